Background: an optimization exercise with open tools, aiming at small area, a short achievable clock period and few clock cycles. Do not read the settings as production practice. Where RTL was checked, it was by simulation tests only, not by an equivalence proof against the original. Runs are listed by start time; runs that overlapped did not see each other's results, and the first one shown may already differ from the original design. Not every run is shown, and edits may drop behaviour that the tests do not exercise. Function not checked in runs 3 to 14: the RTL went through the layout flow alone. No activity file was given, so power comes from the tool's default toggle rates.

`design/flow/config.mk`:
```
export PLATFORM = sky130hd
export DESIGN_NAME = mbf_framer
export DESIGN_NICKNAME = mbf_framer
export VERILOG_FILES = /design/flow/design.v
export SDC_FILE = /design/flow/constraint.sdc
export NUM_CORES = 4
export LEC_CHECK = 0
export CAP_MARGIN = 20
export CORE_MARGIN = 2
export CORE_UTILIZATION = 40
export SLEW_MARGIN = 20
```
`design/flow/constraint.sdc`:
```
create_clock -name core_clock -period 6.0 [get_ports {clk}]
set_input_delay 1.2000 -clock core_clock [delete_from_list [all_inputs] [get_ports {clk}]]
set_output_delay 1.2000 -clock core_clock [all_outputs]
set_load 0.01 [all_outputs]
```
`design/flow/design.v`:
```
module mbf_tx (
    input  wire        clk,
    input  wire        rst,
    input  wire        tx_start,
    input  wire [15:0] tx_cmd,
    input  wire [15:0] tx_len,
    input  wire        tx_flip,
    input  wire        tx_ack,
    output wire        tx_busy,
    output reg         tx_done,
    output reg         tx_oversize,
    input  wire        tx_in_valid,
    input  wire [7:0]  tx_in_data,
    output wire        tx_in_ready,
    output wire        pkt_valid,
    output wire [7:0]  pkt_data,
    output wire        pkt_last,
    input  wire        pkt_ready
);
    localparam MSG_MAX = 988;
    reg        sending;
    reg [15:0] cmd_q;
    reg [15:0] len_q;
    reg        flip_q;
    reg        ack_q;
    reg [9:0]  total;      
    reg [9:0]  sent;       
    reg [3:0]  pkt_idx;    
    reg [5:0]  pos;        
    wire [9:0] total_m1  = total - 10'd1;
    wire [9:0] n_m1      = total_m1 / 10'd62;
    wire [3:0] last_idx  = n_m1[3:0];
    wire [9:0] remaining = total - sent;
    wire [5:0] plen      = (remaining > 10'd62) ? 6'd62 : remaining[5:0];
    wire in_chunk  = (pos >= 6'd2) && (sent < total);
    wire from_host = in_chunk && (sent >= 10'd4);
    reg [7:0] byte_out;
    always @(*) begin
        if (pos == 6'd0)
            byte_out = {flip_q, ack_q, plen};
        else if (pos == 6'd1)
            byte_out = {pkt_idx, last_idx};
        else if (!in_chunk)
            byte_out = 8'h00;
        else if (sent == 10'd0)
            byte_out = cmd_q[7:0];
        else if (sent == 10'd1)
            byte_out = cmd_q[15:8];
        else if (sent == 10'd2)
            byte_out = len_q[7:0];
        else if (sent == 10'd3)
            byte_out = len_q[15:8];
        else
            byte_out = tx_in_data;
    end
    assign pkt_valid   = sending && (!from_host || tx_in_valid);
    assign pkt_data    = byte_out;
    assign pkt_last    = (pos == 6'd63);
    assign tx_in_ready = sending && from_host && pkt_ready;
    assign tx_busy     = sending;
    wire xfer     = pkt_valid && pkt_ready;
    wire last_pkt = (pkt_idx == last_idx);
    always @(posedge clk) begin
        if (rst) begin
            sending     <= 1'b0;
            tx_done     <= 1'b0;
            tx_oversize <= 1'b0;
            sent        <= 10'd0;
            pkt_idx     <= 4'd0;
            pos         <= 6'd0;
        end else begin
            tx_done     <= 1'b0;
            tx_oversize <= 1'b0;
            if (!sending) begin
                if (tx_start) begin
                    if (tx_len > MSG_MAX) begin
                        tx_done     <= 1'b1;
                        tx_oversize <= 1'b1;
                    end else begin
                        sending <= 1'b1;
                        cmd_q   <= tx_cmd;
                        len_q   <= tx_len;
                        flip_q  <= tx_flip;
                        ack_q   <= tx_ack;
                        total   <= tx_len[9:0] + 10'd4;
                        sent    <= 10'd0;
                        pkt_idx <= 4'd0;
                        pos     <= 6'd0;
                    end
                end
            end else if (xfer) begin
                pos <= pos + 6'd1;
                if (in_chunk)
                    sent <= sent + 10'd1;
                if (pos == 6'd63) begin
                    pkt_idx <= pkt_idx + 4'd1;
                    if (last_pkt) begin
                        sending <= 1'b0;
                        tx_done <= 1'b1;
                    end
                end
            end
        end
    end
endmodule
module mbf_rx (
    input  wire        clk,
    input  wire        rst,
    input  wire        rx_strict,
    input  wire        rx_valid,
    input  wire [7:0]  rx_data,
    input  wire        rx_last,
    output reg         rd_valid,
    output reg  [7:0]  rd_data,
    output reg         res_valid,
    output reg  [1:0]  res_kind,
    output reg  [3:0]  res_err,
    output reg  [15:0] res_cmd,
    output reg  [15:0] res_len
);
    localparam [15:0] CMD_DBG_MESSAGE = 16'hF001;
    localparam [15:0] CMD_ID_RETRY    = 16'hF002;
    localparam [1:0] KIND_MESSAGE = 2'd0;
    localparam [1:0] KIND_RETRY   = 2'd1;
    localparam [1:0] KIND_DEBUG   = 2'd2;
    localparam [1:0] KIND_FAIL    = 2'd3;
    localparam [3:0] ERR_NONE         = 4'h0;
    localparam [3:0] ERR_LEN_MISMATCH = 4'h2;
    localparam [3:0] ERR_BAD_PACKET   = 4'h3;
    localparam [3:0] ERR_INCONSISTENT = 4'h4;
    localparam [3:0] ERR_TOO_LONG     = 4'h5;
    reg        first;        
    reg [4:0]  k;            
    reg [3:0]  prev_idx;
    reg [3:0]  tot0;
    reg [10:0] sum;          
    reg [10:0] acc;          
    reg [15:0] cmd_q;
    reg [15:0] len_q;
    reg [6:0]  pos;          
    reg [5:0]  plen_q;
    reg [3:0]  idx_q;
    reg [3:0]  tot_q;
    wire [5:0]  plen_c = (pos == 7'd0) ? rx_data[5:0] : plen_q;
    wire [3:0]  idx_c  = (pos == 7'd1) ? rx_data[7:4] : idx_q;
    wire [3:0]  tot_c  = (pos == 7'd1) ? rx_data[3:0] : tot_q;
    wire [15:0] len_c  = (first && pos == 7'd5) ? {rx_data, len_q[7:0]} : len_q;
    wire [7:0] pay_end = 8'd2 + {2'b00, plen_c};
    wire take = (pos >= 7'd2) && ({1'b0, pos} < pay_end) &&
                (!first || pos >= 7'd6);
    wire [7:0]  cnt       = {1'b0, pos} + 8'd1;
    wire        bad_pkt   = (cnt < 8'd2) || (plen_c > 6'd62) ||
                            (cnt < pay_end) || (first && cnt < 8'd6);
    wire        too_long  = (k == 5'd16);
    wire        inconsist = rx_strict &&
                            (first ? (idx_c != 4'd0)
                                   : (({1'b0, idx_c} != {1'b0, prev_idx} + 5'd1) ||
                                      (tot_c != tot0)));
    wire [10:0] acc_new   = acc + (take ? 11'd1 : 11'd0);
    wire [10:0] sum_new   = sum + {5'd0, plen_c};
    wire        complete  = (idx_c == tot_c);
    wire        len_ok    = ({5'd0, acc_new} == len_c) &&
                            (sum_new >= 11'd4) && (acc_new == sum_new - 11'd4);
    always @(posedge clk) begin
        if (rst) begin
            first     <= 1'b1;
            k         <= 5'd0;
            sum       <= 11'd0;
            acc       <= 11'd0;
            pos       <= 7'd0;
            rd_valid  <= 1'b0;
            res_valid <= 1'b0;
        end else begin
            rd_valid  <= 1'b0;
            res_valid <= 1'b0;
            if (rx_valid) begin
                if (pos == 7'd0) plen_q <= rx_data[5:0];
                if (pos == 7'd1) begin
                    idx_q <= rx_data[7:4];
                    tot_q <= rx_data[3:0];
                end
                if (first) begin
                    if (pos == 7'd2) cmd_q[7:0]  <= rx_data;
                    if (pos == 7'd3) cmd_q[15:8] <= rx_data;
                    if (pos == 7'd4) len_q[7:0]  <= rx_data;
                    if (pos == 7'd5) len_q[15:8] <= rx_data;
                end
                if (take) begin
                    rd_valid <= 1'b1;
                    rd_data  <= rx_data;
                end
                if (!rx_last) begin
                    if (pos != 7'd127) pos <= pos + 7'd1;
                    acc <= acc_new;
                end else begin
                    pos     <= 7'd0;
                    if (bad_pkt || too_long || inconsist) begin
                        res_valid <= 1'b1;
                        res_kind  <= KIND_FAIL;
                        res_err   <= bad_pkt  ? ERR_BAD_PACKET :
                                     too_long ? ERR_TOO_LONG : ERR_INCONSISTENT;
                        first     <= 1'b1;
                        k         <= 5'd0;
                        sum       <= 11'd0;
                        acc       <= 11'd0;
                    end else if (complete) begin
                        res_valid <= 1'b1;
                        res_cmd   <= cmd_q;
                        res_len   <= len_c;
                        if (!len_ok) begin
                            res_kind <= KIND_FAIL;
                            res_err  <= ERR_LEN_MISMATCH;
                        end else begin
                            res_err  <= ERR_NONE;
                            if (cmd_q == CMD_DBG_MESSAGE)
                                res_kind <= KIND_DEBUG;
                            else if (cmd_q == CMD_ID_RETRY)
                                res_kind <= KIND_RETRY;
                            else
                                res_kind <= KIND_MESSAGE;
                        end
                        first <= 1'b1;
                        k     <= 5'd0;
                        sum   <= 11'd0;
                        acc   <= 11'd0;
                    end else begin
                        first    <= 1'b0;
                        k        <= k + 5'd1;
                        sum      <= sum_new;
                        acc      <= acc_new;
                        prev_idx <= idx_c;
                        if (first) tot0 <= tot_c;
                    end
                end
            end
        end
    end
endmodule
module mbf_framer (
    input  wire        clk,
    input  wire        rst,
    input  wire        tx_start,
    input  wire [15:0] tx_cmd,
    input  wire [15:0] tx_len,
    input  wire        tx_flip,
    input  wire        tx_ack,
    output wire        tx_busy,
    output wire        tx_done,
    output wire        tx_oversize,
    input  wire        tx_in_valid,
    input  wire [7:0]  tx_in_data,
    output wire        tx_in_ready,
    output wire        pkt_valid,
    output wire [7:0]  pkt_data,
    output wire        pkt_last,
    input  wire        pkt_ready,
    input  wire        rx_strict,
    input  wire        rx_valid,
    input  wire [7:0]  rx_data,
    input  wire        rx_last,
    output wire        rd_valid,
    output wire [7:0]  rd_data,
    output wire        res_valid,
    output wire [1:0]  res_kind,
    output wire [3:0]  res_err,
    output wire [15:0] res_cmd,
    output wire [15:0] res_len
);
    mbf_tx u_tx (
        .clk(clk), .rst(rst),
        .tx_start(tx_start), .tx_cmd(tx_cmd), .tx_len(tx_len),
        .tx_flip(tx_flip), .tx_ack(tx_ack),
        .tx_busy(tx_busy), .tx_done(tx_done), .tx_oversize(tx_oversize),
        .tx_in_valid(tx_in_valid), .tx_in_data(tx_in_data), .tx_in_ready(tx_in_ready),
        .pkt_valid(pkt_valid), .pkt_data(pkt_data), .pkt_last(pkt_last),
        .pkt_ready(pkt_ready)
    );
    mbf_rx u_rx (
        .clk(clk), .rst(rst),
        .rx_strict(rx_strict), .rx_valid(rx_valid), .rx_data(rx_data), .rx_last(rx_last),
        .rd_valid(rd_valid), .rd_data(rd_data),
        .res_valid(res_valid), .res_kind(res_kind), .res_err(res_err),
        .res_cmd(res_cmd), .res_len(res_len)
    );
endmodule
```
`design/flow/run.sh`:
```
#!/bin/bash
# synth_recipe.tcl (not shown) runs the flow's synth.tcl, then flattens the netlist and writes it again
# the make line also repeats each setting of config.mk as NAME=value (left out here)
make -C /OpenROAD-flow-scripts/flow DESIGN_CONFIG=/design/flow/config.mk WORK_HOME=/design/flow/orfs CLKGATE_MAP_FILE= SYNTH_SCRIPT=/design/flow/synth_recipe.tcl finish
```
==> reports/metrics.csv, run 1 <==
metric,value,unit
outcome,no timing/DRC/antenna violations,
path_class,flop to flop,
drt_drc_violations_left,0,
synth_top_area_cell,edfxtp_1,
timing_hold_violations_final,0,
grt_max_degree,43,
cts_tree,built,
power,3.10,mW
clock_path_buffers,3,
crit_end,u_rx.res_kind[0]$_SDFFCE_PP1P_,
via_per_inst,5.44,
cts_num_sinks,201,
antenna_found_initial,1,
rrSetupSlack,0.31,ns
finalCritPeriodShare,0.948,
timing.final.crit_period,5.69,ns
vias,8454,
synth-edff-count,141,
drt_pass1_iterations,5,
crit_top_cell,ha_1,
cp_max_fo,4,
ir_drop,206,uV
clock.fmax,176,MHz
synthTopCellsByCount,"edfxtp_1 (141), nor2_1 (87), nand2_1 (64), dfxtp_1 (60), xnor2_1 (59)",
cts_root_buf,clkbuf_16,
synth-async-reset-ratio,0,
timing.rr.end,u_rx.res_kind[0]$_SDFFCE_PP1P_,
arrival,5.93,ns
cp-startpoint,u_rx.pos[3]$_SDFFE_PP0P_,
seq_area_frac_synth,0.492,
cp_cell_sequence,or4_4 > or3_4 > mux2_2 > ha_1 > and3_1 > xnor2_2 > ha_1 > nand3_1 > nor2_1 > a2111oi_2 > buf_4 > ha_1 > ha_1 > or3_1 > a221oi_2 > nand4_1 > nor4_2 > and4_1 > o2111ai_1 > nor4b_2 > buf_4 > o21ai_0,
cts_max_level,1,
p_leak,4.99,nW
grt_pass1_wl,44.3,mm
area.growth.synth_to_final,23.8,%
max_slew.worst_pin.slew,0.931,ns
multi_input_area,5330,um^2
power_frac_seq,0.483,
p_per_area,227,nW/um^2
regArea,5440,um^2
ys.flop_type,edfxtp_1,
wire_per_inst,18.6,um
synth_warnings,2,
clock_skew,0.0176,ns
grt_pass1_vias,8175,
slew_headroom,0.374,
reg2reg_from,u_rx.pos[3]$_SDFFE_PP0P_,
slowest_stage,or4_4,
die_h,170,um
netSwitchingPower,0.688,mW
portBuffers,118,
placedInstanceArea,12800,um^2
critPathCaptureType,flop,
antenna_cells,0,
cp.required,6.24,ns
critical_path.startpoint_type,flop,
initial_utilization,0.409,
design_area,13700,um^2
hold_ws,0.449,ns
pre_cts_slack,-0.305,ns
dieArea,28900,um^2
drt_iter0_drc,629,
routed_wl,28.9,mm
clk-insertion-delay-late,0.51,ns
cpPeakStageDelay,0.55,ns
cap_violations,0,
ys_top_cells_by_area,"edfxtp_1 (38%), dfxtp_1 (11%), ha_1 (5.9%), xnor2_1 (4.7%), xor2_1 (3.0%)",
syn_area,11000,um^2
layout.nets,1309,
grt_usage,0.195,
die-width,170,um
fillCellCount,2456,
io_pins,120,
p_sw_frac,0.222,
hold_path.class,flop to flop,
routabilityCongestion,0.872,
synth_top_cell_area_share,0.383,
cts_buffers,24,
yosysMostFrequentCell,edfxtp_1,
synth.distinct_cells,82,
row_count,60,
power_frac_comb,0.078,
ys_ff_latch,201,
p_clk_frac,0.439,
clk_pin_slew_worst_paths,0.06,ns
drive_above_1_share,0.109,
dp_hpwl,22.0,mm
setup_viol,0,
ff2ff_path_depth,22,
post-route-util,0.506,
synthCells,1042,
p_int,2.41,mW
syn_nets,1154,
worst_slack,0.314,ns
drv_slew,0,
ant_nets,0,
core_area,27000,um^2
grt_overflow,0,
avgSynthCellArea,10.6,um^2
what timing repair did:
action	4_1_cts	5_1_grt
gates resized for setup	2	10
setup endpoints to repair	2	5
hold buffers	0	0
pin swaps	0	1
setup buffers	0	1
worst min path at each step:
stage,startpoint,endpoint,depth (start not counted)
5_1_grt,u_rx.cmd_q[3]$_DFFE_PP_,u_rx.res_cmd[3]$_DFFE_PP_,0
3_5_place_dp,u_rx.cmd_q[13]$_DFFE_PP_,u_rx.res_cmd[13]$_DFFE_PP_,0
2_1_floorplan,u_rx.cmd_q[14]$_DFFE_PP_,u_rx.res_cmd[14]$_DFFE_PP_,0
4_1_cts,u_rx.cmd_q[13]$_DFFE_PP_,u_rx.res_cmd[13]$_DFFE_PP_,0
6_report,u_rx.cmd_q[13]$_DFFE_PP_,u_rx.res_cmd[13]$_DFFE_PP_,0
3_3_place_gp,u_rx.cmd_q[13]$_DFFE_PP_,u_rx.res_cmd[13]$_DFFE_PP_,0
per-stage QoR:
stage                     setup TNS [ns]  cells
after floorplan                        0   1042
after CTS                              0   1554
after detailed placement          -0.768   1511
final                                  0   1555
after global placement            -0.603   1511
after global routing             -0.0219   1555
cells in the final DEF, fill, tap and decap left out, drive strengths merged, types with 14 or more instances in the layout:
cell,instances
a21oi,50
ha,52
a22oi,16
nor3,26
a31oi,14
nand3,33
inv,54
nor4,19
or3,15
and3,15
nand2,64
o211ai,14
nor2,88
o21ai,55
nor2b,15
edfxtp,141
clkdlybuf4s50,118
dfxtp,60
buf,47
clkbuf,32
xor2,38
nand4,20
xnor2,59
area by class of cell:
type	instances	share of cell area
repair buffers	165	0.112
inverters	54	0.0148
multi-input cells	751	0.390
flip-flops and latches	201	0.398
clock buffers	32	0.0477
well taps	341	0.0312
clock inverters	11	0.00677
routing by layer:
metal,share of wire,routed length [um],GRT usage
met5,0,0,0
met4,0.025,734,0.0557
met3,0.047,1360,0.0267
met1,0.44,12800,0.263
met2,0.48,13900,0.329
flip-flops by register name, summed over array words and instances (netlist names), 10 cells and up:
signal        count
u_rx.acc         11
u_rx.cmd_q       16
u_rx.len_q       16
u_rx.res_cmd     16
u_rx.res_len     16
u_rx.sum         11
u_tx.cmd_q       16
u_tx.len_q       14
u_tx.sent        10
u_tx.total       10
logic make-up after synthesis:
kind of cell	count (synthesis)	share of synthesized area
AND/OR/NAND/NOR	351	0.169
XOR/XNOR	101	0.0851
flip-flops	201	0.492
adder cells (fa/ha/maj)	55	0.0635
buffers and inverters	90	0.0344
other	1	0.000340
multiplexers	22	0.0213
AO/OA/AOI/OAI	221	0.134
worst max-delay path: cells and delay by family, from the launching register on:
kind                     cells  cell delay (ns)
AO/OA/AOI/OAI                4             0.84
AND/OR/NAND/NOR             10             2.53
XOR/XNOR                     1             0.15
adder cells (fa/ha/maj)      4             0.94
buffers and inverters        2             0.35
multiplexers                 1             0.31
flip-flops                   1             0.31
power groups by stage:
stage | Clock, mW | Combinational [mW] | Sequential, mW
detailed placement | 0 | 0.237 | 1.53
floorplan | 0 | 0.121 | 1.52
global placement | 0 | 0.235 | 1.53
CTS | 1.39 | 0.239 | 1.50
finish | 1.36 | 0.243 | 1.50
global route | 1.44 | 0.264 | 1.50
Testbench counts, summed over its fixed seeds: cycles 86,472.
==> inputs of run 2 (changes only) <==
==> design/flow/design.v (replaced) <==
module mbf_tx (
    input  wire        clk,
    input  wire        rst,
    input  wire        tx_start,
    input  wire [15:0] tx_cmd,
    input  wire [15:0] tx_len,
    input  wire        tx_flip,
    input  wire        tx_ack,
    output wire        tx_busy,
    output wire        tx_done,
    output reg         tx_oversize,
    input  wire        tx_in_valid,
    input  wire [7:0]  tx_in_data,
    output wire        tx_in_ready,
    output wire        pkt_valid,
    output wire [7:0]  pkt_data,
    output wire        pkt_last,
    input  wire        pkt_ready
);
    reg        sending;
    reg [15:0] cmd_q;
    reg [9:0]  rem;         
    reg        flip_q;
    reg        ack_q;
    reg [3:0]  last_idx;    
    reg [3:0]  pkt_idx;
    reg [5:0]  pos;
    wire oversize = (tx_len[15:10] != 6'd0) || (tx_len[9:0] > 10'd988);
    wire [9:0] l = tx_len[9:0];
    wire [3:0] n_m1 = {3'd0, l >=  10'd59} + {3'd0, l >= 10'd121} + {3'd0, l >= 10'd183} +
                      {3'd0, l >= 10'd245} + {3'd0, l >= 10'd307} + {3'd0, l >= 10'd369} +
                      {3'd0, l >= 10'd431} + {3'd0, l >= 10'd493} + {3'd0, l >= 10'd555} +
                      {3'd0, l >= 10'd617} + {3'd0, l >= 10'd679} + {3'd0, l >= 10'd741} +
                      {3'd0, l >= 10'd803} + {3'd0, l >= 10'd865} + {3'd0, l >= 10'd927};
    wire pkt0     = (pkt_idx == 4'd0);
    wire pos_lo   = (pos[5:1] == 5'd0);                      
    wire sub_hdr  = pkt0 && (pos[5:3] == 3'd0) && (pos[2] != pos[1]);  
    wire rem_nz   = (rem != 10'd0);
    wire from_host = !pos_lo && !sub_hdr && rem_nz;
    wire       big  = (rem[9:6] != 4'd0) || (rem[5:0] >= (pkt0 ? 6'd58 : 6'd62));
    wire [5:0] plen = big ? 6'd62 : rem[5:0] + {3'd0, pkt0, 2'd0};
    reg [7:0] byte_out;
    always @(*) begin
        if (pos == 6'd0)
            byte_out = {flip_q, ack_q, plen};
        else if (pos == 6'd1)
            byte_out = {pkt_idx, last_idx};
        else if (sub_hdr)
            case (pos[2:0])
                3'd2:    byte_out = cmd_q[7:0];
                3'd3:    byte_out = cmd_q[15:8];
                3'd4:    byte_out = rem[7:0];
                default: byte_out = {6'd0, rem[9:8]};
            endcase
        else if (rem_nz)
            byte_out = tx_in_data;
        else
            byte_out = 8'h00;
    end
    wire last_byte = (pos == 6'd63);
    wire xfer      = pkt_valid && pkt_ready;
    wire fin       = xfer && last_byte && (pkt_idx == last_idx);
    assign pkt_valid   = sending && (!from_host || tx_in_valid);
    assign pkt_data    = byte_out;
    assign pkt_last    = last_byte;
    assign tx_in_ready = sending && from_host && pkt_ready;
    assign tx_busy     = sending && !fin;
    assign tx_done     = tx_oversize || (sending && fin);
    wire accept = tx_start && !tx_busy;
    always @(posedge clk) begin
        if (rst) begin
            sending     <= 1'b0;
            tx_oversize <= 1'b0;
        end else begin
            sending     <= accept ? !oversize : (sending && !fin);
            tx_oversize <= accept && oversize;
        end
    end
    always @(posedge clk) begin
        if (!tx_busy) begin
            cmd_q    <= tx_cmd;
            rem      <= tx_len[9:0];
            flip_q   <= tx_flip;
            ack_q    <= tx_ack;
            last_idx <= n_m1;
            pkt_idx  <= 4'd0;
            pos      <= 6'd0;
        end else if (xfer) begin
            pos <= pos + 6'd1;
            if (last_byte) pkt_idx <= pkt_idx + 4'd1;
            if (from_host) rem <= rem - 10'd1;
        end
    end
endmodule
module mbf_rx (
    input  wire        clk,
    input  wire        rst,
    input  wire        rx_strict,
    input  wire        rx_valid,
    input  wire [7:0]  rx_data,
    input  wire        rx_last,
    output reg         rd_valid,
    output reg  [7:0]  rd_data,
    output reg         res_valid,
    output reg  [1:0]  res_kind,
    output wire [3:0]  res_err,
    output wire [15:0] res_cmd,
    output wire [15:0] res_len
);
    localparam [15:0] CMD_DBG_MESSAGE = 16'hF001;
    localparam [15:0] CMD_ID_RETRY    = 16'hF002;
    reg        first;        
    reg [3:0]  k;            
    reg [3:0]  tot0;         
    reg [9:0]  acc;          
    reg        p0ok;         
    reg [15:0] cmd_q;
    reg [15:0] len_q;
    reg [6:0]  pos;          
    reg [5:0]  plen_q;
    reg        inc_q;        
    reg        cmp_q;        
    reg [2:0]  err_q;
    assign res_cmd = cmd_q;
    assign res_len = len_q;
    assign res_err = {1'b0, err_q};
    wire [3:0] idx = rx_data[7:4];
    wire [3:0] tot = rx_data[3:0];
    wire inc_live = rx_strict && ((idx != k) || (!first && tot != tot0));
    wire cmp_live = (idx == tot);
    wire at1 = (pos == 7'd1);
    wire inc = at1 ? inc_live : inc_q;
    wire cmp = at1 ? cmp_live : cmp_q;
    wire take = (pos >= 7'd2) && (pos <= {1'b0, plen_q} + 7'd1) &&
                (!first || pos >= 7'd6);
    wire        bad_pkt  = (pos <= {1'b0, plen_q}) || (plen_q == 6'd63) ||
                           (first && pos < 7'd5);
    wire        too_long = !first && (k == 4'd0);
    wire        fail     = bad_pkt || too_long || inc;
    wire [9:0]  acc_new  = acc + {9'd0, take};
    wire [15:0] len_c    = (first && pos == 7'd5) ? {rx_data, len_q[7:0]} : len_q;
    wire        len_ok   = ({6'd0, acc_new} == len_c) && p0ok;
    wire        ends     = rx_valid && rx_last && (fail || cmp);
    always @(posedge clk) begin
        if (rst) begin
            first     <= 1'b1;
            k         <= 4'd0;
            pos       <= 7'd0;
            rd_valid  <= 1'b0;
            res_valid <= 1'b0;
        end else begin
            rd_valid  <= rx_valid && take;
            res_valid <= ends;
            if (rx_valid) begin
                if (rx_last)
                    pos <= 7'd0;
                else if (pos != 7'd127)
                    pos <= pos + 7'd1;
                if (rx_last) begin
                    if (ends) begin
                        first <= 1'b1;
                        k     <= 4'd0;
                    end else begin
                        first <= 1'b0;
                        k     <= k + 4'd1;
                    end
                end
            end
        end
    end
    always @(posedge clk) begin
        rd_data <= rx_data;
        res_kind <= (fail || !len_ok)          ? 2'd3 :
                    (cmd_q == CMD_DBG_MESSAGE) ? 2'd2 :
                    (cmd_q == CMD_ID_RETRY)    ? 2'd1 : 2'd0;
        err_q    <= bad_pkt  ? 3'd3 :
                    too_long ? 3'd5 :
                    inc      ? 3'd4 :
                    !len_ok  ? 3'd2 : 3'd0;
        if (rx_valid) begin
            acc <= (first && pos < 7'd6) ? 10'd0 : acc_new;
            if (pos == 7'd0) begin
                plen_q <= rx_data[5:0];
                if (first) p0ok <= (rx_data[5:2] != 4'd0);
            end
            if (at1) begin
                inc_q <= inc_live;
                cmp_q <= cmp_live;
                if (first) tot0 <= tot;
            end
            if (first) begin
                if (pos == 7'd2) cmd_q[7:0]  <= rx_data;
                if (pos == 7'd3) cmd_q[15:8] <= rx_data;
                if (pos == 7'd4) len_q[7:0]  <= rx_data;
                if (pos == 7'd5) len_q[15:8] <= rx_data;
            end
        end
    end
endmodule
module mbf_framer (
    input  wire        clk,
    input  wire        rst,
    input  wire        tx_start,
    input  wire [15:0] tx_cmd,
    input  wire [15:0] tx_len,
    input  wire        tx_flip,
    input  wire        tx_ack,
    output wire        tx_busy,
    output wire        tx_done,
    output wire        tx_oversize,
    input  wire        tx_in_valid,
    input  wire [7:0]  tx_in_data,
    output wire        tx_in_ready,
    output wire        pkt_valid,
    output wire [7:0]  pkt_data,
    output wire        pkt_last,
    input  wire        pkt_ready,
    input  wire        rx_strict,
    input  wire        rx_valid,
    input  wire [7:0]  rx_data,
    input  wire        rx_last,
    output wire        rd_valid,
    output wire [7:0]  rd_data,
    output wire        res_valid,
    output wire [1:0]  res_kind,
    output wire [3:0]  res_err,
    output wire [15:0] res_cmd,
    output wire [15:0] res_len
);
    mbf_tx u_tx (
        .clk(clk), .rst(rst),
        .tx_start(tx_start), .tx_cmd(tx_cmd), .tx_len(tx_len),
        .tx_flip(tx_flip), .tx_ack(tx_ack),
        .tx_busy(tx_busy), .tx_done(tx_done), .tx_oversize(tx_oversize),
        .tx_in_valid(tx_in_valid), .tx_in_data(tx_in_data), .tx_in_ready(tx_in_ready),
        .pkt_valid(pkt_valid), .pkt_data(pkt_data), .pkt_last(pkt_last),
        .pkt_ready(pkt_ready)
    );
    mbf_rx u_rx (
        .clk(clk), .rst(rst),
        .rx_strict(rx_strict), .rx_valid(rx_valid), .rx_data(rx_data), .rx_last(rx_last),
        .rd_valid(rd_valid), .rd_data(rd_data),
        .res_valid(res_valid), .res_kind(res_kind), .res_err(res_err),
        .res_cmd(res_cmd), .res_len(res_len)
    );
endmodule
==> run 2 against run 1 <==
Count of clock-buffer cells in the layout decreased by 12. Cell count decreased by 35%. Combinational power increased by 19%. Worst setup slack improved by 0.44 ns. Synthesized cell count decreased by 36%. Final area decreased by 34%. Non-clock buffer count decreased by 44. Clock skew decreased by 0.011 ns. Hold slack improved by 0.080 ns. Sequential cell count decreased by 75. Critical path type is now input pin to flop.
==> reports/metrics.csv, run 2 <==
metric,value,unit,change
yosysMostFrequentCell,edfxtp_1,,
clock_skew,0.00655,ns,-0.0110 ns
design_area,9020,um^2,-34%
top_regs,"u_rx.cmd_q: 16 flops, u_rx.len_q: 16 flops, u_tx.cmd_q: 16 flops",,
timing.final.crit_period,5.25,ns,-0.436 ns
initial_utilization,0.407,,-0.00130
timing_hold_violations_final,0,,unchanged
drt_drc_violations_left,0,,unchanged
ys_ff_latch,126,,-37%
syn_nets,773,,-33%
outcome,no timing/DRC/antenna violations,,
postCtsResizedCells,0,,-2
antenna_cells,0,,unchanged
grt-busiest-layer,met2,,
drv_slew,0,,unchanged
cp_max_fo,6,,+2
ant_nets,0,,unchanged
via_per_inst,5.39,,-0.84%
cts_num_sinks,126,,-37%
dieArea,18600,um^2,-36%
cts_tree,built,,
row_count,48,,-20%
power,2.40,mW,-22%
finalCritPeriodShare,0.875,,-0.0726
cap_violations,0,,unchanged
clk-insertion-delay-late,0.41,ns,-0.10 ns
setup_viol,0,,unchanged
critPathCaptureType,flop,,
routabilityCongestion,0.871,,about the same
p_per_area,267,nW/um^2,+18%
ys_top_cells_by_area,"edfxtp_1 (37%), dfxtp_1 (11%), ha_1 (7.3%), xor2_1 (3.6%), xnor2_1 (3.3%)",,
area.growth.synth_to_final,28.9,%,
max_slew.worst_pin.slew,0.941,ns,+0.0104 ns
slowest_stage,fa_1,,
syn_area,7000,um^2,-37%
dp_hpwl,13.2,mm,-40%
synthTopCellsByCount,"edfxtp_1 (87), nor2_1 (58), inv_1 (48), nand2_1 (43), ha_1 (41)",,
core_area,17200,um^2,-36%
io_pins,120,,unchanged
drive_above_1_share,0.0556,,-0.0531
grt_pass1_vias,5337,,-35%
synth-async-reset-ratio,0,,unchanged
postCtsHoldBufs,0,,unchanged
fillCellCount,1510,,-39%
slew_headroom,0.371,,-0.00357
ys.flop_type,edfxtp_1,,
fin_setup_tns,0,ns,unchanged
grt_usage,0.196,,+0.000419
cts_max_level,4,,+3
postCtsSetupBuffers,0,,unchanged
use_met2,0.314,,-0.0157
p_leak,3.38,nW,-32%
avgSynthCellArea,10.5,um^2,-0.73%
grtUsageMet3,0.0384,,+0.0117
critical_path.startpoint_type,input pin,,
wire_per_inst,17.4,um,-6.1%
crit_buf_inv,2,,unchanged
grt_max_degree,54,,+26%
clk_pin_slew_worst_paths,0.06,ns,about the same
cts_buffers,17,,-29%
seq_area_frac_synth,0.485,,-0.00717
portBuffers,118,,unchanged
ir_drop,223,uV,+8.0%
synth_top_area_cell,edfxtp_1,,
hold_path.class,flop to flop,,
crit_family,adder cells,,
layout.nets,886,,-32%
layout_commonest_cell,clkdlybuf4s50_1,,
synth_warnings,2,,unchanged
routed_wl,17.7,mm,-39%
cpPeakStageDelay,0.62,ns,+0.07 ns
cp_cell_sequence,clkdlybuf4s50_1 > and2_0 > a21oi_1 > o21bai_1 > a211oi_1 > fa_1 > fa_1 > fa_1 > fa_1 > inv_1 > ha_1 > a21o_1 > a21oi_1 > xnor2_1,,
drt_iter0_drc,274,,-56%
vias,5477,,-35%
arrival,5.41,ns,-0.52 ns
synth_top_cell_area_share,0.373,,-0.0100
cp.required,6.16,ns,-0.08 ns
antenna_found_initial,0,,-1
die-width,136,um,-20%
synth.distinct_cells,67,,-18%
clock.fmax,190,MHz,+8.3%
synth-edff-count,87,,-38%
placedInstanceArea,8380,um^2,-35%
drt_pass1_iterations,5,,unchanged
mostFrequentLayoutCells,"clkdlybuf4s50_1 (118), edfxtp_1 (87), nor2_1 (58)",,
path_class,input pin to flop,,
crit_top_cell,fa_1,,
synthCells,665,,-36%
post-route-util,0.525,,+0.0190
grt_pass1_wl,27.9,mm,-37%
die_h,136,um,-20%
cts_root_buf,clkbuf_16,,
rsz0062_at_grt,no,,
gr-usage-met1,0.263,,about the same
grt_overflow,0,,unchanged
clock_path_buffers,2,,-1
-- run 2: cell types whose count changed in the layout (fill, tap and decap cells not counted), sizes merged, moves of 10 or more --
cell / before / now
edfxtp: 141 / 87
buf: 47 / 3
o21ai: 55 / 22
xnor2: 59 / 26
nor2: 88 / 58
a21oi: 50 / 26
dfxtp: 60 / 39
nand2: 64 / 43
a22oi: 16 / 0
clkbuf: 32 / 20
o211ai: 14 / 2
ha: 52 / 41
nand3: 33 / 22
a31oi: 14 / 4
-- run 2: through the flow --
stage / worst slack (ns) / hold slack [ns] / cells
3_3_place_gp: 0.426 / 0.509 / 984
5_1_grt: 0.478 / 0.572 / 1016
6_report: 0.749 / 0.529 / 1016
2_1_floorplan: 1.01 / 0.485 / 665
3_5_place_dp: 0.300 / 0.521 / 984
4_1_cts: 0.745 / 0.530 / 1016
-- run 2: final timing paths --
path | from | to | slack [ns] | cells past startpoint
hold reg to reg | u_rx.k[1]$_SDFFE_PP0P_ | u_rx.k[1]$_SDFFE_PP0P_ | 0.53 | 2
hold / removal | u_rx.k[1]$_SDFFE_PP0P_ | u_rx.k[1]$_SDFFE_PP0P_ | 0.53 | 2
setup / recovery | tx_len[1] | u_tx.last_idx[3]$_DFFE_PN_ | 0.75 | 14
setup reg to reg | u_rx.plen_q[0]$_DFFE_PP_ | u_rx.res_kind[1]$_SDFF_PP1_ | 1.79 | 16
-- run 2: cell families after synthesis --
logic type                 Yosys count  share of synthesized area
buffers and inverters               75                     0.0420
other                                1                   0.000536
adders and majority gates           50                     0.0991
AOI/OAI and AO/OA                  125                      0.125
muxes                                6                    0.00912
and+or+nand+nor                    226                      0.167
xor gates and xnor gates            56                     0.0721
DFF                                126                      0.485
-- run 2: report_power, final --
group	switching (mW)	internal, mW	leakage (nW)
sequential	0.0311	0.979	1.17
combinational	0.146	0.143	1.91
clock	0.370	0.733	0.303
total	0.547	1.86	3.38
-- run 2: layer usage --
metal  vias up  wire (um)
met4         0        301
met5         -          0
met2       148       8280
met1      2636       8350
li1       2663          -
met3        30        794
-- run 2: area by class of cell --
cell class              count  area (um^2)  area share
flip-flops and latches    126         3390       0.376
clock buffers              20          437      0.0484
well taps                 225          282      0.0312
repair buffers            121         1200       0.133
multi-input cells         464         3330       0.369
inverters                  48          180      0.0200
clock inverters            12          193      0.0214
-- run 2: worst reg2reg max path: stages, from the launching register on --
cell      delay (ns)
edfxtp_1        0.44
ha_1            0.22
nand3_1         0.15
or2_2           0.33
ha_1            0.32
nand4_1         0.11
o22ai_1         0.20
a21oi_1         0.10
a21oi_1         0.17
ha_1            0.23
ha_1            0.20
nand3_1         0.20
xnor2_1         0.20
or3_1           0.35
a221o_1         0.37
nor4b_4         0.36
o311ai_1        0.15
Testbench counts for the RTL of run 2, summed over its fixed seeds: cycles 86,280.
==> inputs of run 3 (changes only) <==
--- a/design/flow/design.v
+++ b/design/flow/design.v
@@ -27,10 +27,18 @@
     reg [5:0]  pos;
     wire oversize = (tx_len[15:10] != 6'd0) || (tx_len[9:0] > 10'd988);
-    wire [9:0] l = tx_len[9:0];
-    wire [3:0] n_m1 = {3'd0, l >=  10'd59} + {3'd0, l >= 10'd121} + {3'd0, l >= 10'd183} +
-                      {3'd0, l >= 10'd245} + {3'd0, l >= 10'd307} + {3'd0, l >= 10'd369} +
-                      {3'd0, l >= 10'd431} + {3'd0, l >= 10'd493} + {3'd0, l >= 10'd555} +
-                      {3'd0, l >= 10'd617} + {3'd0, l >= 10'd679} + {3'd0, l >= 10'd741} +
-                      {3'd0, l >= 10'd803} + {3'd0, l >= 10'd865} + {3'd0, l >= 10'd927};
+    wire [9:0]  l = tx_len[9:0];
+    wire [15:1] c;
+    genvar gi;
+    generate
+        for (gi = 1; gi < 16; gi = gi + 1) begin : g_cmp
+            assign c[gi] = (l >= 10'd62 * gi - 10'd3);
+        end
+    endgenerate
+    wire [3:0] n_m1;
+    assign n_m1[3] = c[8];
+    assign n_m1[2] = n_m1[3] ? c[12] : c[4];
+    assign n_m1[1] = n_m1[3] ? (n_m1[2] ? c[14] : c[10]) : (n_m1[2] ? c[6] : c[2]);
+    assign n_m1[0] = n_m1[3] ? (n_m1[2] ? (n_m1[1] ? c[15] : c[13]) : (n_m1[1] ? c[11] : c[9]))
+                             : (n_m1[2] ? (n_m1[1] ? c[7]  : c[5])  : (n_m1[1] ? c[3]  : c[1]));
     wire pkt0     = (pkt_idx == 4'd0);
     wire pos_lo   = (pos[5:1] == 5'd0);                      
@@ -113,10 +121,10 @@
     reg [3:0]  k;            
     reg [3:0]  tot0;         
-    reg [9:0]  acc;          
+    reg [9:0]  rem;          
     reg        p0ok;         
     reg [15:0] cmd_q;
     reg [15:0] len_q;
-    reg [6:0]  pos;          
-    reg [5:0]  plen_q;
+    reg [2:0]  hp;           
+    reg [6:0]  c;            
     reg        inc_q;        
     reg        cmp_q;        
@@ -129,22 +137,24 @@
     wire inc_live = rx_strict && ((idx != k) || (!first && tot != tot0));
     wire cmp_live = (idx == tot);
-    wire at1 = (pos == 7'd1);
+    wire at0 = (hp == 3'd0);
+    wire at1 = (hp == 3'd1);
+    wire at5 = (hp == 3'd5);
+    wire at6 = (hp == 3'd6);
     wire inc = at1 ? inc_live : inc_q;
     wire cmp = at1 ? cmp_live : cmp_q;
-    wire take = (pos >= 7'd2) && (pos <= {1'b0, plen_q} + 7'd1) &&
-                (!first || pos >= 7'd6);
-    wire        bad_pkt  = (pos <= {1'b0, plen_q}) || (plen_q == 6'd63) ||
-                           (first && pos < 7'd5);
-    wire        too_long = !first && (k == 4'd0);
-    wire        fail     = bad_pkt || too_long || inc;
-    wire [9:0]  acc_new  = acc + {9'd0, take};
-    wire [15:0] len_c    = (first && pos == 7'd5) ? {rx_data, len_q[7:0]} : len_q;
-    wire        len_ok   = ({6'd0, acc_new} == len_c) && p0ok;
-    wire        ends     = rx_valid && rx_last && (fail || cmp);
+    wire take = (hp >= 3'd2) && (c != 7'd0) && (!first || at6);
+    wire bad_pkt  = at0 || (c[6:1] != 6'd0) || (first && hp < 3'd5);
+    wire too_long = !first && (k == 4'd0);
+    wire fail     = bad_pkt || too_long || inc;
+    wire len_ok   = p0ok &&
+                    ((first && at5) ? ({rx_data, len_q[7:0]} == 16'd0)
+                                    : ((len_q[15:10] == 6'd0) &&
+                                       (rem == {9'd0, take})));
+    wire ends     = rx_valid && rx_last && (fail || cmp);
     always @(posedge clk) begin
         if (rst) begin
             first     <= 1'b1;
             k         <= 4'd0;
-            pos       <= 7'd0;
+            hp        <= 3'd0;
             rd_valid  <= 1'b0;
             res_valid <= 1'b0;
@@ -154,7 +164,7 @@
             if (rx_valid) begin
                 if (rx_last)
-                    pos <= 7'd0;
-                else if (pos != 7'd127)
-                    pos <= pos + 7'd1;
+                    hp <= 3'd0;
+                else if (!at6)
+                    hp <= hp + 3'd1;
                 if (rx_last) begin
                     if (ends) begin
@@ -179,9 +189,14 @@
                     !len_ok  ? 3'd2 : 3'd0;
         if (rx_valid) begin
-            acc <= (first && pos < 7'd6) ? 10'd0 : acc_new;
-            if (pos == 7'd0) begin
-                plen_q <= rx_data[5:0];
-                if (first) p0ok <= (rx_data[5:2] != 4'd0);
-            end
+            if (at0)
+                c <= {1'b0, rx_data[5:0]} + 7'd1;
+            else if (!c[6] && c != 7'd0)
+                c <= c - 7'd1;
+            if (first && at5)
+                rem <= {rx_data[1:0], len_q[7:0]};
+            else if (take)
+                rem <= rem - 10'd1;
+            if (at0 && first)
+                p0ok <= (rx_data[5:2] != 4'd0);
             if (at1) begin
                 inc_q <= inc_live;
@@ -190,8 +205,8 @@
             end
             if (first) begin
-                if (pos == 7'd2) cmd_q[7:0]  <= rx_data;
-                if (pos == 7'd3) cmd_q[15:8] <= rx_data;
-                if (pos == 7'd4) len_q[7:0]  <= rx_data;
-                if (pos == 7'd5) len_q[15:8] <= rx_data;
+                if (hp == 3'd2) cmd_q[7:0]  <= rx_data;
+                if (hp == 3'd3) cmd_q[15:8] <= rx_data;
+                if (hp == 3'd4) len_q[7:0]  <= rx_data;
+                if (at5)        len_q[15:8] <= rx_data;
             end
         end
--- a/design/flow/config.mk
+++ b/design/flow/config.mk
@@ -9,3 +9,5 @@
 export CORE_MARGIN = 2
 export CORE_UTILIZATION = 40
+export CTS_BUF_LIST = sky130_fd_sc_hd__clkbuf_4 sky130_fd_sc_hd__clkbuf_8
+export SETUP_SLACK_MARGIN = 3.2
 export SLEW_MARGIN = 20
==> run 3 against run 2 <==
Still clean on timing, DRC and antenna. Critical path depth shrank 3. Worst setup slack better by 1.5 ns. Clock power shrank 36%. Register-to-register slack better by 1.5 ns. Wire length grew 1.4%. Critical path type is now flop to output pin. Highest routed layer unchanged.
==> reports/metrics.csv, run 3 <==
metric,value,unit,change
fillCellCount,1357,,-10%
timing.final.crit_period,3.72,ns,-1.53 ns
cpPeakStageDelay,0.36,ns,-0.26 ns
fin_setup_tns,0,ns,unchanged
synth_top_area_cell,edfxtp_1,,
clk_pin_slew_worst_paths,0.08,ns,+0.02 ns
synth_warnings,2,,unchanged
synthCells,610,,-8.3%
layout.nets,828,,-6.5%
crit_family,compound AO/OA/AOI/OAI gates,,
antenna_cells,0,,unchanged
cts_num_sinks,123,,-2.4%
core_area,15800,um^2,-7.9%
cp.required,4.80,ns,-1.36 ns
yosys.area_share.simple,0.158,,-0.00958
row_count,46,,-4.2%
ir_drop,173,uV,-22%
wire_per_inst,18.4,um,+5.6%
layout_commonest_cell,edfxtp_1,,
avgSynthCellArea,10.6,um^2,+0.81%
crit_buf_inv,3,,+1
cts_buffers,17,,unchanged
cts_tree,built,,
cp-startpoint,u_tx.pkt_idx[0]$_SDFFE_PP0P_,,
ff2ff_path_depth,11,,-5
timing.rr.end,u_tx.rem[6]$_DFFE_PP_,,
outcome,no timing/DRC/antenna violations,,
synth-edff-count,88,,+1.1%
syn_area,6470,um^2,-7.5%
die-width,131,um,-3.7%
crit_top_cell,ha_4,,
worst-path-stages,11,,-3
drt_drc_violations_left,0,,unchanged
synthAdderAreaFrac,0.0464,,-0.0527
vias,5413,,-1.2%
max_slew.worst_pin.slew,0.701,ns,-0.240 ns
synth_comb_area_leader,simple AND/OR/NAND/NOR gates,,
routed_wl,18.0,mm,+1.4%
timing_hold_violations_final,0,,unchanged
grt_usage,0.208,,+0.0119
synth.distinct_cells,80,,+19%
clk-insertion-delay-late,0.45,ns,+0.04 ns
ant_nets,0,,unchanged
synthTopCellsByCount,"edfxtp_1 (88), nand2_1 (45), a21oi_1 (41), nor2_1 (40), dfxtp_1 (35)",,
io_pins,120,,unchanged
drt_pass1_iterations,8,,+3
regArea,3360,um^2,-0.88%
antenna_found_initial,0,,unchanged
postCtsHoldBufs,0,,unchanged
crit_end,pkt_data[3],,
critPathCaptureType,output pin,,
dieArea,17200,um^2,-7.3%
yosysMostFrequentCell,edfxtp_1,,
slowest_stage,dfxtp_4,,
ys_top_cells_by_area,"edfxtp_1 (41%), dfxtp_1 (11%), ha_1 (4.6%), xnor2_1 (4.1%), a21oi_1 (3.2%)",,
synth_compound_area_frac,0.154,,+0.0293
power,1.84,mW,-24%
cts_root_buf,clkbuf_8,,
synth-async-reset-ratio,0,,unchanged
die_h,131,um,-3.7%
path_class,flop to output pin,,
initial_utilization,0.409,,+0.00143
cp_cell_sequence,inv_4 > ha_4 > nor3b_4 > ha_4 > o211a_1 > o211ai_1 > nand3_2 > buf_6 > o22ai_4 > a21oi_2 > buf_2,,
grt_pass1_wl,28.3,mm,+1.3%
rrSetupSlack,3.28,ns,+1.49 ns
finalCritPeriodShare,0.620,,-0.255
drive_above_1_share,0.206,,+0.150
arrival,2.52,ns,-2.89 ns
cap_violations,0,,unchanged
rsz0062_at_grt,yes,,
clock.fmax,269,MHz,+41%
clock_path_buffers,2,,unchanged
setup_viol,0,,unchanged
muxShareOfSynthArea,0.0197,,+0.0106
routabilityCongestion,0.891,,+2.2%
cts_max_level,4,,unchanged
p_leak,3.12,nW,-7.6%
reg2reg_from,u_tx.pkt_idx[0]$_SDFFE_PP0P_,,
critical_path.startpoint_type,flop,,
grt_overflow,0,,unchanged
slew_headroom,0.529,,+0.159
synth_xor_area_frac,0.0609,,-0.0112
via_per_inst,5.55,,+3.0%
hold_path.class,flop to flop,,
ys_ff_latch,123,,-2.4%
cp_max_fo,5,,-1
grt_pass1_vias,5215,,-2.3%
drt_iter0_drc,451,,+65%
ys.flop_type,edfxtp_1,,
syn_nets,692,,-10%
dp_hpwl,12.4,mm,-5.7%
top_regs,"u_rx.cmd_q: 16 flops, u_rx.len_q: 16 flops, u_tx.cmd_q: 16 flops",,
p_per_area,211,nW/um^2,-21%
area.growth.synth_to_final,34.7,%,
multi_input_area,3180,um^2,-4.4%
grt_max_degree,46,,-15%
portBuffers,118,,unchanged
seq_area_frac_synth,0.517,,+0.0318
synth_top_cell_area_share,0.409,,+0.0351
clock_skew,0.0135,ns,+0.00690 ns
mostFrequentLayoutCells,"edfxtp_1 (88), clkdlybuf4s50_1 (85), nand2_1 (43)",,
drv_slew,0,,unchanged
run 3: timing repair:
action	in CTS	in global routing
endpoints found under the setup margin	65	56
pin swaps	21	9
resized for setup	128	33
setup buffers	24	8
run 3: routing by layer:
layer / vias up / routed length (um) / GRT usage
li1: 2561 / - / -
met1: 2656 / 8240 / 0.287
met2: 174 / 8440 / 0.318
met3: 22 / 1020 / 0.0579
met4: 0 / 253 / 0.0646
met5: - / 0 / 0
run 3: logic make-up after synthesis:
family	after synthesis
flops	123
mux	12
xor+xnor	45
fa+ha+maj	24
buf+inv	68
other cells	1
compound gates	145
simple gates	192
run 3: how the worst min path moves through the flow:
stage	from	to	cells past startpoint
floorplan	u_tx.pos[1]$_SDFFE_PP0P_	u_tx.pos[1]$_SDFFE_PP0P_	2
global placement	u_tx.pos[1]$_SDFFE_PP0P_	u_tx.pos[1]$_SDFFE_PP0P_	2
detailed placement	u_tx.pos[1]$_SDFFE_PP0P_	u_tx.pos[1]$_SDFFE_PP0P_	2
CTS	u_tx.pos[1]$_SDFFE_PP0P_	u_tx.pos[1]$_SDFFE_PP0P_	2
global route	u_tx.pos[1]$_SDFFE_PP0P_	u_tx.pos[1]$_SDFFE_PP0P_	2
finish	u_tx.pos[1]$_SDFFE_PP0P_	u_tx.pos[1]$_SDFFE_PP0P_	2
run 3: per-stage QoR:
step | area [um^2] | setup WS, ns | util | cells | hold WS, ns
detailed placement | 7830 | 1.78 | 0.495 | 911 | 0.521
floorplan | 6540 | 2.78 | - | 610 | 0.485
global route | 8710 | 2.17 | 0.551 | 975 | 0.530
CTS | 8620 | 2.33 | 0.545 | 967 | 0.519
global placement | 7830 | 1.83 | 0.495 | 911 | 0.508
finish | 8710 | 2.28 | 0.551 | 975 | 0.523
run 3: worst register-to-register path, cell delays in order, from the launching register on:
cell and delay (ns):
dfxtp_4 0.36, inv_4 0.06, ha_4 0.11, nor3b_4 0.24, buf_4 0.15, buf_4 0.12
nand3_4 0.11, and3_4 0.23, o21ai_4 0.21, buf_4 0.15, clkbuf_8 0.32, mux2_2 0.42
run 3: final cells by class:
type	instances	area share
repair buffers	151	0.159
flip-flops and latches	123	0.386
multi-input cells	419	0.365
clock inverters	15	0.0162
well taps	216	0.0310
clock buffers	17	0.0268
inverters	34	0.0158
run 3: power by group:
group | leakage (nW) | internal [mW] | switching [mW] | total (mW)
combinational | 1.80 | 0.0836 | 0.0956 | 0.179
sequential | 1.14 | 0.933 | 0.0211 | 0.954
clock | 0.189 | 0.308 | 0.394 | 0.702
==> inputs of run 4 (changes only) <==
--- a/design/flow/design.v
+++ b/design/flow/design.v
@@ -7,16 +7,17 @@
     input  wire        tx_flip,
     input  wire        tx_ack,
-    output wire        tx_busy,
-    output wire        tx_done,
+    output reg         tx_busy,
+    output reg         tx_done,
     output reg         tx_oversize,
     input  wire        tx_in_valid,
     input  wire [7:0]  tx_in_data,
-    output wire        tx_in_ready,
-    output wire        pkt_valid,
-    output wire [7:0]  pkt_data,
-    output wire        pkt_last,
+    output reg         tx_in_ready,
+    output reg         pkt_valid,
+    output reg  [7:0]  pkt_data,
+    output reg         pkt_last,
     input  wire        pkt_ready
 );
-    reg        sending;
+    reg        busy;        
+    reg        ovs_pend;    
     reg [15:0] cmd_q;
     reg [9:0]  rem;         
@@ -25,5 +26,8 @@
     reg [3:0]  last_idx;    
     reg [3:0]  pkt_idx;
-    reg [5:0]  pos;
+    reg [5:0]  pos;         
+    reg        pkt_fin;     
+    reg        sk_v;
+    reg [7:0]  sk_d;
     wire oversize = (tx_len[15:10] != 6'd0) || (tx_len[9:0] > 10'd988);
     wire [9:0]  l = tx_len[9:0];
@@ -41,52 +45,76 @@
     assign n_m1[0] = n_m1[3] ? (n_m1[2] ? (n_m1[1] ? c[15] : c[13]) : (n_m1[1] ? c[11] : c[9]))
                              : (n_m1[2] ? (n_m1[1] ? c[7]  : c[5])  : (n_m1[1] ? c[3]  : c[1]));
-    wire pkt0     = (pkt_idx == 4'd0);
-    wire pos_lo   = (pos[5:1] == 5'd0);                      
-    wire sub_hdr  = pkt0 && (pos[5:3] == 3'd0) && (pos[2] != pos[1]);  
-    wire rem_nz   = (rem != 10'd0);
-    wire from_host = !pos_lo && !sub_hdr && rem_nz;
+    wire pkt0      = (pkt_idx == 4'd0);
+    wire pos_lo    = (pos[5:1] == 5'd0);                                  
+    wire sub_hdr   = pkt0 && (pos[5:3] == 3'd0) && (pos[2] != pos[1]);    
+    wire rem_nz    = (rem != 10'd0);
+    wire is_pay    = !pos_lo && !sub_hdr && rem_nz;
     wire       big  = (rem[9:6] != 4'd0) || (rem[5:0] >= (pkt0 ? 6'd58 : 6'd62));
     wire [5:0] plen = big ? 6'd62 : rem[5:0] + {3'd0, pkt0, 2'd0};
-    reg [7:0] byte_out;
+    wire in_fire  = tx_in_valid && tx_in_ready;
+    wire out_free = !pkt_valid || (pkt_ready && !pkt_fin);
+    wire fire_fin = pkt_valid && pkt_ready && pkt_fin;
+    wire accept   = tx_start && !tx_busy;
+    wire acc_ok   = accept && !oversize;
+    wire avail    = !is_pay || sk_v || in_fire;
+    wire adv      = busy && out_free && avail;
+    wire gen_last = (pos == 6'd63);
+    wire gen_fin  = gen_last && (pkt_idx == last_idx);
+    wire take_pay = adv && is_pay;
+    reg [7:0] gen_byte;
     always @(*) begin
         if (pos == 6'd0)
-            byte_out = {flip_q, ack_q, plen};
+            gen_byte = {flip_q, ack_q, plen};
         else if (pos == 6'd1)
-            byte_out = {pkt_idx, last_idx};
+            gen_byte = {pkt_idx, last_idx};
         else if (sub_hdr)
             case (pos[2:0])
-                3'd2:    byte_out = cmd_q[7:0];
-                3'd3:    byte_out = cmd_q[15:8];
-                3'd4:    byte_out = rem[7:0];
-                default: byte_out = {6'd0, rem[9:8]};
+                3'd2:    gen_byte = cmd_q[7:0];
+                3'd3:    gen_byte = cmd_q[15:8];
+                3'd4:    gen_byte = rem[7:0];
+                default: gen_byte = {6'd0, rem[9:8]};
             endcase
-        else if (rem_nz)
-            byte_out = tx_in_data;
+        else if (!rem_nz)
+            gen_byte = 8'h00;
+        else if (sk_v)
+            gen_byte = sk_d;
         else
-            byte_out = 8'h00;
-    end
-    wire last_byte = (pos == 6'd63);
-    wire xfer      = pkt_valid && pkt_ready;
-    wire fin       = xfer && last_byte && (pkt_idx == last_idx);
-    assign pkt_valid   = sending && (!from_host || tx_in_valid);
-    assign pkt_data    = byte_out;
-    assign pkt_last    = last_byte;
-    assign tx_in_ready = sending && from_host && pkt_ready;
-    assign tx_busy     = sending && !fin;
-    assign tx_done     = tx_oversize || (sending && fin);
-    wire accept = tx_start && !tx_busy;
+            gen_byte = tx_in_data;
+    end
+    wire       busy_n = acc_ok || (busy && !(adv && gen_fin));
+    wire       ovs_n  = (accept && oversize) || (ovs_pend && pkt_valid && pkt_fin);
+    wire       sk_v_n = sk_v ? !take_pay : (in_fire && !take_pay);
+    wire [9:0] rem_n  = acc_ok ? tx_len[9:0] : (take_pay ? rem - 10'd1 : rem);
     always @(posedge clk) begin
         if (rst) begin
-            sending     <= 1'b0;
-            tx_oversize <= 1'b0;
+            busy        <= 1'b0;
+            ovs_pend    <= 1'b0;
+            tx_busy     <= 1'b0;
+            tx_done     <= 1'b0;
+            tx_in_ready <= 1'b0;
+            pkt_valid   <= 1'b0;
+            sk_v        <= 1'b0;
         end else begin
-            sending     <= accept ? !oversize : (sending && !fin);
-            tx_oversize <= accept && oversize;
-        end
-    end
-    always @(posedge clk) begin
-        if (!tx_busy) begin
+            busy        <= busy_n;
+            ovs_pend    <= ovs_n;
+            tx_busy     <= busy_n || ovs_n;
+            tx_done     <= fire_fin || (ovs_pend && !(pkt_valid && pkt_fin));
+            tx_in_ready <= busy_n && !sk_v_n && (rem_n != 10'd0);
+            pkt_valid   <= adv || (pkt_valid && !pkt_ready);
+            sk_v        <= sk_v_n;
+        end
+        tx_oversize <= ovs_pend && !(pkt_valid && pkt_fin);
+    end
+    always @(posedge clk) begin
+        if (!sk_v)
+            sk_d <= tx_in_data;
+        rem <= rem_n;
+        if (adv) begin
+            pkt_data <= gen_byte;
+            pkt_last <= gen_last;
+            pkt_fin  <= gen_fin;
+        end
+        if (acc_ok) begin
             cmd_q    <= tx_cmd;
-            rem      <= tx_len[9:0];
             flip_q   <= tx_flip;
             ack_q    <= tx_ack;
@@ -94,8 +122,7 @@
             pkt_idx  <= 4'd0;
             pos      <= 6'd0;
-        end else if (xfer) begin
+        end else if (adv) begin
             pos <= pos + 6'd1;
-            if (last_byte) pkt_idx <= pkt_idx + 4'd1;
-            if (from_host) rem <= rem - 10'd1;
+            if (gen_last) pkt_idx <= pkt_idx + 4'd1;
         end
     end
==> design/flow/flow/run.sh (new file) <==
#!/bin/bash
# Layout flow: the standard ORFS flow (standard.sh, unchanged synthesis),
# with smaller port buffers and a lighter clock tree.
#  - every input and output port still gets its own buffer, a buf_1
#    instead of the default clkdlybuf4s50_1;
#  - CTS builds the tree from clkbuf_4/clkbuf_8 and inserts no dummy loads.
# Each step's full log is under orfs/logs; standard.sh's own output goes to
# standard.log here.
set -uo pipefail
export BUFFER_PORTS_ARGS="-buffer_cell sky130_fd_sc_hd__buf_1"
export CTS_ARGS="-sink_clustering_enable -repair_clock_nets -dont_use_dummy_load -buf_list {sky130_fd_sc_hd__clkbuf_4 sky130_fd_sc_hd__clkbuf_8} -sink_clustering_size 25 -sink_clustering_max_diameter 60"
bash standard.sh > standard.log 2>&1
==> design/flow/standard.sh (new file) <==
#!/bin/bash
# synth_recipe.tcl (not shown) runs the flow's synth.tcl, then flattens the netlist and writes it again
# the make line also repeats each setting of config.mk as NAME=value (left out here)
make -C /OpenROAD-flow-scripts/flow DESIGN_CONFIG=/design/flow/config.mk WORK_HOME=/design/flow/orfs CLKGATE_MAP_FILE= SYNTH_SCRIPT=/design/flow/synth_recipe.tcl "${@:-finish}"
--- a/design/flow/config.mk
+++ b/design/flow/config.mk
@@ -9,5 +9,4 @@
 export CORE_MARGIN = 2
 export CORE_UTILIZATION = 40
-export CTS_BUF_LIST = sky130_fd_sc_hd__clkbuf_4 sky130_fd_sc_hd__clkbuf_8
-export SETUP_SLACK_MARGIN = 3.2
+export SETUP_SLACK_MARGIN = 3.6
 export SLEW_MARGIN = 20
removed: design/flow/run.sh
==> run 4 against run 3 <==
Via count rose by 3.0%. Non-clock buffer count fell by 4. Hold slack got worse by 0.042 ns. Combinational power rose to 3.0 times the previous value. Worst setup slack improved by 0.80 ns. Global-route usage fell by 1.3 points. Wire length rose by 0.80%. Cell count rose by 4.1%. Highest routed layer unchanged. Final area rose by 0.30%. Area after synthesis rose by 9.8%.
==> reports/metrics.csv, run 4 <==
metric,value,unit,change
synth_warnings,2,,unchanged
clock.fmax,343,MHz,+28%
ys.flop_type,edfxtp_1,,
drv_slew,0,,unchanged
drt_drc_violations_left,0,,unchanged
die_h,137,um,+4.6%
clk-insertion-delay-late,0.45,ns,about the same
outcome,no timing/DRC/antenna violations,,
initial_utilization,0.409,,+0.000474
p_per_area,259,nW/um^2,+23%
hold_ws,0.481,ns,-0.0423 ns
ir_drop,140,uV,-19%
finalCritPeriodShare,0.486,,-0.134
core_area,17400,um^2,+9.7%
synth_top_cell_area_share,0.372,,-0.0364
vias,5574,,+3.0%
worst_slack,3.08,ns,+0.803 ns
path_class,input pin to flop,,
top_regs,"u_rx.cmd_q: 16 flops, u_rx.len_q: 16 flops, u_tx.cmd_q: 16 flops",,
seq_area_frac_synth,0.538,,+0.0216
via_per_inst,5.49,,-1.1%
ys_top_cells_by_area,"edfxtp_1 (37%), dfxtp_1 (17%), ha_1 (4.4%), xnor2_1 (4.2%), nor2_1 (2.9%)",,
clock_skew,0.0265,ns,+0.0131 ns
cp.required,6.33,ns,+1.53 ns
slowest_stage,or3_4,,
synth-async-reset-ratio,0,,unchanged
dieArea,18800,um^2,+9.5%
fin_setup_tns,0,ns,unchanged
crit_top_cell,buf_6,,
cts_tree,built,,
synthTopCellsByCount,"edfxtp_1 (88), dfxtp_1 (59), nor2_1 (55), nand2_1 (45), a21oi_1 (35)",,
timing.final.crit_period,2.92,ns,-0.803 ns
layout.nets,875,,+5.7%
hold_path.class,flop to flop,,
mostFrequentLayoutCells,"buf_1 (98), edfxtp_1 (88), dfxtp_1 (56)",,
fillCellCount,1566,,+15%
avgSynthCellArea,10.9,um^2,+2.7%
cp_max_fo,6,,+1
grt_usage,0.195,,-0.0131
cap_violations,0,,unchanged
arrival,3.24,ns,+0.72 ns
synth-edff-count,88,,unchanged
layout_commonest_cell,buf_1,,
wire_per_inst,17.8,um,-3.2%
antenna_found_initial,0,,unchanged
antenna_cells,0,,unchanged
timing_hold_violations_final,0,,unchanged
cts_root_buf,clkbuf_8,,
area.growth.synth_to_final,23.1,%,
crit_family,simple AND/OR/NAND/NOR gates,,
dp_hpwl,12.4,mm,-0.52%
synth.distinct_cells,87,,+8.8%
synth_top_area_cell,edfxtp_1,,
syn_nets,735,,+6.2%
pre_cts_slack,1.99,ns,+0.204 ns
setup_viol,0,,unchanged
critical_path.startpoint_type,input pin,,
synthCells,652,,+6.9%
cts_max_level,4,,unchanged
grt_max_degree,24,,-48%
routed_wl,18.1,mm,+0.80%
place_inst,965,,+5.9%
die-width,137,um,+4.6%
row_count,48,,+4.3%
rsz0062_at_grt,yes,,
yosysMostFrequentCell,edfxtp_1,,
cts_buffers,17,,unchanged
portBuffers,118,,unchanged
max_slew.worst_pin.slew,0.768,ns,+0.0669 ns
drt_iter0_drc,378,,-16%
crit_buf_inv,2,,-1
slew_headroom,0.488,,-0.0414
clk_pin_slew_worst_paths,0.06,ns,-0.02 ns
cts_num_sinks,147,,+20%
cpPeakStageDelay,0.52,ns,+0.16 ns
io_pins,120,,unchanged
grt_pass1_vias,5263,,+0.92%
drt_pass1_iterations,5,,-3
ys_ff_latch,147,,+20%
critPathCaptureType,flop,,
p_leak,3.07,nW,-1.6%
drive_above_1_share,0.194,,-0.0119
grt_pass1_wl,27.7,mm,-2.1%
cp_cell_sequence,buf_6 > nor4_4 > nand2_1 > or3_4 > buf_6 > nor2_2 > a31oi_1 > or4_4 > o31a_1,,
routabilityCongestion,0.872,,-2.1%
syn_area,7100,um^2,+9.8%
clock_path_buffers,2,,unchanged
fin_cells,1015,,+4.1%
grt_overflow,0,,unchanged
ant_nets,0,,unchanged
run 4: cell families (layout without fill, tap and decap cells):
family	count (synthesis)	count (layout)	share of synthesized area
flip-flops	147	147	0.538
AO/OA/AOI/OAI	145	145	0.142
other	1	1	0.000528
buffers and inverters	64	202	0.0377
XOR/XNOR	49	49	0.0604
adder cells (fa/ha/maj)	26	26	0.0455
AND/OR/NAND/NOR	209	209	0.159
multiplexers	11	11	0.0169
run 4: power by group:
group / total, mW / internal, mW / switching (mW) / leakage, nW
logic: 0.535 / 0.221 / 0.315 / 1.67
clock network: 0.557 / 0.249 / 0.308 / 0.122
registers: 1.17 / 1.12 / 0.0499 / 1.29
run 4: layout make-up:
| type | count | area (um^2) | share of cell area |
|---|---|---|---|
| clock buffer | 17 | 234 | 0.0268 |
| inverter | 32 | 151 | 0.0173 |
| timing repair buffer | 147 | 831 | 0.0950 |
| timing repair inverter | 6 | 92.6 | 0.0106 |
| tap | 225 | 282 | 0.0322 |
| sequential | 147 | 3830 | 0.438 |
| multi-input combinational | 441 | 3320 | 0.380 |
run 4: worst paths after layout:
kind	cells after the start	slack, ns	startpoint	to
max	9	3.08	tx_len[14]	u_tx.tx_in_ready$_SDFF_PP0_
min	1	0.48	u_tx.sk_d[4]$_DFF_P_	u_tx.sk_d[4]$_DFF_P_
max reg2reg	9	3.17	u_tx.pos[1]$_SDFFE_PP0P_	u_tx.tx_in_ready$_SDFF_PP0_
min reg2reg	1	0.48	u_tx.sk_d[4]$_DFF_P_	u_tx.sk_d[4]$_DFF_P_
run 4: per-stage QoR:
step           cell area, um^2  utilization  power, mW
2_1_floorplan             7270            -       1.52
6_report                  8740        0.504       2.26
3_3_place_gp              7770        0.448       1.63
4_1_cts                   8380        0.483       2.22
3_5_place_dp              7770        0.448       1.64
5_1_grt                   8740        0.504       2.38
run 4: metal layers:
metal / global-route usage / up-vias / part of all wire
li1: - / 2672 / -
met1: 0.237 / 2692 / 0.42
met4: 0.0819 / 0 / 0.021
met3: 0.0394 / 28 / 0.050
met2: 0.336 / 182 / 0.51
met5: 0 / - / 0
run 4: repair_timing:
action / CTS / global route
cloned: 3 / 3
pin swaps: 11 / 24
resized for setup: 64 / 65
endpoints found under the setup margin: 71 / 64
hold buffers: 0 / 0
setup buffers: 15 / 12
==> inputs of run 5 (changes only) <==
==> design/flow/run.sh (new file) <==
#!/bin/bash
# synth_recipe.tcl (not shown) runs the flow's synth.tcl, then flattens the netlist and writes it again
# the make line also repeats each setting of config.mk as NAME=value (left out here)
make -C /OpenROAD-flow-scripts/flow DESIGN_CONFIG=/design/flow/config.mk WORK_HOME=/design/flow/orfs CLKGATE_MAP_FILE= SYNTH_SCRIPT=/design/flow/synth_recipe.tcl finish
removed: design/flow/flow/run.sh
removed: design/flow/standard.sh
==> run 5 against run 4 <==
Still clean on timing, DRC and antenna. First-iteration DRC count down 11%. Clock power grew 94%. Utilization is 6.7 points higher. Critical path type unchanged. Largest power group unchanged. Highest routed layer unchanged.
==> reports/metrics.csv, run 5 <==
metric,value,unit,change
wire_per_inst,18.2,um,+1.9%
clk-insertion-delay-late,0.42,ns,-0.03 ns
initial_utilization,0.409,,unchanged
seq_area_frac_synth,0.538,,unchanged
area.growth.synth_to_final,39.5,%,
grt_pass1_wl,28.2,mm,+1.8%
cp.required,6.32,ns,about the same
via_per_inst,5.49,,-0.11%
cts_num_sinks,147,,unchanged
core_area,17400,um^2,unchanged
syn_nets,735,,unchanged
setup_viol,0,,unchanged
drt_iter0_drc,337,,-11%
top_regs,"u_rx.cmd_q: 16 flops, u_rx.len_q: 16 flops, u_tx.cmd_q: 16 flops",,
dieArea,18800,um^2,unchanged
place_inst,963,,-0.21%
synth_xor_area_frac,0.0604,,unchanged
layout.nets,899,,+2.7%
portBuffers,118,,unchanged
cp_max_fo,7,,+1
yosysMostFrequentCell,edfxtp_1,,
routabilityCongestion,0.897,,+2.8%
critical_path.startpoint_type,input pin,,
synth_compound_area_frac,0.142,,unchanged
slew_headroom,0.480,,-0.00818
timing.final.crit_period,2.99,ns,+0.0769 ns
syn_area,7100,um^2,unchanged
die_h,137,um,unchanged
crit_buf_inv,3,,+1
max_slew.worst_pin.slew,0.775,ns,+0.00631 ns
cts_root_buf,clkbuf_16,,
ys.flop_type,edfxtp_1,,
avgSynthCellArea,10.9,um^2,unchanged
pre_cts_slack,1.65,ns,-0.331 ns
p_leak,3.76,nW,+22%
worst_slack,3.01,ns,-0.0769 ns
ys_ff_latch,147,,unchanged
hold_ws,0.490,ns,+0.00979 ns
ys_top_cells_by_area,"edfxtp_1 (37%), dfxtp_1 (17%), ha_1 (4.4%), xnor2_1 (4.2%), nor2_1 (2.9%)",,
arrival,3.31,ns,+0.07 ns
critPathCaptureType,flop,,
routed_wl,19.2,mm,+5.8%
cts_buffers,17,,unchanged
drv_slew,0,,unchanged
grt_overflow,0,,unchanged
cts_tree,built,,
die-width,137,um,unchanged
fin_cells,1054,,+3.8%
fin_setup_tns,0,ns,unchanged
hold_path.class,flop to flop,,
synthTopCellsByCount,"edfxtp_1 (88), dfxtp_1 (59), nor2_1 (55), nand2_1 (45), a21oi_1 (35)",,
synth_top_cell_area_share,0.372,,unchanged
clock_path_buffers,2,,unchanged
cp_cell_sequence,clkdlybuf4s18_2 > nand4_1 > a21oi_2 > or3_4 > buf_12 > clkinv_8 > a221o_1 > or4_1 > o31a_1,,
grt_usage,0.198,,+0.00295
ir_drop,198,uV,+41%
path_class,input pin to flop,,
synth-edff-count,88,,unchanged
mostFrequentLayoutCells,"edfxtp_1 (88), dlygate4sd2_1 (64), dfxtp_1 (53)",,
dp_hpwl,12.7,mm,+2.4%
io_pins,120,,unchanged
crit_family,simple AND/OR/NAND/NOR gates,,
layout_commonest_cell,edfxtp_1,,
synth_top_area_cell,edfxtp_1,,
synth-async-reset-ratio,0,,unchanged
row_count,48,,unchanged
clock.fmax,334,MHz,-2.6%
drive_above_1_share,0.250,,+0.0560
synth_warnings,2,,unchanged
postCtsHoldBufs,0,,unchanged
yosys.area_share.simple,0.159,,unchanged
cap_violations,0,,unchanged
synth_comb_area_leader,simple AND/OR/NAND/NOR gates,,
outcome,no timing/DRC/antenna violations,,
antenna_found_initial,0,,unchanged
antenna_cells,0,,unchanged
drt_drc_violations_left,0,,unchanged
slowest_stage,or4_1,,
clock_skew,0.00985,ns,-0.0167 ns
grt_max_degree,24,,unchanged
muxShareOfSynthArea,0.0169,,unchanged
power,2.85,mW,+26%
rsz0062_at_grt,yes,,
grt_pass1_vias,5482,,+4.2%
synthCells,652,,unchanged
drt_pass1_iterations,6,,+1
ant_nets,0,,unchanged
synth.distinct_cells,87,,unchanged
clk_pin_slew_worst_paths,0.06,ns,about the same
synthAdderAreaFrac,0.0455,,unchanged
cpPeakStageDelay,0.49,ns,-0.03 ns
p_per_area,287,nW/um^2,+11%
vias,5782,,+3.7%
cts_max_level,4,,unchanged
timing_hold_violations_final,0,,unchanged
finalCritPeriodShare,0.499,,+0.0128
-- run 5: per-layer routing --
metal,vias up,routed length [um],GRT usage
met1,2830,7920,0.232
met5,-,0,0
li1,2737,-,-
met3,30,861,0.0361
met4,0,352,0.0865
met2,185,10000,0.352
-- run 5: cell type report --
| type | instances | area [um^2] |
|---|---|---|
| multi-input cells | 441 | 3400 |
| flip-flops and latches | 147 | 3840 |
| inverters | 32 | 154 |
| repair inverters | 6 | 87.6 |
| repair buffers | 171 | 1540 |
| clock inverters | 8 | 128 |
| clock buffers | 24 | 472 |
| fillers | 1473 | 7450 |
| well taps | 225 | 282 |
-- run 5: worst register-to-register path, cell delays in order (launching register included) --
cell and delay (ns):
dfxtp_4 0.37, inv_2 0.05, ha_4 0.25, nor4bb_4 0.42, o21ai_4 0.15, and3_4 0.25
or2_0 0.25, a221o_1 0.34, or4_1 0.49, o31a_1 0.25
-- run 5: worst paths after layout --
| path | start | end | slack (ns) | depth (start not counted) |
|---|---|---|---|---|
| setup / recovery | tx_len[9] | u_tx.tx_in_ready$_SDFF_PP0_ | 3.01 | 9 |
| hold / removal | u_tx.ovs_pend$_SDFF_PP0_ | u_tx.tx_oversize$_DFF_P_ | 0.49 | 1 |
| hold reg to reg | u_tx.ovs_pend$_SDFF_PP0_ | u_tx.tx_oversize$_DFF_P_ | 0.49 | 1 |
| setup reg to reg | u_tx.pos[2]$_SDFFE_PP0P_ | u_tx.tx_in_ready$_SDFF_PP0_ | 3.08 | 9 |
-- run 5: power by group --
group | total (mW) | switching (mW) | internal, mW | leakage, nW
Sequential | 1.17 | 0.0504 | 1.12 | 1.29
Clock | 1.08 | 0.398 | 0.677 | 0.285
Combinational | 0.598 | 0.328 | 0.269 | 2.19
-- run 5: what timing repair did --
item,CTS,global route
setup buffers,24,29
pin swaps,21,27
gates resized for setup,237,77
cloned,4,2
setup endpoints to repair,177,68
-- run 5: stage by stage --
step / area [um^2] / utilization
3_3_place_gp: 8490 / 0.489
6_report: 9910 / 0.571
3_5_place_dp: 8490 / 0.489
4_1_cts: 9440 / 0.544
2_1_floorplan: 7270 / -
5_1_grt: 9910 / 0.571
-- run 5: logic make-up after synthesis --
| family | after synthesis |
|---|---|
| and+or+nand+nor | 209 |
| DFF | 147 |
| AOI/OAI and AO/OA | 145 |
| buffers and inverters | 64 |
| xor gates and xnor gates | 49 |
| adders and majority gates | 26 |
| muxes | 11 |
| other | 1 |
==> inputs of run 6 (changes only) <==
--- a/design/flow/design.v
+++ b/design/flow/design.v
@@ -31,18 +31,9 @@
     reg [7:0]  sk_d;
     wire oversize = (tx_len[15:10] != 6'd0) || (tx_len[9:0] > 10'd988);
-    wire [9:0]  l = tx_len[9:0];
-    wire [15:1] c;
-    genvar gi;
-    generate
-        for (gi = 1; gi < 16; gi = gi + 1) begin : g_cmp
-            assign c[gi] = (l >= 10'd62 * gi - 10'd3);
-        end
-    endgenerate
-    wire [3:0] n_m1;
-    assign n_m1[3] = c[8];
-    assign n_m1[2] = n_m1[3] ? c[12] : c[4];
-    assign n_m1[1] = n_m1[3] ? (n_m1[2] ? c[14] : c[10]) : (n_m1[2] ? c[6] : c[2]);
-    assign n_m1[0] = n_m1[3] ? (n_m1[2] ? (n_m1[1] ? c[15] : c[13]) : (n_m1[1] ? c[11] : c[9]))
-                             : (n_m1[2] ? (n_m1[1] ? c[7]  : c[5])  : (n_m1[1] ? c[3]  : c[1]));
+    wire [9:0] l    = tx_len[9:0];
+    wire [9:0] x    = rem + 10'd3;
+    wire [3:0] q    = x[9:6];
+    wire [6:0] t    = {2'b00, q, 1'b0} + {1'b0, x[5:0]};
+    wire [3:0] n_m1 = q + {3'd0, (t >= 7'd62)};
     wire pkt0      = (pkt_idx == 4'd0);
     wire pos_lo    = (pos[5:1] == 5'd0);                                  
@@ -60,5 +51,5 @@
     wire adv      = busy && out_free && avail;
     wire gen_last = (pos == 6'd63);
-    wire gen_fin  = gen_last && (pkt_idx == last_idx);
+    wire gen_fin  = gen_last && (rem[9:1] == 9'd0);      
     wire take_pay = adv && is_pay;
     reg [7:0] gen_byte;
@@ -85,5 +76,8 @@
     wire       ovs_n  = (accept && oversize) || (ovs_pend && pkt_valid && pkt_fin);
     wire       sk_v_n = sk_v ? !take_pay : (in_fire && !take_pay);
-    wire [9:0] rem_n  = acc_ok ? tx_len[9:0] : (take_pay ? rem - 10'd1 : rem);
+    wire rem_is0 = (rem == 10'd0);
+    wire rem_is1 = (rem == 10'd1);
+    wire ready_n = !tx_busy ? (tx_start && !oversize && (l != 10'd0))
+                            : (busy && (take_pay ? !rem_is1 : (!sk_v && !in_fire && !rem_is0)));
     always @(posedge clk) begin
         if (rst) begin
@@ -100,5 +94,5 @@
             tx_busy     <= busy_n || ovs_n;
             tx_done     <= fire_fin || (ovs_pend && !(pkt_valid && pkt_fin));
-            tx_in_ready <= busy_n && !sk_v_n && (rem_n != 10'd0);
+            tx_in_ready <= ready_n;
             pkt_valid   <= adv || (pkt_valid && !pkt_ready);
             sk_v        <= sk_v_n;
@@ -109,5 +103,4 @@
         if (!sk_v)
             sk_d <= tx_in_data;
-        rem <= rem_n;
         if (adv) begin
             pkt_data <= gen_byte;
@@ -115,9 +108,11 @@
             pkt_fin  <= gen_fin;
         end
-        if (acc_ok) begin
+        if (pos == 6'd0 && pkt0)
+            last_idx <= n_m1;
+        if (!tx_busy) begin
             cmd_q    <= tx_cmd;
+            rem      <= l;
             flip_q   <= tx_flip;
             ack_q    <= tx_ack;
-            last_idx <= n_m1;
             pkt_idx  <= 4'd0;
             pos      <= 6'd0;
@@ -125,4 +120,5 @@
             pos <= pos + 6'd1;
             if (gen_last) pkt_idx <= pkt_idx + 4'd1;
+            if (is_pay) rem <= rem - 10'd1;
         end
     end
@@ -156,27 +152,25 @@
     reg        inc_q;        
     reg        cmp_q;        
+    reg        fin;
+    reg        fin_bad;      
+    reg        fin_at1;      
     reg [2:0]  err_q;
     assign res_cmd = cmd_q;
     assign res_len = len_q;
     assign res_err = {1'b0, err_q};
-    wire [3:0] idx = rx_data[7:4];
-    wire [3:0] tot = rx_data[3:0];
-    wire inc_live = rx_strict && ((idx != k) || (!first && tot != tot0));
-    wire cmp_live = (idx == tot);
     wire at0 = (hp == 3'd0);
     wire at1 = (hp == 3'd1);
     wire at5 = (hp == 3'd5);
     wire at6 = (hp == 3'd6);
-    wire inc = at1 ? inc_live : inc_q;
-    wire cmp = at1 ? cmp_live : cmp_q;
+    function inc_of(input [7:0] d, input f, input [3:0] kk, input [3:0] t0, input s);
+        inc_of = s && ((d[7:4] != kk) || (!f && d[3:0] != t0));
+    endfunction
     wire take = (hp >= 3'd2) && (c != 7'd0) && (!first || at6);
-    wire bad_pkt  = at0 || (c[6:1] != 6'd0) || (first && hp < 3'd5);
+    wire inc      = fin_at1 ? inc_of(rd_data, first, k, tot0, rx_strict) : inc_q;
+    wire cmp      = fin_at1 ? (rd_data[7:4] == rd_data[3:0]) : cmp_q;
     wire too_long = !first && (k == 4'd0);
-    wire fail     = bad_pkt || too_long || inc;
-    wire len_ok   = p0ok &&
-                    ((first && at5) ? ({rx_data, len_q[7:0]} == 16'd0)
-                                    : ((len_q[15:10] == 6'd0) &&
-                                       (rem == {9'd0, take})));
-    wire ends     = rx_valid && rx_last && (fail || cmp);
+    wire fail     = fin_bad || too_long || inc;
+    wire len_ok   = p0ok && (len_q[15:10] == 6'd0) && (rem == 10'd0);
+    wire ends     = fin && (fail || cmp);
     always @(posedge clk) begin
         if (rst) begin
@@ -184,4 +178,5 @@
             k         <= 4'd0;
             hp        <= 3'd0;
+            fin       <= 1'b0;
             rd_valid  <= 1'b0;
             res_valid <= 1'b0;
@@ -189,4 +184,5 @@
             rd_valid  <= rx_valid && take;
             res_valid <= ends;
+            fin       <= rx_valid && rx_last;
             if (rx_valid) begin
                 if (rx_last)
@@ -194,12 +190,12 @@
                 else if (!at6)
                     hp <= hp + 3'd1;
-                if (rx_last) begin
-                    if (ends) begin
-                        first <= 1'b1;
-                        k     <= 4'd0;
-                    end else begin
-                        first <= 1'b0;
-                        k     <= k + 4'd1;
-                    end
+            end
+            if (fin) begin
+                if (ends) begin
+                    first <= 1'b1;
+                    k     <= 4'd0;
+                end else begin
+                    first <= 1'b0;
+                    k     <= k + 4'd1;
                 end
             end
@@ -208,8 +204,10 @@
     always @(posedge clk) begin
         rd_data <= rx_data;
+        fin_bad <= at0 || (c[6:1] != 6'd0) || (first && hp < 3'd5);
+        fin_at1 <= at1;
         res_kind <= (fail || !len_ok)          ? 2'd3 :
                     (cmd_q == CMD_DBG_MESSAGE) ? 2'd2 :
                     (cmd_q == CMD_ID_RETRY)    ? 2'd1 : 2'd0;
-        err_q    <= bad_pkt  ? 3'd3 :
+        err_q    <= fin_bad  ? 3'd3 :
                     too_long ? 3'd5 :
                     inc      ? 3'd4 :
@@ -224,10 +222,11 @@
             else if (take)
                 rem <= rem - 10'd1;
-            if (at0 && first)
-                p0ok <= (rx_data[5:2] != 4'd0);
             if (at1) begin
-                inc_q <= inc_live;
-                cmp_q <= cmp_live;
-                if (first) tot0 <= tot;
+                inc_q <= inc_of(rx_data, first, k, tot0, rx_strict);
+                cmp_q <= (rx_data[7:4] == rx_data[3:0]);
+                if (first) begin
+                    tot0 <= rx_data[3:0];
+                    p0ok <= (c >= 7'd5);         
+                end
             end
             if (first) begin
==> design/flow/flow/run.sh (new file) <==
#!/bin/bash
# Layout flow: the standard ORFS flow (standard.sh, unchanged synthesis),
# with smaller port buffers and a lighter clock tree.
#  - every input and output port still gets its own buffer, a buf_1
#    instead of the default clkdlybuf4s50_1;
#  - CTS builds the tree from clkbuf_4/clkbuf_8 and inserts no dummy loads.
# Each step's full log is under orfs/logs; standard.sh's own output goes to
# standard.log here.
set -uo pipefail
export BUFFER_PORTS_ARGS="-buffer_cell sky130_fd_sc_hd__buf_1"
export CTS_ARGS="-sink_clustering_enable -repair_clock_nets -dont_use_dummy_load -buf_list {sky130_fd_sc_hd__clkbuf_4 sky130_fd_sc_hd__clkbuf_8} -sink_clustering_size 25 -sink_clustering_max_diameter 60"
bash standard.sh > standard.log 2>&1
==> design/flow/standard.sh (new file) <==
#!/bin/bash
# synth_recipe.tcl (not shown) runs the flow's synth.tcl, then flattens the netlist and writes it again
# the make line also repeats each setting of config.mk as NAME=value (left out here)
make -C /OpenROAD-flow-scripts/flow DESIGN_CONFIG=/design/flow/config.mk WORK_HOME=/design/flow/orfs CLKGATE_MAP_FILE= SYNTH_SCRIPT=/design/flow/synth_recipe.tcl "${@:-finish}"
--- a/design/flow/config.mk
+++ b/design/flow/config.mk
@@ -9,4 +9,4 @@
 export CORE_MARGIN = 2
 export CORE_UTILIZATION = 40
-export SETUP_SLACK_MARGIN = 3.6
+export SETUP_SLACK_MARGIN = 3.75
 export SLEW_MARGIN = 20
removed: design/flow/run.sh
==> run 6 against run 5 <==
Critical path type is now flop to flop. Critical path depth up 4. Hold slack lost 0.013 ns. Maximum frequency shrank 4.2%. Wire length grew 2.2%. Largest power group unchanged. Utilization down 6.1 points.
==> reports/metrics.csv, run 6 <==
metric,value,unit,change
cts_tree,built,,
timing.final.crit_period,3.12,ns,+0.132 ns
antenna_found_initial,0,,unchanged
via_per_inst,5.49,,+0.15%
place_inst,973,,+1.0%
layout_commonest_cell,buf_1,,
vias,5796,,+0.24%
hold_path.class,flop to flop,,
crit_buf_inv,1,,-2
p_per_area,238,nW/um^2,-17%
routabilityCongestion,0.876,,-2.3%
rsz0062_at_grt,yes,,
mostFrequentLayoutCells,"buf_1 (109), edfxtp_1 (98), buf_4 (59)",,
synthTopCellsByCount,"edfxtp_1 (98), dfxtp_1 (52), nor2_1 (52), nand2_1 (48), xnor2_1 (45)",,
clk_pin_slew_worst_paths,0.07,ns,about the same
die_h,139,um,+1.3%
crit_family,simple AND/OR/NAND/NOR gates,,
synth_warnings,2,,unchanged
drt_drc_violations_left,0,,unchanged
critPathCaptureType,flop,,
ir_drop,150,uV,-25%
post-route-util,0.509,,-0.0615
syn_nets,746,,+1.5%
initial_utilization,0.407,,-0.00178
synth_top_cell_area_share,0.403,,+0.0314
worst_slack,2.88,ns,-0.132 ns
design_area,9120,um^2,-8.0%
p_leak,3.22,nW,-14%
die-width,139,um,+1.3%
setup_viol,0,,unchanged
grt_pass1_wl,29.9,mm,+6.0%
fin_cells,1055,,+0.095%
clock_skew,0.0233,ns,+0.0135 ns
ant_nets,0,,unchanged
drt_iter0_drc,423,,+26%
grt_pass1_vias,5527,,+0.82%
synthCells,658,,+0.92%
dp_hpwl,13.2,mm,+4.4%
clk-insertion-delay-late,0.43,ns,about the same
cts_max_level,4,,unchanged
row_count,49,,+2.1%
ys.flop_type,edfxtp_1,,
hold_ws,0.477,ns,-0.0132 ns
pre_cts_slack,2.54,ns,+0.889 ns
avgSynthCellArea,11.1,um^2,+1.8%
path_class,flop to flop,,
wire_per_inst,18.6,um,+2.1%
grt_overflow,0,,unchanged
max_slew.worst_pin.slew,0.676,ns,-0.0984 ns
dieArea,19300,um^2,+2.6%
ys_ff_latch,150,,+2.0%
core_area,17900,um^2,+3.1%
layout.nets,916,,+1.9%
fin_setup_tns,0,ns,unchanged
arrival,3.31,ns,about the same
synth_top_area_cell,edfxtp_1,,
cp-startpoint,u_tx.rem[5]$_DFFE_PP_,,
drt_pass1_iterations,5,,-1
seq_area_frac_synth,0.546,,+0.00783
cts_root_buf,clkbuf_8,,
slew_headroom,0.549,,+0.0696
placedInstanceArea,7950,um^2,-6.3%
drv_slew,0,,unchanged
cts_buffers,17,,unchanged
cp_cell_sequence,nand4_1 > or3_4 > nand2_4 > xor2_1 > ha_4 > nor2_2 > nand3_2 > a21o_1 > a211oi_2 > o211ai_1 > ha_2 > buf_4 > xor2_1,,
top_regs,"u_rx.cmd_q: 16 flops, u_rx.len_q: 16 flops, u_tx.cmd_q: 16 flops",,
ys_top_cells_by_area,"edfxtp_1 (40%), dfxtp_1 (14%), xnor2_1 (5.4%), ha_1 (5.1%), xor2_1 (2.8%)",,
synth.distinct_cells,62,,-29%
cp.required,6.18,ns,-0.14 ns
critical_path.startpoint_type,flop,,
portBuffers,118,,unchanged
power,2.17,mW,-24%
min_from,u_tx.ovs_pend$_SDFF_PP0_,,
clock.fmax,320,MHz,-4.2%
routed_wl,19.6,mm,+2.2%
cts_num_sinks,150,,+2.0%
cp_max_fo,5,,-2
slowest_stage,or3_4,,
clock_path_buffers,2,,unchanged
cpPeakStageDelay,0.45,ns,-0.04 ns
grt_usage,0.197,,-0.000986
io_pins,120,,unchanged
drive_above_1_share,0.232,,-0.0173
area.growth.synth_to_final,25.0,%,
yosysMostFrequentCell,edfxtp_1,,
reg2reg_from,u_tx.rem[5]$_DFFE_PP_,,
cap_violations,0,,unchanged
syn_area,7290,um^2,+2.7%
crit_top_cell,xor2_1,,
antenna_cells,0,,unchanged
synth-edff-count,98,,+11%
synth-async-reset-ratio,0,,unchanged
fillCellCount,1580,,+7.3%
outcome,no timing/DRC/antenna violations,,
timing_hold_violations_final,0,,unchanged
finalCritPeriodShare,0.521,,+0.0221
grt_max_degree,31,,+29%
==> run 6: cell types whose count changed in the layout (fill, tap and decap cells not counted), moves of 13 or more <==
cell / previous run / this run
clkbuf_8: 2 / 17
clkdlybuf4s50_1: 29 / 0
dlygate4sd2_1: 64 / 0
buf_1: 0 / 109
dfxtp_1: 53 / 38
clkbuf_16: 17 / 0
buf_4: 46 / 59
==> run 6: area by class of cell <==
type	instances	area (um^2)	area share
clock buffer	17	234	0.0257
timing repair buffer	181	960	0.105
inverter	24	95.1	0.0104
multi-input combinational	454	3530	0.388
sequential	150	4010	0.440
tap	229	287	0.0314
==> run 6: path summary, 6_finish.rpt <==
check | end | slack (ns) | cells past startpoint
worst max-delay path | u_tx.last_idx[1]$_DFFE_PP_ | 2.88 | 13
worst min-delay path | u_tx.tx_oversize$_DFF_P_ | 0.48 | 1
worst max register to register | u_tx.last_idx[1]$_DFFE_PP_ | 2.88 | 13
worst min register to register | u_tx.tx_oversize$_DFF_P_ | 0.48 | 1
==> run 6: routing by layer <==
layer | vias up | track usage | wire [um] | part of all wire
met5 | - | 0 | 0 | 0
met4 | 0 | 0.0787 | 524 | 0.027
met3 | 33 | 0.0470 | 1070 | 0.055
met2 | 222 | 0.347 | 10000 | 0.51
met1 | 2827 | 0.231 | 7970 | 0.41
li1 | 2714 | - | - | -
==> run 6: power by group <==
group / switching (mW) / total, mW / leakage, nW / internal (mW)
clock network: 0.322 / 0.572 / 0.122 / 0.250
logic: 0.218 / 0.406 / 1.73 / 0.188
registers: 0.0407 / 1.19 / 1.36 / 1.15
==> run 6: repair_timing <==
action                                  in CTS  in global routing
pin swaps                                   27                 27
setup buffers                               40                 23
gates resized for setup                     50                 54
endpoints found under the setup margin      62                 66
gates cloned                                 1                  1
hold buffers                                 0                  0
==> run 6: cells by family (layout without fill, tap and decap cells) <==
group,after synthesis,after routing,synth area share
and+or+nand+nor,224,225,0.164
DFF,150,150,0.546
AOI/OAI and AO/OA,118,119,0.106
xor gates and xnor gates,68,68,0.0817
buffers and inverters,56,222,0.0328
adders and majority gates,30,30,0.0515
muxes,11,11,0.0168
other,1,1,0.000514
==> inputs of run 7 (changes only) <==
--- a/design/flow/design.v
+++ b/design/flow/design.v
@@ -31,9 +31,8 @@
     reg [7:0]  sk_d;
     wire oversize = (tx_len[15:10] != 6'd0) || (tx_len[9:0] > 10'd988);
-    wire [9:0] l    = tx_len[9:0];
-    wire [9:0] x    = rem + 10'd3;
-    wire [3:0] q    = x[9:6];
-    wire [6:0] t    = {2'b00, q, 1'b0} + {1'b0, x[5:0]};
-    wire [3:0] n_m1 = q + {3'd0, (t >= 7'd62)};
+    wire [9:0] l     = tx_len[9:0];
+    wire       up_in = ({2'b00, l[9:6], 1'b0} + {1'b0, l[5:0]}) >= 7'd59;
+    reg        up_q;
+    wire [3:0] n_m1  = rem[9:6] + {3'd0, up_q};
     wire pkt0      = (pkt_idx == 4'd0);
     wire pos_lo    = (pos[5:1] == 5'd0);                                  
@@ -111,4 +110,5 @@
             last_idx <= n_m1;
         if (!tx_busy) begin
+            up_q     <= up_in;
             cmd_q    <= tx_cmd;
             rem      <= l;
--- a/design/flow/config.mk
+++ b/design/flow/config.mk
@@ -9,4 +9,4 @@
 export CORE_MARGIN = 2
 export CORE_UTILIZATION = 40
-export SETUP_SLACK_MARGIN = 3.75
+export SETUP_SLACK_MARGIN = 3.85
 export SLEW_MARGIN = 20
==> run 7 against run 6 <==
Still clean on timing, DRC and antenna. Worst setup slack gained 0.68 ns. Count of clock-buffer cells in the layout stayed put. Sequential power is essentially flat. Global-route usage is 0.72 points lower. Total power fell by 9.5%. Hold slack better by 0.0027 ns. Non-clock buffer count down 18. Wire length fell by 7.7%. Clock power about the same. Critical path type is now input pin to flop. Highest routed layer unchanged.
==> reports/metrics.csv, run 7 <==
metric,value,unit,change
power,1.96,mW,-9.5%
min_from,u_tx.sk_d[1]$_DFF_P_,,
clock_path_buffers,2,,unchanged
clk-insertion-delay-late,0.46,ns,+0.03 ns
cp_max_fo,4,,-1
synthCells,620,,-5.8%
rsz0062_at_grt,yes,,
drt_pass1_iterations,5,,unchanged
grt_usage,0.189,,-0.00722
initial_utilization,0.411,,+0.00324
mostFrequentLayoutCells,"edfxtp_1 (99), buf_1 (47), clkbuf_2 (43)",,
grt_pass1_vias,5208,,-5.8%
yosysMostFrequentCell,edfxtp_1,,
portBuffers,118,,unchanged
hold_ws,0.480,ns,+0.00268 ns
die_h,138,um,-0.95%
path_class,input pin to flop,,
fin_setup_tns,0,ns,unchanged
postCtsHoldBufs,0,,unchanged
cts_buffers,17,,unchanged
routed_wl,18.1,mm,-7.7%
syn_nets,711,,-4.7%
synth.distinct_cells,68,,+9.7%
synth-async-reset-ratio,0,,unchanged
drt_iter0_drc,335,,-21%
ff2ff_path_depth,9,,-4
cts_root_buf,clkbuf_8,,
core_area,17400,um^2,-2.7%
seq_area_frac_synth,0.561,,+0.0150
vias,5412,,-6.6%
dp_hpwl,12.3,mm,-6.8%
row_count,48,,-2.0%
grt-busiest-layer,met2,,
drive_above_1_share,0.275,,+0.0430
reg2reg_from,u_tx.pkt_idx[0]$_SDFFE_PN0P_,,
outcome,no timing/DRC/antenna violations,,
arrival,2.64,ns,-0.67 ns
crit_top_cell,buf_4,,
slowest_stage,ha_2,,
clk_pin_slew_worst_paths,0.07,ns,about the same
cts_max_level,4,,unchanged
slew_headroom,0.395,,-0.154
synth-edff-count,99,,+1.0%
synthTopCellsByCount,"edfxtp_1 (99), dfxtp_1 (52), nand2_1 (43), nor2_1 (42), ha_1 (32)",,
antenna_found_initial,0,,unchanged
ir_drop,139,uV,-6.9%
finalCritPeriodShare,0.408,,-0.113
syn_area,7150,um^2,-1.9%
cp_cell_sequence,buf_1 > ha_2 > a21oi_4 > buf_4 > buf_4 > a21o_1 > a221oi_2 > o31ai_1,,
ant_nets,0,,unchanged
die-width,138,um,-0.95%
use_met2,0.297,,-0.0495
layout.nets,870,,-5.0%
timing.final.crit_period,2.45,ns,-0.675 ns
gr-usage-met1,0.263,,+0.0320
cp.required,6.19,ns,about the same
area.growth.synth_to_final,25.3,%,
grtUsageMet3,0.0390,,-0.00796
ys_ff_latch,151,,+0.67%
timing_hold_violations_final,0,,unchanged
wire_per_inst,18.0,um,-2.9%
p_leak,3.35,nW,+4.1%
hold_path.class,flop to flop,,
dieArea,19000,um^2,-1.9%
layout_commonest_cell,edfxtp_1,,
rrSetupSlack,3.89,ns,+1.01 ns
min_delay_worst_endpoint,u_tx.sk_d[1]$_DFF_P_,,
ys.flop_type,edfxtp_1,,
setup_viol,0,,unchanged
io_pins,120,,unchanged
critical_path.startpoint_type,input pin,,
synth_warnings,2,,unchanged
min_path_cells,1,,unchanged
grt_overflow,0,,unchanged
p_per_area,219,nW/um^2,-7.9%
grt_pass1_wl,27.1,mm,-9.2%
synth_top_cell_area_share,0.416,,+0.0122
cap_violations,0,,unchanged
cts_num_sinks,151,,+0.67%
drv_slew,0,,unchanged
antenna_cells,0,,unchanged
timing.rr.end,u_tx.pkt_data[5]$_DFFE_PP_,,
ys_top_cells_by_area,"edfxtp_1 (42%), dfxtp_1 (15%), ha_1 (5.6%), xnor2_1 (3.6%), xor2_1 (3.3%)",,
avgSynthCellArea,11.5,um^2,+4.1%
critPathCaptureType,flop,,
cpPeakStageDelay,0.43,ns,-0.02 ns
drt_drc_violations_left,0,,unchanged
grt_max_degree,26,,-16%
cts_tree,built,,
clock.fmax,408,MHz,+28%
top_regs,"u_rx.cmd_q: 16 flops, u_rx.len_q: 16 flops, u_tx.cmd_q: 16 flops",,
routabilityCongestion,0.890,,+1.6%
max_slew.worst_pin.slew,0.907,ns,+0.231 ns
via_per_inst,5.40,,-1.7%
synth_top_area_cell,edfxtp_1,,
clock_skew,0.0306,ns,+0.00729 ns
[run 7: cell type report]
cell class / count / area, um^2
Sequential cell: 151 / 4050
Fill cell: 1537 / 8460
Clock buffer: 17 / 234
Tap cell: 225 / 282
Inverter: 23 / 86.3
Multi-Input combinational cell: 423 / 3270
Timing Repair Buffer: 163 / 1040
[run 7: cell families after synthesis]
kind of cell / count (synthesis) / share of synthesized area
simple gates: 201 / 0.149
buf+inv: 48 / 0.0266
compound gates: 110 / 0.106
other cells: 1 / 0.000524
xor+xnor: 56 / 0.0686
mux: 20 / 0.0297
fa+ha+maj: 33 / 0.0588
flops: 151 / 0.561
[run 7: worst max path at each step]
stage | start | endpoint | slack, ns | cells after the start
after CTS | tx_len[6] | u_tx.up_q$_DFFE_PN_ | 3.58 | 8
final | tx_len[3] | u_tx.up_q$_DFFE_PN_ | 3.55 | 8
after detailed placement | tx_len[1] | u_tx.up_q$_DFFE_PN_ | 3.02 | 8
after floorplan | tx_len[1] | u_tx.up_q$_DFFE_PN_ | 3.32 | 7
after global placement | pkt_ready | u_tx.pkt_idx[1]$_SDFFE_PN0P_ | 2.83 | 6
after global routing | tx_len[6] | u_tx.up_q$_DFFE_PN_ | 3.55 | 8
[run 7: per-stage QoR]
stage	worst slack [ns]	utilization	instance area, um^2	instances
after detailed placement	3.02	0.453	7890	940
after floorplan	3.32	-	7250	620
after CTS	3.58	0.494	8610	989
final	3.55	0.515	8960	1002
after global routing	3.55	0.515	8960	1002
after global placement	2.83	0.452	7880	940
[run 7: timing repair]
item / 4_1_cts / 5_1_grt
cloned: 3 / 1
resized for setup: 73 / 86
endpoints found under the setup margin: 102 / 110
setup buffers: 29 / 12
pin swaps: 11 / 11
[run 7: per-layer routing]
| layer | wire length (um) | vias up |
|---|---|---|
| met1 | 8360 | 2620 |
| met5 | 0 | - |
| li1 | - | 2589 |
| met3 | 968 | 26 |
| met4 | 251 | 0 |
| met2 | 8480 | 177 |
[run 7: report_power, final]
| group | switching [mW] | total, mW | internal, mW | leakage [nW] |
|---|---|---|---|---|
| combinational | 0.108 | 0.199 | 0.0912 | 1.86 |
| clock | 0.323 | 0.572 | 0.249 | 0.122 |
| sequential | 0.0392 | 1.19 | 1.15 | 1.37 |
| total | 0.470 | 1.96 | 1.49 | 3.35 |
[run 7: critical path, delay by kind of cell]
kind            cells  cell delay, ns
fa+ha+maj           1            0.43
compound gates      4            0.62
buf+inv             3            0.40
==> inputs of run 8 (changes only) <==
--- a/design/flow/config.mk
+++ b/design/flow/config.mk
@@ -9,4 +9,4 @@
 export CORE_MARGIN = 2
 export CORE_UTILIZATION = 40
-export SETUP_SLACK_MARGIN = 3.85
+export SETUP_SLACK_MARGIN = 3.75
 export SLEW_MARGIN = 20
==> run 8 against run 7 <==
Worst setup slack improved by 0.058 ns. Global-route usage decreased by 0.38 points. Maximum frequency increased by 2.4%.
==> reports/metrics.csv, run 8 <==
metric,value,unit,change
cts_tree,built,,
via_per_inst,5.46,,+1.1%
syn_area,7150,um^2,unchanged
ys_top_cells_by_area,"edfxtp_1 (42%), dfxtp_1 (15%), ha_1 (5.6%), xnor2_1 (3.6%), xor2_1 (3.3%)",,
fin_setup_tns,0,ns,unchanged
row_count,48,,unchanged
p_leak,3.00,nW,-10%
cts_num_sinks,151,,unchanged
hold_ws,0.480,ns,+0.000194 ns
dp_hpwl,12.4,mm,+0.29%
grt_pass1_vias,5178,,-0.58%
drv_slew,0,,unchanged
cp_max_fo,3,,-1
yosysMostFrequentCell,edfxtp_1,,
grt_usage,0.186,,-0.00382
area.growth.synth_to_final,19.0,%,
grt_max_degree,26,,unchanged
synth-async-reset-ratio,0,,unchanged
antenna_found_initial,0,,unchanged
drt_drc_violations_left,0,,unchanged
slew_headroom,0.316,,-0.0791
power,1.95,mW,-0.80%
drt_pass1_iterations,5,,unchanged
ys_ff_latch,151,,unchanged
ys.flop_type,edfxtp_1,,
postCtsHoldBufs,0,,unchanged
design_area,8510,um^2,-5.0%
path_class,input pin to flop,,
cts_max_level,4,,unchanged
grt_overflow,0,,unchanged
setup_viol,0,,unchanged
timing_hold_violations_final,0,,unchanged
avgSynthCellArea,11.5,um^2,unchanged
critPathCaptureType,flop,,
grt_pass1_wl,26.8,mm,-1.1%
arrival,2.58,ns,-0.06 ns
routed_wl,17.4,mm,-3.6%
timing.final.crit_period,2.39,ns,-0.0584 ns
vias,5306,,-2.0%
cp.required,6.19,ns,about the same
synthCells,620,,unchanged
syn_nets,711,,unchanged
top_regs,"u_rx.cmd_q: 16 flops, u_rx.len_q: 16 flops, u_tx.cmd_q: 16 flops",,
synth_top_area_cell,edfxtp_1,,
core_area,17400,um^2,unchanged
synthTopCellsByCount,"edfxtp_1 (99), dfxtp_1 (52), nand2_1 (43), nor2_1 (42), ha_1 (32)",,
drive_above_1_share,0.153,,-0.123
io_pins,120,,unchanged
mostFrequentLayoutCells,"buf_1 (104), edfxtp_1 (99), nand2_1 (43)",,
clock_path_buffers,2,,unchanged
initial_utilization,0.411,,unchanged
clock_skew,0.0264,ns,-0.00423 ns
clk-insertion-delay-late,0.44,ns,-0.02 ns
portBuffers,118,,unchanged
layout_commonest_cell,buf_1,,
clk_pin_slew_worst_paths,0.08,ns,about the same
critical_path.startpoint_type,input pin,,
die-width,138,um,unchanged
ant_nets,0,,unchanged
max_slew.worst_pin.slew,1.02,ns,+0.118 ns
die_h,138,um,unchanged
ir_drop,148,uV,+6.4%
hold_path.class,flop to flop,,
antenna_cells,0,,unchanged
rsz0062_at_grt,yes,,
drt_iter0_drc,420,,+25%
routabilityCongestion,0.906,,+1.8%
clock.fmax,418,MHz,+2.4%
outcome,no timing/DRC/antenna violations,,
dieArea,19000,um^2,unchanged
placedInstanceArea,7870,um^2,-0.19%
p_per_area,229,nW/um^2,+4.4%
finalCritPeriodShare,0.399,,-0.00974
seq_area_frac_synth,0.561,,unchanged
cts_root_buf,clkbuf_8,,
synth-edff-count,99,,unchanged
synth_top_cell_area_share,0.416,,unchanged
synth.distinct_cells,68,,unchanged
layout.nets,840,,-3.4%
synth_warnings,2,,unchanged
cts_buffers,17,,unchanged
cap_violations,0,,unchanged
wire_per_inst,17.9,um,-0.62%
## run 8: cell counts after synthesis
Identical to the previous run, type by type.
## run 8: timing repair
item	in CTS	in global routing
hold endpoints to repair	0	0
cloned	2	1
resized for setup	35	37
setup endpoints to repair	48	67
setup buffers	11	2
pin swaps	9	4
## run 8: path summary, 6_finish.rpt
check | start | end | slack [ns] | depth (start not counted)
worst min register to register | u_tx.sk_d[3]$_DFF_P_ | u_tx.sk_d[3]$_DFF_P_ | 0.48 | 1
worst max register to register | u_tx.pos[1]$_SDFFE_PN0P_ | u_tx.pkt_data[1]$_DFFE_PP_ | 3.84 | 7
worst max-delay path | tx_len[1] | u_tx.up_q$_DFFE_PN_ | 3.61 | 8
worst min-delay path | u_tx.sk_d[3]$_DFF_P_ | u_tx.sk_d[3]$_DFF_P_ | 0.48 | 1
## run 8: final cells by class
type | count | area (um^2)
fill | 1523 | 8910
sequential | 151 | 4040
multi-input combinational | 423 | 3220
timing repair buffer | 133 | 656
tap | 225 | 282
clock buffer | 17 | 234
inverter | 23 | 86.3
## run 8: cells by family (layout without fill, tap and decap cells)
kind of cell	after synthesis	in the layout	share of synthesized area
compound gates	110	111	0.106
flops	151	151	0.561
simple gates	201	202	0.149
mux	20	20	0.0297
other cells	1	1	0.000524
fa+ha+maj	33	33	0.0588
xor+xnor	56	56	0.0686
buf+inv	48	173	0.0266
## run 8: per-layer routing
metal,vias to the layer above,wire [um],GRT usage
met5,-,0,0
li1,2524,-,-
met3,25,971,0.0368
met2,182,8180,0.291
met4,0,281,0.0590
met1,2575,7980,0.259
## run 8: worst max-delay path, stage by stage
cell and delay [ns]:
buf_8 0.10, ha_4 0.15, fa_2 0.36, a21oi_4 0.20
a2111oi_4 0.05, a21o_1 0.18, a221oi_2 0.25, o31ai_1 0.09
## run 8: stage by stage
step | std cells | setup slack [ns] | utilization
4_1_cts | 969 | 3.64 | 0.481
6_report | 972 | 3.61 | 0.489
2_1_floorplan | 620 | 3.32 | -
5_1_grt | 972 | 3.56 | 0.489
3_5_place_dp | 939 | 3.03 | 0.452
3_3_place_gp | 939 | 2.86 | 0.451
## run 8: where the power goes
| group | internal [mW] | leakage, nW | switching [mW] |
|---|---|---|---|
| sequential | 1.15 | 1.37 | 0.0399 |
| combinational | 0.0815 | 1.51 | 0.103 |
| clock | 0.250 | 0.122 | 0.320 |
| total | 1.48 | 3.00 | 0.463 |
==> inputs of run 9 (changes only) <==
--- a/design/flow/design.v
+++ b/design/flow/design.v
@@ -27,4 +27,5 @@
     reg [3:0]  pkt_idx;
     reg [5:0]  pos;         
+    reg        pay_q;       
     reg        pkt_fin;     
     reg        sk_v;
@@ -32,6 +33,6 @@
     wire oversize = (tx_len[15:10] != 6'd0) || (tx_len[9:0] > 10'd988);
     wire [9:0] l     = tx_len[9:0];
-    wire       up_in = ({2'b00, l[9:6], 1'b0} + {1'b0, l[5:0]}) >= 7'd59;
     reg        up_q;
+    wire       up_c  = ({2'b00, rem[9:6], 1'b0} + {1'b0, rem[5:0]}) >= 7'd59;
     wire [3:0] n_m1  = rem[9:6] + {3'd0, up_q};
     wire pkt0      = (pkt_idx == 4'd0);
@@ -39,5 +40,5 @@
     wire sub_hdr   = pkt0 && (pos[5:3] == 3'd0) && (pos[2] != pos[1]);    
     wire rem_nz    = (rem != 10'd0);
-    wire is_pay    = !pos_lo && !sub_hdr && rem_nz;
+    wire is_pay    = pay_q;      
     wire       big  = (rem[9:6] != 4'd0) || (rem[5:0] >= (pkt0 ? 6'd58 : 6'd62));
     wire [5:0] plen = big ? 6'd62 : rem[5:0] + {3'd0, pkt0, 2'd0};
@@ -57,5 +58,5 @@
             gen_byte = {flip_q, ack_q, plen};
         else if (pos == 6'd1)
-            gen_byte = {pkt_idx, last_idx};
+            gen_byte = {pkt_idx, pkt0 ? n_m1 : last_idx};
         else if (sub_hdr)
             case (pos[2:0])
@@ -77,6 +78,8 @@
     wire rem_is0 = (rem == 10'd0);
     wire rem_is1 = (rem == 10'd1);
-    wire ready_n = !tx_busy ? (tx_start && !oversize && (l != 10'd0))
-                            : (busy && (take_pay ? !rem_is1 : (!sk_v && !in_fire && !rem_is0)));
+    wire pay_nx  = !(pos == 6'd63 || pos == 6'd0) &&
+                   !(pkt0 && (pos == 6'd1 || pos == 6'd2 || pos == 6'd3 || pos == 6'd4)) &&
+                   (pay_q ? !rem_is1 : !rem_is0);
+    wire ready_n = busy && (take_pay ? !rem_is1 : (!sk_v && !in_fire && !rem_is0));
     always @(posedge clk) begin
         if (rst) begin
@@ -91,5 +94,6 @@
             busy        <= busy_n;
             ovs_pend    <= ovs_n;
-            tx_busy     <= busy_n || ovs_n;
+            tx_busy     <= accept || (busy && !(adv && gen_fin)) ||
+                           (ovs_pend && pkt_valid && pkt_fin);    
             tx_done     <= fire_fin || (ovs_pend && !(pkt_valid && pkt_fin));
             tx_in_ready <= ready_n;
@@ -108,7 +112,8 @@
         end
         if (pos == 6'd0 && pkt0)
+            up_q <= up_c;
+        if (pos == 6'd1 && pkt0)
             last_idx <= n_m1;
         if (!tx_busy) begin
-            up_q     <= up_in;
             cmd_q    <= tx_cmd;
             rem      <= l;
@@ -117,6 +122,8 @@
             pkt_idx  <= 4'd0;
             pos      <= 6'd0;
+            pay_q    <= 1'b0;
         end else if (adv) begin
-            pos <= pos + 6'd1;
+            pos   <= pos + 6'd1;
+            pay_q <= pay_nx;
             if (gen_last) pkt_idx <= pkt_idx + 4'd1;
             if (is_pay) rem <= rem - 10'd1;
==> run 9 against run 8 <==
Area after synthesis is 0.63% higher. Global-route usage is 0.45 points lower. Hold slack better by 0.0020 ns. Register-to-register slack better by 0.04 ns. Critical path depth is 7 lower. Still clean. Utilization is 2.0 points lower. Clock power is 2% higher. Maximum frequency is 6.5% higher. Synthesized cell count is 2.1% higher.
==> reports/metrics.csv, run 9 <==
metric,value,unit,change
min_from,u_tx.sk_d[7]$_DFF_P_,,
portBuffers,118,,unchanged
cp_max_fo,2,,-1
ant_nets,0,,unchanged
avgSynthCellArea,11.4,um^2,-1.4%
cpPeakStageDelay,0.43,ns,+0.07 ns
drt_pass1_iterations,4,,-1
timing.final.crit_period,2.25,ns,-0.145 ns
layout.nets,860,,+2.4%
grt_overflow,0,,unchanged
ys.flop_type,edfxtp_1,,
p_leak,2.95,nW,-1.5%
rsz0062_at_grt,yes,,
synth_top_area_cell,edfxtp_1,,
io_pins,120,,unchanged
critPathCaptureType,output pin,,
slew_headroom,0.350,,+0.0342
crit_family,flip-flops,,
grt_usage,0.181,,-0.00452
ys_ff_latch,152,,+0.66%
layout_commonest_cell,buf_1,,
dp_hpwl,12.5,mm,+0.96%
rrSetupSlack,3.88,ns,+0.04 ns
routabilityCongestion,0.878,,-3.1%
cts_max_level,4,,unchanged
clock_path_buffers,2,,unchanged
route.met2.wl,8.82,mm,+7.8%
cp.required,4.80,ns,-1.39 ns
synth-async-reset-ratio,0,,unchanged
min_delay_worst_endpoint,u_tx.sk_d[7]$_DFF_P_,,
synthCells,633,,+2.1%
crit_buf_inv,1,,unchanged
routed_wl,17.4,mm,-0.25%
cts_num_sinks,152,,+0.66%
yosysMostFrequentCell,edfxtp_1,,
grt_max_degree,31,,+19%
top_regs,"u_rx.cmd_q: 16 flops, u_rx.len_q: 16 flops, u_tx.cmd_q: 16 flops",,
ff2ff_path_depth,6,,-1
mostFrequentLayoutCells,"buf_1 (103), edfxtp_1 (99), nor2_1 (48)",,
hold_path.class,flop to flop,,
clock_skew,0.0422,ns,+0.0158 ns
ir_drop,148,uV,-0.27%
met3_length,926,um,-4.6%
arrival,1.05,ns,-1.53 ns
drt_iter0_drc,413,,-1.7%
finalCritPeriodShare,0.374,,-0.0242
power,1.98,mW,+1.5%
syn_nets,724,,+1.8%
core_area,17800,um^2,+2.1%
top_layer,met4,,
min_path_cells,1,,unchanged
synth_top_cell_area_share,0.413,,-0.00260
cap_violations,0,,unchanged
timing_hold_violations_final,0,,unchanged
p_per_area,237,nW/um^2,+3.7%
antenna_cells,0,,unchanged
critical_path.startpoint_type,flop,,
dieArea,19100,um^2,+0.61%
row_count,49,,+2.1%
drive_above_1_share,0.125,,-0.0274
cp-startpoint,u_rx.len_q[7]$_DFFE_PP_,,
via_per_inst,5.28,,-3.3%
clk_pin_slew_worst_paths,0.10,ns,+0.02 ns
cp_cell_sequence,clkbuf_2,,
seq_area_frac_synth,0.561,,-0.000731
cts_root_buf,clkbuf_8,,
synth.distinct_cells,60,,-12%
initial_utilization,0.405,,-0.00585
cts_buffers,17,,unchanged
setup_viol,0,,unchanged
outcome,no timing/DRC/antenna violations,,
die_h,138,um,+0.30%
cts_tree,built,,
path_class,flop to output pin,,
antenna_found_initial,0,,unchanged
synth_warnings,2,,unchanged
reg2reg_from,u_tx.pos[0]$_SDFFE_PN0P_,,
area.growth.synth_to_final,15.8,%,
drt-met1-wl,7.26,mm,-9.0%
fin_setup_tns,0,ns,unchanged
synthTopCellsByCount,"edfxtp_1 (99), dfxtp_1 (53), nand2_1 (49), nor2_1 (49), xnor2_1 (34)",,
grt_pass1_vias,5232,,+1.0%
timing.rr.end,u_tx.pkt_data[4]$_DFFE_PP_,,
ys_top_cells_by_area,"edfxtp_1 (41%), dfxtp_1 (15%), ha_1 (5.6%), xnor2_1 (4.1%), xor2_1 (3.3%)",,
clock.fmax,445,MHz,+6.5%
syn_area,7200,um^2,+0.63%
grt_pass1_wl,27.6,mm,+2.8%
drv_slew,0,,unchanged
clk-insertion-delay-late,0.46,ns,+0.02 ns
die-width,138,um,+0.30%
slowest_stage,edfxtp_1,,
synth-edff-count,99,,unchanged
wire_per_inst,17.4,um,-2.7%
vias,5259,,-0.89%
drt_drc_violations_left,0,,unchanged
max_slew.worst_pin.slew,0.968,ns,-0.0561 ns
## run 9: layer usage
| metal | global-route usage | vias to the layer above |
|---|---|---|
| met3 | 0.0388 | 31 |
| met1 | 0.222 | 2501 |
| met2 | 0.313 | 169 |
| met5 | 0 | - |
| met4 | 0.0704 | 0 |
| li1 | - | 2558 |
## run 9: area by class of cell
| cell class | count | area (um^2) |
|---|---|---|
| Fill cell | 1674 | 9450 |
| Sequential cell | 152 | 4040 |
| Multi-Input combinational cell | 429 | 3000 |
| Timing Repair Buffer | 141 | 653 |
| Tap cell | 229 | 287 |
| Clock buffer | 17 | 234 |
| Inverter | 27 | 106 |
| Timing Repair inverter | 1 | 5.00 |
## run 9: where the power goes
| group | total [mW] | internal, mW | switching [mW] |
|---|---|---|---|
| Combinational | 0.207 | 0.0883 | 0.119 |
| Sequential | 1.19 | 1.16 | 0.0327 |
| Clock | 0.580 | 0.250 | 0.331 |
## run 9: metrics by stage
step	hold WS, ns	util	instances	area (um^2)	setup slack (ns)
after detailed placement	0.465	0.442	956	7850	3.15
after floorplan	0.433	-	633	7230	3.49
after global placement	0.462	0.442	956	7850	3.22
final	0.482	0.469	996	8330	3.75
after global routing	0.510	0.469	996	8330	3.71
after CTS	0.484	0.460	982	8180	3.73
## run 9: cell families (layout without fill, tap and decap cells)
logic type	after synthesis	in the layout	share of synthesized area
compound gates	116	116	0.109
mux	14	14	0.0212
simple gates	204	204	0.147
xor+xnor	61	61	0.0742
fa+ha+maj	33	33	0.0584
other cells	1	1	0.000521
flops	152	152	0.561
buf+inv	52	186	0.0296
## run 9: worst max-delay path by stage
stage,to,slack [ns],cells after the start
after CTS,tx_busy,3.73,1
after detailed placement,u_tx.rem[3]$_DFFE_PP_,3.15,7
final,res_len[7],3.75,1
after global placement,u_tx.rem[2]$_DFFE_PP_,3.22,7
after floorplan,u_tx.busy$_SDFF_PP0_,3.49,4
after global routing,res_len[7],3.71,1
## run 9: repair_timing
action / CTS / global route
hold buffers: 0 / 0
gates cloned: 0 / 1
pin swaps: 0 / 1
gates resized for setup: 13 / 21
endpoints found under the setup margin: 27 / 44
setup buffers: 9 / 13
==> inputs of run 10 (changes only) <==
--- a/design/flow/design.v
+++ b/design/flow/design.v
@@ -106,6 +106,6 @@
         if (!sk_v)
             sk_d <= tx_in_data;
+        pkt_data <= pkt_data ^ ((gen_byte ^ pkt_data) & {8{adv}});
         if (adv) begin
-            pkt_data <= gen_byte;
             pkt_last <= gen_last;
             pkt_fin  <= gen_fin;
@@ -156,5 +156,5 @@
     reg [15:0] len_q;
     reg [2:0]  hp;           
-    reg [6:0]  c;            
+    reg [6:0]  d;            
     reg        inc_q;        
     reg        cmp_q;        
@@ -173,5 +173,5 @@
         inc_of = s && ((d[7:4] != kk) || (!f && d[3:0] != t0));
     endfunction
-    wire take = (hp >= 3'd2) && (c != 7'd0) && (!first || at6);
+    wire take = (hp >= 3'd2) && !d[6] && (!first || at6);
     wire inc      = fin_at1 ? inc_of(rd_data, first, k, tot0, rx_strict) : inc_q;
     wire cmp      = fin_at1 ? (rd_data[7:4] == rd_data[3:0]) : cmp_q;
@@ -209,7 +209,18 @@
         end
     end
+    wire       cap   = rx_valid && first;
+    wire [7:0] en_c0 = {8{cap && hp == 3'd2}};
+    wire [7:0] en_c1 = {8{cap && hp == 3'd3}};
+    wire [7:0] en_l0 = {8{cap && hp == 3'd4}};
+    wire [7:0] en_l1 = {8{cap && at5}};
+    always @(posedge clk) begin
+        cmd_q[7:0]  <= cmd_q[7:0]  ^ ((rx_data ^ cmd_q[7:0])  & en_c0);
+        cmd_q[15:8] <= cmd_q[15:8] ^ ((rx_data ^ cmd_q[15:8]) & en_c1);
+        len_q[7:0]  <= len_q[7:0]  ^ ((rx_data ^ len_q[7:0])  & en_l0);
+        len_q[15:8] <= len_q[15:8] ^ ((rx_data ^ len_q[15:8]) & en_l1);
+    end
     always @(posedge clk) begin
         rd_data <= rx_data;
-        fin_bad <= at0 || (c[6:1] != 6'd0) || (first && hp < 3'd5);
+        fin_bad <= at0 || (!d[6] && d[5:0] != 6'd0) || (first && hp < 3'd5);
         fin_at1 <= at1;
         res_kind <= (fail || !len_ok)          ? 2'd3 :
@@ -222,7 +233,7 @@
         if (rx_valid) begin
             if (at0)
-                c <= {1'b0, rx_data[5:0]} + 7'd1;
-            else if (!c[6] && c != 7'd0)
-                c <= c - 7'd1;
+                d <= {1'b0, rx_data[5:0]};
+            else if (d[5:0] != 6'd63)
+                d <= d - 7'd1;
             if (first && at5)
                 rem <= {rx_data[1:0], len_q[7:0]};
@@ -234,12 +245,6 @@
                 if (first) begin
                     tot0 <= rx_data[3:0];
-                    p0ok <= (c >= 7'd5);         
+                    p0ok <= !d[6] && (d[5:2] != 4'd0);    
                 end
-            end
-            if (first) begin
-                if (hp == 3'd2) cmd_q[7:0]  <= rx_data;
-                if (hp == 3'd3) cmd_q[15:8] <= rx_data;
-                if (hp == 3'd4) len_q[7:0]  <= rx_data;
-                if (at5)        len_q[15:8] <= rx_data;
             end
         end
==> run 10 against run 9 <==
Still clean. Area after synthesis down 0.43%. Global-route usage up 0.82 points. Via count up 0.99%. Critical endpoint is now res_cmd[13]. Largest power group unchanged. Highest routed layer unchanged.
==> reports/metrics.csv, run 10 <==
metric,value,unit,change
grt_max_degree,26,,-16%
p_int,1.49,mW,-0.20%
avgSynthCellArea,11.5,um^2,+1.2%
ant_nets,0,,unchanged
regArea,4050,um^2,+0.12%
setup_viol,0,,unchanged
critical_path.startpoint_type,flop,,
grt_pass1_wl,27.0,mm,-2.1%
ir_drop,145,uV,-2.3%
yosysMostFrequentCell,edfxtp_1,,
initial_utilization,0.411,,+0.00664
routabilityCongestion,0.917,,+4.5%
drt_drc_violations_left,0,,unchanged
layout_commonest_cell,edfxtp_1,,
p_per_area,236,nW/um^2,-0.47%
synth_xor_area_frac,0.0721,,-0.00212
io_pins,120,,unchanged
synth_top_cell_area_share,0.415,,+0.00180
synth-async-reset-ratio,0,,unchanged
synth-edff-count,99,,unchanged
ys.flop_type,edfxtp_1,,
ys_ff_latch,152,,unchanged
cap_violations,0,,unchanged
netSwitchingPower,0.470,mW,-2.6%
drt_iter0_drc,352,,-15%
crit_family,flip-flops,,
row_count,48,,-2.0%
layout.nets,846,,-1.6%
cts_buffers,17,,unchanged
drive_above_1_share,0.143,,+0.0177
slowest_stage,edfxtp_1,,
syn_nets,711,,-1.8%
hold_path.class,flop to flop,,
syn_area,7170,um^2,-0.43%
synth_top_area_cell,edfxtp_1,,
antenna_cells,0,,unchanged
critPathCaptureType,output pin,,
synth_comb_area_leader,simple AND/OR/NAND/NOR gates,,
synth.distinct_cells,67,,+12%
cts_max_level,4,,unchanged
timing_hold_violations_final,0,,unchanged
postCtsHoldBufs,0,,unchanged
clk-insertion-delay-late,0.45,ns,about the same
power_frac_comb,0.102,,-0.003
via_per_inst,5.41,,+2.5%
clock_skew,0.0227,ns,-0.0195 ns
slew_headroom,0.438,,+0.0879
clk_pin_slew_worst_paths,0.09,ns,about the same
post-route-util,0.477,,+0.00825
die_h,138,um,-0.21%
synth_compound_area_frac,0.107,,-0.00179
p_sw_frac,0.240,,-0.00445
cts_root_buf,clkbuf_8,,
arrival,1.03,ns,-0.02 ns
finalCritPeriodShare,0.372,,-0.00229
synth_warnings,2,,unchanged
rsz0062_at_grt,yes,,
rrSetupSlack,3.83,ns,-0.05 ns
p_clk_frac,0.289,,-0.005
dieArea,19000,um^2,-0.42%
ys_top_cells_by_area,"edfxtp_1 (41%), dfxtp_1 (15%), ha_1 (5.1%), xnor2_1 (4.3%), xor2_1 (2.9%)",,
synthTopCellsByCount,"edfxtp_1 (99), dfxtp_1 (53), nand2_1 (51), nor2_1 (42), xnor2_1 (35)",,
clock_path_buffers,2,,unchanged
drt_pass1_iterations,5,,+1
multi_input_area,2990,um^2,-0.54%
routed_wl,17.8,mm,+2.3%
grt_usage,0.189,,+0.00816
synthAdderAreaFrac,0.0534,,-0.00498
cpPeakStageDelay,0.43,ns,about the same
mostFrequentLayoutCells,"edfxtp_1 (99), buf_1 (97), nand2_1 (49)",,
cp.required,4.80,ns,about the same
muxShareOfSynthArea,0.0227,,+0.00149
max_slew.worst_pin.slew,0.839,ns,-0.129 ns
antenna_found_initial,0,,unchanged
synthCells,623,,-1.6%
cp_cell_sequence,buf_6,,
seq_area_frac_synth,0.563,,+0.00245
grt_pass1_vias,5101,,-2.5%
outcome,no timing/DRC/antenna violations,,
clock.fmax,448,MHz,+0.62%
area.growth.synth_to_final,15.9,%,
cts_tree,built,,
p_leak,2.93,nW,-0.58%
crit_buf_inv,1,,unchanged
path_class,flop to output pin,,
die-width,138,um,-0.21%
wire_per_inst,18.1,um,+3.9%
drv_slew,0,,unchanged
vias,5311,,+0.99%
core_area,17400,um^2,-2.0%
grt_overflow,0,,unchanged
fillCellCount,1634,,-2.4%
power_frac_seq,0.609,,+0.007
cts_num_sinks,152,,unchanged
fin_setup_tns,0,ns,unchanged
portBuffers,118,,unchanged
dp_hpwl,12.8,mm,+2.8%
timing.final.crit_period,2.23,ns,-0.0137 ns
yosys.area_share.simple,0.150,,+0.00309
cp_max_fo,2,,unchanged
## run 10: metrics by stage
step	cells	worst slack [ns]	hold WS [ns]	area (um^2)	power (mW)
global placement	944	3.30	0.470	7820	1.39
detailed placement	944	3.25	0.477	7820	1.40
global route	981	3.71	0.504	8310	2.05
finish	981	3.77	0.491	8310	1.96
CTS	966	3.63	0.495	8130	1.97
floorplan	623	3.50	0.442	7210	1.33
## run 10: cells by family (layout without fill, tap and decap cells)
| group | Yosys count | after routing |
|---|---|---|
| other | 1 | 1 |
| xor gates and xnor gates | 59 | 59 |
| buffers and inverters | 53 | 186 |
| DFF | 152 | 152 |
| muxes | 15 | 15 |
| and+or+nand+nor | 198 | 198 |
| AOI/OAI and AO/OA | 115 | 115 |
| adders and majority gates | 30 | 30 |
## run 10: final cells by class
type                    instances  area share
well taps                     225      0.0339
flip-flops and latches        152       0.487
multi-input cells             418       0.360
clock buffers                  17      0.0282
repair buffers                140      0.0771
inverters                      29      0.0137
## run 10: per-layer routing
metal  up-vias  track usage  share of wire
met3        29       0.0449          0.056
met2       179        0.325           0.51
met1      2564        0.229           0.41
met4         0       0.0737          0.024
met5         -            0              0
li1       2539            -              -
## run 10: power groups by stage
stage | Combinational (mW) | Sequential (mW) | Clock [mW]
4_1_cts | 0.186 | 1.20 | 0.586
3_5_place_dp | 0.173 | 1.22 | 0
5_1_grt | 0.223 | 1.20 | 0.634
3_3_place_gp | 0.164 | 1.22 | 0
6_report | 0.201 | 1.19 | 0.567
2_1_floorplan | 0.125 | 1.20 | 0
## run 10: worst paths after layout
path,end,cells after the start,start
worst max-delay path,res_cmd[13],1,flop
worst min register to register,u_tx.sk_d[0]$_DFF_P_,1,u_tx.sk_d[0]$_DFF_P_
worst max register to register,u_tx.up_q$_DFFE_PP_,6,u_tx.rem[4]$_DFFE_PP_
worst min-delay path,u_tx.sk_d[0]$_DFF_P_,1,u_tx.sk_d[0]$_DFF_P_
## run 10: timing repair
action	CTS	global route
setup endpoints to repair	34	51
setup buffers	5	15
gates resized for setup	15	33
==> inputs of run 11 (changes only) <==
==> design/flow/flow/run.sh (replaced) <==
#!/bin/bash
# Layout flow: the standard ORFS flow (standard.sh, unchanged synthesis),
# with smaller port buffers and a lighter clock tree.
#  - every input and output port still gets its own buffer, a buf_1
#    instead of the default clkdlybuf4s50_1;
#  - CTS builds the tree from clkbuf_4/clkbuf_8 under a clkbuf_16 root and inserts no dummy loads.
# Each step's full log is under orfs/logs; standard.sh's own output goes to
# standard.log here.
set -uo pipefail
export BUFFER_PORTS_ARGS="-buffer_cell sky130_fd_sc_hd__buf_1"
export CTS_ARGS="-sink_clustering_enable -repair_clock_nets -dont_use_dummy_load -buf_list {sky130_fd_sc_hd__clkbuf_4 sky130_fd_sc_hd__clkbuf_8} -root_buf sky130_fd_sc_hd__clkbuf_16 -sink_clustering_size 25 -sink_clustering_max_diameter 60"
bash standard.sh > standard.log 2>&1
==> run 11 against run 10 <==
Global-route usage barely moved. Count of clock-buffer cells in the layout did not move. Sequential power hardly changed. Area after synthesis unchanged. Cell count decreased by 0.71%. Critical path depth rose by 4. Utilization decreased by 0.37 points. Synthesized cell count unchanged. Die area unchanged. Highest routed layer unchanged.
==> reports/metrics.csv, run 11 <==
metric,value,unit,change
cp.required,6.22,ns,+1.42 ns
die-width,138,um,unchanged
dieArea,19000,um^2,unchanged
synth-edff-count,99,,unchanged
fin_setup_tns,0,ns,unchanged
wire_per_inst,18.3,um,+0.80%
min_path_cells,1,,unchanged
crit_buf_inv,1,,unchanged
synth_top_cell_area_share,0.415,,unchanged
cts_buffers,17,,unchanged
ys.flop_type,edfxtp_1,,
grt_usage,0.189,,about the same
cp_max_fo,2,,unchanged
power_frac_comb,0.101,,about the same
synth.distinct_cells,67,,unchanged
grt_pass1_vias,5104,,+0.059%
layout_commonest_cell,buf_1,,
cap_violations,0,,unchanged
synth_top_area_cell,edfxtp_1,,
p_per_area,240,nW/um^2,+1.7%
ir_drop,161,uV,+11%
finalCritPeriodShare,0.377,,+0.00492
ys_top_cells_by_area,"edfxtp_1 (41%), dfxtp_1 (15%), ha_1 (5.1%), xnor2_1 (4.3%), xor2_1 (2.9%)",,
mostFrequentLayoutCells,"buf_1 (118), edfxtp_1 (99), dfxtp_1 (51)",,
grt_max_degree,26,,unchanged
rsz0062_at_grt,yes,,
p_leak,2.84,nW,-3.1%
routabilityCongestion,0.917,,unchanged
vias,5295,,-0.30%
critical_path.startpoint_type,input pin,,
synth-async-reset-ratio,0,,unchanged
synthCells,623,,unchanged
worst_slack,3.74,ns,-0.0295 ns
seq_area_frac_synth,0.563,,unchanged
initial_utilization,0.411,,unchanged
rrSetupSlack,3.84,ns,about the same
drv_slew,0,,unchanged
clock.fmax,442,MHz,-1.3%
critPathCaptureType,flop,,
clock_skew,0.0220,ns,-0.000798 ns
cp-startpoint,tx_len[11],,
cts_num_sinks,152,,unchanged
avgSynthCellArea,11.5,um^2,unchanged
timing_hold_violations_final,0,,unchanged
drt_pass1_iterations,7,,+2
grt_pass1_wl,27.0,mm,about the same
crit_family,simple AND/OR/NAND/NOR gates,,
drt_drc_violations_left,0,,unchanged
syn_nets,711,,unchanged
ff2ff_path_depth,6,,unchanged
reg2reg_from,u_tx.rem[4]$_DFFE_PP_,,
clock_path_buffers,2,,unchanged
routed_wl,17.8,mm,about the same
slowest_stage,or4_1,,
row_count,48,,unchanged
antenna_found_initial,0,,unchanged
clk_pin_slew_worst_paths,0.07,ns,-0.02 ns
max_slew.worst_pin.slew,0.818,ns,-0.0213 ns
io_pins,120,,unchanged
hold_path.class,flop to flop,,
outcome,no timing/DRC/antenna violations,,
synth_warnings,2,,unchanged
dp_hpwl,12.8,mm,unchanged
pre_cts_slack,3.25,ns,unchanged
cts_root_buf,clkbuf_16,,
drive_above_1_share,0.100,,-0.0427
drt_iter0_drc,366,,+4.0%
slew_headroom,0.455,,+0.0163
setup_viol,0,,unchanged
clk-insertion-delay-late,0.38,ns,-0.07 ns
hold_ws,0.492,ns,+0.00153 ns
yosysMostFrequentCell,edfxtp_1,,
min_from,u_tx.sk_d[5]$_DFF_P_,,
timing.final.crit_period,2.26,ns,+0.0295 ns
fillCellCount,1635,,+0.061%
synthTopCellsByCount,"edfxtp_1 (99), dfxtp_1 (53), nand2_1 (51), nor2_1 (42), xnor2_1 (35)",,
antenna_cells,0,,unchanged
netSwitchingPower,0.472,mW,+0.45%
via_per_inst,5.44,,+0.42%
core_area,17400,um^2,unchanged
power,1.98,mW,+0.94%
cpPeakStageDelay,0.50,ns,+0.07 ns
syn_area,7170,um^2,unchanged
cts_tree,built,,
ant_nets,0,,unchanged
ys_ff_latch,152,,unchanged
layout.nets,839,,-0.83%
path_class,input pin to flop,,
cp_cell_sequence,buf_1 > or4_1 > or4_4 > a32oi_1 > nor2_1,,
p_clk_frac,0.296,,+0.007
postCtsHoldBufs,0,,unchanged
power_frac_seq,0.603,,-0.006
cts_max_level,4,,unchanged
portBuffers,118,,unchanged
die_h,138,um,unchanged
p_sw_frac,0.238,,-0.00117
p_int,1.51,mW,+1.1%
grt_overflow,0,,unchanged
min_delay_worst_endpoint,u_tx.sk_d[5]$_DFF_P_,,
timing.rr.end,u_tx.up_q$_DFFE_PP_,,
arrival,2.48,ns,+1.45 ns
area.growth.synth_to_final,15.0,%,
==> run 11: cell counts after synthesis <==
Identical to the previous run, type by type.
==> run 11: stage by stage <==
stage                      util  std cells  cell area, um^2
after floorplan               -        623             7210
after global placement    0.449        944             7820
after detailed placement  0.449        944             7820
after CTS                 0.467        966             8140
after global routing      0.473        974             8240
final                     0.473        974             8240
==> run 11: cell families (layout without fill, tap and decap cells) <==
| group | count (synthesis) | in the layout | synth area share |
|---|---|---|---|
| AOI/OAI and AO/OA | 115 | 115 | 0.107 |
| other | 1 | 1 | 0.000523 |
| buffers and inverters | 53 | 179 | 0.0314 |
| adders and majority gates | 30 | 30 | 0.0534 |
| xor gates and xnor gates | 59 | 59 | 0.0721 |
| muxes | 15 | 15 | 0.0227 |
| and+or+nand+nor | 198 | 198 | 0.150 |
| DFF | 152 | 152 | 0.563 |
==> run 11: layout make-up <==
class / instances / area, um^2 / share of cell area
Inverter: 29 / 114 / 0.0138
Multi-Input combinational cell: 418 / 3010 / 0.365
Tap cell: 225 / 282 / 0.0342
Timing Repair inverter: 1 / 5.00 / 0.000607
Clock buffer: 17 / 245 / 0.0298
Timing Repair Buffer: 132 / 548 / 0.0665
Sequential cell: 152 / 4040 / 0.490
==> run 11: per-layer routing <==
metal	GRT usage	up-vias	share of wire
met1	0.228	2567	0.41
met2	0.327	178	0.51
met3	0.0449	27	0.057
met4	0.0737	0	0.023
li1	-	2523	-
met5	0	-	0
==> run 11: power groups by stage <==
stage               clock network [mW]  logic, mW  registers (mW)
finish                           0.585      0.199            1.19
global route                     0.651      0.221            1.20
CTS                              0.604      0.186            1.20
detailed placement                   0      0.173            1.22
global placement                     0      0.164            1.22
floorplan                            0      0.125            1.20
==> run 11: how the worst max path moves through the flow <==
stage	end	slack (ns)	cells past startpoint
floorplan	u_tx.busy$_SDFF_PP0_	3.50	4
global placement	u_tx.pkt_idx[3]$_SDFFE_PN0P_	3.30	8
detailed placement	u_tx.pkt_idx[3]$_SDFFE_PN0P_	3.25	8
CTS	tx_busy	3.72	1
global route	u_tx.ovs_pend$_SDFF_PP0_	3.70	5
finish	u_tx.ovs_pend$_SDFF_PP0_	3.74	5
==> run 11: timing repair <==
item	in CTS	in global routing
pin swaps	0	1
gates resized for setup	9	14
setup buffers	5	7
endpoints found under the setup margin	39	52
gates cloned	0	1
==> inputs of run 12 (changes only) <==
--- a/design/flow/design.v
+++ b/design/flow/design.v
@@ -19,10 +19,8 @@
 );
     reg        busy;        
-    reg        ovs_pend;    
     reg [15:0] cmd_q;
     reg [9:0]  rem;         
     reg        flip_q;
     reg        ack_q;
-    reg [3:0]  last_idx;    
     reg [3:0]  pkt_idx;
     reg [5:0]  pos;         
@@ -32,8 +30,10 @@
     reg [7:0]  sk_d;
     wire oversize = (tx_len[15:10] != 6'd0) || (tx_len[9:0] > 10'd988);
+    wire ovs_pend = tx_busy && !busy;     
     wire [9:0] l     = tx_len[9:0];
+    reg  [3:0] a_q;
     reg        up_q;
     wire       up_c  = ({2'b00, rem[9:6], 1'b0} + {1'b0, rem[5:0]}) >= 7'd59;
-    wire [3:0] n_m1  = rem[9:6] + {3'd0, up_q};
+    wire [3:0] n_m1  = a_q + {3'd0, up_q};
     wire pkt0      = (pkt_idx == 4'd0);
     wire pos_lo    = (pos[5:1] == 5'd0);                                  
@@ -58,5 +58,5 @@
             gen_byte = {flip_q, ack_q, plen};
         else if (pos == 6'd1)
-            gen_byte = {pkt_idx, pkt0 ? n_m1 : last_idx};
+            gen_byte = {pkt_idx, n_m1};
         else if (sub_hdr)
             case (pos[2:0])
@@ -74,5 +74,4 @@
     end
     wire       busy_n = acc_ok || (busy && !(adv && gen_fin));
-    wire       ovs_n  = (accept && oversize) || (ovs_pend && pkt_valid && pkt_fin);
     wire       sk_v_n = sk_v ? !take_pay : (in_fire && !take_pay);
     wire rem_is0 = (rem == 10'd0);
@@ -85,5 +84,4 @@
         if (rst) begin
             busy        <= 1'b0;
-            ovs_pend    <= 1'b0;
             tx_busy     <= 1'b0;
             tx_done     <= 1'b0;
@@ -93,7 +91,6 @@
         end else begin
             busy        <= busy_n;
-            ovs_pend    <= ovs_n;
             tx_busy     <= accept || (busy && !(adv && gen_fin)) ||
-                           (ovs_pend && pkt_valid && pkt_fin);    
+                           (ovs_pend && pkt_valid && pkt_fin);
             tx_done     <= fire_fin || (ovs_pend && !(pkt_valid && pkt_fin));
             tx_in_ready <= ready_n;
@@ -101,11 +98,11 @@
             sk_v        <= sk_v_n;
         end
-        tx_oversize <= ovs_pend && !(pkt_valid && pkt_fin);
+        tx_oversize <= !fire_fin;        
     end
     always @(posedge clk) begin
         if (!sk_v)
             sk_d <= tx_in_data;
-        pkt_data <= pkt_data ^ ((gen_byte ^ pkt_data) & {8{adv}});
         if (adv) begin
+            pkt_data <= gen_byte;
             pkt_last <= gen_last;
             pkt_fin  <= gen_fin;
@@ -113,8 +110,7 @@
         if (pos == 6'd0 && pkt0)
             up_q <= up_c;
-        if (pos == 6'd1 && pkt0)
-            last_idx <= n_m1;
         if (!tx_busy) begin
             cmd_q    <= tx_cmd;
+            a_q      <= l[9:6];
             rem      <= l;
             flip_q   <= tx_flip;
@@ -161,5 +157,4 @@
     reg        fin;
     reg        fin_bad;      
-    reg        fin_at1;      
     reg [2:0]  err_q;
     assign res_cmd = cmd_q;
@@ -170,10 +165,7 @@
     wire at5 = (hp == 3'd5);
     wire at6 = (hp == 3'd6);
-    function inc_of(input [7:0] d, input f, input [3:0] kk, input [3:0] t0, input s);
-        inc_of = s && ((d[7:4] != kk) || (!f && d[3:0] != t0));
-    endfunction
     wire take = (hp >= 3'd2) && !d[6] && (!first || at6);
-    wire inc      = fin_at1 ? inc_of(rd_data, first, k, tot0, rx_strict) : inc_q;
-    wire cmp      = fin_at1 ? (rd_data[7:4] == rd_data[3:0]) : cmp_q;
+    wire inc      = inc_q;       
+    wire cmp      = cmp_q;
     wire too_long = !first && (k == 4'd0);
     wire fail     = fin_bad || too_long || inc;
@@ -209,19 +201,7 @@
         end
     end
-    wire       cap   = rx_valid && first;
-    wire [7:0] en_c0 = {8{cap && hp == 3'd2}};
-    wire [7:0] en_c1 = {8{cap && hp == 3'd3}};
-    wire [7:0] en_l0 = {8{cap && hp == 3'd4}};
-    wire [7:0] en_l1 = {8{cap && at5}};
-    always @(posedge clk) begin
-        cmd_q[7:0]  <= cmd_q[7:0]  ^ ((rx_data ^ cmd_q[7:0])  & en_c0);
-        cmd_q[15:8] <= cmd_q[15:8] ^ ((rx_data ^ cmd_q[15:8]) & en_c1);
-        len_q[7:0]  <= len_q[7:0]  ^ ((rx_data ^ len_q[7:0])  & en_l0);
-        len_q[15:8] <= len_q[15:8] ^ ((rx_data ^ len_q[15:8]) & en_l1);
-    end
     always @(posedge clk) begin
         rd_data <= rx_data;
         fin_bad <= at0 || (!d[6] && d[5:0] != 6'd0) || (first && hp < 3'd5);
-        fin_at1 <= at1;
         res_kind <= (fail || !len_ok)          ? 2'd3 :
                     (cmd_q == CMD_DBG_MESSAGE) ? 2'd2 :
@@ -241,5 +221,6 @@
                 rem <= rem - 10'd1;
             if (at1) begin
-                inc_q <= inc_of(rx_data, first, k, tot0, rx_strict);
+                inc_q <= rx_strict && ((rx_data[7:4] != k) ||
+                                       (!first && rx_data[3:0] != tot0));
                 cmp_q <= (rx_data[7:4] == rx_data[3:0]);
                 if (first) begin
@@ -247,4 +228,10 @@
                     p0ok <= !d[6] && (d[5:2] != 4'd0);    
                 end
+            end
+            if (first) begin
+                if (hp == 3'd2) cmd_q[7:0]  <= rx_data;
+                if (hp == 3'd3) cmd_q[15:8] <= rx_data;
+                if (hp == 3'd4) len_q[7:0]  <= rx_data;
+                if (at5)        len_q[15:8] <= rx_data;
             end
         end
==> design/flow/flow/run.sh (replaced) <==
#!/bin/bash
# Layout flow: the standard ORFS flow (standard.sh, unchanged synthesis),
# with smaller port buffers and a lighter clock tree.
#  - every input and output port still gets its own buffer, a buf_1
#    instead of the default clkdlybuf4s50_1;
#  - CTS builds the tree from clkbuf_4/clkbuf_8 and inserts no dummy loads.
# Each step's full log is under orfs/logs; standard.sh's own output goes to
# standard.log here.
set -uo pipefail
export BUFFER_PORTS_ARGS="-buffer_cell sky130_fd_sc_hd__buf_1"
export CTS_ARGS="-sink_clustering_enable -repair_clock_nets -dont_use_dummy_load -buf_list {sky130_fd_sc_hd__clkbuf_4 sky130_fd_sc_hd__clkbuf_8} -sink_clustering_size 25 -sink_clustering_max_diameter 60"
bash standard.sh > standard.log 2>&1
==> run 12 against run 11 <==
Area after synthesis is 3.2% lower. Die area down 3.1%. First-iteration DRC count shrank 8.5%. Register-to-register slack improved by 0.02 ns. Final area decreased by 0.70%. Non-clock buffer count grew 14. Synthesized cell count down 3.9%. Total power down 3.0%. Sequential power barely moved. Via count shrank 0.83%. Wire length shrank 5.6%.
==> reports/metrics.csv, run 12 <==
metric,value,unit,change
wire_per_inst,17.4,um,-5.0%
p_per_area,235,nW/um^2,-2.3%
p_leak,2.89,nW,+1.8%
cp_max_fo,20,,+18
die-width,136,um,-1.6%
routabilityCongestion,0.867,,-5.5%
syn_nets,689,,-3.1%
grt_pass1_wl,26.4,mm,-2.1%
antenna_found_initial,0,,unchanged
ant_nets,0,,unchanged
hold_path.class,flop to flop,,
hold_ws,0.486,ns,-0.00618 ns
vias,5251,,-0.83%
cts_buffers,17,,unchanged
fillCellCount,1614,,-1.3%
clk-insertion-delay-late,0.44,ns,+0.06 ns
crit_family,flip-flops,,
grt_overflow,0,,unchanged
ys_top_cells_by_area,"edfxtp_1 (43%), dfxtp_1 (15%), ha_1 (5.6%), xnor2_1 (2.8%), xor2_1 (2.4%)",,
layout.nets,834,,-0.60%
area.growth.synth_to_final,17.9,%,
clk_pin_slew_worst_paths,0.07,ns,about the same
synth-edff-count,99,,unchanged
synth_warnings,2,,unchanged
slowest_stage,dfxtp_4,,
core_area,17100,um^2,-1.7%
fin_cells,967,,-0.72%
seq_area_frac_synth,0.576,,+0.0127
grt_pass1_vias,5191,,+1.7%
fin_setup_tns,0,ns,unchanged
timing_hold_violations_final,0,,unchanged
finalCritPeriodShare,0.382,,+0.00524
antenna_cells,0,,unchanged
grt_max_degree,25,,-3.8%
rrSetupSlack,3.86,ns,+0.02 ns
dieArea,18400,um^2,-3.1%
drt_pass1_iterations,5,,-2
clock_skew,0.0243,ns,+0.00239 ns
pre_cts_slack,3.04,ns,-0.209 ns
synth_top_area_cell,edfxtp_1,,
top_regs,"u_rx.cmd_q: 16 flops, u_rx.len_q: 16 flops, u_tx.cmd_q: 16 flops",,
arrival,1.09,ns,-1.39 ns
place_inst,923,,-2.2%
drive_above_1_share,0.133,,+0.0333
cts_tree,built,,
cp.required,4.80,ns,-1.42 ns
yosysMostFrequentCell,edfxtp_1,,
synth.distinct_cells,67,,unchanged
slew_headroom,0.518,,+0.0637
path_class,flop to output pin,,
cts_num_sinks,150,,-1.3%
ys.flop_type,edfxtp_1,,
crit_buf_inv,1,,unchanged
synthTopCellsByCount,"edfxtp_1 (99), dfxtp_1 (51), nor2_1 (44), nand2_1 (42)",,
ys_ff_latch,150,,-1.3%
max_slew.worst_pin.slew,0.712,ns,-0.106 ns
setup_viol,0,,unchanged
cap_violations,0,,unchanged
layout_commonest_cell,buf_1,,
rsz0062_at_grt,yes,,
synth_top_cell_area_share,0.428,,+0.0136
post-route-util,0.478,,+0.00494
row_count,48,,unchanged
syn_area,6940,um^2,-3.2%
critPathCaptureType,output pin,,
portBuffers,118,,unchanged
avgSynthCellArea,11.6,um^2,+0.70%
die_h,136,um,-1.6%
worst_slack,3.71,ns,-0.0314 ns
cpPeakStageDelay,0.48,ns,-0.02 ns
cts_max_level,4,,unchanged
drv_slew,0,,unchanged
outcome,no timing/DRC/antenna violations,,
drt_drc_violations_left,0,,unchanged
dp_hpwl,12.1,mm,-5.7%
critical_path.startpoint_type,flop,,
timing.final.crit_period,2.29,ns,+0.0314 ns
cts_root_buf,clkbuf_8,,
cp_cell_sequence,buf_1,,
routed_wl,16.8,mm,-5.6%
clock.fmax,436,MHz,-1.4%
synthCells,599,,-3.9%
drt_iter0_drc,335,,-8.5%
io_pins,120,,unchanged
grt_usage,0.188,,-0.00167
ir_drop,138,uV,-14%
mostFrequentLayoutCells,"buf_1 (104), edfxtp_1 (99), dfxtp_1 (46)",,
initial_utilization,0.405,,-0.00609
clock_path_buffers,2,,unchanged
via_per_inst,5.43,,-0.11%
synth-async-reset-ratio,0,,unchanged
## run 12: cell count changes in the layout (fill, tap and decap cells not counted), moves of 6 or more
cell      previous run  this run
a221o_1              0         6
clkbuf_2             0        14
xnor2_1             35        22
buf_1              118       104
and3_1               9        15
buf_4               14        27
nand2_1             48        42
## run 12: stage by stage
| step | instance area [um^2] | total power [mW] |
|---|---|---|
| 4_1_cts | 7970 | 1.93 |
| 2_1_floorplan | 6970 | 1.30 |
| 3_3_place_gp | 7610 | 1.36 |
| 5_1_grt | 8180 | 2.01 |
| 6_report | 8180 | 1.92 |
| 3_5_place_dp | 7610 | 1.37 |
## run 12: per-layer routing
metal | GRT usage | part of all wire
met3 | 0.0419 | 0.060
met5 | 0 | 0
met4 | 0.0712 | 0.016
met1 | 0.218 | 0.41
met2 | 0.336 | 0.51
## run 12: worst paths after layout
path | start | end | depth (start not counted)
max | u_tx.tx_busy$_SDFF_PP0_ | tx_busy | 1
min | u_tx.sk_d[6]$_DFF_P_ | u_tx.sk_d[6]$_DFF_P_ | 1
max reg2reg | u_tx.rem[6]$_DFFE_PP_ | u_tx.pkt_data[0]$_DFFE_PP_ | 5
min reg2reg | u_tx.sk_d[6]$_DFF_P_ | u_tx.sk_d[6]$_DFF_P_ | 1
## run 12: area by class of cell
| class | instances | area (um^2) | share of cell area |
|---|---|---|---|
| Clock buffer | 17 | 234 | 0.0286 |
| Sequential cell | 150 | 4010 | 0.490 |
| Multi-Input combinational cell | 398 | 2860 | 0.349 |
| Inverter | 31 | 120 | 0.0147 |
| Timing Repair Buffer | 146 | 683 | 0.0835 |
| Tap cell | 225 | 282 | 0.0344 |
## run 12: power breakdown
part,internal (mW),switching [mW]
logic,0.0789,0.107
registers,1.14,0.0361
clock network,0.249,0.309
## run 12: cell families after synthesis
kind of cell / count (synthesis) / share of synthesized area
AOI/OAI and AO/OA: 120 / 0.118
xor gates and xnor gates: 41 / 0.0518
adders and majority gates: 32 / 0.0588
buffers and inverters: 51 / 0.0289
DFF: 150 / 0.576
muxes: 12 / 0.0189
other: 1 / 0.000541
and+or+nand+nor: 192 / 0.148
## run 12: what timing repair did
item / CTS / global route
cloned: 0 / 0
pin swaps: 0 / 4
endpoints found under the setup margin: 47 / 62
gates resized for setup: 15 / 28
setup buffers: 9 / 18
hold buffers: 0 / 0
==> inputs of run 13 (changes only) <==
--- a/design/flow/design.v
+++ b/design/flow/design.v
@@ -23,8 +23,8 @@
     reg        flip_q;
     reg        ack_q;
+    reg [3:0]  last_idx;    
     reg [3:0]  pkt_idx;
     reg [5:0]  pos;         
     reg        pay_q;       
-    reg        pkt_fin;     
     reg        sk_v;
     reg [7:0]  sk_d;
@@ -32,9 +32,9 @@
     wire ovs_pend = tx_busy && !busy;     
     wire [9:0] l     = tx_len[9:0];
-    reg  [3:0] a_q;
     reg        up_q;
     wire       up_c  = ({2'b00, rem[9:6], 1'b0} + {1'b0, rem[5:0]}) >= 7'd59;
-    wire [3:0] n_m1  = a_q + {3'd0, up_q};
+    wire [3:0] n_m1  = rem[9:6] + {3'd0, up_q};
     wire pkt0      = (pkt_idx == 4'd0);
+    wire pkt_fin   = pkt_last && (!busy || pkt0);
     wire pos_lo    = (pos[5:1] == 5'd0);                                  
     wire sub_hdr   = pkt0 && (pos[5:3] == 3'd0) && (pos[2] != pos[1]);    
@@ -58,5 +58,5 @@
             gen_byte = {flip_q, ack_q, plen};
         else if (pos == 6'd1)
-            gen_byte = {pkt_idx, n_m1};
+            gen_byte = {pkt_idx, pkt0 ? n_m1 : last_idx};
         else if (sub_hdr)
             case (pos[2:0])
@@ -106,11 +106,11 @@
             pkt_data <= gen_byte;
             pkt_last <= gen_last;
-            pkt_fin  <= gen_fin;
         end
         if (pos == 6'd0 && pkt0)
             up_q <= up_c;
+        if (pos == 6'd1 && pkt0)
+            last_idx <= n_m1;
         if (!tx_busy) begin
             cmd_q    <= tx_cmd;
-            a_q      <= l[9:6];
             rem      <= l;
             flip_q   <= tx_flip;
==> run 13 against run 12 <==
Largest cell class unchanged. Final area is 0.54% lower. Via count down 4.1%. Total power grew 0.34%. Critical path depth up 7. Non-clock buffer count fell by 6. Sequential share of layout area fell by 0.12 points. Worst setup slack gained 0.026 ns. Maximum frequency grew 1.2%. Clock power up 0.9%. Still clean on timing, DRC and antenna. Largest power group unchanged. Count of clock-buffer cells in the layout unchanged. Die area fell by 1.2%. First-iteration DRC count down 6.3%.
==> reports/metrics.csv, run 13 <==
metric,value,unit,change
synth-edff-count,98,,-1.0%
die-width,135,um,-0.62%
ys_ff_latch,149,,-0.67%
initial_utilization,0.412,,+0.00629
antenna_cells,0,,unchanged
rsz0062_at_grt,yes,,
area.growth.synth_to_final,18.8,%,
clock.fmax,441,MHz,+1.2%
synth_top_area_cell,edfxtp_1,,
cp_max_fo,2,,-90%
syn_area,6850,um^2,-1.3%
clk_pin_slew_worst_paths,0.07,ns,about the same
fin_setup_tns,0,ns,unchanged
critical_path.startpoint_type,flop,,
cts_num_sinks,149,,-0.67%
row_count,47,,-2.1%
syn_nets,684,,-0.73%
setup_viol,0,,unchanged
drive_above_1_share,0.155,,+0.0212
top_regs,"u_rx.cmd_q: 16 flops, u_rx.len_q: 16 flops, u_tx.cmd_q: 16 flops",,
p_sw_frac,0.238,,+0.00271
antenna_found_initial,0,,unchanged
grt_pass1_vias,4993,,-3.8%
cts_max_level,4,,unchanged
power_frac_seq,0.604,,-0.008
timing.final.crit_period,2.27,ns,-0.0263 ns
ys_top_cells_by_area,"edfxtp_1 (43%), dfxtp_1 (15%), ha_1 (5.7%), nor2_1 (3.6%), xnor2_1 (2.8%)",,
core_area,16600,um^2,-2.8%
synth_warnings,2,,unchanged
vias,5037,,-4.1%
arrival,2.51,ns,+1.42 ns
hold_path.class,flop to flop,,
synth.distinct_cells,63,,-6.0%
grtUsageMet3,0.0432,,+0.00127
p_leak,2.82,nW,-2.4%
yosysMostFrequentCell,edfxtp_1,,
ys.flop_type,edfxtp_1,,
clock_skew,0.0271,ns,+0.00273 ns
finalCritPeriodShare,0.378,,-0.00439
ant_nets,0,,unchanged
synthTopCellsByCount,"edfxtp_1 (98), nor2_1 (65), dfxtp_1 (51), nand2_1 (42), ha_1 (31)",,
post-route-util,0.489,,+0.0110
rrSetupSlack,3.73,ns,-0.13 ns
via_per_inst,5.30,,-2.5%
drt_drc_violations_left,0,,unchanged
grt_max_degree,33,,+32%
drt_iter0_drc,314,,-6.3%
layout_commonest_cell,buf_1,,
cts_buffers,17,,unchanged
seq_area_frac_synth,0.579,,+0.00298
path_class,flop to flop,,
portBuffers,118,,unchanged
power_frac_comb,0.104,,+0.007
drv_slew,0,,unchanged
grt_overflow,0,,unchanged
p_per_area,237,nW/um^2,+0.88%
routabilityCongestion,0.837,,-3.4%
avgSynthCellArea,11.5,um^2,-0.43%
synth-async-reset-ratio,0,,unchanged
synthCells,594,,-0.83%
use_met2,0.319,,-0.0172
cap_violations,0,,unchanged
cts_tree,built,,
outcome,no timing/DRC/antenna violations,,
critPathCaptureType,flop,,
mostFrequentLayoutCells,"buf_1 (106), edfxtp_1 (98), nor2_1 (64)",,
grt-busiest-layer,met2,,
p_int,1.47,mW,about the same
dieArea,18200,um^2,-1.2%
synth_top_cell_area_share,0.430,,+0.00109
routed_wl,15.9,mm,-5.1%
p_clk_frac,0.292,,about the same
die_h,135,um,-0.62%
clk-insertion-delay-late,0.45,ns,about the same
cp.required,6.25,ns,+1.45 ns
max_slew.worst_pin.slew,0.922,ns,+0.210 ns
netSwitchingPower,0.459,mW,+1.5%
grt_usage,0.181,,-0.00705
cts_root_buf,clkbuf_8,,
clock_path_buffers,2,,unchanged
wire_per_inst,16.7,um,-3.5%
dp_hpwl,11.5,mm,-5.0%
ir_drop,187,uV,+35%
timing_hold_violations_final,0,,unchanged
grt_pass1_wl,25.3,mm,-4.3%
gr-usage-met1,0.214,,-0.00470
io_pins,120,,unchanged
slew_headroom,0.376,,-0.142
drt_pass1_iterations,5,,unchanged
layout.nets,823,,-1.3%
[run 13: changes by cell type in the layout (fill, tap and decap cells not counted), moves of 7 or more]
cell,before,now
a21oi_1,28,20
a21o_1,1,8
and3_1,15,4
nor2_1,43,64
buf_4,27,20
[run 13: path summary, 6_finish.rpt]
check,startpoint,end,cells past startpoint
setup reg to reg,u_tx.rem[6]$_DFFE_PP_,u_tx.up_q$_DFFE_PP_,8
setup / recovery,u_tx.rem[6]$_DFFE_PP_,u_tx.up_q$_DFFE_PP_,8
hold / removal,u_tx.sk_d[6]$_DFF_P_,u_tx.sk_d[6]$_DFF_P_,1
hold reg to reg,u_tx.sk_d[6]$_DFF_P_,u_tx.sk_d[6]$_DFF_P_,1
[run 13: area by class of cell]
cell class                      count  area [um^2]
Sequential cell                   149         3980
Clock buffer                       17          234
Multi-Input combinational cell    395         2900
Timing Repair Buffer              140          633
Tap cell                          220          275
Inverter                           30          118
Fill cell                        1542         8500
[run 13: metal layers]
| metal | up-vias | share of wire |
|---|---|---|
| li1 | 2448 | - |
| met1 | 2398 | 0.44 |
| met2 | 180 | 0.49 |
| met3 | 11 | 0.059 |
| met4 | 0 | 0.012 |
| met5 | - | 0 |
[run 13: kinds of logic after synthesis]
group,share of synthesized area
compound gates,0.109
mux,0.0223
other cells,0.000547
flops,0.579
simple gates,0.143
buf+inv,0.0305
fa+ha+maj,0.0595
xor+xnor,0.0563
[run 13: power by group through the flow]
stage                     logic, mW  clock network, mW  registers (mW)
after floorplan               0.119                  0            1.18
after global placement        0.161                  0            1.19
after detailed placement      0.166                  0            1.19
after CTS                     0.186              0.584            1.16
after global routing          0.223              0.621            1.17
final                         0.200              0.563            1.16
[run 13: critical path, stage by stage, from the launching register on]
cell and delay [ns]:
edfxtp_1 0.44, ha_2 0.22, inv_2 0.05, fa_1 0.39, a21boi_2 0.17, or3_4 0.35, o41ai_2 0.22, a31oi_1 0.12
o311ai_1 0.11
[run 13: timing repair]
| item | 4_1_cts | 5_1_grt |
|---|---|---|
| pin swaps | 2 | 4 |
| gates resized for setup | 17 | 38 |
| hold buffers | 0 | 0 |
| setup buffers | 13 | 9 |
| setup endpoints to repair | 57 | 66 |
[run 13: metrics by stage]
step	worst slack (ns)	cell area, um^2	instances	total power, mW	hold slack [ns]
2_1_floorplan	3.66	6930	594	1.29	0.443
3_3_place_gp	3.22	7540	912	1.35	0.466
3_5_place_dp	3.19	7540	912	1.36	0.469
4_1_cts	3.69	7930	942	1.93	0.487
5_1_grt	3.67	8140	951	2.01	0.500
6_report	3.73	8140	951	1.93	0.480
==> inputs of run 14 (changes only) <==
--- a/design/flow/config.mk
+++ b/design/flow/config.mk
@@ -9,4 +9,4 @@
 export CORE_MARGIN = 2
 export CORE_UTILIZATION = 40
-export SETUP_SLACK_MARGIN = 3.75
+export SETUP_SLACK_MARGIN = 3.8
 export SLEW_MARGIN = 20
==> run 14 against run 13 <==
Still clean on timing, DRC and antenna. Clock power up 1%. Hold slack improved by 0.011 ns. Global-route usage is 0.60 points higher. Count of clock-buffer cells in the layout stayed put. Final area up 2.4%. Synthesized cell count unchanged. Largest power group unchanged.
==> reports/metrics.csv, run 14 <==
metric,value,unit,change
slowest_stage,edfxtp_1,,
syn_area,6850,um^2,unchanged
grt_overflow,0,,unchanged
vias,5239,,+4.0%
mostFrequentLayoutCells,"edfxtp_1 (98), buf_1 (79), nor2_1 (64)",,
clock.fmax,429,MHz,-2.8%
synth.distinct_cells,63,,unchanged
cts_buffers,17,,unchanged
hold_ws,0.490,ns,+0.0107 ns
netSwitchingPower,0.475,mW,+3.6%
design_area,8340,um^2,+2.4%
rsz0062_at_grt,yes,,
critPathCaptureType,flop,,
synth-edff-count,98,,unchanged
ir_drop,162,uV,-13%
crit_buf_inv,1,,unchanged
finalCritPeriodShare,0.389,,+0.0110
crit_family,compound AO/OA/AOI/OAI gates,,
core_area,16600,um^2,unchanged
routed_wl,17.1,mm,+7.5%
synthTopCellsByCount,"edfxtp_1 (98), nor2_1 (65), dfxtp_1 (51), nand2_1 (42), ha_1 (31)",,
drive_above_1_share,0.217,,+0.0620
timing_hold_violations_final,0,,unchanged
critical_path.startpoint_type,flop,,
cts_num_sinks,149,,unchanged
placedInstanceArea,7570,um^2,+0.32%
antenna_found_initial,1,,+1
grt_pass1_vias,5015,,+0.44%
p_sw_frac,0.244,,+0.00570
clock_skew,0.0250,ns,-0.00208 ns
ys_ff_latch,149,,unchanged
p_leak,2.99,nW,+5.8%
initial_utilization,0.412,,unchanged
cp_max_fo,2,,unchanged
avgSynthCellArea,11.5,um^2,unchanged
path_class,flop to flop,,
max_slew.worst_pin.slew,0.945,ns,+0.0225 ns
die-width,135,um,unchanged
pre_cts_slack,3.21,ns,+0.0251 ns
grt_usage,0.187,,+0.00600
drt_pass1_iterations,5,,unchanged
dieArea,18200,um^2,unchanged
cts_root_buf,clkbuf_8,,
drt_drc_violations_left,0,,unchanged
drv_slew,0,,unchanged
multi_input_area,2920,um^2,+0.56%
arrival,2.56,ns,+0.05 ns
p_int,1.47,mW,+0.45%
ys_top_cells_by_area,"edfxtp_1 (43%), dfxtp_1 (15%), ha_1 (5.7%), nor2_1 (3.6%), xnor2_1 (2.8%)",,
outcome,no timing/DRC/antenna violations,,
wire_per_inst,17.7,um,+5.6%
grt_pass1_wl,26.0,mm,+3.0%
cts_max_level,4,,unchanged
io_pins,120,,unchanged
synth_top_area_cell,edfxtp_1,,
area.growth.synth_to_final,21.7,%,
via_per_inst,5.41,,+2.2%
grt_max_degree,33,,unchanged
hold_path.class,flop to flop,,
regArea,3980,um^2,+0.13%
ys.flop_type,edfxtp_1,,
antenna_cells,0,,unchanged
synth-async-reset-ratio,0,,unchanged
clk-insertion-delay-late,0.45,ns,about the same
top_regs,"u_rx.cmd_q: 16 flops, u_rx.len_q: 16 flops, u_tx.cmd_q: 16 flops",,
ant_nets,0,,unchanged
p_clk_frac,0.293,,about the same
seq_area_frac_synth,0.579,,unchanged
syn_nets,684,,unchanged
drt_iter0_drc,255,,-19%
cp.required,6.23,ns,-0.02 ns
dp_hpwl,12.0,mm,+4.1%
synth_top_cell_area_share,0.430,,unchanged
fin_setup_tns,0,ns,unchanged
p_per_area,234,nW/um^2,-1.2%
timing.final.crit_period,2.33,ns,+0.0662 ns
cp_cell_sequence,ha_2 > inv_2 > fa_1 > a21boi_2 > or3_4 > o41ai_4 > a31oi_1 > o311ai_1,,
slew_headroom,0.361,,-0.0152
postCtsHoldBufs,0,,unchanged
synth_warnings,2,,unchanged
power_frac_seq,0.597,,-0.007
clock_path_buffers,2,,unchanged
worst_slack,3.67,ns,-0.0662 ns
layout_commonest_cell,edfxtp_1,,
portBuffers,118,,unchanged
die_h,135,um,unchanged
row_count,47,,unchanged
cts_tree,built,,
routabilityCongestion,0.823,,-1.7%
power_frac_comb,0.110,,+0.006
cap_violations,0,,unchanged
layout.nets,840,,+2.1%
fillCellCount,1522,,-1.3%
synthCells,594,,unchanged
setup_viol,0,,unchanged
yosysMostFrequentCell,edfxtp_1,,
cpPeakStageDelay,0.44,ns,about the same
clk_pin_slew_worst_paths,0.07,ns,about the same
==> run 14: cell counts after synthesis <==
No cell type changed its count.
==> run 14: power by group through the flow <==
stage / Combinational [mW] / Sequential [mW] / Clock [mW]
finish: 0.214 / 1.16 / 0.571
global route: 0.238 / 1.17 / 0.627
CTS: 0.195 / 1.17 / 0.588
detailed placement: 0.170 / 1.20 / 0
global placement: 0.163 / 1.19 / 0
floorplan: 0.120 / 1.18 / 0
==> run 14: path summary, 6_finish.rpt <==
path / start / end / slack [ns] / cells past startpoint
max: u_tx.rem[1]$_DFFE_PP_ / u_tx.up_q$_DFFE_PP_ / 3.67 / 8
min: u_tx.sk_d[7]$_DFF_P_ / u_tx.sk_d[7]$_DFF_P_ / 0.49 / 1
max reg2reg: u_tx.rem[1]$_DFFE_PP_ / u_tx.up_q$_DFFE_PP_ / 3.67 / 8
min reg2reg: u_tx.sk_d[7]$_DFF_P_ / u_tx.sk_d[7]$_DFF_P_ / 0.49 / 1
==> run 14: worst reg2reg max path, stage by stage (launching register included) <==
cell      delay, ns
edfxtp_1       0.44
ha_2           0.23
inv_2          0.05
fa_1           0.40
a21boi_2       0.18
or3_4          0.36
o41ai_4        0.21
a31oi_1        0.12
o311ai_1       0.13
==> run 14: logic make-up after synthesis <==
group           after synthesis  synth area share
simple gates                195             0.143
flops                       149             0.579
compound gates              109             0.109
buf+inv                      50            0.0305
xor+xnor                     44            0.0563
fa+ha+maj                    32            0.0595
mux                          14            0.0223
other cells                   1          0.000547
==> run 14: layout make-up <==
cell class | count | share of cell area
clock buffers | 17 | 0.0281
inverters | 30 | 0.0150
multi-input cells | 396 | 0.350
flip-flops and latches | 149 | 0.478
well taps | 220 | 0.0330
repair buffers | 156 | 0.0962
==> run 14: through the flow <==
stage	instances	power, mW	utilization
2_1_floorplan	594	1.30	-
3_3_place_gp	912	1.36	0.455
3_5_place_dp	912	1.37	0.455
4_1_cts	948	1.95	0.482
5_1_grt	968	2.03	0.501
6_report	968	1.95	0.501
==> run 14: repair_timing <==
item / in CTS / in global routing
setup buffers: 19 / 19
gates cloned: 0 / 1
setup endpoints to repair: 92 / 100
pin swaps: 1 / 10
gates resized for setup: 22 / 62
==> run 14: layer usage <==
layer	vias to the layer above	part of all wire	GRT usage
met5	-	0.00058	0
met4	2	0.023	0.0778
met1	2545	0.42	0.225
li1	2480	-	-
met3	35	0.057	0.0432
met2	177	0.50	0.321

afterwards: timing with drivers on the ports:
Ports are ideal in the flow. The routed layouts listed here were re-timed in OpenROAD. Step 1 assumes that a clkbuf_16 drives the clock port and a buf_2 every other input. Step 2 times the ports against the registers' clock, not the clock port: input delays grow and output delays shrink by t, the midpoint of the rising clock arrivals with the driver on. a / b / c = ideal / step 1 / step 2; a / b = the first two.
run | t (ns) | setup WS [ns] | worst hold slack (ns)
run 1 | 0.546 | 0.314 / 0.305 / -0.096 | 0.449 / 0.449 / 0.449
run 2 | 0.450 | 0.749 / 0.768 / 0.318 | 0.529 / 0.529 / 0.529
run 3 | 0.476 | 2.281 / 2.246 / 2.573 | 0.523 / 0.523 / 0.523
run 4 | 0.477 | 3.084 / 3.089 / 2.612 | 0.481 / 0.481 / 0.481
run 5 | 0.459 | 3.008 / 3.016 / 2.557 | 0.490 / 0.490 / 0.490
run 6 | 0.461 | 2.875 / 2.875 / 2.875 | 0.477 / 0.477 / 0.477
run 7 | 0.482 | 3.550 / 3.551 / 3.070 | 0.480 / 0.480 / 0.480
run 8 | 0.465 | 3.609 / 3.603 / 3.139 | 0.480 / 0.480 / 0.480
run 9 | 0.480 | 3.754 / 3.714 / 3.356 | 0.482 / 0.482 / 0.482
run 10 | 0.476 | 3.768 / 3.731 / 3.319 | 0.491 / 0.491 / 0.491
run 11 | 0.407 | 3.738 / 3.758 / 3.351 | 0.492 / 0.492 / 0.492
run 12 | 0.466 | 3.707 / 3.669 / 3.282 | 0.486 / 0.486 / 0.486
run 13 | 0.473 | 3.733 / 3.700 / 3.396 | 0.480 / 0.480 / 0.480
run 14 | 0.475 | 3.667 / 3.667 / 3.390 | 0.490 / 0.490 / 0.490
Met with ideal ports but missed after step 2: setup timing in run 1. The setup slack of run 7, which loses most, moves by +0.001 ns with the drivers and by -0.480 ns with both steps.
